This is an optimization exercise on Yosys and OpenROAD, whose aim is small area, a short achievable clock period and few clock cycles, not a production implementation. The RTL was checked by simulation tests, not by an equivalence proof against the original design. The runs stand in the order in which they began. Some may have run side by side, so a run need not build on the results above it, and the first need not be the original design. Some runs may be left out. An edit can pass the tests and still lose a function that they never use. Power and IR drop assume default switching activity.

File: flow/config.mk
export PLATFORM = sky130hd
export DESIGN_NAME = trb_palette
export DESIGN_NICKNAME = trb_palette
export VERILOG_FILES = /design/flow/design.v
export SDC_FILE = /design/flow/constraint.sdc
export NUM_CORES = 4
export LEC_CHECK = 0
export CAP_MARGIN = 20
export CORE_MARGIN = 2
export CORE_UTILIZATION = 40
export SLEW_MARGIN = 20
export SYNTH_MEMORY_MAX_BITS = 16384
File: flow/constraint.sdc
create_clock -name core_clock -period 25.0 [get_ports {clk}]
set_input_delay 5.0000 -clock core_clock [delete_from_list [all_inputs] [get_ports {clk}]]
set_output_delay 5.0000 -clock core_clock [all_outputs]
set_load 0.01 [all_outputs]
File: flow/design.v
module trb_palette (
    input  wire        clk,
    input  wire        rst,           
    input  wire        start,         
    input  wire [31:0] cmd,           
    output reg         busy,
    output reg         done,
    output reg         err,
    output reg  [3:0]  errcode,
    output reg  [31:0] err_info,
    output reg         pal_valid,
    output wire [9:0]  pal_count,
    output wire [23:0] lut_rgb,
    output reg         fb_rd,
    output wire [9:0]  fb_addr,
    input  wire [7:0]  fb_rdata,
    output reg         rgb_we,
    output wire [9:0]  rgb_addr,
    output wire [23:0] rgb_wdata
);
    localparam [9:0] LAST = 10'd959;      
    localparam [3:0] E_BADCMD     = 4'd1;
    localparam [3:0] E_PAL_LEVELS = 4'd4;
    localparam [3:0] E_NO_PAL     = 4'd7;
    localparam [3:0] E_PAL_RANGE  = 4'd8;
    function [5:0] chan;              
        input [2:0] v;
        input [4:0] oh;               
        reg nz;
        begin
            nz = |v;
            chan = ({6{oh[0]}} & {6{v[0]}})
                 | ({6{oh[1]}} & {v[1], nz, nz, nz, nz, nz})
                 | ({6{oh[2]}} & {v[1], v[0], v[1], v[0], v[1], v[0]})
                 | ({6{oh[3]}} & {v[2] | (v[1] & v[0]), v[2] | (v[1] & ~v[0]), nz, nz, nz, nz})
                 | ({6{oh[4]}} & {v[2] | (v[1] & v[0]), v[2] | (v[1] & ~v[0]),
                                  v[2] | (v[1] & v[0]), v[2] | (v[1] & ~v[0]),
                                  (~v[2] & (v[1] ^ v[0])) | (v[2] & v[0]), v[0]});
        end
    endfunction
    function [8:0] dm3;
        input [6:0] x;
        integer i;
        reg [2:0] r;
        reg [6:0] qq;
        begin
            r  = 3'd0;
            qq = 7'd0;
            for (i = 6; i >= 0; i = i - 1) begin
                r = {r[1:0], x[i]};
                if (r >= 3'd3) begin
                    r     = r - 3'd3;
                    qq[i] = 1'b1;
                end
            end
            dm3 = {qq, r[1:0]};
        end
    endfunction
    function [9:0] dm5;
        input [6:0] x;
        integer i;
        reg [3:0] r;
        reg [6:0] qq;
        begin
            r  = 4'd0;
            qq = 7'd0;
            for (i = 6; i >= 0; i = i - 1) begin
                r = {r[2:0], x[i]};
                if (r >= 4'd5) begin
                    r     = r - 4'd5;
                    qq[i] = 1'b1;
                end
            end
            dm5 = {qq, r[2:0]};
        end
    endfunction
    reg        dec;                   
    reg        rph;                   
    reg        v1, p1, v2, p2;        
    reg        bq;                    
    reg  [9:0] ra;                    
    reg  [9:0] wa;                    
    reg  [7:0] fb_q;                  
    reg  [17:0] lut_q, wd_q;
    reg  [6:0] cnt_q;                 
    assign pal_count = {2'b00, cnt_q[6], cnt_q[5], cnt_q[2], cnt_q[4], cnt_q[3],
                        cnt_q[2], cnt_q[1], cnt_q[0]};
    assign fb_addr   = ra;
    assign rgb_addr  = wa;
    assign lut_rgb   = {lut_q[17:16], lut_q[13:12], lut_q[15:12],
                        lut_q[11:10], lut_q[7:6],   lut_q[9:6],
                        lut_q[5:4],   lut_q[1:0],   lut_q[3:0]};
    assign rgb_wdata = {wd_q[17:16], wd_q[13:12], wd_q[15:12],
                        wd_q[11:10], wd_q[7:6],   wd_q[9:6],
                        wd_q[5:4],   wd_q[1:0],   wd_q[3:0]};
    wire L2 = cnt_q[3] & ~cnt_q[4];
    wire L3 = cnt_q[1];
    wire L4 = cnt_q[5] & ~cnt_q[3];
    wire L5 = cnt_q[2];
    wire L6 = cnt_q[6];
    wire [4:0] oh = {L6, L5, L4, L3, L2};
    wire [6:0] a1 = L6 ? fb_q[7:1] : {2'b00, fb_q[4:0]};
    wire [8:0] s1 = dm3(a1);
    wire [6:0] a2 = L6 ? {2'b00, s1[7:3]} : {3'b000, s1[5:2]};
    wire [8:0] s2 = dm3(a2);
    wire [9:0] t1 = dm5(fb_q[6:0]);
    wire [9:0] t2 = dm5(t1[9:3]);
    reg  [2:0] dr, dg, db;
    always @(*) begin
        dr = 3'd0; dg = 3'd0; db = 3'd0;
        if (L2) begin
            dr = {2'b00, fb_q[2]}; dg = {2'b00, fb_q[1]}; db = {2'b00, fb_q[0]};
        end
        if (L3) begin
            dr = s2[4:2]; dg = {1'b0, s2[1:0]}; db = {1'b0, s1[1:0]};
        end
        if (L4) begin
            dr = {1'b0, fb_q[5:4]}; dg = {1'b0, fb_q[3:2]}; db = {1'b0, fb_q[1:0]};
        end
        if (L5) begin
            dr = t2[5:3]; dg = t2[2:0]; db = t1[2:0];
        end
        if (L6) begin
            dr = s2[4:2]; dg = {s2[1:0], s1[2]}; db = {s1[1:0], fb_q[0]};
        end
    end
    wire [17:0] pal_out = {chan(dr, oh), chan(dg, oh), chan(db, oh)};
    wire over = (L2 & (fb_q >= 8'd8))  | (L3 & (fb_q >= 8'd27)) |
                (L4 & (fb_q >= 8'd64)) | (L5 & (fb_q >= 8'd125)) |
                (L6 & (fb_q >= 8'd216));
    wire [31:0] w = err_info;
    wire        is_build  = (w[7:0] == 8'h02) && (w[31:12] == 20'd0);
    wire        is_expand = (w == 32'h00000004);
    wire        is_lookup = (w[15:0] == 16'h0005) && (w[31:25] == 7'd0);
    wire [3:0]  lv        = w[11:8];
    wire        lv_ok     = (lv >= 4'd2) && (lv <= 4'd6);
    wire        last_wr   = rgb_we && (wa == LAST);
    always @(posedge clk) begin
        fb_q  <= busy ? fb_rdata : cmd[23:16];
        wd_q  <= pal_out;
        v1    <= fb_rd;
        p1    <= rph;
        v2    <= v1;
        p2    <= p1;
        bq    <= v2 && !p2 && over;
        done  <= 1'b0;
        if (!busy) begin
            err_info <= cmd;
            ra       <= 10'd0;
            wa       <= 10'h3FF;
            rph      <= 1'b0;
            busy     <= start;
            dec      <= start;
        end else begin
            dec <= 1'b0;
            if (dec) begin
                err      <= 1'b1;
                errcode  <= E_BADCMD;
                done     <= 1'b1;
                busy     <= 1'b0;
                if (is_build) begin
                    if (!lv_ok) begin
                        errcode  <= E_PAL_LEVELS;
                        err_info <= {28'd0, lv};
                    end else begin
                        err       <= 1'b0;
                        errcode   <= 4'd0;
                        err_info  <= 32'd0;
                        pal_valid <= 1'b1;
                        cnt_q     <= {lv == 4'd6, lv >= 4'd4, lv == 4'd3 || lv >= 4'd5,
                                      lv != 4'd4, lv == 4'd5, lv == 4'd3,
                                      lv == 4'd3 || lv == 4'd5};
                    end
                end else if (is_lookup || is_expand) begin
                    if (!pal_valid) begin
                        errcode  <= E_NO_PAL;
                        err_info <= 32'd0;
                    end else if (is_lookup && (w[24] || over)) begin
                        errcode  <= E_PAL_RANGE;
                        err_info <= {23'd0, w[24:16]};
                    end else if (is_lookup) begin
                        err      <= 1'b0;
                        errcode  <= 4'd0;
                        err_info <= 32'd0;
                        lut_q    <= pal_out;
                    end else begin
                        done  <= 1'b0;
                        busy  <= 1'b1;
                        fb_rd <= 1'b1;
                    end
                end
            end
            if (fb_rd) begin
                if (ra == LAST) begin
                    ra  <= 10'd0;
                    rph <= 1'b1;
                    if (rph) fb_rd <= 1'b0;
                end else begin
                    ra <= ra + 10'd1;
                end
            end
            if (v2)
                wa <= (wa == LAST) ? 10'd0 : wa + 10'd1;
            rgb_we <= v2 && p2 && !bq;
            if (bq) begin
                err      <= 1'b1;
                errcode  <= E_PAL_RANGE;
                err_info <= {22'd0, wa};
                done     <= 1'b1;
                busy     <= 1'b0;
                fb_rd    <= 1'b0;
                v1       <= 1'b0;
                v2       <= 1'b0;
                rgb_we   <= 1'b0;
            end
            if (last_wr) begin
                err      <= 1'b0;
                errcode  <= 4'd0;
                err_info <= 32'd0;
                done     <= 1'b1;
                busy     <= 1'b0;
                rgb_we   <= 1'b0;
            end
        end
        if (rst) begin
            busy      <= 1'b0;
            done      <= 1'b0;
            dec       <= 1'b0;
            fb_rd     <= 1'b0;
            rgb_we    <= 1'b0;
            v1        <= 1'b0;
            v2        <= 1'b0;
            pal_valid <= 1'b0;
            cnt_q     <= 7'd0;
            lut_q     <= 18'd0;
        end
    end
endmodule
File: flow/run.sh
#!/bin/bash
# synth_recipe.tcl (not shown) runs the flow's synth.tcl, then flattens the netlist and writes it again
# the make line also repeats each setting of config.mk as NAME=value (left out here)
make -C /OpenROAD-flow-scripts/flow DESIGN_CONFIG=/design/flow/config.mk WORK_HOME=/design/flow/orfs CLKGATE_MAP_FILE= SYNTH_SCRIPT=/design/flow/synth_recipe.tcl finish
==> results_dict.tcl, run 1 <==
set metrics [dict create \
    outcome "no timing/DRC/antenna violations" \
    initial_core_util 0.406 \
    grt_pass1_wl_um 34500 \
    worstSetupPathType "register to register" \
    cts_resized 0 \
    seq_power_share 0.300 \
    most_frequent_cells_in_the_layout "clkdlybuf4s50_1 (160), nor2_1 (99), dfxtp_1 (82), nand2_1 (67), a21oi_1 (55)" \
    post-synth-top-area-cell "dfxtp_1" \
    clkSinkCount 120 \
    rsz0062_at_grt "no" \
    critPathArrivalTime_ns 9.33 \
    ys_seq_elements 120 \
    r2r.worst_path.cells 41 \
    power.combinational.fraction 0.386 \
    final_core_utilization 0.524 \
    timing.max_cap.violations 0 \
    hold-path-cell-count 0 \
    synth.yosys.seq_area_share 0.366 \
    drt_iter0_markers 330 \
    pwr-share-clk 0.314 \
    hp-start "p1$_DFF_P_" \
    cts_tree "built" \
    vias_per_cell 5.50 \
    timing.rr.end "wd_q[7]$_DFF_P_" \
    finalWorstSetupSlack_ns 15.95 \
    portbufs 160 \
    top_level_ports 163 \
    holdCritPathClass "register to register" \
    number_of_pins_exceeding_their_max_slew_limit_in_the_final_report 0 \
    nNetsFinal 1088 \
    cp_max_fo 10 \
    finalCritPeriodShare 0.362 \
    vias 6884 \
    gr-total-overflow 0 \
    cellPowerDensity_nw_per_um2 77.1 \
    fin_skew_ns 0.0106 \
    clk_latency_ns 0.42 \
    post_cts.repair.setup_buffers 0 \
    finalSetupTns_ns 0 \
    drt-pass1-iter-count 4 \
    final_common_cell "clkdlybuf4s50_1" \
    cts-root-to-sink-buffers 2 \
    area.growth.synth_to_final_pct 29.0 \
    worst_pin_slew_ns 1.02 \
    post-route-min-period_ns 9.05 \
    pin_count_of_the_biggest_net_entering_global_routing 69 \
    warnings_synthesis 1 \
    sw_frac_of_total 0.371 \
    maximum_achievable_frequency_mhz 111 \
    place_hpwl_um 16000 \
    synthArstFlopShare 0 \
    cts_root_buf "clkbuf_16" \
    worst_slew_margin_rel 0.319 \
    die_w_um 142 \
    floorplan.core_area_um2 18600 \
    max-vdd-ir-drop_uv 53.8 \
    final-setup-viol-count 0 \
    p_sw_uw 279 \
    avgRoutedWirePerCell_um 17.4 \
    globalplace.congestion 0.902 \
    synth_enable_flop_cells 37 \
    required_arrival_time_at_the_worst_endpoint_ns 25.28 \
    dieArea_um2 20100 \
    netlist_cell_types 88 \
    final-hold-violation-count 0 \
    antenna_found_initial 0 \
    post_synth_main_area_contributors "dfxtp_1 (22%), edfxtp_1 (15%), ha_1 (6.6%), nor2_1 (4.9%), a21oi_1 (3.6%)" \
    remaining_drc_errors 0 \
    crit-reg2reg-launch "fb_q[5]$_DFF_P_" \
    cp_slowest_stage_delay_ns 0.48 \
    critical_path_s_most_frequent_cell "ha_1" \
    fp-row-count 50 \
    cell_int_power_uw 474 \
    proportion_of_layout_cells_with_a_drive_suffix_above_1 0.0727 \
    drt-total-wl_um 21700 \
    htreeDepth 4 \
    synthesis.instances 881 \
    postCtsHoldBufs 0 \
    grt_usage 0.217 \
    synth-main-ff-cell "dfxtp_1" \
    syn_area_um2 7580 \
    clk_transition_reported_paths_ns 0.06 \
    chipHeight_um 142 \
    postRouteAntennaNets 0 \
    synthDominantCellAreaShare 0.219 \
    worst_setup_path_start_kind "register" \
    total_leakage_power_uw 0.00387 \
    critical_path_end_type "register" \
    synthesis.area_per_instance_um2 8.60 \
    critical_path.slowest_cell "dfxtp_1" \
    final_hold_slack_ns 0.352 \
    cts_made_buffers 17 \
    hold_path_end "p2$_DFF_P_" \
    grt_pass1_vias 6646 \
    place_ws_ns 16.12 \
    antenna_diode_count 0 \
    reg2reg_setup_slack_ns 15.95 \
]
==> registers in the layout (all words and copies together), names as in the netlist, 4 cells and up <==
register and flops:
ra 10, wd_q 18, err_info 32, lut_q 18, cnt_q 7, wa 10
errcode 4, fb_q 8
==> per-layer routing <==
layer,track usage,part of all wire,up-vias
li1,-,-,3401
met1,0.271,0.44,3264
met2,0.370,0.48,194
met3,0.0607,0.060,25
met4,0.0547,0.014,0
met5,0,0,-
==> Yosys cell counts, drive strengths merged (12+ instances only) <==
cell type,number
xnor2,14
a21oi,56
nand4,17
clkbuf,32
edfxtp,37
o22ai,13
nor3,21
nand2,67
nand2b,14
and2,12
inv,53
or2,12
dfxtp,83
nor2,99
o21ai,39
ha,40
nor2b,29
a21o,12
nand3,19
xor2,12
buf,28
mux2i,18
==> how the worst max path moves through the flow <==
stage,from,end,slack [ns],cells after the start
3_3_place_gp,fb_q[5]$_DFF_P_,lut_q[9]$_SDFFE_PP0P_,16.36,41
6_report,fb_q[5]$_DFF_P_,wd_q[7]$_DFF_P_,15.95,41
4_1_cts,fb_q[5]$_DFF_P_,wd_q[7]$_DFF_P_,16.04,41
2_1_floorplan,cnt_q[6]$_SDFFE_PP0P_,lut_q[8]$_SDFFE_PP0P_,16.99,42
3_5_place_dp,fb_q[5]$_DFF_P_,wd_q[7]$_DFF_P_,16.12,41
5_1_grt,fb_q[5]$_DFF_P_,wd_q[7]$_DFF_P_,15.08,40
==> critical path, delay by kind of cell, from the launching register on <==
family                     cells  cell delay (ns)
buffers and inverters          7             0.84
xor gates and xnor gates       3             0.95
adders and majority gates      9             1.98
DFF                            1             0.48
and+or+nand+nor               11             1.86
muxes                          1             0.18
AOI/OAI and AO/OA             10             2.61
==> logic make-up after synthesis <==
family | share of synthesized area
buf+inv | 0.0695
xor+xnor | 0.0301
compound gates | 0.211
mux | 0.0342
flops | 0.366
simple gates | 0.222
fa+ha+maj | 0.0674
other cells | 0.000495
==> through the flow <==
stage	area (um^2)	total power (uW)	instances
finish	9770	754	1252
global route	9770	804	1252
detailed placement	9200	518	1220
floorplan	7580	444	882
global placement	9200	518	1220
CTS	9770	758	1252
==> power groups by stage <==
stage | clock network (uW) | registers (uW) | logic, uW
after floorplan | 0 | 226 | 218
final | 237 | 226 | 291
after global placement | 0 | 230 | 289
after global routing | 252 | 227 | 325
after CTS | 241 | 226 | 291
after detailed placement | 0 | 230 | 288
==> cell type report <==
| type | count | area (um^2) |
|---|---|---|
| tap | 234 | 293 |
| fill | 1797 | 8870 |
| inverter | 55 | 206 |
| clock inverter | 13 | 108 |
| multi-input combinational | 647 | 4300 |
| sequential | 120 | 2770 |
| clock buffer | 19 | 464 |
| timing repair buffer | 164 | 1630 |
Testbench counts, summed over its fixed seeds: cycles 46,440.
==> inputs of run 2 (changes only) <==
--- a/flow/config.mk
+++ b/flow/config.mk
@@ -5,8 +5,10 @@
 export SDC_FILE = /design/flow/constraint.sdc
 export NUM_CORES = 4
 export LEC_CHECK = 0
+export ABC_AREA = 1
 export CAP_MARGIN = 20
 export CORE_MARGIN = 2
-export CORE_UTILIZATION = 40
+export CORE_UTILIZATION = 60
+export CTS_BUF_LIST = sky130_fd_sc_hd__clkbuf_4
 export SLEW_MARGIN = 20
 export SYNTH_MEMORY_MAX_BITS = 16384
==> results_dict.tcl, run 2 <==
set metrics [dict create \
    portbufs 160 \
    worst_pin_slew_ns 1.06 \
    pin_count_of_the_biggest_net_entering_global_routing 62 \
    htreeDepth 4 \
    max-vdd-ir-drop_uv 43.3 \
    syn_area_um2 7360 \
    synthDominantCellAreaShare 0.226 \
    worstSetupPathType "register to output port" \
    final-setup-viol-count 0 \
    path_delay_family "flip-flops" \
    synth-main-ff-cell "dfxtp_1" \
    synth_enable_flop_cells 37 \
    floorplan.core_area_um2 12000 \
    postCtsHoldBufs 0 \
    post-synth-top-area-cell "dfxtp_1" \
    warnings_synthesis 1 \
    clk_transition_reported_paths_ns 0.11 \
    hp-start "p1$_DFF_P_" \
    grt_usage 0.298 \
    drt-total-wl_um 18800 \
    fp-row-count 40 \
    antenna_diode_count 0 \
    critical_path_end_type "output port" \
    n_fill_cell 978 \
    cp_max_fo 61 \
    grt_pass1_vias 6758 \
    place_hpwl_um 14500 \
    clkSinkCount 120 \
    post_synth_and_or_nand_nor_area_fraction 0.316 \
    synthesis.area_per_instance_um2 7.25 \
    post_synth_main_area_contributors "dfxtp_1 (23%), edfxtp_1 (15%), nand2_1 (10%), inv_1 (8.2%), ha_1 (6.8%)" \
    maximum_achievable_frequency_mhz 137 \
    synth_top_cells_by_count "nand2_1 (205), inv_1 (160), nor2_1 (115), dfxtp_1 (83), nand3_1 (71)" \
    muxShareOfSynthArea 0 \
    rsz0062_at_grt "no" \
    crit-reg2reg-launch "fb_q[4]$_DFF_P_" \
    cts_tree "built" \
    drt_iter0_markers 412 \
    ys_seq_elements 120 \
    combinational_family_with_the_most_area_after_synthesis "simple AND/OR/NAND/NOR gates" \
    synth_most_common_cell "nand2_1" \
    cts_made_buffers 17 \
    r2r.worst_path.cells 52 \
    register_area_um2 2770 \
    synth.yosys.seq_area_share 0.377 \
    postRouteAntennaNets 0 \
    initial_core_util 0.613 \
    final-hold-violation-count 0 \
    netlist_cell_types 55 \
    synthesis.instances 1016 \
    grt_pass1_wl_um 30800 \
    cellPowerDensity_nw_per_um2 62.3 \
    cts_root_buf "clkbuf_4" \
    multi_input_area_um2 3730 \
    vias_per_cell 5.32 \
    finalCritPeriodShare 0.291 \
    cts_resized 0 \
    number_of_pins_exceeding_their_max_slew_limit_in_the_final_report 0 \
    largest_register_ffs 32 \
    total_leakage_power_uw 0.00437 \
    cp_slowest_stage_delay_ns 1.02 \
    cts-root-to-sink-buffers 2 \
    synthArstFlopShare 0 \
    largest_register "err_info" \
    globalplace.congestion 0.914 \
    top_level_ports 163 \
    holdCritPathClass "register to register" \
    antenna_found_initial 0 \
    outcome "no timing/DRC/antenna violations" \
    critPathArrivalTime_ns 2.28 \
    avgRoutedWirePerCell_um 14.2 \
    gr-total-overflow 0 \
    most_frequent_cells_in_the_layout "nand2_1 (205), inv_1 (160), clkdlybuf4s50_1 (160), nor2_1 (115), dfxtp_1 (82)" \
    compound_cell_area_share_of_the_yosys_netlist 0.112 \
    post_cts.repair.setup_buffers 0 \
    dieArea_um2 13200 \
    final_common_cell "nand2_1" \
    hold_path_end "p2$_DFF_P_" \
    die_w_um 115 \
    worst_setup_path_start_kind "register" \
    buffers_plus_inverters_on_the_worst_setup_path 1 \
    hold-path-cell-count 0 \
    synth_fa_ha_area_frac 0.0680 \
    area.growth.synth_to_final_pct 25.2 \
    reg2reg_setup_slack_ns 17.94 \
    nNetsFinal 1243 \
    finalSetupTns_ns 0 \
    proportion_of_layout_cells_with_a_drive_suffix_above_1 0.0997 \
    drt-pass1-iter-count 5 \
    worst_slew_margin_rel 0.290 \
    vias 7027 \
    post-route-min-period_ns 7.28 \
    required_arrival_time_at_the_worst_endpoint_ns 20.00 \
    report.power.total_uw 574 \
    remaining_drc_errors 0 \
    synth_xor_xnor_area_share 0.00935 \
    critical_path.slowest_cell "dfxtp_2" \
    clk_latency_ns 0.54 \
    timing.max_cap.violations 0 \
    chipHeight_um 115 \
    crit_path_cell_trace "clkdlybuf4s50_1" \
    fin_skew_ns 0.0189 \
    timing.rr.end "lut_q[6]$_SDFFE_PP0P_" \
    largest_registers "err_info: 32 flops, lut_q: 18 flops, wd_q: 18 flops" \
]
## run 2: logic make-up (layout without fill, tap and decap cells)
logic type                 Yosys count  count (layout)
and+or+nand+nor                    503             503
buffers and inverters              211             367
AOI/OAI and AO/OA                  134             134
DFF                                120             120
adders and majority gates           40              40
xor gates and xnor gates             7               7
other                                1               2
## run 2: worst max path at each step
stage | startpoint | to | slack (ns) | cells past startpoint
4_1_cts | busy$_SDFF_PP0_ | busy | 17.66 | 1
2_1_floorplan | fb_q[4]$_DFF_P_ | lut_q[8]$_SDFFE_PP0P_ | 18.79 | 52
6_report | busy$_SDFF_PP0_ | busy | 17.72 | 1
5_1_grt | fb_q[4]$_DFF_P_ | lut_q[7]$_SDFFE_PP0P_ | 17.15 | 52
3_3_place_gp | rst | busy$_SDFF_PP0_ | 18.14 | 4
3_5_place_dp | fb_q[4]$_DFF_P_ | lut_q[6]$_SDFFE_PP0P_ | 18.01 | 52
## run 2: report_power, final
| part | switching, uW | internal, uW | total (uW) |
|---|---|---|---|
| sequential | 12.9 | 212 | 225 |
| combinational | 138 | 85.1 | 223 |
| clock | 74.1 | 52.3 | 126 |
| total | 225 | 349 | 574 |
## run 2: cell type report
| type | count | area share |
|---|---|---|
| Timing Repair Buffer | 164 | 0.177 |
| Sequential cell | 120 | 0.301 |
| Tap cell | 147 | 0.0200 |
| Inverter | 171 | 0.0696 |
| Clock buffer | 20 | 0.0163 |
| Clock inverter | 12 | 0.0111 |
| Multi-Input combinational cell | 686 | 0.405 |
## run 2: routing by layer
metal / share of wire / global-route usage / up-vias
li1: - / - / 3555
met1: 0.41 / 0.350 / 3199
met2: 0.50 / 0.529 / 234
met3: 0.059 / 0.0633 / 39
met4: 0.025 / 0.124 / 0
met5: 0 / 0 / -
## run 2: through the flow
stage               cells  instance area (um^2)  hold WS [ns]  utilization  setup WS [ns]
floorplan            1017                  7370         0.310            -          18.79
global placement     1288                  8970         0.311        0.746          18.14
detailed placement   1288                  8970         0.313        0.746          18.01
CTS                  1320                  9220         0.338        0.768          17.66
global route         1320                  9220         0.341        0.768          17.15
finish               1320                  9220         0.337        0.768          17.72
==> inputs of run 3 (changes only) <==
==> flow/flow/run.sh (new file) <==
#!/bin/bash
# Layout flow: the standard ORFS flow with two changes.
#  1. Synthesis is the standard synthesis (standard.sh synth, same
#     synth_recipe.tcl, same registers), but ABC maps the combinational logic
#     with flow/abc.script (area-recovering mapping) in place of ORFS's
#     abc_area.script.
#  2. Port buffers are sky130_fd_sc_hd__buf_1 (buffer_ports -buffer_cell).
# Everything else (floorplan, tap cells, PDN, placement, CTS, routing,
# finish) is standard.sh unchanged.  Each step logs to its own file here.
set -euo pipefail
W=$(pwd)
rm -rf "$W/scripts_abc"
cp -r "$FLOW_HOME/scripts" "$W/scripts_abc"
cp "$W/flow/abc.script" "$W/scripts_abc/abc_area.script"
bash standard.sh ABC_AREA=1 SCRIPTS_DIR="$W/scripts_abc" synth > "$W/flow_synth.log" 2>&1
bash standard.sh "BUFFER_PORTS_ARGS=-buffer_cell sky130_fd_sc_hd__buf_1" finish > "$W/flow_layout.log" 2>&1
test -s "$W/out/final.def"
==> flow/flow/abc.script (new file) <==
strash
dc2
balance
rewrite
refactor
balance
rewrite
rewrite -z
balance
refactor -z
rewrite -z
balance
dc2
balance
rewrite
refactor
balance
rewrite
rewrite -z
balance
refactor -z
rewrite -z
balance
dch -f
map -a
strash
dch -f
map -a
topo
==> flow/standard.sh (new file) <==
#!/bin/bash
# synth_recipe.tcl (not shown) runs the flow's synth.tcl, then flattens the netlist and writes it again
# the make line also repeats each setting of config.mk as NAME=value (left out here)
make -C /OpenROAD-flow-scripts/flow DESIGN_CONFIG=/design/flow/config.mk WORK_HOME=/design/flow/orfs CLKGATE_MAP_FILE= SYNTH_SCRIPT=/design/flow/synth_recipe.tcl "${@:-finish}"
--- a/flow/config.mk
+++ b/flow/config.mk
@@ -9,6 +9,6 @@
 export CAP_MARGIN = 20
 export CORE_MARGIN = 2
 export CORE_UTILIZATION = 60
-export CTS_BUF_LIST = sky130_fd_sc_hd__clkbuf_4
+export CTS_BUF_LIST = sky130_fd_sc_hd__clkbuf_4 sky130_fd_sc_hd__clkbuf_8
 export SLEW_MARGIN = 20
 export SYNTH_MEMORY_MAX_BITS = 16384
removed: flow/run.sh
==> results_dict.tcl, run 3 <==
set metrics [dict create \
    outcome "no timing/DRC/antenna violations" \
    synthArstFlopShare 0 \
    cts-root-to-sink-buffers 2 \
    top_level_ports 163 \
    synth.yosys.seq_area_share 0.433 \
    synthesis.instances 820 \
    holdCritPathClass "register to register" \
    initial_core_util 0.620 \
    post-route-min-period_ns 7.85 \
    synthDominantCellAreaShare 0.260 \
    largest_register_ffs 32 \
    cp_slowest_stage_delay_ns 0.47 \
    critical_path_end_type "register" \
    gr-total-overflow 0 \
    drt-pass1-iter-count 5 \
    post_cts.repair.setup_buffers 0 \
    htreeDepth 4 \
    largest_register "err_info" \
    detailed_place.area_um2 7070 \
    postCtsHoldBufs 0 \
    area.growth.synth_to_final_pct 17.2 \
    most_frequent_cells_in_the_layout "buf_1 (160), nor2_1 (129), clkinv_1 (124), nand2_1 (111), o21ai_0 (95)" \
    synthesis.area_per_instance_um2 7.80 \
    cellPowerDensity_nw_per_um2 79.4 \
    finalSetupTns_ns 0 \
    cts_root_buf "clkbuf_8" \
    final-hold-violation-count 0 \
    total_leakage_power_uw 0.00288 \
    final-setup-viol-count 0 \
    critPathArrivalTime_ns 8.18 \
    portbufs 160 \
    die_w_um 107 \
    final_common_cell "buf_1" \
    cp_max_fo 7 \
    synth_top_cells_by_count "nor2_1 (129), clkinv_1 (124), nand2_1 (111), o21ai_0 (96), dfxtp_1 (83)" \
    remaining_drc_errors 0 \
    largest_registers "err_info: 32 flops, lut_q: 18 flops, wd_q: 18 flops" \
    grt_pass1_vias 6103 \
    timing.max_cap.violations 0 \
    vias 6275 \
    warnings_synthesis 1 \
    postRouteAntennaNets 0 \
    worst_slew_margin_rel 0.545 \
    drt-total-wl_um 16900 \
    clk_latency_ns 0.43 \
    netlist_cell_types 37 \
    crit-reg2reg-launch "fb_q[4]$_DFF_P_" \
    clkSinkCount 120 \
    place_hpwl_um 13000 \
    pin_count_of_the_biggest_net_entering_global_routing 53 \
    rsz0062_at_grt "no" \
    syn_area_um2 6400 \
    worst_setup_path_start_kind "register" \
    crit_path_start "fb_q[4]$_DFF_P_" \
    number_of_pins_exceeding_their_max_slew_limit_in_the_final_report 0 \
    clk_transition_reported_paths_ns 0.08 \
    ys_seq_elements 120 \
    proportion_of_layout_cells_with_a_drive_suffix_above_1 0.0420 \
    grt_pass1_wl_um 27700 \
    synth_most_common_cell "nor2_1" \
    required_arrival_time_at_the_worst_endpoint_ns 25.33 \
    vias_per_cell 5.53 \
    drt_iter0_markers 359 \
    worst_pin_slew_ns 0.675 \
    critical_path_s_most_frequent_cell "clkinv_1" \
    synth_enable_flop_cells 37 \
    post-synth-top-area-cell "dfxtp_1" \
    synth-main-ff-cell "dfxtp_1" \
    reg2reg_setup_slack_ns 17.15 \
    grt_usage 0.307 \
    nNetsFinal 1069 \
    fin_skew_ns 0.0129 \
    worstSetupPathType "register to register" \
    antenna_found_initial 0 \
    critical_path.slowest_cell "a31oi_1" \
    cts_tree "built" \
    cts_resized 0 \
    floorplan.core_area_um2 10300 \
    hp-start "rph$_SDFFE_PN0P_" \
    globalplace.congestion 0.941 \
    avgRoutedWirePerCell_um 14.9 \
    finish.instance_area_um2 7500 \
    max-vdd-ir-drop_uv 43.1 \
    dieArea_um2 11500 \
    chipHeight_um 107 \
    finalCritPeriodShare 0.314 \
    fp-row-count 37 \
    cts_made_buffers 17 \
    post_synth_main_area_contributors "dfxtp_1 (26%), edfxtp_1 (17%), ha_1 (7.8%), nor2_1 (7.6%), o21ai_0 (7.5%)" \
    antenna_diode_count 0 \
    maximum_achievable_frequency_mhz 127 \
]
## run 3: cell types whose count changed in the layout (fill, tap and decap cells not counted), moves of 52 or more
cell and change:
nand2_1 -94, nand3_1 -52, inv_1 -160, clkdlybuf4s50_1 -160, clkinv_1 +121, buf_1 +160
## run 3: critical path, delay by kind of cell (launching register included)
| family | cells | cell delay (ns) |
|---|---|---|
| buffers and inverters | 9 | 0.79 |
| AND/OR/NAND/NOR | 13 | 1.63 |
| flip-flops | 1 | 0.40 |
| AO/OA/AOI/OAI | 9 | 1.97 |
| XOR/XNOR | 4 | 1.16 |
| adder cells (fa/ha/maj) | 8 | 1.76 |
## run 3: per-layer routing
layer / share of wire / GRT usage / vias up / wire length [um]
met1: 0.39 / 0.343 / 2888 / 6690
met4: 0.023 / 0.139 / 0 / 391
met3: 0.064 / 0.0666 / 37 / 1090
met5: 0 / 0 / - / 0
met2: 0.52 / 0.555 / 235 / 8770
li1: - / - / 3115 / -
## run 3: logic make-up after synthesis
group,after synthesis,synth area share
mux,1,0.00156
fa+ha+maj,40,0.0782
buf+inv,142,0.0939
flops,120,0.433
compound gates,196,0.175
simple gates,305,0.197
other cells,1,0.000586
xor+xnor,15,0.0205
## run 3: metrics by stage
| step | cells | total power [uW] | worst slack (ns) | hold slack (ns) | util |
|---|---|---|---|---|---|
| 2_1_floorplan | 821 | 360 | 17.78 | 0.310 | - |
| 3_3_place_gp | 1103 | 401 | 17.52 | 0.311 | 0.685 |
| 3_5_place_dp | 1103 | 408 | 17.26 | 0.351 | 0.685 |
| 4_1_cts | 1135 | 595 | 17.22 | 0.370 | 0.726 |
| 5_1_grt | 1135 | 634 | 16.21 | 0.372 | 0.726 |
| 6_report | 1135 | 595 | 17.15 | 0.367 | 0.726 |
## run 3: worst paths after layout
check / cells after the start / endpoint
max reg2reg: 43 / lut_q[14]$_SDFFE_PP0P_
min reg2reg: 0 / p1$_DFF_P_
max: 43 / lut_q[14]$_SDFFE_PP0P_
min: 0 / p1$_DFF_P_
## run 3: area by class of cell
class | instances | area, um^2
multi-input cells | 559 | 3030
fillers | 847 | 2830
flip-flops and latches | 120 | 2770
repair buffers | 164 | 631
inverters | 124 | 465
clock buffers | 18 | 241
clock inverters | 14 | 185
well taps | 136 | 170
## run 3: report_power, final
| part | internal (uW) | leakage (uW) | total, uW | switching (uW) |
|---|---|---|---|---|
| combinational | 59.5 | 0.00161 | 184 | 124 |
| clock | 103 | 0.000217 | 190 | 87.1 |
| sequential | 212 | 0.00105 | 222 | 9.80 |
==> inputs of run 4 (changes only) <==
--- a/flow/design.v
+++ b/flow/design.v
@@ -74,6 +74,7 @@
             dm5 = {qq, r[2:0]};
         end
     endfunction
+    reg        idle;                  
     reg        dec;                   
     reg        rph;                   
     reg        v1, p1, v2, p2;        
@@ -134,105 +135,83 @@
     wire        is_lookup = (w[15:0] == 16'h0005) && (w[31:25] == 7'd0);
     wire [3:0]  lv        = w[11:8];
     wire        lv_ok     = (lv >= 4'd2) && (lv <= 4'd6);
-    wire        last_wr   = rgb_we && (wa == LAST);
+    wire        badcmd    = !is_build && !is_expand && !is_lookup;
+    wire        lv_err    = is_build && !lv_ok;
+    wire        nopal     = (is_lookup || is_expand) && !pal_valid;
+    wire        rng_err   = is_lookup && pal_valid && (w[24] || over);
+    wire        look_ok   = is_lookup && pal_valid && !(w[24] || over);
+    wire        exp_go    = is_expand && pal_valid;
+    wire        ra_last   = (ra == LAST);
+    wire        wa_last   = (wa == LAST);
+    wire        last_wr   = rgb_we && wa_last;
+    wire        finish    = (dec && !exp_go) || bq || last_wr;
+    reg  [3:0]  code_dec;
+    reg  [9:0]  info_dec;
+    always @(*) begin
+        code_dec = 4'd0;
+        info_dec = 10'd0;
+        if (badcmd) begin
+            code_dec = E_BADCMD;
+            info_dec = w[9:0];
+        end
+        if (lv_err) begin
+            code_dec = E_PAL_LEVELS;
+            info_dec = {6'd0, lv};
+        end
+        if (nopal)
+            code_dec = E_NO_PAL;
+        if (rng_err) begin
+            code_dec = E_PAL_RANGE;
+            info_dec = {1'b0, w[24:16]};
+        end
+    end
     always @(posedge clk) begin
-        fb_q  <= busy ? fb_rdata : cmd[23:16];
-        wd_q  <= pal_out;
-        v1    <= fb_rd;
-        p1    <= rph;
-        v2    <= v1;
-        p2    <= p1;
-        bq    <= v2 && !p2 && over;
-        done  <= 1'b0;
-        if (!busy) begin
+        fb_q <= idle ? cmd[23:16] : fb_rdata;
+        wd_q <= pal_out;
+        p1   <= rph;
+        p2   <= p1;
+        bq   <= v2 && !p2 && over;
+        err     <= dec ? (code_dec != 4'd0) : bq;
+        errcode <= dec ? code_dec : (bq ? E_PAL_RANGE : 4'd0);
+        if (idle)
             err_info <= cmd;
-            ra       <= 10'd0;
-            wa       <= 10'h3FF;
-            rph      <= 1'b0;
-            busy     <= start;
-            dec      <= start;
+        else begin
+            err_info[31:10] <= err_info[31:10] & {22{dec && badcmd}};
+            err_info[9:0]   <= dec ? info_dec : (wa & {10{bq}});
+        end
+        busy   <= !rst && (idle ? start : !finish);
+        idle   <= rst || (idle ? !start : finish);
+        dec    <= !rst && idle && start;
+        done   <= !rst && !idle && finish;
+        fb_rd  <= !rst && !idle && (dec ? exp_go : (fb_rd && !(ra_last && rph) && !bq));
+        v1     <= !rst && fb_rd && !bq;
+        v2     <= !rst && v1 && !bq;
+        rgb_we <= !rst && v2 && p2 && !bq;
+        if (idle) begin
+            ra  <= 10'd0;
+            wa  <= 10'h3FF;
+            rph <= 1'b0;
         end else begin
-            dec <= 1'b0;
-            if (dec) begin
-                err      <= 1'b1;
-                errcode  <= E_BADCMD;
-                done     <= 1'b1;
-                busy     <= 1'b0;
-                if (is_build) begin
-                    if (!lv_ok) begin
-                        errcode  <= E_PAL_LEVELS;
-                        err_info <= {28'd0, lv};
-                    end else begin
-                        err       <= 1'b0;
-                        errcode   <= 4'd0;
-                        err_info  <= 32'd0;
-                        pal_valid <= 1'b1;
-                        cnt_q     <= {lv == 4'd6, lv >= 4'd4, lv == 4'd3 || lv >= 4'd5,
-                                      lv != 4'd4, lv == 4'd5, lv == 4'd3,
-                                      lv == 4'd3 || lv == 4'd5};
-                    end
-                end else if (is_lookup || is_expand) begin
-                    if (!pal_valid) begin
-                        errcode  <= E_NO_PAL;
-                        err_info <= 32'd0;
-                    end else if (is_lookup && (w[24] || over)) begin
-                        errcode  <= E_PAL_RANGE;
-                        err_info <= {23'd0, w[24:16]};
-                    end else if (is_lookup) begin
-                        err      <= 1'b0;
-                        errcode  <= 4'd0;
-                        err_info <= 32'd0;
-                        lut_q    <= pal_out;
-                    end else begin
-                        done  <= 1'b0;
-                        busy  <= 1'b1;
-                        fb_rd <= 1'b1;
-                    end
-                end
-            end
             if (fb_rd) begin
-                if (ra == LAST) begin
-                    ra  <= 10'd0;
-                    rph <= 1'b1;
-                    if (rph) fb_rd <= 1'b0;
-                end else begin
-                    ra <= ra + 10'd1;
-                end
+                ra <= ra_last ? 10'd0 : ra + 10'd1;
+                if (ra_last) rph <= 1'b1;
             end
             if (v2)
-                wa <= (wa == LAST) ? 10'd0 : wa + 10'd1;
-            rgb_we <= v2 && p2 && !bq;
-            if (bq) begin
-                err      <= 1'b1;
-                errcode  <= E_PAL_RANGE;
-                err_info <= {22'd0, wa};
-                done     <= 1'b1;
-                busy     <= 1'b0;
-                fb_rd    <= 1'b0;
-                v1       <= 1'b0;
-                v2       <= 1'b0;
-                rgb_we   <= 1'b0;
-            end
-            if (last_wr) begin
-                err      <= 1'b0;
-                errcode  <= 4'd0;
-                err_info <= 32'd0;
-                done     <= 1'b1;
-                busy     <= 1'b0;
-                rgb_we   <= 1'b0;
-            end
+                wa <= wa_last ? 10'd0 : wa + 10'd1;
         end
         if (rst) begin
-            busy      <= 1'b0;
-            done      <= 1'b0;
-            dec       <= 1'b0;
-            fb_rd     <= 1'b0;
-            rgb_we    <= 1'b0;
-            v1        <= 1'b0;
-            v2        <= 1'b0;
             pal_valid <= 1'b0;
             cnt_q     <= 7'd0;
             lut_q     <= 18'd0;
+        end else if (dec) begin
+            if (is_build && lv_ok) begin
+                pal_valid <= 1'b1;
+                cnt_q     <= {lv == 4'd6, lv >= 4'd4, lv == 4'd3 || lv >= 4'd5,
+                              lv != 4'd4, lv == 4'd5, lv == 4'd3,
+                              lv == 4'd3 || lv == 4'd5};
+            end
+            if (look_ok)
+                lut_q <= pal_out;
         end
     end
 endmodule
==> flow/flow/run.sh (replaced) <==
#!/bin/bash
# Layout flow: the standard ORFS flow with two changes.
#  1. Synthesis is the standard synthesis (standard.sh synth, same
#     synth_recipe.tcl, same registers), but ABC maps the combinational logic
#     with flow/abc.script (area-recovering mapping) in place of ORFS's
#     abc_area.script, and adders are left to ABC (ADDER_MAP_FILE empty)
#     rather than mapped to fa/ha cells beforehand.
#  2. Port buffers are sky130_fd_sc_hd__buf_1 (buffer_ports -buffer_cell).
#  3. repair_timing aims at a setup slack of 19 ns (SETUP_SLACK_MARGIN), so
#     it sizes and buffers the paths that set the achieved period.
# Everything else (floorplan, tap cells, PDN, placement, CTS, routing,
# finish) is standard.sh unchanged.  Each step logs to its own file here.
set -euo pipefail
W=$(pwd)
rm -rf "$W/scripts_abc"
cp -r "$FLOW_HOME/scripts" "$W/scripts_abc"
cp "$W/flow/abc.script" "$W/scripts_abc/abc_area.script"
bash standard.sh ABC_AREA=1 SCRIPTS_DIR="$W/scripts_abc" ADDER_MAP_FILE= synth > "$W/flow_synth.log" 2>&1
bash standard.sh "BUFFER_PORTS_ARGS=-buffer_cell sky130_fd_sc_hd__buf_1" SETUP_SLACK_MARGIN=19 finish > "$W/flow_layout.log" 2>&1
test -s "$W/out/final.def"
==> results_dict.tcl, run 4 <==
set metrics [dict create \
    outcome "no timing/DRC/antenna violations" \
    clk_transition_reported_paths_ns 0.08 \
    finalWorstSetupSlack_ns 18.99 \
    reg2reg_setup_slack_ns 19.58 \
    worst_setup_path_start_kind "register" \
    area.growth.synth_to_final_pct 22.0 \
    final_common_cell "nand2_1" \
    largest_register_ffs 32 \
    synthArstFlopShare 0 \
    synth_top_cells_by_count "nand2_1 (152), nor2_1 (134), clkinv_1 (124), dfxtp_1 (111), o21ai_0 (78)" \
    report.power.total_uw 497 \
    chipHeight_um 101 \
    crit_path_cell_trace "clkbuf_2" \
    post-route-min-period_ns 6.01 \
    avgRoutedWirePerCell_um 14.9 \
    globalplace.congestion 0.882 \
    synth_most_common_cell "nand2_1" \
    cts-root-to-sink-buffers 2 \
    rsz0062_at_grt "yes" \
    syn_area_um2 5670 \
    finish.cell_count_without_fillers 1115 \
    nNetsFinal 1034 \
    most_frequent_cells_in_the_layout "nand2_1 (152), nor2_1 (134), clkinv_1 (123), buf_1 (121), o21ai_0 (78)" \
    postRouteAntennaNets 0 \
    grt_usage 0.324 \
    grt_pass1_wl_um 26400 \
    warnings_synthesis 1 \
    pin_count_of_the_biggest_net_entering_global_routing 56 \
    timing.max_cap.violations 0 \
    portbufs 160 \
    number_of_pins_exceeding_their_max_slew_limit_in_the_final_report 0 \
    top_level_ports 163 \
    synthDominantCellAreaShare 0.392 \
    critical_path.slowest_cell "edfxtp_1" \
    place_ws_ns 18.45 \
    largest_register "err_info" \
    proportion_of_layout_cells_with_a_drive_suffix_above_1 0.128 \
    holdCritPathClass "register to register" \
    post-synth-top-area-cell "dfxtp_1" \
    antenna_found_initial 0 \
    netlist_cell_types 37 \
    post_synth_main_area_contributors "dfxtp_1 (39%), nand2_1 (10%), nor2_1 (8.9%), clkinv_1 (8.2%), o21ai_0 (6.9%)" \
    clkSinkCount 121 \
    synth-main-ff-cell "dfxtp_1" \
    synth_enable_flop_cells 10 \
    gr-total-overflow 0 \
    fin_skew_ns 0.0221 \
    cp_slowest_stage_delay_ns 0.42 \
    vias 6248 \
    cts_tree "built" \
    drt_iter0_markers 341 \
    buffers_plus_inverters_on_the_worst_setup_path 1 \
    floorplan.core_area_um2 9200 \
    drt-total-wl_um 16600 \
    ys_seq_elements 121 \
    worst_pin_slew_ns 0.890 \
    cts_made_buffers 17 \
    required_arrival_time_at_the_worst_endpoint_ns 20.00 \
    clk_latency_ns 0.44 \
    worst_slew_margin_rel 0.402 \
    die_w_um 101 \
    synth.yosys.seq_area_share 0.445 \
    synthesis.area_per_instance_um2 6.95 \
    cts_root_buf "clkbuf_8" \
    place_hpwl_um 11900 \
    final_hold_slack_ns 0.344 \
    cp_max_fo 2 \
    path_delay_family "flip-flops" \
    critPathArrivalTime_ns 1.01 \
    maximum_achievable_frequency_mhz 166 \
    max-vdd-ir-drop_uv 43.3 \
    initial_core_util 0.617 \
    postCtsHoldBufs 0 \
    vias_per_cell 5.60 \
    total_leakage_power_uw 0.00281 \
    largest_registers "err_info: 32 flops, lut_q: 18 flops, wd_q: 18 flops" \
    remaining_drc_errors 0 \
    dieArea_um2 10300 \
    final-setup-viol-count 0 \
    fp-row-count 35 \
    finalCritPeriodShare 0.240 \
    drt-pass1-iter-count 5 \
    dpl.cell_count 1074 \
    synthesis.instances 816 \
    cellPowerDensity_nw_per_um2 71.8 \
    htreeDepth 4 \
    final-hold-violation-count 0 \
    worstSetupPathType "register to output port" \
    antenna_diode_count 0 \
    critical_path_end_type "output port" \
    finalSetupTns_ns 0 \
    grt_pass1_vias 5742 \
]
run 4: changes by cell type in the layout (fill, tap and decap cells not counted), sizes merged, moves of 7 or more:
cell,delta
nand2,+41
ha,-40
dfxtp,+28
edfxtp,-27
clkbuf,+25
a21oi,+24
o21ai,-18
buf,-17
nand3,+16
xor2,-12
a31oi,-7
nand4,-7
run 4: where the power goes:
group	switching (uW)	internal, uW	total [uW]
sequential	8.58	204	213
combinational	61.8	28.1	90.0
clock	91.6	103	194
run 4: path summary, 6_finish.rpt:
kind              cells after the start                  start                endpoint
setup reg to reg                     37        fb_q[6]$_DFF_P_  lut_q[13]$_SDFFE_PP0P_
hold / removal                        0             p1$_DFF_P_              p2$_DFF_P_
setup / recovery                      1  err_info[8]$_DFFE_PP_             err_info[8]
hold reg to reg                       0             p1$_DFF_P_              p2$_DFF_P_
run 4: cell families after synthesis:
group	count (synthesis)	share of synthesized area
AND/OR/NAND/NOR	363	0.262
AO/OA/AOI/OAI	188	0.185
buffers and inverters	142	0.106
flip-flops	121	0.445
XOR/XNOR	1	0.00154
other	1	0.000661
run 4: metrics by stage:
| stage | utilization | cell area, um^2 |
|---|---|---|
| after floorplan | - | 5680 |
| after global placement | 0.686 | 6310 |
| after detailed placement | 0.686 | 6310 |
| after CTS | 0.744 | 6840 |
| after global routing | 0.753 | 6920 |
| final | 0.753 | 6920 |
run 4: area by class of cell:
class,instances,area [um^2]
Clock inverter,15,200
Sequential cell,121,2580
Clock buffer,17,234
Multi-Input combinational cell,554,2550
Tap cell,111,139
Timing Repair Buffer,173,753
Inverter,124,467
Fill cell,745,2270
run 4: metal layers:
metal,up-vias,GRT usage,part of all wire
met2,284,0.556,0.50
met1,2871,0.389,0.39
li1,3049,-,-
met3,44,0.0704,0.077
met5,-,0,0
met4,0,0.149,0.028
run 4: what timing repair did:
action,CTS,global route
endpoints found under the setup margin,36,46
setup buffers,7,2
pin swaps,0,0
resized for setup,33,48
endpoints found under the hold margin,0,0
Testbench counts for the RTL of run 4, summed over its fixed seeds: cycles 46,440.
==> inputs of run 5 (changes only) <==
==> flow/flow/run.sh (replaced) <==
#!/bin/bash
# Layout flow: the standard ORFS flow with two changes.
#  1. Synthesis is the standard synthesis (standard.sh synth, same
#     synth_recipe.tcl, same registers), but ABC maps the combinational logic
#     with flow/abc.script (area-recovering mapping) in place of ORFS's
#     abc_area.script, and adders are left to ABC (ADDER_MAP_FILE empty)
#     rather than mapped to fa/ha cells beforehand.
#  2. Port buffers are sky130_fd_sc_hd__buf_1 (buffer_ports -buffer_cell).
# Everything else (floorplan, tap cells, PDN, placement, CTS, routing,
# finish) is standard.sh unchanged.  Each step logs to its own file here.
set -euo pipefail
W=$(pwd)
rm -rf "$W/scripts_abc"
cp -r "$FLOW_HOME/scripts" "$W/scripts_abc"
cp "$W/flow/abc.script" "$W/scripts_abc/abc_area.script"
bash standard.sh ABC_AREA=1 SCRIPTS_DIR="$W/scripts_abc" ADDER_MAP_FILE= synth > "$W/flow_synth.log" 2>&1
bash standard.sh "BUFFER_PORTS_ARGS=-buffer_cell sky130_fd_sc_hd__buf_1" finish > "$W/flow_layout.log" 2>&1
test -s "$W/out/final.def"
==> results_dict.tcl, run 5 <==
set metrics [dict create \
    outcome "no timing/DRC/antenna violations" \
    required_arrival_time_at_the_worst_endpoint_ns 20.00 \
    buffers_plus_inverters_on_the_worst_setup_path 1 \
    largest_registers "err_info: 32 flops, lut_q: 18 flops, wd_q: 18 flops" \
    htreeDepth 4 \
    place_ws_ns 18.45 \
    finalSetupTns_ns 0 \
    grt_pass1_vias 5697 \
    synthArstFlopShare 0 \
    antenna_diode_count 0 \
    hold-path-cell-count 0 \
    synthesis.area_per_instance_um2 6.95 \
    p_sw_uw 161 \
    path_delay_family "flip-flops" \
    most_frequent_cells_in_the_layout "buf_1 (160), nand2_1 (152), nor2_1 (134), clkinv_1 (124), dfxtp_1 (111)" \
    sw_frac_of_total 0.327 \
    worstSetupPathType "register to output port" \
    post_synth_main_area_contributors "dfxtp_1 (39%), nand2_1 (10%), nor2_1 (8.9%), clkinv_1 (8.2%), o21ai_0 (6.9%)" \
    die_w_um 101 \
    pwr-share-clk 0.394 \
    top_level_ports 163 \
    cp_max_fo 11 \
    proportion_of_layout_cells_with_a_drive_suffix_above_1 0.0452 \
    fin_skew_ns 0.0211 \
    reg2reg_setup_slack_ns 19.54 \
    postCtsHoldBufs 0 \
    cp_slowest_stage_delay_ns 0.59 \
    final_common_cell "buf_1" \
    power.combinational.fraction 0.174 \
    crit-reg2reg-launch "fb_q[6]$_DFF_P_" \
    post-synth-top-area-cell "dfxtp_1" \
    pin_count_of_the_biggest_net_entering_global_routing 56 \
    warnings_synthesis 1 \
    cellPowerDensity_nw_per_um2 73.2 \
    post_cts.repair.setup_buffers 0 \
    synth_enable_flop_cells 10 \
    largest_register "err_info" \
    fp-row-count 35 \
    vias_per_cell 5.63 \
    chipHeight_um 101 \
    finalWorstSetupSlack_ns 18.79 \
    crit_path_cell_trace "buf_1" \
    synth_top_cells_by_count "nand2_1 (152), nor2_1 (134), clkinv_1 (124), dfxtp_1 (111), o21ai_0 (78)" \
    drt-total-wl_um 16400 \
    total_leakage_power_uw 0.00263 \
    initial_core_util 0.617 \
    worst_setup_path_start_kind "register" \
    timing.max_cap.violations 0 \
    remaining_drc_errors 0 \
    worst_pin_slew_ns 0.919 \
    cts_tree "built" \
    netlist_cell_types 37 \
    max-vdd-ir-drop_uv 42.5 \
    dieArea_um2 10300 \
    synth.yosys.seq_area_share 0.445 \
    gr-total-overflow 0 \
    portbufs 160 \
    place_hpwl_um 11900 \
    rsz0062_at_grt "no" \
    ys_seq_elements 121 \
    holdCritPathClass "register to register" \
    synthesis.instances 816 \
    clk_latency_ns 0.44 \
    avgRoutedWirePerCell_um 14.8 \
    maximum_achievable_frequency_mhz 161 \
    timing.rr.end "lut_q[7]$_SDFFE_PP0P_" \
    globalplace.congestion 0.882 \
    number_of_pins_exceeding_their_max_slew_limit_in_the_final_report 0 \
    cts_resized 0 \
    worst_slew_margin_rel 0.383 \
    report.power.total_uw 494 \
    hp-start "p1$_DFF_P_" \
    syn_area_um2 5670 \
    vias 6228 \
    synthDominantCellAreaShare 0.392 \
    clkSinkCount 121 \
    cts_made_buffers 17 \
    area.growth.synth_to_final_pct 18.9 \
    final-hold-violation-count 0 \
    post-route-min-period_ns 6.21 \
    r2r.worst_path.cells 37 \
    hold_path_end "p2$_DFF_P_" \
    grt_pass1_wl_um 26300 \
    drt_iter0_markers 328 \
    cts-root-to-sink-buffers 2 \
    postRouteAntennaNets 0 \
    finalCritPeriodShare 0.248 \
    grt_usage 0.322 \
    nNetsFinal 1025 \
    critical_path.slowest_cell "dfxtp_1" \
    clk_transition_reported_paths_ns 0.08 \
    largest_register_ffs 32 \
    critical_path_end_type "output port" \
    final-setup-viol-count 0 \
    antenna_found_initial 0 \
    synth-main-ff-cell "dfxtp_1" \
    drt-pass1-iter-count 5 \
    floorplan.core_area_um2 9200 \
    synth_most_common_cell "nand2_1" \
    critPathArrivalTime_ns 1.21 \
    cts_root_buf "clkbuf_8" \
    cell_int_power_uw 332 \
    seq_power_share 0.432 \
]
[run 5: worst max path at each step]
stage,start,endpoint,slack [ns],depth (start not counted)
after global placement,rst,busy$_DFF_P_,18.54,6
after global routing,cnt_q[2]$_SDFFE_PP0P_,pal_count[5],18.73,1
after floorplan,cnt_q[6]$_SDFFE_PP0P_,pal_count[7],19.03,1
after detailed placement,rst,busy$_DFF_P_,18.45,6
after CTS,cnt_q[2]$_SDFFE_PP0P_,pal_count[5],18.78,1
final,cnt_q[2]$_SDFFE_PP0P_,pal_count[5],18.79,1
[run 5: cells by family (layout without fill, tap and decap cells)]
group	Yosys count	in the layout	synth area share
buffers and inverters	142	320	0.106
flip-flops	121	121	0.445
other	1	2	0.000661
AND/OR/NAND/NOR	363	363	0.262
AO/OA/AOI/OAI	188	188	0.185
XOR/XNOR	1	1	0.00154
[run 5: per-layer routing]
metal | global-route usage | wire length [um]
met1 | 0.390 | 6430
met2 | 0.554 | 8160
met3 | 0.0738 | 1320
met4 | 0.133 | 479
met5 | 0 | 0
[run 5: final cells by class]
class	count	area (um^2)
clock buffers	17	234
clock inverters	15	200
repair buffers	164	631
flip-flops and latches	121	2520
inverters	124	465
fillers	783	2450
multi-input cells	554	2550
well taps	111	139
[run 5: through the flow]
step / instance area [um^2] / hold WS [ns] / utilization / instances
6_report: 6750 / 0.345 / 0.734 / 1106
5_1_grt: 6750 / 0.353 / 0.734 / 1106
4_1_cts: 6750 / 0.342 / 0.734 / 1106
3_5_place_dp: 6310 / 0.333 / 0.686 / 1074
3_3_place_gp: 6310 / 0.314 / 0.686 / 1074
2_1_floorplan: 5680 / 0.310 / - / 817
[run 5: power groups by stage]
stage,clock [uW],sequential (uW),combinational [uW]
floorplan,0,219,56.5
global placement,0,217,81.6
detailed placement,0,217,83.9
CTS,196,213,84.5
global route,204,214,96.8
finish,194,213,86.0
==> inputs of run 6 (changes only) <==
--- a/flow/design.v
+++ b/flow/design.v
@@ -23,21 +23,6 @@
     localparam [3:0] E_PAL_LEVELS = 4'd4;
     localparam [3:0] E_NO_PAL     = 4'd7;
     localparam [3:0] E_PAL_RANGE  = 4'd8;
-    function [5:0] chan;              
-        input [2:0] v;
-        input [4:0] oh;               
-        reg nz;
-        begin
-            nz = |v;
-            chan = ({6{oh[0]}} & {6{v[0]}})
-                 | ({6{oh[1]}} & {v[1], nz, nz, nz, nz, nz})
-                 | ({6{oh[2]}} & {v[1], v[0], v[1], v[0], v[1], v[0]})
-                 | ({6{oh[3]}} & {v[2] | (v[1] & v[0]), v[2] | (v[1] & ~v[0]), nz, nz, nz, nz})
-                 | ({6{oh[4]}} & {v[2] | (v[1] & v[0]), v[2] | (v[1] & ~v[0]),
-                                  v[2] | (v[1] & v[0]), v[2] | (v[1] & ~v[0]),
-                                  (~v[2] & (v[1] ^ v[0])) | (v[2] & v[0]), v[0]});
-        end
-    endfunction
     function [8:0] dm3;
         input [6:0] x;
         integer i;
@@ -79,10 +64,12 @@
     reg        rph;                   
     reg        v1, p1, v2, p2;        
     reg        bq;                    
-    reg  [9:0] ra;                    
-    reg  [9:0] wa;                    
     reg  [7:0] fb_q;                  
-    reg  [17:0] lut_q, wd_q;
+    reg  [17:0] lut_q;
+    reg  [5:0] wd_hi;                 
+    wire [9:0]  wa = err_info[9:0];
+    wire [9:0]  ra = err_info[19:10];
+    wire [17:0] wd_q = {wd_hi, err_info[31:20]};
     reg  [6:0] cnt_q;                 
     assign pal_count = {2'b00, cnt_q[6], cnt_q[5], cnt_q[2], cnt_q[4], cnt_q[3],
                         cnt_q[2], cnt_q[1], cnt_q[0]};
@@ -100,32 +87,32 @@
     wire L5 = cnt_q[2];
     wire L6 = cnt_q[6];
     wire [4:0] oh = {L6, L5, L4, L3, L2};
-    wire [6:0] a1 = L6 ? fb_q[7:1] : {2'b00, fb_q[4:0]};
-    wire [8:0] s1 = dm3(a1);
-    wire [6:0] a2 = L6 ? {2'b00, s1[7:3]} : {3'b000, s1[5:2]};
-    wire [8:0] s2 = dm3(a2);
-    wire [9:0] t1 = dm5(fb_q[6:0]);
-    wire [9:0] t2 = dm5(t1[9:3]);
-    reg  [2:0] dr, dg, db;
-    always @(*) begin
-        dr = 3'd0; dg = 3'd0; db = 3'd0;
-        if (L2) begin
-            dr = {2'b00, fb_q[2]}; dg = {2'b00, fb_q[1]}; db = {2'b00, fb_q[0]};
-        end
-        if (L3) begin
-            dr = s2[4:2]; dg = {1'b0, s2[1:0]}; db = {1'b0, s1[1:0]};
-        end
-        if (L4) begin
-            dr = {1'b0, fb_q[5:4]}; dg = {1'b0, fb_q[3:2]}; db = {1'b0, fb_q[1:0]};
-        end
-        if (L5) begin
-            dr = t2[5:3]; dg = t2[2:0]; db = t1[2:0];
-        end
-        if (L6) begin
-            dr = s2[4:2]; dg = {s2[1:0], s1[2]}; db = {s1[1:0], fb_q[0]};
-        end
-    end
-    wire [17:0] pal_out = {chan(dr, oh), chan(dg, oh), chan(db, oh)};
+    function [5:0] c3; input [1:0] v; c3 = {v[1], {5{|v}}}; endfunction
+    function [5:0] c5;
+        input [2:0] v;
+        c5 = {v[2] | (v[1] & v[0]), v[2] | (v[1] & ~v[0]), {4{|v}}};
+    endfunction
+    function [5:0] c6;
+        input [2:0] v;
+        c6 = {v[2] | (v[1] & v[0]), v[2] | (v[1] & ~v[0]),
+              v[2] | (v[1] & v[0]), v[2] | (v[1] & ~v[0]),
+              (~v[2] & (v[1] ^ v[0])) | (v[2] & v[0]), v[0]};
+    endfunction
+    wire [8:0]  s1 = dm3(fb_q[7:1]);                   
+    wire [8:0]  s2 = dm3({2'b00, s1[7:3]});            
+    wire [17:0] e6 = {c6(s2[4:2]), c6({s2[1:0], s1[2]}), c6({s1[1:0], fb_q[0]})};
+    wire [8:0]  u1 = dm3({2'b00, fb_q[4:0]});          
+    wire [8:0]  u2 = dm3({3'b000, u1[5:2]});
+    wire [17:0] e3 = {c3(u2[3:2]), c3(u2[1:0]), c3(u1[1:0])};
+    wire [9:0]  t1 = dm5(fb_q[6:0]);                   
+    wire [9:0]  t2 = dm5(t1[9:3]);
+    wire [17:0] e5 = {c5(t2[5:3]), c5(t2[2:0]), c5(t1[2:0])};
+    wire [17:0] e2 = {{6{fb_q[2]}}, {6{fb_q[1]}}, {6{fb_q[0]}}};
+    wire [17:0] e4 = {fb_q[5], fb_q[4], fb_q[5], fb_q[4], fb_q[5], fb_q[4],
+                      fb_q[3], fb_q[2], fb_q[3], fb_q[2], fb_q[3], fb_q[2],
+                      fb_q[1], fb_q[0], fb_q[1], fb_q[0], fb_q[1], fb_q[0]};
+    wire [17:0] pal_out = ({18{L2}} & e2) | ({18{L3}} & e3) | ({18{L4}} & e4) |
+                          ({18{L5}} & e5) | ({18{L6}} & e6);
     wire over = (L2 & (fb_q >= 8'd8))  | (L3 & (fb_q >= 8'd27)) |
                 (L4 & (fb_q >= 8'd64)) | (L5 & (fb_q >= 8'd125)) |
                 (L6 & (fb_q >= 8'd216));
@@ -145,6 +132,10 @@
     wire        wa_last   = (wa == LAST);
     wire        last_wr   = rgb_we && wa_last;
     wire        finish    = (dec && !exp_go) || bq || last_wr;
+    wire        keep_w    = dec && badcmd;
+    wire        ra_clr    = dec || bq || last_wr || (fb_rd && ra_last);
+    wire        wa_inc    = v2 && !bq;
+    wire        wa_clr    = last_wr || (wa_inc && wa_last);
     reg  [3:0]  code_dec;
     reg  [9:0]  info_dec;
     always @(*) begin
@@ -167,18 +158,21 @@
     end
     always @(posedge clk) begin
         fb_q <= idle ? cmd[23:16] : fb_rdata;
-        wd_q <= pal_out;
+        wd_hi <= pal_out[17:12];
         p1   <= rph;
         p2   <= p1;
         bq   <= v2 && !p2 && over;
         err     <= dec ? (code_dec != 4'd0) : bq;
         errcode <= dec ? code_dec : (bq ? E_PAL_RANGE : 4'd0);
-        if (idle)
-            err_info <= cmd;
-        else begin
-            err_info[31:10] <= err_info[31:10] & {22{dec && badcmd}};
-            err_info[9:0]   <= dec ? info_dec : (wa & {10{bq}});
-        end
+        err_info[31:20] <= idle ? cmd[31:20] :
+                           keep_w ? err_info[31:20] :
+                           (pal_out[11:0] & {12{!finish}});
+        err_info[19:10] <= idle ? cmd[19:10] :
+                           keep_w ? err_info[19:10] :
+                           ((ra + {9'd0, fb_rd}) & {10{!ra_clr}});
+        err_info[9:0]   <= idle ? cmd[9:0] :
+                           dec ? (exp_go ? 10'h3FF : info_dec) :
+                           ((wa + {9'd0, wa_inc}) & {10{!wa_clr}});
         busy   <= !rst && (idle ? start : !finish);
         idle   <= rst || (idle ? !start : finish);
         dec    <= !rst && idle && start;
@@ -187,18 +181,10 @@
         v1     <= !rst && fb_rd && !bq;
         v2     <= !rst && v1 && !bq;
         rgb_we <= !rst && v2 && p2 && !bq;
-        if (idle) begin
-            ra  <= 10'd0;
-            wa  <= 10'h3FF;
+        if (idle)
             rph <= 1'b0;
-        end else begin
-            if (fb_rd) begin
-                ra <= ra_last ? 10'd0 : ra + 10'd1;
-                if (ra_last) rph <= 1'b1;
-            end
-            if (v2)
-                wa <= wa_last ? 10'd0 : wa + 10'd1;
-        end
+        else if (fb_rd && ra_last)
+            rph <= 1'b1;
         if (rst) begin
             pal_valid <= 1'b0;
             cnt_q     <= 7'd0;
--- a/flow/flow/run.sh
+++ b/flow/flow/run.sh
@@ -6,6 +6,9 @@
 #     abc_area.script, and adders are left to ABC (ADDER_MAP_FILE empty)
 #     rather than mapped to fa/ha cells beforehand.
 #  2. Port buffers are sky130_fd_sc_hd__buf_1 (buffer_ports -buffer_cell).
+#  3. repair_timing aims at a setup slack of 19 ns (SETUP_SLACK_MARGIN), so
+#     it sizes and buffers the paths that set the achieved period.
+#  4. Clock tree: larger sink clusters and no dummy loads (CTS_ARGS).
 # Everything else (floorplan, tap cells, PDN, placement, CTS, routing,
 # finish) is standard.sh unchanged.  Each step logs to its own file here.
 set -euo pipefail
@@ -14,5 +17,7 @@
 cp -r "$FLOW_HOME/scripts" "$W/scripts_abc"
 cp "$W/flow/abc.script" "$W/scripts_abc/abc_area.script"
 bash standard.sh ABC_AREA=1 SCRIPTS_DIR="$W/scripts_abc" ADDER_MAP_FILE= synth > "$W/flow_synth.log" 2>&1
-bash standard.sh "BUFFER_PORTS_ARGS=-buffer_cell sky130_fd_sc_hd__buf_1" finish > "$W/flow_layout.log" 2>&1
+bash standard.sh "BUFFER_PORTS_ARGS=-buffer_cell sky130_fd_sc_hd__buf_1" SETUP_SLACK_MARGIN=19 \
+  "CTS_ARGS=-sink_clustering_enable -repair_clock_nets -dont_use_dummy_load -sink_clustering_size 30 -sink_clustering_max_diameter 80 -buf_list {sky130_fd_sc_hd__clkbuf_4 sky130_fd_sc_hd__clkbuf_8}" \
+  finish > "$W/flow_layout.log" 2>&1
 test -s "$W/out/final.def"
--- a/flow/flow/abc.script
+++ b/flow/flow/abc.script
@@ -22,8 +22,5 @@
 rewrite -z
 balance
 dch -f
-map -a
-strash
-dch -f
-map -a
+amap -m
 topo
==> results_dict.tcl, run 6 <==
set metrics [dict create \
    antenna_found_initial 0 \
    ys_seq_elements 89 \
    vias_per_cell 5.99 \
    post-route-min-period_ns 6.00 \
    cp_max_fo 4 \
    fin_skew_ns 0.0243 \
    cts_made_buffers 9 \
    critical_path_end_type "output port" \
    critical_path.slowest_cell "edfxtp_1" \
    syn_area_um2 5150 \
    post-synth-top-area-cell "dfxtp_1" \
    floorplan.core_area_um2 8260 \
    worst_setup_path_start_kind "register" \
    cellPowerDensity_nw_per_um2 66.9 \
    avgRoutedWirePerCell_um 16.9 \
    synth.yosys.seq_area_share 0.408 \
    drt-total-wl_um 15200 \
    synthDominantCellAreaShare 0.222 \
    synth_top_cells_by_count "nor2_1 (101), clkinv_1 (73), nand2_1 (72), o21ai_0 (59), dfxtp_1 (57)" \
    portbufs 160 \
    rsz0062_at_grt "no" \
    globalplace.congestion 0.935 \
    timing.max_cap.violations 0 \
    initial_core_util 0.623 \
    cts_root_buf "clkbuf_8" \
    area.growth.synth_to_final_pct 13.7 \
    remaining_drc_errors 0 \
    number_of_pins_exceeding_their_max_slew_limit_in_the_final_report 0 \
    worstSetupPathType "register to output port" \
    proportion_of_layout_cells_with_a_drive_suffix_above_1 0.0630 \
    worst_pin_slew_ns 1.07 \
    die_w_um 96.6 \
    buffers_plus_inverters_on_the_worst_setup_path 1 \
    post_synth_main_area_contributors "dfxtp_1 (22%), edfxtp_1 (19%), nor2_1 (7.4%), buf_4 (7.3%), o21ai_0 (5.7%)" \
    warnings_synthesis 1 \
    final-setup-viol-count 0 \
    required_arrival_time_at_the_worst_endpoint_ns 20.00 \
    fp-row-count 33 \
    antenna_diode_count 0 \
    chipHeight_um 96.6 \
    sw_frac_of_total 0.383 \
    htreeDepth 3 \
    clk_transition_reported_paths_ns 0.07 \
    postRouteAntennaNets 0 \
    seq_power_share 0.442 \
    gr-total-overflow 0 \
    critPathArrivalTime_ns 1.00 \
    final_common_cell "buf_1" \
    grt_usage 0.312 \
    top_level_ports 163 \
    synth_enable_flop_cells 32 \
    largest_register "err_info" \
    postCtsHoldBufs 0 \
    power.combinational.fraction 0.361 \
    synthesis.area_per_instance_um2 7.88 \
    synth-main-ff-cell "dfxtp_1" \
    synthArstFlopShare 0 \
    total_leakage_power_uw 0.00210 \
    cts-root-to-sink-buffers 2 \
    place_hpwl_um 11600 \
    clk_latency_ns 0.36 \
    final-hold-violation-count 0 \
    grt_pass1_wl_um 24100 \
    synthesis.instances 653 \
    finish.cell_count_without_fillers 899 \
    dpl.cell_count 871 \
    crit_path_cell_trace "buf_1" \
    synth_most_common_cell "nor2_1" \
    nNetsFinal 839 \
    pwr-share-clk 0.197 \
    outcome "no timing/DRC/antenna violations" \
    holdCritPathClass "register to register" \
    max-vdd-ir-drop_uv 38.5 \
    drt-pass1-iter-count 6 \
    most_frequent_cells_in_the_layout "buf_1 (157), nor2_1 (98), nand2_1 (72), clkinv_1 (70), o21ai_0 (57)" \
    dieArea_um2 9340 \
    cts_tree "built" \
    worst_slew_margin_rel 0.279 \
    finalSetupTns_ns 0 \
    finalCritPeriodShare 0.240 \
    vias 5388 \
    p_sw_uw 150 \
    grt_pass1_vias 4759 \
    maximum_achievable_frequency_mhz 167 \
    path_delay_family "flip-flops" \
    cell_int_power_uw 242 \
    largest_register_ffs 32 \
    drt_iter0_markers 340 \
    netlist_cell_types 42 \
    cp_slowest_stage_delay_ns 0.48 \
    largest_registers "err_info: 32 flops, lut_q: 18 flops, fb_q: 8 flops" \
    clkSinkCount 89 \
    pin_count_of_the_biggest_net_entering_global_routing 35 \
]
[run 6: cell types whose count changed after synthesis, moves of 10 or more]
cell,previous run,this run
a22o_1,0,11
o21ai_0,78,59
clkinv_1,124,73
buf_4,18,50
dfxtp_1,111,57
nor2_1,134,101
a211oi_1,1,14
o21a_1,0,10
nand3_1,35,10
a21oi_1,68,29
edfxtp_1,10,32
nand2_1,152,72
o221a_1,0,17
[run 6: worst paths after layout]
path / startpoint / end / slack [ns] / cells past startpoint
worst max-delay path: err_info[23]$_DFFE_PP_ / err_info[23] / 19.00 / 1
worst min-delay path: p1$_DFF_P_ / p2$_DFF_P_ / 0.33 / 0
worst max register to register: fb_q[4]$_DFF_P_ / err_info[27]$_DFFE_PP_ / 19.50 / 30
worst min register to register: p1$_DFF_P_ / p2$_DFF_P_ / 0.33 / 0
[run 6: cell type report]
class / count / area, um^2
repair buffers: 182 / 769
flip-flops and latches: 89 / 2110
inverters: 73 / 282
multi-input cells: 441 / 2440
well taps: 105 / 131
clock buffers: 9 / 124
fillers: 701 / 2400
[run 6: per-layer routing]
| layer | up-vias | track usage | share of wire |
|---|---|---|---|
| met5 | - | 0 | 0 |
| met4 | 0 | 0.0769 | 0.017 |
| met3 | 22 | 0.0556 | 0.086 |
| met2 | 283 | 0.481 | 0.45 |
| met1 | 2500 | 0.458 | 0.45 |
| li1 | 2583 | - | - |
[run 6: repair_timing]
| action | 4_1_cts | 5_1_grt |
|---|---|---|
| endpoints found under the setup margin | 34 | 36 |
| setup buffers | 6 | 13 |
| pin swaps | 0 | 0 |
| gates resized for setup | 5 | 21 |
[run 6: power groups by stage]
stage	clock, uW	combinational [uW]	sequential (uW)
after detailed placement	0	123	178
after CTS	77.6	128	173
after global placement	0	120	178
after floorplan	0	94.4	180
after global routing	82.2	158	175
final	77.3	141	173
[run 6: kinds of logic (layout without fill, tap and decap cells)]
family | count (synthesis) | after routing | synth area share
compound gates | 194 | 194 | 0.255
buf+inv | 124 | 264 | 0.127
simple gates | 245 | 245 | 0.209
flops | 89 | 89 | 0.408
other cells | 1 | 2 | 0.000728
[run 6: metrics by stage]
step	setup WS [ns]	hold slack, ns	util	cell area [um^2]	total power (uW)
detailed placement	18.08	0.314	0.669	5530	302
finish	19.00	0.331	0.709	5860	392
floorplan	19.17	0.310	-	5150	274
global placement	18.17	0.311	0.669	5530	298
CTS	19.00	0.332	0.691	5700	379
global route	18.94	0.346	0.709	5860	415
Testbench counts for the RTL of run 6, summed over its fixed seeds: cycles 46,440.
==> inputs of run 7 (changes only) <==
--- a/flow/flow/run.sh
+++ b/flow/flow/run.sh
@@ -18,6 +18,6 @@
 cp "$W/flow/abc.script" "$W/scripts_abc/abc_area.script"
 bash standard.sh ABC_AREA=1 SCRIPTS_DIR="$W/scripts_abc" ADDER_MAP_FILE= synth > "$W/flow_synth.log" 2>&1
 bash standard.sh "BUFFER_PORTS_ARGS=-buffer_cell sky130_fd_sc_hd__buf_1" SETUP_SLACK_MARGIN=19 \
-  "CTS_ARGS=-sink_clustering_enable -repair_clock_nets -dont_use_dummy_load -sink_clustering_size 30 -sink_clustering_max_diameter 80 -buf_list {sky130_fd_sc_hd__clkbuf_4 sky130_fd_sc_hd__clkbuf_8}" \
+  "CTS_ARGS=-sink_clustering_enable -repair_clock_nets -dont_use_dummy_load -sink_clustering_size 100 -sink_clustering_max_diameter 400 -buf_list {sky130_fd_sc_hd__clkbuf_8 sky130_fd_sc_hd__clkbuf_16}" \
   finish > "$W/flow_layout.log" 2>&1
 test -s "$W/out/final.def"
==> results_dict.tcl, run 7 <==
set metrics [dict create \
    outcome "no timing/DRC/antenna violations" \
    critPathArrivalTime_ns 1.00 \
    maximum_achievable_frequency_mhz 167 \
    synthesis.area_per_instance_um2 7.88 \
    cts_root_buf "clkbuf_8" \
    pin_count_of_the_biggest_net_entering_global_routing 35 \
    n_fill_cell 701 \
    rsz0062_at_grt "no" \
    clkSinkCount 89 \
    number_of_pins_exceeding_their_max_slew_limit_in_the_final_report 0 \
    avgRoutedWirePerCell_um 16.9 \
    total_leakage_power_uw 0.00210 \
    largest_register "err_info" \
    finish.instance_area_um2 5860 \
    finalSetupTns_ns 0 \
    die_w_um 96.6 \
    crit-reg2reg-launch "fb_q[4]$_DFF_P_" \
    clk_transition_reported_paths_ns 0.07 \
    crit_path_cell_trace "buf_1" \
    cellPowerDensity_nw_per_um2 66.9 \
    place_hpwl_um 11600 \
    postRouteAntennaNets 0 \
    hp-start "p1$_DFF_P_" \
    register_area_um2 2110 \
    final_hold_slack_ns 0.331 \
    proportion_of_layout_cells_with_a_drive_suffix_above_1 0.0630 \
    area.growth.synth_to_final_pct 13.7 \
    synthDominantCellAreaShare 0.222 \
    remaining_drc_errors 0 \
    cts_made_buffers 9 \
    final-hold-violation-count 0 \
    holdCritPathClass "register to register" \
    finalCritPeriodShare 0.240 \
    largest_registers "err_info: 32 flops, lut_q: 18 flops, fb_q: 8 flops" \
    synth-main-ff-cell "dfxtp_1" \
    synthArstFlopShare 0 \
    final_common_cell "buf_1" \
    timing.rr.end "err_info[27]$_DFFE_PP_" \
    postCtsHoldBufs 0 \
    cp_slowest_stage_delay_ns 0.48 \
    largest_register_ffs 32 \
    floorplan.core_area_um2 8260 \
    cp_max_fo 4 \
    vias_per_cell 5.99 \
    dieArea_um2 9340 \
    post-route-min-period_ns 6.00 \
    netlist_cell_types 42 \
    buffers_plus_inverters_on_the_worst_setup_path 1 \
    worst_slew_margin_rel 0.279 \
    gr-total-overflow 0 \
    grt_pass1_vias 4759 \
    final-setup-viol-count 0 \
    multi_input_area_um2 2440 \
    drt_iter0_markers 340 \
    top_level_ports 163 \
    critical_path_end_type "output port" \
    most_frequent_cells_in_the_layout "buf_1 (157), nor2_1 (98), nand2_1 (72), clkinv_1 (70), o21ai_0 (57)" \
    detailed_place.area_um2 5530 \
    hold-path-cell-count 0 \
    synth_top_cells_by_count "nor2_1 (101), clkinv_1 (73), nand2_1 (72), o21ai_0 (59), dfxtp_1 (57)" \
    ys_seq_elements 89 \
    vias 5388 \
    path_delay_family "flip-flops" \
    initial_core_util 0.623 \
    drt-pass1-iter-count 6 \
    chipHeight_um 96.6 \
    timing.max_cap.violations 0 \
    synth.yosys.seq_area_share 0.408 \
    worst_pin_slew_ns 1.07 \
    globalplace.congestion 0.935 \
    worst_setup_path_start_kind "register" \
    critical_path.slowest_cell "edfxtp_1" \
    grt_usage 0.312 \
    antenna_diode_count 0 \
    synthesis.instances 653 \
    cts_tree "built" \
    worstSetupPathType "register to output port" \
    drt-total-wl_um 15200 \
    synth_enable_flop_cells 32 \
    r2r.worst_path.cells 30 \
    post-synth-top-area-cell "dfxtp_1" \
    portbufs 160 \
    syn_area_um2 5150 \
    grt_pass1_wl_um 24100 \
    required_arrival_time_at_the_worst_endpoint_ns 20.00 \
    max-vdd-ir-drop_uv 38.5 \
    nNetsFinal 839 \
    fin_skew_ns 0.0243 \
    hold_path_end "p2$_DFF_P_" \
    clk_latency_ns 0.36 \
    reg2reg_setup_slack_ns 19.50 \
    post_synth_main_area_contributors "dfxtp_1 (22%), edfxtp_1 (19%), nor2_1 (7.4%), buf_4 (7.3%), o21ai_0 (5.7%)" \
    antenna_found_initial 0 \
    warnings_synthesis 1 \
    htreeDepth 3 \
    cts-root-to-sink-buffers 2 \
    fp-row-count 33 \
    synth_most_common_cell "nor2_1" \
]
## run 7: cell counts after synthesis
No cell type changed its count.
## run 7: repair_timing
action	in CTS	in global routing
gates resized for setup	5	21
setup buffers	6	13
setup endpoints to repair	34	36
## run 7: area by class of cell
class | instances | share of cell area
tap | 105 | 0.0224
inverter | 73 | 0.0481
timing repair buffer | 182 | 0.131
clock buffer | 9 | 0.0212
sequential | 89 | 0.361
multi-input combinational | 441 | 0.416
## run 7: worst max-delay path by stage
| stage | from | end | cells after the start |
|---|---|---|---|
| CTS | err_info[5]$_DFFE_PP_ | err_info[5] | 1 |
| finish | err_info[23]$_DFFE_PP_ | err_info[23] | 1 |
| global route | fb_q[4]$_DFF_P_ | err_info[27]$_DFFE_PP_ | 30 |
| global placement | rst | busy$_DFF_P_ | 5 |
| floorplan | rst | busy$_DFF_P_ | 4 |
| detailed placement | rst | busy$_DFF_P_ | 5 |
## run 7: logic make-up (layout without fill, tap and decap cells)
family | count (synthesis) | after routing | synth area share
other | 1 | 2 | 0.000728
buffers and inverters | 124 | 264 | 0.127
and+or+nand+nor | 245 | 245 | 0.209
AOI/OAI and AO/OA | 194 | 194 | 0.255
DFF | 89 | 89 | 0.408
## run 7: metrics by stage
step	util	std cells	power [uW]	setup slack [ns]
2_1_floorplan	-	654	274	19.17
3_3_place_gp	0.669	871	298	18.17
3_5_place_dp	0.669	871	302	18.08
4_1_cts	0.691	886	379	19.00
5_1_grt	0.709	899	415	18.94
6_report	0.709	899	392	19.00
## run 7: report_power, final
| group | internal (uW) | switching, uW | leakage, uW |
|---|---|---|---|
| Sequential | 162 | 11.7 | 0.000811 |
| Clock | 32.3 | 45.0 | 0.0000647 |
| Combinational | 47.9 | 93.6 | 0.00123 |
## run 7: layer usage
| metal | global-route usage | wire (um) |
|---|---|---|
| met1 | 0.458 | 6780 |
| met2 | 0.481 | 6860 |
| met3 | 0.0556 | 1310 |
| met4 | 0.0769 | 260 |
| met5 | 0 | 0 |
==> inputs of run 8 (changes only) <==
--- a/flow/design.v
+++ b/flow/design.v
@@ -133,6 +133,9 @@
     wire        last_wr   = rgb_we && wa_last;
     wire        finish    = (dec && !exp_go) || bq || last_wr;
     wire        keep_w    = dec && badcmd;
+    wire        keep_q    = !idle && keep_w;
+    wire        run_d     = !idle && !finish;
+    wire        run_a     = !idle && !keep_w && !ra_clr;
     wire        ra_clr    = dec || bq || last_wr || (fb_rd && ra_last);
     wire        wa_inc    = v2 && !bq;
     wire        wa_clr    = last_wr || (wa_inc && wa_last);
@@ -164,15 +167,15 @@
         bq   <= v2 && !p2 && over;
         err     <= dec ? (code_dec != 4'd0) : bq;
         errcode <= dec ? code_dec : (bq ? E_PAL_RANGE : 4'd0);
-        err_info[31:20] <= idle ? cmd[31:20] :
-                           keep_w ? err_info[31:20] :
-                           (pal_out[11:0] & {12{!finish}});
-        err_info[19:10] <= idle ? cmd[19:10] :
-                           keep_w ? err_info[19:10] :
-                           ((ra + {9'd0, fb_rd}) & {10{!ra_clr}});
-        err_info[9:0]   <= idle ? cmd[9:0] :
-                           dec ? (exp_go ? 10'h3FF : info_dec) :
-                           ((wa + {9'd0, wa_inc}) & {10{!wa_clr}});
+        err_info[31:20] <= (cmd[31:20] & {12{idle}}) |
+                           (err_info[31:20] & {12{keep_q}}) |
+                           (pal_out[11:0] & {12{run_d}});
+        err_info[19:10] <= (cmd[19:10] & {10{idle}}) |
+                           (err_info[19:10] & {10{keep_q}}) |
+                           ((ra + {9'd0, fb_rd}) & {10{run_a}});
+        err_info[9:0]   <= (cmd[9:0] & {10{idle}}) |
+                           ((dec ? (exp_go ? 10'h3FF : info_dec) :
+                                   ((wa + {9'd0, wa_inc}) & {10{!wa_clr}})) & {10{!idle}});
         busy   <= !rst && (idle ? start : !finish);
         idle   <= rst || (idle ? !start : finish);
         dec    <= !rst && idle && start;
==> flow/flow/run.sh (replaced) <==
#!/bin/bash
# Layout flow: the standard ORFS flow with two changes.
#  1. Synthesis is the standard synthesis (standard.sh synth, same
#     synth_recipe.tcl, same registers), but ABC maps the combinational logic
#     with flow/abc.script (area-recovering mapping) in place of ORFS's
#     abc_area.script, and adders are left to ABC (ADDER_MAP_FILE empty)
#     rather than mapped to fa/ha cells beforehand.
#  2. Port buffers are sky130_fd_sc_hd__buf_1 (buffer_ports -buffer_cell).
#  3. repair_timing aims at a setup slack of 19 ns (SETUP_SLACK_MARGIN), so
#     it sizes the cells on the paths that set the achieved period.
#  4. Clock tree: larger sink clusters and no dummy loads (CTS_ARGS).
# Everything else (floorplan, tap cells, PDN, placement, CTS, routing,
# finish) is standard.sh unchanged.  Each step logs to its own file here.
set -euo pipefail
W=$(pwd)
rm -rf "$W/scripts_abc"
cp -r "$FLOW_HOME/scripts" "$W/scripts_abc"
cp "$W/flow/abc.script" "$W/scripts_abc/abc_area.script"
bash standard.sh ABC_AREA=1 SCRIPTS_DIR="$W/scripts_abc" ADDER_MAP_FILE= synth > "$W/flow_synth.log" 2>&1
bash standard.sh "BUFFER_PORTS_ARGS=-buffer_cell sky130_fd_sc_hd__buf_1" SETUP_SLACK_MARGIN=19 SETUP_MOVE_SEQUENCE=unbuffer,sizeup,swap \
  "CTS_ARGS=-sink_clustering_enable -repair_clock_nets -dont_use_dummy_load -sink_clustering_size 30 -sink_clustering_max_diameter 80 -buf_list {sky130_fd_sc_hd__clkbuf_4 sky130_fd_sc_hd__clkbuf_8}" \
  finish > "$W/flow_layout.log" 2>&1
test -s "$W/out/final.def"
==> results_dict.tcl, run 8 <==
set metrics [dict create \
    outcome "no timing/DRC/antenna violations" \
    cellPowerDensity_nw_per_um2 68.7 \
    worst_pin_slew_ns 0.844 \
    synth_most_common_cell "nor2_1" \
    postRouteAntennaNets 0 \
    ys_seq_elements 89 \
    place_ws_ns 18.21 \
    top_level_ports 163 \
    largest_register "err_info" \
    largest_registers "err_info: 32 flops, lut_q: 18 flops, fb_q: 8 flops" \
    synthesis.area_per_instance_um2 7.23 \
    worstSetupPathType "register to output port" \
    globalplace.congestion 0.954 \
    power.combinational.fraction 0.345 \
    fin_skew_ns 0.0292 \
    holdCritPathClass "register to register" \
    report.power.total_uw 376 \
    finalSetupTns_ns 0 \
    cts_root_buf "clkbuf_8" \
    r2r.worst_path.cells 32 \
    vias_per_cell 5.97 \
    finalWorstSetupSlack_ns 19.03 \
    maximum_achievable_frequency_mhz 168 \
    critPathArrivalTime_ns 0.97 \
    clkSinkCount 89 \
    worst-path-stages 1 \
    pwr-share-clk 0.207 \
    clk_transition_reported_paths_ns 0.09 \
    dieArea_um2 8960 \
    seq_power_share 0.448 \
    grt_usage 0.326 \
    synthesis.instances 682 \
    max-vdd-ir-drop_uv 42.3 \
    most_frequent_cells_in_the_layout "buf_1 (159), nor2_1 (107), clkinv_1 (86), dfxtp_1 (68), o21ai_0 (63)" \
    cts-root-to-sink-buffers 2 \
    area.growth.synth_to_final_pct 10.9 \
    timing.rr.end "err_info[27]$_DFF_P_" \
    initial_core_util 0.609 \
    nNetsFinal 849 \
    avgRoutedWirePerCell_um 16.4 \
    required_arrival_time_at_the_worst_endpoint_ns 20.00 \
    cts_tree "built" \
    finalCritPeriodShare 0.239 \
    post-synth-top-area-cell "dfxtp_1" \
    grt_pass1_wl_um 22800 \
    final-hold-violation-count 0 \
    worst_setup_path_endpoint "pal_count[7]" \
    worst_setup_path_start_kind "register" \
    fp-row-count 33 \
    cp_slowest_stage_delay_ns 0.45 \
    portbufs 160 \
    n_fill_cell 775 \
    critical_path.slowest_cell "dfxtp_2" \
    remaining_drc_errors 0 \
    cp_max_fo 8 \
    timing.max_cap.violations 0 \
    worst_slew_margin_rel 0.435 \
    proportion_of_layout_cells_with_a_drive_suffix_above_1 0.0448 \
    synth.yosys.seq_area_share 0.361 \
    place_hpwl_um 11600 \
    pin_count_of_the_biggest_net_entering_global_routing 29 \
    number_of_pins_exceeding_their_max_slew_limit_in_the_final_report 0 \
    die_w_um 94.6 \
    cell_int_power_uw 226 \
    buffers_plus_inverters_on_the_worst_setup_path 1 \
    htreeDepth 3 \
    hold-path-cell-count 0 \
    gr-total-overflow 0 \
    chipHeight_um 94.6 \
    synth_top_cells_by_count "nor2_1 (107), dfxtp_1 (89), clkinv_1 (88), o21ai_0 (63), nand2_1 (60)" \
    synth-main-ff-cell "dfxtp_1" \
    grt_pass1_vias 4817 \
    drt-pass1-iter-count 8 \
    synth_enable_flop_cells 0 \
    p_sw_uw 150 \
    sw_frac_of_total 0.400 \
    path_delay_family "flip-flops" \
    vias 5425 \
    crit-reg2reg-launch "fb_q[6]$_DFF_P_" \
    antenna_found_initial 0 \
    netlist_cell_types 42 \
    syn_area_um2 4930 \
    critical_path_end_type "output port" \
    post_synth_main_area_contributors "dfxtp_1 (36%), nor2_1 (8.1%), buf_4 (7.6%), clkinv_1 (6.7%), o21ai_0 (6.4%)" \
    warnings_synthesis 1 \
    largest_register_ffs 32 \
    antenna_diode_count 0 \
    drt-total-wl_um 14900 \
    rsz0062_at_grt "yes" \
    synthArstFlopShare 0 \
    final-setup-viol-count 0 \
    floorplan.core_area_um2 8090 \
    post-route-min-period_ns 5.97 \
    drt_iter0_markers 319 \
    cts_made_buffers 9 \
    crit_path_cell_trace "buf_1" \
    total_leakage_power_uw 0.00192 \
    post_cts.repair.setup_buffers 0 \
    crit_path_start "cnt_q[6]$_SDFFE_PP0P_" \
    reg2reg_setup_slack_ns 19.49 \
    clk_latency_ns 0.36 \
    final_common_cell "buf_1" \
    synthDominantCellAreaShare 0.361 \
]
==> run 8: cell count changes after synthesis, moves of 5 or more <==
cell,delta
dfxtp_1,+32
edfxtp_1,-32
a21oi_1,+26
clkinv_1,+15
nand2_1,-12
a22o_1,-10
nor3_1,+8
a222oi_1,+6
nor2_1,+6
o21a_1,-6
o221ai_1,+5
o22ai_1,+5
==> run 8: worst min-delay path by stage <==
stage	start	end	slack (ns)
floorplan	p1$_DFF_P_	p2$_DFF_P_	0.31
global placement	p1$_DFF_P_	p2$_DFF_P_	0.31
finish	p1$_DFF_P_	p2$_DFF_P_	0.36
detailed placement	p1$_DFF_P_	p2$_DFF_P_	0.32
global route	rph$_SDFFE_PP0P_	p1$_DFF_P_	0.36
CTS	rph$_SDFFE_PP0P_	p1$_DFF_P_	0.35
==> run 8: timing repair <==
item,in CTS,in global routing
endpoints found under the setup margin,37,28
gates cloned,0,0
pin swaps,0,0
hold buffers,0,0
resized for setup,10,16
==> run 8: metrics by stage <==
| step | utilization | hold slack, ns | cells | instance area (um^2) |
|---|---|---|---|---|
| after floorplan | - | 0.310 | 683 | 4930 |
| after global placement | 0.656 | 0.314 | 900 | 5310 |
| after detailed placement | 0.656 | 0.318 | 900 | 5310 |
| after CTS | 0.673 | 0.355 | 909 | 5450 |
| after global routing | 0.676 | 0.362 | 909 | 5470 |
| final | 0.676 | 0.356 | 909 | 5470 |
==> run 8: layout make-up <==
type | count | area [um^2] | area share
Clock buffer | 9 | 124 | 0.0226
Inverter | 88 | 335 | 0.0613
Multi-Input combinational cell | 456 | 2450 | 0.448
Sequential cell | 89 | 1810 | 0.331
Tap cell | 105 | 131 | 0.0240
Timing Repair Buffer | 162 | 617 | 0.113
==> run 8: power groups by stage <==
stage / combinational (uW) / sequential, uW / clock (uW)
floorplan: 98.3 / 170 / 0
global placement: 122 / 170 / 0
detailed placement: 127 / 170 / 0
CTS: 127 / 167 / 77.7
global route: 144 / 170 / 83.0
finish: 130 / 168 / 77.9
==> run 8: logic make-up after synthesis <==
logic type      Yosys count  synth area share
simple gates            233             0.204
compound gates          220             0.288
buf+inv                 138             0.143
flops                    89             0.361
mux                       1           0.00203
other cells               1          0.000761
==> run 8: layer usage <==
layer	share of wire	global-route usage	up-vias
met1	0.40	0.377	2523
met3	0.054	0.0630	47
met5	0	0	-
met4	0.042	0.156	0
li1	-	-	2629
met2	0.51	0.577	226
Testbench counts for the RTL of run 8, summed over its fixed seeds: cycles 46,440.
==> inputs of run 9 (changes only) <==
==> flow/flow/run.sh (replaced) <==
#!/bin/bash
# Layout flow: the standard ORFS flow with two changes.
#  1. Synthesis is the standard synthesis (standard.sh synth, same
#     synth_recipe.tcl, same registers), but ABC maps the combinational logic
#     with flow/abc.script (area-recovering mapping) in place of ORFS's
#     abc_area.script, and adders are left to ABC (ADDER_MAP_FILE empty)
#     rather than mapped to fa/ha cells beforehand.
#  2. Port buffers are sky130_fd_sc_hd__buf_1 (buffer_ports -buffer_cell).
#  3. Clock tree: larger sink clusters and no dummy loads (CTS_ARGS).
# Everything else (floorplan, tap cells, PDN, placement, CTS, routing,
# finish) is standard.sh unchanged.  Each step logs to its own file here.
set -euo pipefail
W=$(pwd)
rm -rf "$W/scripts_abc"
cp -r "$FLOW_HOME/scripts" "$W/scripts_abc"
cp "$W/flow/abc.script" "$W/scripts_abc/abc_area.script"
bash standard.sh ABC_AREA=1 SCRIPTS_DIR="$W/scripts_abc" ADDER_MAP_FILE= synth > "$W/flow_synth.log" 2>&1
bash standard.sh "BUFFER_PORTS_ARGS=-buffer_cell sky130_fd_sc_hd__buf_1" \
  "CTS_ARGS=-sink_clustering_enable -repair_clock_nets -dont_use_dummy_load -sink_clustering_size 30 -sink_clustering_max_diameter 80 -buf_list {sky130_fd_sc_hd__clkbuf_4 sky130_fd_sc_hd__clkbuf_8}" \
  finish > "$W/flow_layout.log" 2>&1
test -s "$W/out/final.def"
==> results_dict.tcl, run 9 <==
set metrics [dict create \
    synth-main-ff-cell "dfxtp_1" \
    antenna_found_initial 0 \
    synth.yosys.seq_area_share 0.361 \
    worstSetupPathType "input port to register" \
    area.growth.synth_to_final_pct 10.2 \
    grt_pass1_vias 4806 \
    netlist_cell_types 42 \
    avgRoutedWirePerCell_um 16.3 \
    finalWorstSetupSlack_ns 18.59 \
    cts_resized 0 \
    top_level_ports 163 \
    drt_iter0_markers 288 \
    final-hold-violation-count 0 \
    grt_usage 0.326 \
    final_common_cell "buf_1" \
    fin_skew_ns 0.0325 \
    antenna_diode_count 0 \
    synthArstFlopShare 0 \
    combinational_family_with_the_most_area_after_synthesis "compound AO/OA/AOI/OAI gates" \
    critical_path_end_type "register" \
    drt-total-wl_um 14800 \
    register_area_um2 1780 \
    worst_slew_margin_rel 0.459 \
    finalCritPeriodShare 0.256 \
    synthesis.area_per_instance_um2 7.23 \
    worst_setup_path_endpoint "busy$_DFF_P_" \
    post-route-min-period_ns 6.41 \
    post_synth_main_area_contributors "dfxtp_1 (36%), nor2_1 (8.1%), buf_4 (7.6%), clkinv_1 (6.7%), o21ai_0 (6.4%)" \
    remaining_drc_errors 0 \
    vias 5481 \
    globalplace.congestion 0.954 \
    synth_fa_ha_area_frac 0 \
    nNetsFinal 849 \
    clk_latency_ns 0.37 \
    initial_core_util 0.609 \
    rsz0062_at_grt "no" \
    worst_pin_slew_ns 0.791 \
    cts_made_buffers 9 \
    total_leakage_power_uw 0.00191 \
    ys_seq_elements 89 \
    post_synth_and_or_nand_nor_area_fraction 0.204 \
    crit-reg2reg-launch "fb_q[4]$_DFF_P_" \
    htreeDepth 3 \
    place_hpwl_um 11600 \
    largest_registers "err_info: 32 flops, lut_q: 18 flops, fb_q: 8 flops" \
    grt_pass1_wl_um 22800 \
    die_w_um 94.6 \
    timing.rr.end "err_info[27]$_DFF_P_" \
    fp-row-count 33 \
    post_cts.repair.setup_buffers 0 \
    worst_setup_path_start_kind "input port" \
    clk_transition_reported_paths_ns 0.09 \
    hp-start "rph$_SDFFE_PP0P_" \
    final-setup-viol-count 0 \
    syn_area_um2 4930 \
    finalSetupTns_ns 0 \
    muxShareOfSynthArea 0.00203 \
    largest_register_ffs 32 \
    compound_cell_area_share_of_the_yosys_netlist 0.288 \
    timing.max_cap.violations 0 \
    pin_count_of_the_biggest_net_entering_global_routing 29 \
    post-synth-top-area-cell "dfxtp_1" \
    multi_input_area_um2 2450 \
    postCtsHoldBufs 0 \
    portbufs 160 \
    outcome "no timing/DRC/antenna violations" \
    required_arrival_time_at_the_worst_endpoint_ns 25.25 \
    cts_tree "built" \
    critPathArrivalTime_ns 6.66 \
    drt-pass1-iter-count 5 \
    proportion_of_layout_cells_with_a_drive_suffix_above_1 0.0149 \
    synth_most_common_cell "nor2_1" \
    number_of_pins_exceeding_their_max_slew_limit_in_the_final_report 0 \
    max-vdd-ir-drop_uv 37.2 \
    cts-root-to-sink-buffers 2 \
    crit_path_start "rst" \
    holdCritPathClass "register to register" \
    gr-total-overflow 0 \
    warnings_synthesis 1 \
    vias_per_cell 6.03 \
    maximum_achievable_frequency_mhz 156 \
    synth_top_cells_by_count "nor2_1 (107), dfxtp_1 (89), clkinv_1 (88), o21ai_0 (63), nand2_1 (60)" \
    postRouteAntennaNets 0 \
    synthDominantCellAreaShare 0.361 \
    chipHeight_um 94.6 \
    floorplan.core_area_um2 8090 \
    largest_register "err_info" \
    clkSinkCount 89 \
    synth_enable_flop_cells 0 \
    synth_xor_xnor_area_share 0 \
    most_frequent_cells_in_the_layout "buf_1 (160), nor2_1 (107), dfxtp_1 (89), clkinv_1 (88), o21ai_0 (63)" \
    reg2reg_setup_slack_ns 19.42 \
    cellPowerDensity_nw_per_um2 68.9 \
    r2r.worst_path.cells 32 \
    n_fill_cell 774 \
    dieArea_um2 8960 \
    place_ws_ns 18.21 \
    cp_max_fo 21 \
    cts_root_buf "clkbuf_8" \
    synthesis.instances 682 \
]
run 9: cell counts after synthesis:
Identical to the previous run, type by type.
run 9: worst max-delay path, cell delays in order:
cell and delay [ns]:
buf_1 0.39, clkinv_1 0.60, and3_1 0.39, a31oi_1 0.19
clkinv_1 0.09
run 9: area by class of cell:
| class | instances | area share |
|---|---|---|
| Timing Repair Buffer | 162 | 0.113 |
| Tap cell | 105 | 0.0242 |
| Clock buffer | 9 | 0.0228 |
| Sequential cell | 89 | 0.328 |
| Inverter | 88 | 0.0608 |
| Multi-Input combinational cell | 456 | 0.451 |
run 9: cells by family (layout without fill, tap and decap cells):
group	after synthesis	in the layout
AND/OR/NAND/NOR	233	233
AO/OA/AOI/OAI	220	220
buffers and inverters	138	259
flip-flops	89	89
other	1	2
multiplexers	1	1
run 9: worst min-delay path by stage:
| stage | endpoint | cells after the start |
|---|---|---|
| floorplan | p2$_DFF_P_ | 0 |
| global placement | p2$_DFF_P_ | 0 |
| detailed placement | p2$_DFF_P_ | 0 |
| CTS | p1$_DFF_P_ | 0 |
| global route | p1$_DFF_P_ | 0 |
| finish | p1$_DFF_P_ | 0 |
run 9: routing by layer:
| metal | global-route usage | share of wire |
|---|---|---|
| met5 | 0 | 0 |
| met4 | 0.156 | 0.042 |
| met3 | 0.0630 | 0.062 |
| met2 | 0.575 | 0.50 |
| met1 | 0.377 | 0.39 |
run 9: stage by stage:
stage               total power [uW]  instance area (um^2)  cells   util  hold slack, ns
finish                           375                  5430    909  0.671           0.358
CTS                              372                  5430    909  0.671           0.355
global placement                 292                  5310    900  0.656           0.314
global route                     396                  5430    909  0.671           0.358
floorplan                        268                  4930    683      -           0.310
detailed placement               297                  5310    900  0.656           0.318
run 9: where the power goes:
part | switching, uW | total [uW] | internal (uW)
clock network | 45.6 | 77.9 | 32.3
logic | 88.7 | 129 | 40.7
registers | 15.8 | 167 | 152
==> inputs of run 10 (changes only) <==
--- a/flow/flow/run.sh
+++ b/flow/flow/run.sh
@@ -6,7 +6,9 @@
 #     abc_area.script, and adders are left to ABC (ADDER_MAP_FILE empty)
 #     rather than mapped to fa/ha cells beforehand.
 #  2. Port buffers are sky130_fd_sc_hd__buf_1 (buffer_ports -buffer_cell).
-#  3. Clock tree: larger sink clusters and no dummy loads (CTS_ARGS).
+#  3. repair_timing aims at a setup slack of 19 ns (SETUP_SLACK_MARGIN), so
+#     it sizes and buffers the paths that set the achieved period.
+#  4. Clock tree: larger sink clusters and no dummy loads (CTS_ARGS).
 # Everything else (floorplan, tap cells, PDN, placement, CTS, routing,
 # finish) is standard.sh unchanged.  Each step logs to its own file here.
 set -euo pipefail
@@ -15,7 +17,7 @@
 cp -r "$FLOW_HOME/scripts" "$W/scripts_abc"
 cp "$W/flow/abc.script" "$W/scripts_abc/abc_area.script"
 bash standard.sh ABC_AREA=1 SCRIPTS_DIR="$W/scripts_abc" ADDER_MAP_FILE= synth > "$W/flow_synth.log" 2>&1
-bash standard.sh "BUFFER_PORTS_ARGS=-buffer_cell sky130_fd_sc_hd__buf_1" \
+bash standard.sh "BUFFER_PORTS_ARGS=-buffer_cell sky130_fd_sc_hd__buf_1" SETUP_SLACK_MARGIN=19 \
   "CTS_ARGS=-sink_clustering_enable -repair_clock_nets -dont_use_dummy_load -sink_clustering_size 30 -sink_clustering_max_diameter 80 -buf_list {sky130_fd_sc_hd__clkbuf_4 sky130_fd_sc_hd__clkbuf_8}" \
   finish > "$W/flow_layout.log" 2>&1
 test -s "$W/out/final.def"
==> results_dict.tcl, run 10 <==
set metrics [dict create \
    cp_slowest_stage_delay_ns 0.45 \
    critPathArrivalTime_ns 0.97 \
    hold_path_end "p2$_DFF_P_" \
    proportion_of_layout_cells_with_a_drive_suffix_above_1 0.0448 \
    fp-row-count 33 \
    floorplan.core_area_um2 8090 \
    worst_slew_margin_rel 0.435 \
    final-setup-viol-count 0 \
    place_ws_ns 18.21 \
    rsz0062_at_grt "yes" \
    synthArstFlopShare 0 \
    htreeDepth 3 \
    avgRoutedWirePerCell_um 16.4 \
    maximum_achievable_frequency_mhz 168 \
    clk_transition_reported_paths_ns 0.09 \
    drt-total-wl_um 14900 \
    gr-total-overflow 0 \
    cp_max_fo 8 \
    dieArea_um2 8960 \
    post_cts.repair.setup_buffers 0 \
    largest_register "err_info" \
    place_hpwl_um 11600 \
    warnings_synthesis 1 \
    path_delay_family "flip-flops" \
    syn_area_um2 4930 \
    worst-path-stages 1 \
    remaining_drc_errors 0 \
    drt-pass1-iter-count 8 \
    portbufs 160 \
    grt_pass1_wl_um 22800 \
    cts-root-to-sink-buffers 2 \
    detailed_place.area_um2 5310 \
    worst_setup_path_start_kind "register" \
    antenna_found_initial 0 \
    die_w_um 94.6 \
    synthesis.area_per_instance_um2 7.23 \
    synth_enable_flop_cells 0 \
    critical_path.slowest_cell "dfxtp_2" \
    synthDominantCellAreaShare 0.361 \
    chipHeight_um 94.6 \
    crit-reg2reg-launch "fb_q[6]$_DFF_P_" \
    buffers_plus_inverters_on_the_worst_setup_path 1 \
    fin_skew_ns 0.0292 \
    worst_pin_slew_ns 0.844 \
    drt_iter0_markers 319 \
    crit_path_cell_trace "buf_1" \
    netlist_cell_types 42 \
    postRouteAntennaNets 0 \
    synth-main-ff-cell "dfxtp_1" \
    reg2reg_setup_slack_ns 19.49 \
    finalSetupTns_ns 0 \
    final-hold-violation-count 0 \
    antenna_diode_count 0 \
    synth_top_cells_by_count "nor2_1 (107), dfxtp_1 (89), clkinv_1 (88), o21ai_0 (63), nand2_1 (60)" \
    outcome "no timing/DRC/antenna violations" \
    synth_most_common_cell "nor2_1" \
    synthesis.instances 682 \
    area.growth.synth_to_final_pct 10.9 \
    cts_root_buf "clkbuf_8" \
    ys_seq_elements 89 \
    cts_made_buffers 9 \
    finish.instance_area_um2 5470 \
    pin_count_of_the_biggest_net_entering_global_routing 29 \
    number_of_pins_exceeding_their_max_slew_limit_in_the_final_report 0 \
    largest_registers "err_info: 32 flops, lut_q: 18 flops, fb_q: 8 flops" \
    largest_register_ffs 32 \
    finalWorstSetupSlack_ns 19.03 \
    holdCritPathClass "register to register" \
    synth.yosys.seq_area_share 0.361 \
    clkSinkCount 89 \
    required_arrival_time_at_the_worst_endpoint_ns 20.00 \
    hold-path-cell-count 0 \
    critical_path_end_type "output port" \
    post_synth_main_area_contributors "dfxtp_1 (36%), nor2_1 (8.1%), buf_4 (7.6%), clkinv_1 (6.7%), o21ai_0 (6.4%)" \
    worstSetupPathType "register to output port" \
    final_common_cell "buf_1" \
    globalplace.congestion 0.954 \
    grt_usage 0.326 \
    nNetsFinal 849 \
    most_frequent_cells_in_the_layout "buf_1 (159), nor2_1 (107), clkinv_1 (86), dfxtp_1 (68), o21ai_0 (63)" \
    timing.rr.end "err_info[27]$_DFF_P_" \
    r2r.worst_path.cells 32 \
    cts_tree "built" \
    vias 5425 \
    vias_per_cell 5.97 \
    hp-start "p1$_DFF_P_" \
    max-vdd-ir-drop_uv 42.3 \
    initial_core_util 0.609 \
    top_level_ports 163 \
    total_leakage_power_uw 0.00192 \
    cellPowerDensity_nw_per_um2 68.7 \
    grt_pass1_vias 4817 \
    clk_latency_ns 0.36 \
    finalCritPeriodShare 0.239 \
    post-route-min-period_ns 5.97 \
    post-synth-top-area-cell "dfxtp_1" \
    timing.max_cap.violations 0 \
]
==> run 10: cell count changes in the layout (fill, tap and decap cells not counted) <==
cell and delta:
buf_1 -1, clkinv_1 -2, clkinv_4 +1, dfxtp_4 +1, inv_2 +1, dfxtp_1 -21
dfxtp_2 +20, clkbuf_2 +1
==> run 10: how the worst max path moves through the flow <==
stage	startpoint	endpoint	slack, ns
floorplan	rst	busy$_DFF_P_	19.08
global placement	rst	busy$_DFF_P_	18.28
detailed placement	rst	busy$_DFF_P_	18.21
CTS	rst	busy$_DFF_P_	18.99
global route	fb_q[6]$_DFF_P_	err_info[27]$_DFF_P_	18.90
finish	cnt_q[6]$_SDFFE_PP0P_	pal_count[7]	19.03
==> run 10: cell type report <==
cell class,instances,area [um^2]
Fill cell,775,2620
Multi-Input combinational cell,456,2450
Sequential cell,89,1810
Timing Repair Buffer,162,617
Inverter,88,335
Tap cell,105,131
Clock buffer,9,124
==> run 10: power by group <==
part / switching [uW] / internal, uW / total (uW)
registers: 15.9 / 152 / 168
logic: 88.9 / 40.8 / 130
clock network: 45.6 / 32.3 / 77.9
total: 150 / 226 / 376
==> run 10: worst register-to-register path, delay by kind of cell, from the launching register on <==
kind | cells | cell delay [ns]
AO/OA/AOI/OAI | 9 | 1.93
flip-flops | 1 | 0.46
AND/OR/NAND/NOR | 17 | 2.17
buffers and inverters | 6 | 0.89
==> run 10: cell families (layout without fill, tap and decap cells) <==
| kind of cell | Yosys count | count (layout) | synth area share |
|---|---|---|---|
| AO/OA/AOI/OAI | 220 | 220 | 0.288 |
| buffers and inverters | 138 | 259 | 0.143 |
| flip-flops | 89 | 89 | 0.361 |
| multiplexers | 1 | 1 | 0.00203 |
| other | 1 | 2 | 0.000761 |
| AND/OR/NAND/NOR | 233 | 233 | 0.204 |
==> run 10: timing repair <==
action / 4_1_cts / 5_1_grt
hold buffers: 0 / 0
endpoints found under the setup margin: 37 / 28
pin swaps: 0 / 0
gates resized for setup: 10 / 16
==> run 10: stage by stage <==
| stage | std cells | utilization | hold slack, ns | power [uW] |
|---|---|---|---|---|
| 3_3_place_gp | 900 | 0.656 | 0.314 | 292 |
| 4_1_cts | 909 | 0.673 | 0.355 | 372 |
| 5_1_grt | 909 | 0.676 | 0.362 | 397 |
| 2_1_floorplan | 683 | - | 0.310 | 268 |
| 3_5_place_dp | 900 | 0.656 | 0.318 | 297 |
| 6_report | 909 | 0.676 | 0.356 | 376 |
==> run 10: layer usage <==
metal / vias to the layer above / track usage / wire length [um]
met5: - / 0 / 0
met4: 0 / 0.156 / 631
met3: 47 / 0.0630 / 812
met2: 226 / 0.577 / 7550
met1: 2523 / 0.377 / 5910
li1: 2629 / - / -
==> inputs of run 11 (changes only) <==
--- a/flow/flow/abc.script
+++ b/flow/flow/abc.script
@@ -22,5 +22,8 @@
 rewrite -z
 balance
 dch -f
-amap -m
+map -a
+strash
+dch -f
+map -a
 topo
==> results_dict.tcl, run 11 <==
set metrics [dict create \
    chipHeight_um 95.7 \
    nNetsFinal 924 \
    drt-pass1-iter-count 7 \
    remaining_drc_errors 0 \
    maximum_achievable_frequency_mhz 168 \
    antenna_found_initial 0 \
    cts_made_buffers 9 \
    floorplan.core_area_um2 8180 \
    synthesis.instances 757 \
    final_hold_slack_ns 0.329 \
    grt_usage 0.338 \
    post-route-min-period_ns 5.96 \
    crit_path_cell_trace "buf_1" \
    cts_tree "built" \
    critical_path.slowest_cell "dfxtp_1" \
    avgRoutedWirePerCell_um 15.8 \
    initial_core_util 0.617 \
    timing.max_cap.violations 0 \
    clk_latency_ns 0.36 \
    detailed_place.area_um2 5430 \
    required_arrival_time_at_the_worst_endpoint_ns 20.00 \
    finish.cell_count_without_fillers 984 \
    fp-row-count 33 \
    holdCritPathClass "register to register" \
    max-vdd-ir-drop_uv 32.2 \
    cp_max_fo 4 \
    final_common_cell "buf_1" \
    final-hold-violation-count 0 \
    grt_pass1_vias 5170 \
    syn_area_um2 5050 \
    final-setup-viol-count 0 \
    pin_count_of_the_biggest_net_entering_global_routing 35 \
    finalSetupTns_ns 0 \
    worstSetupPathType "register to output port" \
    dpl.cell_count 975 \
    drt_iter0_markers 224 \
    cellPowerDensity_nw_per_um2 63.8 \
    vias_per_cell 5.73 \
    synth.yosys.seq_area_share 0.353 \
    place_hpwl_um 11900 \
    most_frequent_cells_in_the_layout "buf_1 (159), clkinv_1 (117), nor2_1 (113), nand2_1 (110), o21ai_0 (76)" \
    warnings_synthesis 1 \
    cp_slowest_stage_delay_ns 0.42 \
    cts_root_buf "clkbuf_8" \
    worst_slew_margin_rel 0.403 \
    critPathArrivalTime_ns 0.96 \
    gr-total-overflow 0 \
    htreeDepth 3 \
    total_leakage_power_uw 0.00209 \
    synth-main-ff-cell "dfxtp_1" \
    postRouteAntennaNets 0 \
    synthesis.area_per_instance_um2 6.67 \
    grt_pass1_wl_um 24200 \
    buffers_plus_inverters_on_the_worst_setup_path 1 \
    post-synth-top-area-cell "dfxtp_1" \
    postCtsHoldBufs 0 \
    proportion_of_layout_cells_with_a_drive_suffix_above_1 0.0444 \
    finish.instance_area_um2 5590 \
    worst_pin_slew_ns 0.894 \
    outcome "no timing/DRC/antenna violations" \
    post_synth_main_area_contributors "dfxtp_1 (35%), clkinv_1 (8.8%), nor2_1 (8.5%), nand2_1 (8.2%), o21ai_0 (7.5%)" \
    synthDominantCellAreaShare 0.353 \
    synth_enable_flop_cells 0 \
    area.growth.synth_to_final_pct 10.8 \
    rsz0062_at_grt "no" \
    dieArea_um2 9160 \
    top_level_ports 163 \
    post_cts.repair.setup_buffers 0 \
    worst_setup_path_start_kind "register" \
    clkSinkCount 89 \
    ys_seq_elements 89 \
    drt-total-wl_um 15600 \
    finalCritPeriodShare 0.239 \
    vias 5637 \
    place_ws_ns 18.49 \
    cts-root-to-sink-buffers 2 \
    die_w_um 95.7 \
    synth_top_cells_by_count "clkinv_1 (118), nor2_1 (114), nand2_1 (110), dfxtp_1 (89), o21ai_0 (76)" \
    largest_registers "err_info: 32 flops, lut_q: 18 flops, fb_q: 8 flops" \
    synth_most_common_cell "clkinv_1" \
    portbufs 160 \
    critical_path_end_type "output port" \
    globalplace.congestion 0.982 \
    antenna_diode_count 0 \
    finalWorstSetupSlack_ns 19.04 \
    netlist_cell_types 31 \
    largest_register_ffs 32 \
    fin_skew_ns 0.0456 \
    path_delay_family "flip-flops" \
    synthArstFlopShare 0 \
    largest_register "err_info" \
    number_of_pins_exceeding_their_max_slew_limit_in_the_final_report 0 \
    clk_transition_reported_paths_ns 0.09 \
]
[run 11: cell count changes in the layout (fill, tap and decap cells not counted), sizes merged, moves of 14 or more]
cell and delta:
clkinv +31, o22ai -14, nand2 +50, nand3 +16, a22oi +14
[run 11: repair_timing]
action / 4_1_cts / 5_1_grt
gates resized for setup: 12 / 15
gates cloned: 0 / 0
setup endpoints to repair: 23 / 27
[run 11: worst paths after layout]
kind	start	end	slack, ns	cells after the start
max	pal_valid$_SDFFE_PP0P_	pal_valid	19.04	1
min	p1$_DFF_P_	p2$_DFF_P_	0.33	0
max reg2reg	fb_q[4]$_DFF_P_	lut_q[13]$_SDFFE_PP0P_	20.07	28
min reg2reg	p1$_DFF_P_	p2$_DFF_P_	0.33	0
[run 11: cell type report]
type / count / area [um^2]
fillers: 727 / 2580
well taps: 105 / 131
flip-flops and latches: 89 / 1820
multi-input cells: 501 / 2460
inverters: 118 / 444
repair buffers: 162 / 617
clock buffers: 9 / 124
[run 11: through the flow]
stage | utilization | total power [uW]
floorplan | - | 251
global placement | 0.664 | 274
detailed placement | 0.664 | 278
CTS | 0.681 | 355
global route | 0.684 | 379
finish | 0.684 | 357
[run 11: worst reg2reg max path: cells and delay by family, from the launching register on]
family                    cells  cell delay, ns
DFF                           1            0.50
AOI/OAI and AO/OA             5            0.81
xor gates and xnor gates      2            0.52
and+or+nand+nor              15            2.15
buffers and inverters         6            0.80
[run 11: cell families after synthesis]
group / after synthesis / synth area share
simple gates: 278 / 0.224
compound gates: 214 / 0.248
buf+inv: 168 / 0.162
flops: 89 / 0.353
xor+xnor: 7 / 0.0121
other cells: 1 / 0.000743
[run 11: power by group]
| group | internal [uW] | leakage [uW] | switching, uW |
|---|---|---|---|
| clock | 32.3 | 0.0000647 | 46.6 |
| combinational | 35.7 | 0.00128 | 77.5 |
| sequential | 151 | 0.000737 | 14.0 |
| total | 219 | 0.00209 | 138 |
[run 11: per-layer routing]
metal	track usage	up-vias	routed length [um]
met5	0	-	0
met4	0.176	0	716
met3	0.0587	59	1070
met2	0.603	268	7640
met1	0.384	2553	6140
li1	-	2757	-
==> inputs of run 12 (changes only) <==
--- a/flow/flow/run.sh
+++ b/flow/flow/run.sh
@@ -6,7 +6,7 @@
 #     abc_area.script, and adders are left to ABC (ADDER_MAP_FILE empty)
 #     rather than mapped to fa/ha cells beforehand.
 #  2. Port buffers are sky130_fd_sc_hd__buf_1 (buffer_ports -buffer_cell).
-#  3. repair_timing aims at a setup slack of 19 ns (SETUP_SLACK_MARGIN), so
+#  3. repair_timing aims at a setup slack of 18.8 ns (SETUP_SLACK_MARGIN), so
 #     it sizes and buffers the paths that set the achieved period.
 #  4. Clock tree: larger sink clusters and no dummy loads (CTS_ARGS).
 # Everything else (floorplan, tap cells, PDN, placement, CTS, routing,
@@ -17,7 +17,7 @@
 cp -r "$FLOW_HOME/scripts" "$W/scripts_abc"
 cp "$W/flow/abc.script" "$W/scripts_abc/abc_area.script"
 bash standard.sh ABC_AREA=1 SCRIPTS_DIR="$W/scripts_abc" ADDER_MAP_FILE= synth > "$W/flow_synth.log" 2>&1
-bash standard.sh "BUFFER_PORTS_ARGS=-buffer_cell sky130_fd_sc_hd__buf_1" SETUP_SLACK_MARGIN=19 \
+bash standard.sh "BUFFER_PORTS_ARGS=-buffer_cell sky130_fd_sc_hd__buf_1" SETUP_SLACK_MARGIN=18.8 \
   "CTS_ARGS=-sink_clustering_enable -repair_clock_nets -dont_use_dummy_load -sink_clustering_size 30 -sink_clustering_max_diameter 80 -buf_list {sky130_fd_sc_hd__clkbuf_4 sky130_fd_sc_hd__clkbuf_8}" \
   finish > "$W/flow_layout.log" 2>&1
 test -s "$W/out/final.def"
--- a/flow/flow/abc.script
+++ b/flow/flow/abc.script
@@ -22,8 +22,5 @@
 rewrite -z
 balance
 dch -f
-map -a
-strash
-dch -f
-map -a
+amap -m
 topo
==> results_dict.tcl, run 12 <==
set metrics [dict create \
    dpl.cell_count 900 \
    holdCritPathClass "register to register" \
    critical_path.slowest_cell "dfxtp_1" \
    cellPowerDensity_nw_per_um2 69.0 \
    buffers_plus_inverters_on_the_worst_setup_path 1 \
    cts-root-to-sink-buffers 2 \
    crit_path_cell_trace "buf_1" \
    clkSinkCount 89 \
    worst_slew_margin_rel 0.461 \
    critPathArrivalTime_ns 1.11 \
    finalSetupTns_ns 0 \
    cts_resized 1 \
    vias 5478 \
    grt_usage 0.326 \
    post_cts.repair.setup_buffers 0 \
    proportion_of_layout_cells_with_a_drive_suffix_above_1 0.0162 \
    synthArstFlopShare 0 \
    post-synth-top-area-cell "dfxtp_1" \
    netlist_cell_types 42 \
    nNetsFinal 849 \
    critical_path_end_type "output port" \
    worst_pin_slew_ns 0.789 \
    worstSetupPathType "register to output port" \
    cts_root_buf "clkbuf_8" \
    synth.yosys.seq_area_share 0.361 \
    largest_register_ffs 32 \
    area.growth.synth_to_final_pct 10.3 \
    post-route-min-period_ns 6.11 \
    synth-main-ff-cell "dfxtp_1" \
    die_w_um 94.6 \
    synthesis.instances 682 \
    post_synth_main_area_contributors "dfxtp_1 (36%), nor2_1 (8.1%), buf_4 (7.6%), clkinv_1 (6.7%), o21ai_0 (6.4%)" \
    rsz0062_at_grt "no" \
    synth_most_common_cell "nor2_1" \
    syn_area_um2 4930 \
    postCtsHoldBufs 0 \
    most_frequent_cells_in_the_layout "buf_1 (160), nor2_1 (107), dfxtp_1 (89), clkinv_1 (87), o21ai_0 (63)" \
    grt_pass1_vias 4806 \
    drt_iter0_markers 288 \
    number_of_pins_exceeding_their_max_slew_limit_in_the_final_report 0 \
    maximum_achievable_frequency_mhz 164 \
    gr-total-overflow 0 \
    drt-pass1-iter-count 5 \
    ys_seq_elements 89 \
    finish.cell_count_without_fillers 909 \
    path_delay_family "flip-flops" \
    cp_slowest_stage_delay_ns 0.54 \
    postRouteAntennaNets 0 \
    antenna_diode_count 0 \
    worst_setup_path_start_kind "register" \
    cts_tree "built" \
    clk_latency_ns 0.37 \
    place_ws_ns 18.21 \
    chipHeight_um 94.6 \
    max-vdd-ir-drop_uv 37.4 \
    grt_pass1_wl_um 22800 \
    timing.max_cap.violations 0 \
    required_arrival_time_at_the_worst_endpoint_ns 20.00 \
    remaining_drc_errors 0 \
    pin_count_of_the_biggest_net_entering_global_routing 29 \
    dieArea_um2 8960 \
    synthDominantCellAreaShare 0.361 \
    synthesis.area_per_instance_um2 7.23 \
    cp_max_fo 8 \
    fin_skew_ns 0.0325 \
    largest_registers "err_info: 32 flops, lut_q: 18 flops, fb_q: 8 flops" \
    antenna_found_initial 0 \
    warnings_synthesis 1 \
    finalCritPeriodShare 0.244 \
    final_common_cell "buf_1" \
    avgRoutedWirePerCell_um 16.3 \
    final-hold-violation-count 0 \
    htreeDepth 3 \
    floorplan.core_area_um2 8090 \
    cts_made_buffers 9 \
    synth_top_cells_by_count "nor2_1 (107), dfxtp_1 (89), clkinv_1 (88), o21ai_0 (63), nand2_1 (60)" \
    outcome "no timing/DRC/antenna violations" \
    portbufs 160 \
    place_hpwl_um 11600 \
    top_level_ports 163 \
    largest_register "err_info" \
    synth_enable_flop_cells 0 \
    drt-total-wl_um 14800 \
    finalWorstSetupSlack_ns 18.89 \
    fp-row-count 33 \
    total_leakage_power_uw 0.00191 \
    clk_transition_reported_paths_ns 0.09 \
    initial_core_util 0.609 \
    final-setup-viol-count 0 \
    vias_per_cell 6.03 \
    globalplace.congestion 0.954 \
]
## run 12: cell count changes after synthesis, sizes merged, moves of 7 or more
cell    previous run  this run
nand3             22         6
a22oi             17         3
o22ai              5        19
nor2             114       107
a21oi             64        55
o21ai             76        63
a211oi             7        16
a31oi             15         7
o221a              0        13
clkinv           118        88
nor2b              0         7
nand2            110        60
## run 12: report_power, final
| group | switching [uW] | internal [uW] | leakage, uW | total [uW] |
|---|---|---|---|---|
| Sequential | 15.8 | 152 | 0.000733 | 167 |
| Combinational | 88.9 | 40.7 | 0.00112 | 130 |
| Clock | 45.6 | 32.3 | 0.0000647 | 77.9 |
## run 12: cell families after synthesis
logic type	count (synthesis)	share of synthesized area
AO/OA/AOI/OAI	220	0.288
other	1	0.000761
buffers and inverters	138	0.143
multiplexers	1	0.00203
AND/OR/NAND/NOR	233	0.204
flip-flops	89	0.361
## run 12: worst paths after layout
path                                            from              endpoint  slack [ns]  cells past startpoint
worst max register to register       fb_q[4]$_DFF_P_  err_info[27]$_DFF_P_       19.41                     32
worst min-delay path                rph$_SDFFE_PP0P_            p1$_DFF_P_        0.36                      0
worst max-delay path            err_info[17]$_DFF_P_          err_info[17]       18.89                      1
worst min register to register      rph$_SDFFE_PP0P_            p1$_DFF_P_        0.36                      0
## run 12: final cells by class
type	instances	area [um^2]
fill	773	2660
timing repair buffer	162	616
clock buffer	9	124
sequential	89	1780
tap	105	131
inverter	88	333
multi-input combinational	456	2450
## run 12: worst reg2reg max path, delay by kind of cell (launching register included)
| family | cells | cell delay, ns |
|---|---|---|
| compound gates | 9 | 1.90 |
| buf+inv | 6 | 0.94 |
| flops | 1 | 0.50 |
| simple gates | 17 | 2.17 |
## run 12: metal layers
metal	part of all wire	GRT usage	vias to the layer above
met5	0	0	-
met4	0.042	0.156	0
met3	0.063	0.0630	56
met2	0.50	0.575	252
met1	0.39	0.377	2545
li1	-	-	2625
## run 12: per-stage QoR
stage          hold slack [ns]  instance area (um^2)   util  power, uW
3_5_place_dp             0.318                  5310  0.656        297
5_1_grt                  0.358                  5440  0.672        396
4_1_cts                  0.355                  5440  0.672        372
2_1_floorplan            0.310                  4930      -        268
3_3_place_gp             0.314                  5310  0.656        292
6_report                 0.358                  5440  0.672        375
==> inputs of run 13 (changes only) <==
==> flow/flow/run.sh (replaced) <==
#!/bin/bash
# Layout flow: the standard ORFS flow with two changes.
#  1. Synthesis is the standard synthesis (standard.sh synth, same
#     synth_recipe.tcl, same registers), but ABC maps the combinational logic
#     with flow/abc.script (area-recovering mapping) in place of ORFS's
#     abc_area.script, and adders are left to ABC (ADDER_MAP_FILE empty)
#     rather than mapped to fa/ha cells beforehand.
#  2. Port buffers are sky130_fd_sc_hd__buf_1 (buffer_ports -buffer_cell).
#  3. repair_timing aims at a setup slack of 19 ns (SETUP_SLACK_MARGIN), so
#     it sizes and buffers the paths that set the achieved period.
#  4. Clock tree: larger sink clusters and no dummy loads (CTS_ARGS).
# Everything else (floorplan, tap cells, PDN, placement, CTS, routing,
# finish) is standard.sh unchanged.  Each step logs to its own file here.
set -euo pipefail
W=$(pwd)
rm -rf "$W/scripts_abc"
cp -r "$FLOW_HOME/scripts" "$W/scripts_abc"
cp "$W/flow/abc.script" "$W/scripts_abc/abc_area.script"
bash standard.sh ABC_AREA=1 SCRIPTS_DIR="$W/scripts_abc" ADDER_MAP_FILE= synth > "$W/flow_synth.log" 2>&1
bash standard.sh "BUFFER_PORTS_ARGS=-buffer_cell sky130_fd_sc_hd__buf_1" SETUP_SLACK_MARGIN=19 \
  "CTS_ARGS=-sink_clustering_enable -repair_clock_nets -dont_use_dummy_load -sink_clustering_size 30 -sink_clustering_max_diameter 80 -root_buf sky130_fd_sc_hd__clkbuf_16 -buf_list {sky130_fd_sc_hd__clkbuf_8 sky130_fd_sc_hd__clkbuf_16}" \
  finish > "$W/flow_layout.log" 2>&1
test -s "$W/out/final.def"
==> results_dict.tcl, run 13 <==
set metrics [dict create \
    drt_iter0_markers 296 \
    reg2reg_setup_slack_ns 19.49 \
    worst_setup_path_start_kind "register" \
    outcome "no timing/DRC/antenna violations" \
    synth_top_cells_by_count "nor2_1 (107), dfxtp_1 (89), clkinv_1 (88), o21ai_0 (63), nand2_1 (60)" \
    floorplan.core_area_um2 8090 \
    globalRouteMet2Util 0.592 \
    worst_pin_slew_ns 0.852 \
    remaining_drc_errors 0 \
    path_delay_family "flip-flops" \
    global_route.peak_usage_layer "met2" \
    synthArstFlopShare 0 \
    finalSetupTns_ns 0 \
    synth.yosys.seq_area_share 0.361 \
    grt_pass1_vias 4825 \
    globalRouteMet3Util 0.0407 \
    area.growth.synth_to_final_pct 12.7 \
    nNetsFinal 849 \
    die_w_um 94.6 \
    cts-root-to-sink-buffers 2 \
    warnings_synthesis 1 \
    final_common_cell "buf_1" \
    timing.max_cap.violations 0 \
    grt_usage 0.330 \
    post-route-min-period_ns 5.99 \
    synth-main-ff-cell "dfxtp_1" \
    largest_register_ffs 32 \
    initial_core_util 0.609 \
    number_of_pins_exceeding_their_max_slew_limit_in_the_final_report 0 \
    final-hold-violation-count 0 \
    place_hpwl_um 11600 \
    syn_area_um2 4930 \
    total_leakage_power_uw 0.00197 \
    cp_max_fo 5 \
    grt_pass1_wl_um 23100 \
    post_cts.repair.setup_buffers 0 \
    most_frequent_cells_in_the_layout "buf_1 (159), nor2_1 (107), clkinv_1 (85), dfxtp_1 (79), o21ai_0 (63)" \
    portbufs 160 \
    postCtsHoldBufs 0 \
    fp-row-count 33 \
    worst_slew_margin_rel 0.430 \
    max-vdd-ir-drop_uv 47.6 \
    clk_latency_ns 0.35 \
    synthesis.area_per_instance_um2 7.23 \
    synth_most_common_cell "nor2_1" \
    largest_registers "err_info: 32 flops, lut_q: 18 flops, fb_q: 8 flops" \
    fin_skew_ns 0.0211 \
    rsz0062_at_grt "no" \
    buffers_plus_inverters_on_the_worst_setup_path 1 \
    critical_path.slowest_cell "dfxtp_1" \
    critPathArrivalTime_ns 0.99 \
    cp_slowest_stage_delay_ns 0.46 \
    worstSetupPathType "register to output port" \
    postRouteAntennaNets 0 \
    final_hold_slack_ns 0.342 \
    hp-start "p1$_DFF_P_" \
    cts_root_buf "clkbuf_16" \
    maximum_achievable_frequency_mhz 167 \
    cellPowerDensity_nw_per_um2 74.3 \
    htreeDepth 3 \
    chipHeight_um 94.6 \
    finish.cell_count_without_fillers 909 \
    timing.rr.end "err_info[27]$_DFF_P_" \
    r2r.worst_path.cells 32 \
    crit-reg2reg-launch "fb_q[4]$_DFF_P_" \
    drt-pass1-iter-count 5 \
    finalCritPeriodShare 0.239 \
    clk_transition_reported_paths_ns 0.06 \
    post-synth-top-area-cell "dfxtp_1" \
    hold_path_end "p2$_DFF_P_" \
    top_level_ports 163 \
    largest_register "err_info" \
    holdCritPathClass "register to register" \
    crit_path_cell_trace "buf_1" \
    cts_made_buffers 9 \
    final-setup-viol-count 0 \
    vias_per_cell 6.00 \
    synthDominantCellAreaShare 0.361 \
    gr-total-overflow 0 \
    dpl.cell_count 900 \
    clkSinkCount 89 \
    final_core_utilization 0.686 \
    required_arrival_time_at_the_worst_endpoint_ns 20.00 \
    globalplace.congestion 0.954 \
    post_synth_main_area_contributors "dfxtp_1 (36%), nor2_1 (8.1%), buf_4 (7.6%), clkinv_1 (6.7%), o21ai_0 (6.4%)" \
    drt-total-wl_um 15100 \
    cts_tree "built" \
    synthesis.instances 682 \
    netlist_cell_types 42 \
    hold-path-cell-count 0 \
    avgRoutedWirePerCell_um 16.6 \
    synth_enable_flop_cells 0 \
    proportion_of_layout_cells_with_a_drive_suffix_above_1 0.0323 \
    ys_seq_elements 89 \
    critical_path_end_type "output port" \
    antenna_found_initial 0 \
    dieArea_um2 8960 \
    pin_count_of_the_biggest_net_entering_global_routing 29 \
    grt.met1_usage 0.384 \
    antenna_diode_count 0 \
    vias 5453 \
]
[run 13: where the power goes]
group | internal (uW) | leakage, uW | total, uW | switching, uW
Clock | 63.4 | 0.000111 | 114 | 51.1
Sequential | 152 | 0.000736 | 168 | 15.9
Combinational | 40.8 | 0.00112 | 130 | 89.4
[run 13: metal layers]
metal	part of all wire	routed length, um
met5	0	0
met4	0.040	600
met3	0.059	888
met2	0.51	7730
met1	0.39	5900
[run 13: kinds of logic after synthesis]
group | count (synthesis) | synth area share
and+or+nand+nor | 233 | 0.204
AOI/OAI and AO/OA | 220 | 0.288
buffers and inverters | 138 | 0.143
DFF | 89 | 0.361
muxes | 1 | 0.00203
other | 1 | 0.000761
[run 13: layout make-up]
cell class,count,area [um^2]
Fill cell,762,2540
Multi-Input combinational cell,456,2450
Sequential cell,89,1790
Timing Repair Buffer,162,617
Inverter,88,335
Clock buffer,9,225
Tap cell,105,131
[run 13: how the worst max path moves through the flow]
stage,from,endpoint,slack [ns],cells after the start
floorplan,rst,busy$_DFF_P_,19.08,4
global placement,rst,busy$_DFF_P_,18.28,5
detailed placement,rst,busy$_DFF_P_,18.21,5
CTS,rst,busy$_DFF_P_,18.96,5
global route,err_info[4]$_DFF_P_,rgb_addr[4],19.00,1
finish,err_info[21]$_DFF_P_,rgb_wdata[5],19.01,1
[run 13: repair_timing]
| action | 4_1_cts | 5_1_grt |
|---|---|---|
| setup endpoints to repair | 30 | 12 |
| resized for setup | 6 | 9 |
| endpoints found under the hold margin | 0 | 0 |
[run 13: metrics by stage]
| step | power, uW | area, um^2 | setup slack, ns |
|---|---|---|---|
| 4_1_cts | 408 | 5550 | 18.96 |
| 6_report | 413 | 5550 | 19.01 |
| 3_5_place_dp | 297 | 5310 | 18.21 |
| 3_3_place_gp | 292 | 5310 | 18.28 |
| 5_1_grt | 433 | 5550 | 19.00 |
| 2_1_floorplan | 268 | 4930 | 19.08 |
==> inputs of run 14 (changes only) <==
--- a/flow/flow/run.sh
+++ b/flow/flow/run.sh
@@ -18,6 +18,6 @@
 cp "$W/flow/abc.script" "$W/scripts_abc/abc_area.script"
 bash standard.sh ABC_AREA=1 SCRIPTS_DIR="$W/scripts_abc" ADDER_MAP_FILE= synth > "$W/flow_synth.log" 2>&1
 bash standard.sh "BUFFER_PORTS_ARGS=-buffer_cell sky130_fd_sc_hd__buf_1" SETUP_SLACK_MARGIN=19 \
-  "CTS_ARGS=-sink_clustering_enable -repair_clock_nets -dont_use_dummy_load -sink_clustering_size 30 -sink_clustering_max_diameter 80 -root_buf sky130_fd_sc_hd__clkbuf_16 -buf_list {sky130_fd_sc_hd__clkbuf_8 sky130_fd_sc_hd__clkbuf_16}" \
+  "CTS_ARGS=-sink_clustering_enable -repair_clock_nets -dont_use_dummy_load -sink_clustering_size 30 -sink_clustering_max_diameter 80 -buf_list {sky130_fd_sc_hd__clkbuf_4 sky130_fd_sc_hd__clkbuf_8}" \
   finish > "$W/flow_layout.log" 2>&1
 test -s "$W/out/final.def"
--- a/flow/config.mk
+++ b/flow/config.mk
@@ -6,9 +6,9 @@
 export NUM_CORES = 4
 export LEC_CHECK = 0
 export ABC_AREA = 1
-export CAP_MARGIN = 20
+export CAP_MARGIN = 0
 export CORE_MARGIN = 2
 export CORE_UTILIZATION = 60
 export CTS_BUF_LIST = sky130_fd_sc_hd__clkbuf_4 sky130_fd_sc_hd__clkbuf_8
-export SLEW_MARGIN = 20
+export SLEW_MARGIN = 0
 export SYNTH_MEMORY_MAX_BITS = 16384
==> results_dict.tcl, run 14 <==
set metrics [dict create \
    post-synth-top-area-cell "dfxtp_1" \
    vias 5425 \
    combinational_family_with_the_most_area_after_synthesis "compound AO/OA/AOI/OAI gates" \
    syn_area_um2 4930 \
    antenna_diode_count 0 \
    worst_pin_slew_ns 0.844 \
    cts_root_buf "clkbuf_8" \
    pin_count_of_the_biggest_net_entering_global_routing 29 \
    drt-pass1-iter-count 8 \
    postRouteAntennaNets 0 \
    crit-reg2reg-launch "fb_q[6]$_DFF_P_" \
    netlist_cell_types 42 \
    cp_max_fo 8 \
    reg2reg_setup_slack_ns 19.49 \
    timing.max_cap.violations 0 \
    hold_path_end "p2$_DFF_P_" \
    grt_pass1_vias 4817 \
    critPathArrivalTime_ns 0.97 \
    top_level_ports 163 \
    post-route-min-period_ns 5.97 \
    place_hpwl_um 11600 \
    fin_skew_ns 0.0292 \
    postCtsHoldBufs 0 \
    critical_path_end_type "output port" \
    fp-row-count 33 \
    synth_enable_flop_cells 0 \
    remaining_drc_errors 0 \
    post_synth_and_or_nand_nor_area_fraction 0.204 \
    proportion_of_layout_cells_with_a_drive_suffix_above_1 0.0448 \
    place_ws_ns 18.21 \
    worst_slew_margin_rel 0.435 \
    critical_path.slowest_cell "dfxtp_2" \
    post_synth_main_area_contributors "dfxtp_1 (36%), nor2_1 (8.1%), buf_4 (7.6%), clkinv_1 (6.7%), o21ai_0 (6.4%)" \
    rsz0062_at_grt "yes" \
    cts_tree "built" \
    die_w_um 94.6 \
    chipHeight_um 94.6 \
    muxShareOfSynthArea 0.00203 \
    initial_core_util 0.609 \
    final_core_utilization 0.676 \
    compound_cell_area_share_of_the_yosys_netlist 0.288 \
    outcome "no timing/DRC/antenna violations" \
    holdCritPathClass "register to register" \
    finalWorstSetupSlack_ns 19.03 \
    synth_top_cells_by_count "nor2_1 (107), dfxtp_1 (89), clkinv_1 (88), o21ai_0 (63), nand2_1 (60)" \
    hp-start "p1$_DFF_P_" \
    portbufs 160 \
    largest_register "err_info" \
    synth_most_common_cell "nor2_1" \
    crit_path_start "cnt_q[6]$_SDFFE_PP0P_" \
    most_frequent_cells_in_the_layout "buf_1 (159), nor2_1 (107), clkinv_1 (86), dfxtp_1 (68), o21ai_0 (63)" \
    antenna_found_initial 0 \
    path_delay_family "flip-flops" \
    max-vdd-ir-drop_uv 42.3 \
    total_leakage_power_uw 0.00192 \
    floorplan.core_area_um2 8090 \
    drt_iter0_markers 319 \
    maximum_achievable_frequency_mhz 168 \
    largest_register_ffs 32 \
    synth.yosys.seq_area_share 0.361 \
    synthesis.area_per_instance_um2 7.23 \
    synthArstFlopShare 0 \
    warnings_synthesis 1 \
    avgRoutedWirePerCell_um 16.4 \
    largest_registers "err_info: 32 flops, lut_q: 18 flops, fb_q: 8 flops" \
    clkSinkCount 89 \
    buffers_plus_inverters_on_the_worst_setup_path 1 \
    final-hold-violation-count 0 \
    finish.instance_area_um2 5470 \
    globalplace.congestion 0.954 \
    drt-total-wl_um 14900 \
    clk_transition_reported_paths_ns 0.09 \
    synth_xor_xnor_area_share 0 \
    crit_path_cell_trace "buf_1" \
    required_arrival_time_at_the_worst_endpoint_ns 20.00 \
    timing.rr.end "err_info[27]$_DFF_P_" \
    synth_fa_ha_area_frac 0 \
    synth-main-ff-cell "dfxtp_1" \
    cts-root-to-sink-buffers 2 \
    worstSetupPathType "register to output port" \
    grt_pass1_wl_um 22800 \
    clk_latency_ns 0.36 \
    area.growth.synth_to_final_pct 10.9 \
    grt_usage 0.326 \
    nNetsFinal 849 \
    hold-path-cell-count 0 \
    vias_per_cell 5.97 \
    dpl.cell_count 900 \
    htreeDepth 3 \
    cellPowerDensity_nw_per_um2 68.7 \
    ys_seq_elements 89 \
    finish.cell_count_without_fillers 909 \
    final-setup-viol-count 0 \
    gr-total-overflow 0 \
    synthDominantCellAreaShare 0.361 \
    number_of_pins_exceeding_their_max_slew_limit_in_the_final_report 0 \
    r2r.worst_path.cells 32 \
    detailed_place.area_um2 5310 \
    dieArea_um2 8960 \
    cp_slowest_stage_delay_ns 0.45 \
    cts_made_buffers 9 \
    worst_setup_path_start_kind "register" \
    finalSetupTns_ns 0 \
    final_common_cell "buf_1" \
    synthesis.instances 682 \
    finalCritPeriodShare 0.239 \
]
[run 14: cell counts after synthesis]
No cell type changed its count.
[run 14: kinds of logic (layout without fill, tap and decap cells)]
group / after synthesis / in the layout
buffers and inverters: 138 / 259
AO/OA/AOI/OAI: 220 / 220
other: 1 / 2
multiplexers: 1 / 1
AND/OR/NAND/NOR: 233 / 233
flip-flops: 89 / 89
[run 14: per-layer routing]
layer | part of all wire | global-route usage
met2 | 0.51 | 0.577
met3 | 0.054 | 0.0630
met4 | 0.042 | 0.156
met5 | 0 | 0
met1 | 0.40 | 0.377
[run 14: worst max-delay path by stage]
stage,endpoint,slack (ns),depth (start not counted)
final,pal_count[7],19.03,1
after global routing,err_info[27]$_DFF_P_,18.90,32
after CTS,busy$_DFF_P_,18.99,5
after detailed placement,busy$_DFF_P_,18.21,5
after global placement,busy$_DFF_P_,18.28,5
after floorplan,busy$_DFF_P_,19.08,4
[run 14: final cells by class]
| cell class | instances | area (um^2) |
|---|---|---|
| Inverter | 88 | 335 |
| Clock buffer | 9 | 124 |
| Timing Repair Buffer | 162 | 617 |
| Tap cell | 105 | 131 |
| Fill cell | 775 | 2620 |
| Multi-Input combinational cell | 456 | 2450 |
| Sequential cell | 89 | 1810 |
[run 14: report_power, final]
part,internal [uW],switching [uW]
Clock,32.3,45.6
Sequential,152,15.9
Combinational,40.8,88.9
[run 14: what timing repair did]
item                                    4_1_cts  5_1_grt
pin swaps                                     0        0
setup buffers                                 0        0
gates resized for setup                      10       16
endpoints found under the setup margin       37       28
[run 14: stage by stage]
step | hold slack (ns) | total power (uW)
after floorplan | 0.310 | 268
after global placement | 0.314 | 292
after detailed placement | 0.318 | 297
after CTS | 0.355 | 372
after global routing | 0.362 | 397
final | 0.356 | 376
==> inputs of run 15 (changes only) <==
--- a/flow/design.v
+++ b/flow/design.v
@@ -23,42 +23,6 @@
     localparam [3:0] E_PAL_LEVELS = 4'd4;
     localparam [3:0] E_NO_PAL     = 4'd7;
     localparam [3:0] E_PAL_RANGE  = 4'd8;
-    function [8:0] dm3;
-        input [6:0] x;
-        integer i;
-        reg [2:0] r;
-        reg [6:0] qq;
-        begin
-            r  = 3'd0;
-            qq = 7'd0;
-            for (i = 6; i >= 0; i = i - 1) begin
-                r = {r[1:0], x[i]};
-                if (r >= 3'd3) begin
-                    r     = r - 3'd3;
-                    qq[i] = 1'b1;
-                end
-            end
-            dm3 = {qq, r[1:0]};
-        end
-    endfunction
-    function [9:0] dm5;
-        input [6:0] x;
-        integer i;
-        reg [3:0] r;
-        reg [6:0] qq;
-        begin
-            r  = 4'd0;
-            qq = 7'd0;
-            for (i = 6; i >= 0; i = i - 1) begin
-                r = {r[2:0], x[i]};
-                if (r >= 4'd5) begin
-                    r     = r - 4'd5;
-                    qq[i] = 1'b1;
-                end
-            end
-            dm5 = {qq, r[2:0]};
-        end
-    endfunction
     reg        idle;                  
     reg        dec;                   
     reg        rph;                   
@@ -87,26 +51,355 @@
     wire L5 = cnt_q[2];
     wire L6 = cnt_q[6];
     wire [4:0] oh = {L6, L5, L4, L3, L2};
-    function [5:0] c3; input [1:0] v; c3 = {v[1], {5{|v}}}; endfunction
-    function [5:0] c5;
-        input [2:0] v;
-        c5 = {v[2] | (v[1] & v[0]), v[2] | (v[1] & ~v[0]), {4{|v}}};
-    endfunction
-    function [5:0] c6;
-        input [2:0] v;
-        c6 = {v[2] | (v[1] & v[0]), v[2] | (v[1] & ~v[0]),
-              v[2] | (v[1] & v[0]), v[2] | (v[1] & ~v[0]),
-              (~v[2] & (v[1] ^ v[0])) | (v[2] & v[0]), v[0]};
-    endfunction
-    wire [8:0]  s1 = dm3(fb_q[7:1]);                   
-    wire [8:0]  s2 = dm3({2'b00, s1[7:3]});            
-    wire [17:0] e6 = {c6(s2[4:2]), c6({s2[1:0], s1[2]}), c6({s1[1:0], fb_q[0]})};
-    wire [8:0]  u1 = dm3({2'b00, fb_q[4:0]});          
-    wire [8:0]  u2 = dm3({3'b000, u1[5:2]});
-    wire [17:0] e3 = {c3(u2[3:2]), c3(u2[1:0]), c3(u1[1:0])};
-    wire [9:0]  t1 = dm5(fb_q[6:0]);                   
-    wire [9:0]  t2 = dm5(t1[9:3]);
-    wire [17:0] e5 = {c5(t2[5:3]), c5(t2[2:0]), c5(t1[2:0])};
+    wire [17:0] p3_o;
+    wire p3_00;
+    wire p3_01;
+    wire p3_02;
+    wire p3_03;
+    wire p3_04;
+    wire p3_05;
+    wire p3_06;
+    wire p3_07;
+    wire p3_08;
+    wire p3_09;
+    wire p3_10;
+    wire p3_11;
+    wire p3_12;
+    wire p3_13;
+    wire p3_14;
+    wire p3_15;
+    wire p3_16;
+    wire p3_17;
+    wire p3_18;
+    wire p3_19;
+    wire p3_20;
+    wire p3_21;
+    wire p3_22;
+    wire p3_23;
+    wire p3_24;
+    wire p3_25;
+    wire p3_26;
+    wire p3_27;
+    assign p3_00 = ~(fb_q[2] | fb_q[3]);
+    assign p3_01 = p3_00 & ~(fb_q[1]);
+    assign p3_o[17] = fb_q[4] & ~(p3_01);
+    assign p3_02 = ~fb_q[2];
+    assign p3_03 = fb_q[1] & ~(fb_q[4]);
+    assign p3_04 = p3_02 & ~(p3_03);
+    assign p3_05 = fb_q[4] & ~(fb_q[1]);
+    assign p3_06 = ~p3_05;
+    assign p3_07 = ~(fb_q[0] | fb_q[2]);
+    assign p3_08 = ~p3_03;
+    assign p3_09 = fb_q[3] ? p3_08 : p3_06;
+    assign p3_10 = p3_09 & ~(p3_07);
+    assign p3_11 = fb_q[0] & fb_q[2];
+    assign p3_12 = p3_05 ^ fb_q[3];
+    assign p3_13 = ~(p3_12 | p3_03);
+    assign p3_14 = p3_13 | p3_11;
+    assign p3_15 = ~(p3_14 | p3_10);
+    assign p3_16 = p3_06 & ~(p3_15);
+    assign p3_17 = p3_04 & ~(p3_16);
+    assign p3_18 = p3_03 & ~(p3_02);
+    assign p3_19 = p3_18 & ~(p3_15);
+    assign p3_o[11] = p3_19 | p3_17;
+    assign p3_20 = p3_15 & ~(fb_q[1]);
+    assign p3_21 = fb_q[3] & ~(p3_20);
+    assign p3_o[12] = p3_21 | fb_q[4];
+    assign p3_22 = fb_q[2] & ~(p3_05);
+    assign p3_o[0] = ~(p3_14 ^ p3_10);
+    assign p3_23 = ~(p3_o[0] | p3_04);
+    assign p3_24 = p3_23 | p3_22;
+    assign p3_o[6] = p3_24 | p3_o[11];
+    assign p3_25 = p3_13 & p3_11;
+    assign p3_26 = p3_07 & ~(p3_09);
+    assign p3_27 = p3_15 & ~(p3_26);
+    assign p3_o[5] = p3_27 | p3_25;
+    assign { p3_o[16:13], p3_o[10:7], p3_o[4:1] } = { p3_o[12], p3_o[12], p3_o[12], p3_o[12], p3_o[6], p3_o[6], p3_o[6], p3_o[6], p3_o[0], p3_o[0], p3_o[0], p3_o[0] };
+    wire [17:0] p5_o;
+    wire p5_000;
+    wire p5_001;
+    wire p5_002;
+    wire p5_003;
+    wire p5_004;
+    wire p5_005;
+    wire p5_006;
+    wire p5_007;
+    wire p5_008;
+    wire p5_009;
+    wire p5_010;
+    wire p5_011;
+    wire p5_012;
+    wire p5_013;
+    wire p5_014;
+    wire p5_015;
+    wire p5_016;
+    wire p5_017;
+    wire p5_018;
+    wire p5_019;
+    wire p5_020;
+    wire p5_021;
+    wire p5_022;
+    wire p5_023;
+    wire p5_024;
+    wire p5_025;
+    wire p5_026;
+    wire p5_027;
+    wire p5_028;
+    wire p5_029;
+    wire p5_030;
+    wire p5_031;
+    wire p5_032;
+    wire p5_033;
+    wire p5_034;
+    wire p5_035;
+    wire p5_036;
+    wire p5_037;
+    wire p5_038;
+    wire p5_039;
+    wire p5_040;
+    wire p5_041;
+    wire p5_042;
+    wire p5_043;
+    wire p5_044;
+    wire p5_045;
+    wire p5_046;
+    wire p5_047;
+    wire p5_048;
+    wire p5_049;
+    wire p5_050;
+    wire p5_051;
+    wire p5_052;
+    wire p5_053;
+    wire p5_054;
+    wire p5_055;
+    wire p5_056;
+    wire p5_057;
+    wire p5_058;
+    wire p5_059;
+    wire p5_060;
+    wire p5_061;
+    wire p5_062;
+    wire p5_063;
+    wire p5_064;
+    wire p5_065;
+    wire p5_066;
+    wire p5_067;
+    wire p5_068;
+    wire p5_069;
+    wire p5_070;
+    wire p5_071;
+    assign p5_000 = fb_q[3] | ~(fb_q[1]);
+    assign p5_001 = ~fb_q[5];
+    assign p5_002 = ~(fb_q[1] ^ fb_q[3]);
+    assign p5_003 = p5_002 & ~(p5_001);
+    assign p5_004 = p5_000 & ~(p5_003);
+    assign p5_005 = fb_q[2] & ~(p5_004);
+    assign p5_006 = p5_002 ^ p5_001;
+    assign p5_007 = ~(p5_006 | p5_005);
+    assign p5_008 = fb_q[4] & ~(fb_q[6]);
+    assign p5_009 = p5_004 & ~(fb_q[2]);
+    assign p5_010 = p5_009 | p5_005;
+    assign p5_011 = fb_q[4] | ~(fb_q[6]);
+    assign p5_012 = p5_011 & ~(p5_008);
+    assign p5_013 = p5_012 & p5_010;
+    assign p5_014 = ~(p5_013 | p5_008);
+    assign p5_015 = p5_007 & ~(p5_014);
+    assign p5_016 = p5_006 & ~(p5_009);
+    assign p5_017 = p5_011 & ~(p5_013);
+    assign p5_018 = p5_016 & ~(p5_017);
+    assign p5_019 = p5_018 | p5_015;
+    assign p5_020 = ~fb_q[0];
+    assign p5_021 = fb_q[4] & ~(p5_016);
+    assign p5_022 = ~(p5_021 | p5_007);
+    assign p5_023 = p5_022 | p5_020;
+    assign p5_024 = ~(p5_023 | p5_019);
+    assign p5_025 = ~(p5_012 ^ p5_010);
+    assign p5_026 = p5_025 ^ p5_015;
+    assign p5_027 = ~(p5_026 | p5_024);
+    assign p5_028 = ~(fb_q[4] | fb_q[6]);
+    assign p5_029 = fb_q[5] & ~(p5_028);
+    assign p5_030 = p5_012 & ~(p5_029);
+    assign p5_031 = ~fb_q[3];
+    assign p5_032 = fb_q[5] & ~(p5_012);
+    assign p5_033 = p5_032 | p5_031;
+    assign p5_034 = p5_033 | p5_030;
+    assign p5_035 = p5_034 & ~(p5_027);
+    assign p5_036 = fb_q[2] & fb_q[3];
+    assign p5_037 = p5_032 & ~(p5_036);
+    assign p5_038 = fb_q[3] | fb_q[5];
+    assign p5_039 = p5_028 & ~(p5_038);
+    assign p5_040 = p5_039 | p5_037;
+    assign p5_041 = p5_027 & ~(p5_040);
+    assign p5_o[6] = p5_041 | p5_035;
+    assign p5_042 = p5_011 | fb_q[5];
+    assign p5_043 = p5_o[6] & ~(p5_042);
+    assign p5_o[17] = fb_q[6] & ~(p5_043);
+    assign p5_044 = ~(fb_q[4] & fb_q[6]);
+    assign p5_045 = fb_q[1] & ~(p5_042);
+    assign p5_046 = ~(fb_q[5] | fb_q[6]);
+    assign p5_047 = fb_q[4] & ~(fb_q[1]);
+    assign p5_048 = p5_046 & ~(p5_047);
+    assign p5_049 = ~(p5_048 | p5_033);
+    assign p5_050 = ~(p5_049 | p5_045);
+    assign p5_051 = p5_030 | ~(fb_q[6]);
+    assign p5_052 = fb_q[4] & ~(fb_q[2]);
+    assign p5_053 = p5_051 & ~(p5_052);
+    assign p5_054 = p5_031 & ~(p5_053);
+    assign p5_055 = p5_036 & p5_030;
+    assign p5_056 = ~(p5_055 | p5_054);
+    assign p5_057 = p5_027 ? p5_050 : p5_056;
+    assign p5_058 = p5_044 & ~(p5_057);
+    assign p5_059 = p5_029 & ~(p5_058);
+    assign p5_060 = ~(p5_059 | p5_043);
+    assign p5_o[16] = ~p5_060;
+    assign p5_061 = p5_038 | ~(p5_008);
+    assign p5_o[11] = ~(p5_061 & p5_057);
+    assign p5_062 = fb_q[4] & ~(p5_o[11]);
+    assign p5_063 = p5_046 & ~(p5_062);
+    assign p5_o[12] = ~p5_063;
+    assign p5_064 = p5_060 & ~(p5_063);
+    assign p5_o[10] = p5_064 ? p5_035 : p5_041;
+    assign p5_065 = p5_026 | fb_q[0];
+    assign p5_066 = p5_065 | ~(p5_022);
+    assign p5_067 = p5_024 & ~(p5_026);
+    assign p5_068 = p5_067 | p5_019;
+    assign p5_o[5] = p5_066 & ~(p5_068);
+    assign p5_069 = p5_026 & ~(p5_020);
+    assign p5_070 = ~(p5_065 | p5_019);
+    assign p5_o[4] = p5_070 | p5_069;
+    assign p5_071 = p5_065 | ~(p5_019);
+    assign p5_o[0] = p5_071 & ~(p5_067);
+    assign { p5_o[15:13], p5_o[9:7], p5_o[3:1] } = { p5_o[12], p5_o[12], p5_o[12], p5_o[6], p5_o[6], p5_o[6], p5_o[0], p5_o[0], p5_o[0] };
+    wire [17:0] p6_o;
+    wire p6_000;
+    wire p6_001;
+    wire p6_002;
+    wire p6_003;
+    wire p6_004;
+    wire p6_005;
+    wire p6_006;
+    wire p6_007;
+    wire p6_008;
+    wire p6_009;
+    wire p6_010;
+    wire p6_011;
+    wire p6_012;
+    wire p6_013;
+    wire p6_014;
+    wire p6_015;
+    wire p6_016;
+    wire p6_017;
+    wire p6_018;
+    wire p6_019;
+    wire p6_020;
+    wire p6_021;
+    wire p6_022;
+    wire p6_023;
+    wire p6_024;
+    wire p6_025;
+    wire p6_026;
+    wire p6_027;
+    wire p6_028;
+    wire p6_029;
+    wire p6_030;
+    wire p6_031;
+    wire p6_032;
+    wire p6_033;
+    wire p6_034;
+    wire p6_035;
+    wire p6_036;
+    wire p6_037;
+    wire p6_038;
+    wire p6_039;
+    wire p6_040;
+    wire p6_041;
+    wire p6_042;
+    wire p6_043;
+    wire p6_044;
+    wire p6_045;
+    wire p6_046;
+    wire p6_047;
+    wire p6_048;
+    wire p6_049;
+    wire p6_050;
+    wire p6_051;
+    wire p6_052;
+    wire p6_053;
+    wire p6_054;
+    wire p6_055;
+    wire p6_056;
+    assign p6_000 = fb_q[2] & ~(fb_q[5]);
+    assign p6_001 = fb_q[7] & ~(fb_q[4]);
+    assign p6_002 = fb_q[6] & ~(fb_q[3]);
+    assign p6_003 = ~(p6_002 | p6_001);
+    assign p6_004 = fb_q[3] & ~(fb_q[6]);
+    assign p6_005 = fb_q[4] & ~(fb_q[7]);
+    assign p6_006 = p6_005 | p6_001;
+    assign p6_007 = p6_006 & ~(p6_004);
+    assign p6_008 = ~(p6_007 ^ p6_003);
+    assign p6_009 = p6_004 | p6_001;
+    assign p6_010 = ~(p6_005 | p6_002);
+    assign p6_011 = p6_010 ^ p6_009;
+    assign p6_012 = p6_011 | p6_008;
+    assign p6_013 = p6_000 & ~(p6_012);
+    assign p6_014 = fb_q[5] & ~(fb_q[2]);
+    assign p6_015 = ~p6_014;
+    assign p6_016 = p6_008 & ~(p6_015);
+    assign p6_017 = p6_016 | p6_013;
+    assign p6_018 = ~(p6_014 | p6_000);
+    assign p6_019 = p6_018 & p6_011;
+    assign p6_020 = ~(p6_019 | p6_017);
+    assign p6_021 = ~fb_q[1];
+    assign p6_022 = p6_015 & ~(p6_008);
+    assign p6_023 = p6_012 & ~(p6_018);
+    assign p6_024 = p6_023 ^ p6_022;
+    assign p6_025 = p6_021 & ~(p6_024);
+    assign p6_o[6] = p6_020 & ~(p6_025);
+    assign p6_026 = p6_014 & ~(p6_004);
+    assign p6_027 = p6_026 | ~(p6_003);
+    assign p6_028 = p6_027 & ~(p6_005);
+    assign p6_029 = p6_028 & ~(fb_q[5]);
+    assign p6_030 = fb_q[5] & ~(p6_028);
+    assign p6_031 = ~(p6_030 | p6_029);
+    assign p6_o[12] = ~p6_031;
+    assign p6_032 = p6_030 & fb_q[6];
+    assign p6_o[15] = p6_032 | fb_q[7];
+    assign p6_033 = p6_031 | fb_q[7];
+    assign p6_034 = fb_q[7] & ~(p6_029);
+    assign p6_035 = ~(p6_034 | fb_q[6]);
+    assign p6_o[14] = p6_033 & ~(p6_035);
+    assign p6_036 = fb_q[6] & ~(p6_034);
+    assign p6_o[13] = p6_036 ^ p6_030;
+    assign p6_037 = ~p6_o[6];
+    assign p6_038 = p6_002 | ~(p6_005);
+    assign p6_039 = p6_001 & ~(p6_017);
+    assign p6_040 = p6_038 & ~(p6_039);
+    assign p6_041 = p6_004 & ~(p6_014);
+    assign p6_042 = ~(p6_041 | p6_040);
+    assign p6_043 = p6_013 & ~(p6_028);
+    assign p6_044 = ~(p6_043 | p6_042);
+    assign p6_045 = p6_037 & ~(p6_044);
+    assign p6_046 = p6_040 ? p6_028 : p6_041;
+    assign p6_047 = p6_002 & ~(fb_q[2]);
+    assign p6_048 = p6_047 | p6_044;
+    assign p6_049 = p6_046 | ~(p6_048);
+    assign p6_o[9] = p6_049 & ~(p6_045);
+    assign p6_o[8] = p6_046 | p6_045;
+    assign p6_050 = ~p6_044;
+    assign p6_o[7] = p6_037 ? p6_050 : p6_048;
+    assign p6_051 = p6_021 & ~(p6_020);
+    assign p6_052 = p6_024 & ~(p6_051);
+    assign p6_053 = p6_020 & ~(p6_021);
+    assign p6_054 = p6_052 & ~(p6_053);
+    assign p6_055 = p6_054 & fb_q[0];
+    assign p6_056 = p6_052 & ~(p6_055);
+    assign p6_o[2] = p6_056 | p6_025;
+    assign p6_o[3] = p6_054 ? fb_q[0] : p6_o[2];
+    assign p6_o[1] = p6_054 ^ fb_q[0];
+    assign { p6_o[17:16], p6_o[11:10], p6_o[5:4], p6_o[0] } = { p6_o[15:14], p6_o[9:8], p6_o[3:2], fb_q[0] };
+    wire [17:0] e3 = p3_o;
+    wire [17:0] e5 = p5_o;
+    wire [17:0] e6 = p6_o;
     wire [17:0] e2 = {{6{fb_q[2]}}, {6{fb_q[1]}}, {6{fb_q[0]}}};
     wire [17:0] e4 = {fb_q[5], fb_q[4], fb_q[5], fb_q[4], fb_q[5], fb_q[4],
                       fb_q[3], fb_q[2], fb_q[3], fb_q[2], fb_q[3], fb_q[2],
--- a/flow/config.mk
+++ b/flow/config.mk
@@ -6,9 +6,9 @@
 export NUM_CORES = 4
 export LEC_CHECK = 0
 export ABC_AREA = 1
-export CAP_MARGIN = 0
+export CAP_MARGIN = 20
 export CORE_MARGIN = 2
 export CORE_UTILIZATION = 60
 export CTS_BUF_LIST = sky130_fd_sc_hd__clkbuf_4 sky130_fd_sc_hd__clkbuf_8
-export SLEW_MARGIN = 0
+export SLEW_MARGIN = 20
 export SYNTH_MEMORY_MAX_BITS = 16384
==> results_dict.tcl, run 15 <==
set metrics [dict create \
    cp_slowest_stage_delay_ns 0.44 \
    synth_top_cells_by_count "nor2_1 (118), dfxtp_1 (89), clkinv_1 (88), o21ai_0 (85), nand2_1 (52)" \
    largest_registers "err_info: 32 flops, lut_q: 18 flops, fb_q: 8 flops" \
    antenna_diode_count 0 \
    cts_tree "built" \
    cp_max_fo 4 \
    sw_frac_of_total 0.372 \
    holdCritPathClass "register to register" \
    fp-row-count 32 \
    largest_register "err_info" \
    htreeDepth 3 \
    grt_pass1_vias 4880 \
    clkSinkCount 89 \
    dpl.cell_count 883 \
    floorplan.core_area_um2 7770 \
    cts_made_buffers 9 \
    synthesis.area_per_instance_um2 7.22 \
    area.growth.synth_to_final_pct 10.8 \
    cts_root_buf "clkbuf_8" \
    fin_skew_ns 0.0266 \
    total_leakage_power_uw 0.00182 \
    die_w_um 93.6 \
    pin_count_of_the_biggest_net_entering_global_routing 30 \
    outcome "no timing/DRC/antenna violations" \
    initial_core_util 0.620 \
    warnings_synthesis 1 \
    synthDominantCellAreaShare 0.370 \
    final_core_utilization 0.688 \
    timing.max_cap.violations 0 \
    antenna_found_initial 0 \
    synthArstFlopShare 0 \
    syn_area_um2 4820 \
    ys_seq_elements 89 \
    final-setup-viol-count 0 \
    synth-main-ff-cell "dfxtp_1" \
    vias_per_cell 5.91 \
    final_common_cell "buf_1" \
    report.power.total_uw 342 \
    cellPowerDensity_nw_per_um2 64.0 \
    final-hold-violation-count 0 \
    remaining_drc_errors 0 \
    drt-total-wl_um 14700 \
    synth_enable_flop_cells 0 \
    largest_register_ffs 32 \
    avgRoutedWirePerCell_um 16.5 \
    gr-total-overflow 0 \
    vias 5272 \
    critical_path.slowest_cell "dfxtp_1" \
    clk_transition_reported_paths_ns 0.07 \
    worst_pin_slew_ns 0.846 \
    power.combinational.fraction 0.282 \
    required_arrival_time_at_the_worst_endpoint_ns 20.00 \
    top_level_ports 163 \
    finish.cell_count_without_fillers 892 \
    max-vdd-ir-drop_uv 42.3 \
    number_of_pins_exceeding_their_max_slew_limit_in_the_final_report 0 \
    post_synth_main_area_contributors "dfxtp_1 (37%), nor2_1 (9.2%), o21ai_0 (8.8%), buf_4 (7.8%), clkinv_1 (6.9%)" \
    postRouteAntennaNets 0 \
    dieArea_um2 8760 \
    netlist_cell_types 44 \
    synth.yosys.seq_area_share 0.370 \
    cts-root-to-sink-buffers 2 \
    finalCritPeriodShare 0.239 \
    worst_slew_margin_rel 0.433 \
    synthesis.instances 667 \
    most_frequent_cells_in_the_layout "buf_1 (160), nor2_1 (118), clkinv_1 (87), o21ai_0 (85), dfxtp_1 (77)" \
    p_sw_uw 127 \
    postCtsHoldBufs 0 \
    final_hold_slack_ns 0.350 \
    worstSetupPathType "register to output port" \
    crit_path_cell_trace "buf_1" \
    critPathArrivalTime_ns 0.96 \
    path_delay_family "flip-flops" \
    synth_most_common_cell "nor2_1" \
    buffers_plus_inverters_on_the_worst_setup_path 1 \
    reg2reg_setup_slack_ns 20.50 \
    grt_pass1_wl_um 23300 \
    portbufs 160 \
    nNetsFinal 835 \
    chipHeight_um 93.6 \
    drt_iter0_markers 416 \
    clk_latency_ns 0.36 \
    rsz0062_at_grt "no" \
    critical_path_end_type "output port" \
    worst_setup_path_start_kind "register" \
    finalSetupTns_ns 0 \
    globalplace.congestion 0.962 \
    cell_int_power_uw 215 \
    drt-pass1-iter-count 5 \
    post-route-min-period_ns 5.96 \
    place_hpwl_um 11300 \
    grt_usage 0.339 \
    pwr-share-clk 0.227 \
    proportion_of_layout_cells_with_a_drive_suffix_above_1 0.0316 \
    post-synth-top-area-cell "dfxtp_1" \
    seq_power_share 0.491 \
    maximum_achievable_frequency_mhz 168 \
]
[run 15: worst paths after layout]
path | startpoint | endpoint | cells after the start
hold reg to reg | p1$_DFF_P_ | p2$_DFF_P_ | 0
hold / removal | p1$_DFF_P_ | p2$_DFF_P_ | 0
setup / recovery | err_info[24]$_DFF_P_ | err_info[24] | 1
setup reg to reg | fb_q[3]$_DFF_P_ | err_info[30]$_DFF_P_ | 19
[run 15: cell families after synthesis]
kind of cell,Yosys count,synth area share
AOI/OAI and AO/OA,207,0.274
buffers and inverters,138,0.146
DFF,89,0.370
other,1,0.000778
and+or+nand+nor,232,0.209
[run 15: cell type report]
type                            instances  area [um^2]
Fill cell                             668         2430
Multi-Input combinational cell        441         2330
Sequential cell                        89         1800
Timing Repair Buffer                  163          623
Inverter                               88          332
Tap cell                              102          128
Clock buffer                            9          124
[run 15: per-layer routing]
layer,global-route usage,routed length (um),vias to the layer above
met4,0.139,482,0
li1,-,-,2555
met1,0.409,5890,2396
met5,0,0,-
met2,0.603,7230,282
met3,0.0475,1140,39
[run 15: what timing repair did]
item                                    in CTS  in global routing
resized for setup                            7                  7
setup buffers                                0                  0
gates cloned                                 0                  0
endpoints found under the setup margin      11                 11
[run 15: stage by stage]
step                setup slack, ns  area, um^2
floorplan                     19.27        4820
global placement              18.58        5200
detailed placement            18.54        5200
CTS                           19.00        5330
global route                  19.00        5340
finish                        19.04        5340
[run 15: power groups by stage]
stage	sequential, uW	clock, uW	combinational, uW
after floorplan	170	0	69.2
after global placement	170	0	92.3
after detailed placement	170	0	94.5
after CTS	167	78.0	95.0
after global routing	169	83.7	108
final	168	77.7	96.3
Testbench counts for the RTL of run 15, summed over its fixed seeds: cycles 46,440.
==> inputs of run 16 (changes only) <==
--- a/flow/flow/run.sh
+++ b/flow/flow/run.sh
@@ -6,7 +6,7 @@
 #     abc_area.script, and adders are left to ABC (ADDER_MAP_FILE empty)
 #     rather than mapped to fa/ha cells beforehand.
 #  2. Port buffers are sky130_fd_sc_hd__buf_1 (buffer_ports -buffer_cell).
-#  3. repair_timing aims at a setup slack of 19 ns (SETUP_SLACK_MARGIN), so
+#  3. repair_timing aims at a setup slack of 19.1 ns (SETUP_SLACK_MARGIN), so
 #     it sizes and buffers the paths that set the achieved period.
 #  4. Clock tree: larger sink clusters and no dummy loads (CTS_ARGS).
 # Everything else (floorplan, tap cells, PDN, placement, CTS, routing,
@@ -17,7 +17,7 @@
 cp -r "$FLOW_HOME/scripts" "$W/scripts_abc"
 cp "$W/flow/abc.script" "$W/scripts_abc/abc_area.script"
 bash standard.sh ABC_AREA=1 SCRIPTS_DIR="$W/scripts_abc" ADDER_MAP_FILE= synth > "$W/flow_synth.log" 2>&1
-bash standard.sh "BUFFER_PORTS_ARGS=-buffer_cell sky130_fd_sc_hd__buf_1" SETUP_SLACK_MARGIN=19 \
+bash standard.sh "BUFFER_PORTS_ARGS=-buffer_cell sky130_fd_sc_hd__buf_1" SETUP_SLACK_MARGIN=19.1 \
   "CTS_ARGS=-sink_clustering_enable -repair_clock_nets -dont_use_dummy_load -sink_clustering_size 30 -sink_clustering_max_diameter 80 -buf_list {sky130_fd_sc_hd__clkbuf_4 sky130_fd_sc_hd__clkbuf_8}" \
   finish > "$W/flow_layout.log" 2>&1
 test -s "$W/out/final.def"
==> results_dict.tcl, run 16 <==
set metrics [dict create \
    r2r.worst_path.cells 19 \
    seq_power_share 0.479 \
    synth_xor_xnor_area_share 0 \
    post-synth-top-area-cell "dfxtp_1" \
    cell_int_power_uw 222 \
    rsz0062_at_grt "yes" \
    largest_registers "err_info: 32 flops, lut_q: 18 flops, fb_q: 8 flops" \
    required_arrival_time_at_the_worst_endpoint_ns 20.00 \
    worst_pin_slew_ns 0.834 \
    nNetsFinal 840 \
    worstSetupPathType "register to output port" \
    fin_skew_ns 0.0302 \
    vias 5416 \
    avgRoutedWirePerCell_um 17.1 \
    area.growth.synth_to_final_pct 16.2 \
    fp-row-count 32 \
    synthArstFlopShare 0 \
    reg2reg_setup_slack_ns 20.41 \
    grt_pass1_wl_um 23500 \
    worst_setup_path_start_kind "register" \
    power.combinational.fraction 0.296 \
    clk_latency_ns 0.36 \
    portbufs 160 \
    synthesis.area_per_instance_um2 7.22 \
    holdCritPathClass "register to register" \
    synth-main-ff-cell "dfxtp_1" \
    hold_path_end "p2$_DFF_P_" \
    dpl.cell_count 883 \
    initial_core_util 0.620 \
    syn_area_um2 4820 \
    finish.instance_area_um2 5600 \
    ys_seq_elements 89 \
    grt_usage 0.340 \
    critical_path_end_type "output port" \
    crit_path_cell_trace "buf_1" \
    compound_cell_area_share_of_the_yosys_netlist 0.274 \
    pin_count_of_the_biggest_net_entering_global_routing 30 \
    number_of_pins_exceeding_their_max_slew_limit_in_the_final_report 0 \
    proportion_of_layout_cells_with_a_drive_suffix_above_1 0.174 \
    outcome "no timing/DRC/antenna violations" \
    warnings_synthesis 1 \
    maximum_achievable_frequency_mhz 169 \
    dieArea_um2 8760 \
    final-hold-violation-count 0 \
    htreeDepth 3 \
    place_hpwl_um 11300 \
    critPathArrivalTime_ns 0.93 \
    vias_per_cell 6.04 \
    cts-root-to-sink-buffers 2 \
    clk_transition_reported_paths_ns 0.07 \
    cp_slowest_stage_delay_ns 0.42 \
    grt_pass1_vias 4922 \
    drt_iter0_markers 361 \
    remaining_drc_errors 0 \
    critical_path.slowest_cell "dfxtp_4" \
    antenna_diode_count 0 \
    final_common_cell "nor2_1" \
    combinational_family_with_the_most_area_after_synthesis "compound AO/OA/AOI/OAI gates" \
    clkSinkCount 89 \
    chipHeight_um 93.6 \
    hp-start "p1$_DFF_P_" \
    total_leakage_power_uw 0.00212 \
    cts_made_buffers 9 \
    gr-total-overflow 0 \
    top_level_ports 163 \
    pwr-share-clk 0.224 \
    synthDominantCellAreaShare 0.370 \
    post_synth_and_or_nand_nor_area_fraction 0.209 \
    most_frequent_cells_in_the_layout "nor2_1 (118), clkinv_1 (87), o21ai_0 (85), buf_1 (81), nand2_1 (52)" \
    final-setup-viol-count 0 \
    post_synth_main_area_contributors "dfxtp_1 (37%), nor2_1 (9.2%), o21ai_0 (8.8%), buf_4 (7.8%), clkinv_1 (6.9%)" \
    detailed_place.area_um2 5200 \
    cellPowerDensity_nw_per_um2 63.0 \
    muxShareOfSynthArea 0 \
    finish.cell_count_without_fillers 897 \
    worst_slew_margin_rel 0.441 \
    synth_most_common_cell "nor2_1" \
    synth_fa_ha_area_frac 0 \
    crit-reg2reg-launch "fb_q[3]$_DFF_P_" \
    synth.yosys.seq_area_share 0.370 \
    postRouteAntennaNets 0 \
    drt-total-wl_um 15300 \
    die_w_um 93.6 \
    largest_register "err_info" \
    globalplace.congestion 0.962 \
    hold-path-cell-count 0 \
    drt-pass1-iter-count 5 \
    max-vdd-ir-drop_uv 41.8 \
    timing.rr.end "err_info[30]$_DFF_P_" \
    cts_tree "built" \
    p_sw_uw 131 \
    postCtsHoldBufs 0 \
    synth_enable_flop_cells 0 \
    floorplan.core_area_um2 7770 \
    cp_max_fo 8 \
    cts_root_buf "clkbuf_8" \
    finalSetupTns_ns 0 \
    post-route-min-period_ns 5.93 \
    netlist_cell_types 44 \
    synth_top_cells_by_count "nor2_1 (118), dfxtp_1 (89), clkinv_1 (88), o21ai_0 (85), nand2_1 (52)" \
    buffers_plus_inverters_on_the_worst_setup_path 1 \
    timing.max_cap.violations 0 \
    path_delay_family "flip-flops" \
    synthesis.instances 667 \
    largest_register_ffs 32 \
    sw_frac_of_total 0.370 \
    finalCritPeriodShare 0.237 \
    antenna_found_initial 0 \
]
## run 16: cell counts after synthesis
Identical to the previous run, type by type.
## run 16: worst max path at each step
| stage | slack (ns) | cells past startpoint | endpoint | startpoint |
|---|---|---|---|---|
| 2_1_floorplan | 19.27 | 4 | busy$_DFF_P_ | rst |
| 3_3_place_gp | 18.58 | 6 | busy$_DFF_P_ | rst |
| 3_5_place_dp | 18.54 | 6 | busy$_DFF_P_ | rst |
| 4_1_cts | 19.03 | 1 | pal_count[7] | cnt_q[6]$_SDFFE_PP0P_ |
| 5_1_grt | 19.05 | 1 | pal_count[7] | cnt_q[6]$_SDFFE_PP0P_ |
| 6_report | 19.07 | 1 | pal_count[7] | cnt_q[6]$_SDFFE_PP0P_ |
## run 16: what timing repair did
action,in CTS,in global routing
gates resized for setup,67,84
cloned,0,0
setup endpoints to repair,73,79
setup buffers,0,5
hold endpoints to repair,0,0
## run 16: routing by layer
layer	GRT usage	part of all wire
met5	0	0
met4	0.151	0.031
met3	0.0475	0.079
met2	0.606	0.50
met1	0.407	0.39
## run 16: logic make-up (layout without fill, tap and decap cells)
logic type,after synthesis,after routing
other,1,2
DFF,89,89
buffers and inverters,138,265
AOI/OAI and AO/OA,207,207
and+or+nand+nor,232,232
## run 16: layout make-up
cell class | count | area [um^2]
Timing Repair Buffer | 168 | 803
Multi-Input combinational cell | 441 | 2330
Tap cell | 102 | 128
Fill cell | 613 | 2170
Sequential cell | 89 | 1880
Inverter | 88 | 333
Clock buffer | 9 | 124
## run 16: stage by stage
step	hold slack, ns	util	total power (uW)	worst slack [ns]
3_5_place_dp	0.319	0.669	265	18.54
2_1_floorplan	0.310	-	240	19.27
3_3_place_gp	0.311	0.669	262	18.58
5_1_grt	0.344	0.721	369	19.05
4_1_cts	0.342	0.697	343	19.03
6_report	0.347	0.721	352	19.07
## run 16: power by group through the flow
stage | Clock (uW) | Combinational [uW] | Sequential (uW)
after floorplan | 0 | 69.2 | 170
after global placement | 0 | 92.3 | 170
after detailed placement | 0 | 94.5 | 170
after CTS | 78.0 | 96.5 | 168
after global routing | 83.1 | 115 | 170
final | 79.1 | 104 | 169
==> inputs of run 17 (changes only) <==
--- a/flow/design.v
+++ b/flow/design.v
@@ -5,8 +5,8 @@
     input  wire [31:0] cmd,           
     output reg         busy,
     output reg         done,
-    output reg         err,
-    output reg  [3:0]  errcode,
+    output wire        err,
+    output wire [3:0]  errcode,
     output reg  [31:0] err_info,
     output reg         pal_valid,
     output wire [9:0]  pal_count,
@@ -34,6 +34,8 @@
     wire [9:0]  wa = err_info[9:0];
     wire [9:0]  ra = err_info[19:10];
     wire [17:0] wd_q = {wd_hi, err_info[31:20]};
+    assign err     = wd_hi[4];
+    assign errcode = wd_hi[3:0];
     reg  [6:0] cnt_q;                 
     assign pal_count = {2'b00, cnt_q[6], cnt_q[5], cnt_q[2], cnt_q[4], cnt_q[3],
                         cnt_q[2], cnt_q[1], cnt_q[0]};
@@ -454,12 +456,13 @@
     end
     always @(posedge clk) begin
         fb_q <= idle ? cmd[23:16] : fb_rdata;
-        wd_hi <= pal_out[17:12];
+        wd_hi[5]   <= pal_out[17];
+        wd_hi[4:0] <= (dec && !exp_go) ? {code_dec != 4'd0, code_dec} :
+                      bq ? {1'b1, E_PAL_RANGE} :
+                      last_wr ? 5'd0 : pal_out[16:12];
         p1   <= rph;
         p2   <= p1;
         bq   <= v2 && !p2 && over;
-        err     <= dec ? (code_dec != 4'd0) : bq;
-        errcode <= dec ? code_dec : (bq ? E_PAL_RANGE : 4'd0);
         err_info[31:20] <= (cmd[31:20] & {12{idle}}) |
                            (err_info[31:20] & {12{keep_q}}) |
                            (pal_out[11:0] & {12{run_d}});
--- a/flow/flow/run.sh
+++ b/flow/flow/run.sh
@@ -6,7 +6,7 @@
 #     abc_area.script, and adders are left to ABC (ADDER_MAP_FILE empty)
 #     rather than mapped to fa/ha cells beforehand.
 #  2. Port buffers are sky130_fd_sc_hd__buf_1 (buffer_ports -buffer_cell).
-#  3. repair_timing aims at a setup slack of 19.1 ns (SETUP_SLACK_MARGIN), so
+#  3. repair_timing aims at a setup slack of 19 ns (SETUP_SLACK_MARGIN), so
 #     it sizes and buffers the paths that set the achieved period.
 #  4. Clock tree: larger sink clusters and no dummy loads (CTS_ARGS).
 # Everything else (floorplan, tap cells, PDN, placement, CTS, routing,
@@ -17,7 +17,7 @@
 cp -r "$FLOW_HOME/scripts" "$W/scripts_abc"
 cp "$W/flow/abc.script" "$W/scripts_abc/abc_area.script"
 bash standard.sh ABC_AREA=1 SCRIPTS_DIR="$W/scripts_abc" ADDER_MAP_FILE= synth > "$W/flow_synth.log" 2>&1
-bash standard.sh "BUFFER_PORTS_ARGS=-buffer_cell sky130_fd_sc_hd__buf_1" SETUP_SLACK_MARGIN=19.1 \
+bash standard.sh "BUFFER_PORTS_ARGS=-buffer_cell sky130_fd_sc_hd__buf_1" SETUP_SLACK_MARGIN=19 \
   "CTS_ARGS=-sink_clustering_enable -repair_clock_nets -dont_use_dummy_load -sink_clustering_size 30 -sink_clustering_max_diameter 80 -buf_list {sky130_fd_sc_hd__clkbuf_4 sky130_fd_sc_hd__clkbuf_8}" \
   finish > "$W/flow_layout.log" 2>&1
 test -s "$W/out/final.def"
==> results_dict.tcl, run 17 <==
set metrics [dict create \
    post_cts.repair.setup_buffers 0 \
    worst_setup_path_endpoint "rgb_wdata[6]" \
    maximum_achievable_frequency_mhz 168 \
    synthDominantCellAreaShare 0.352 \
    portbufs 160 \
    globalplace.congestion 1.00 \
    p_sw_uw 128 \
    power.combinational.fraction 0.297 \
    proportion_of_layout_cells_with_a_drive_suffix_above_1 0.0367 \
    top_level_ports 163 \
    chipHeight_um 93.2 \
    dieArea_um2 8680 \
    area.growth.synth_to_final_pct 10.3 \
    worst-path-stages 1 \
    crit_path_start "err_info[24]$_DFF_P_" \
    required_arrival_time_at_the_worst_endpoint_ns 20.00 \
    largest_register_ffs 32 \
    grt_pass1_vias 4963 \
    timing.rr.end "err_info[30]$_DFF_P_" \
    grt_pass1_wl_um 24500 \
    worst_setup_path_start_kind "register" \
    htreeDepth 3 \
    sw_frac_of_total 0.383 \
    synth_top_cells_by_count "clkinv_1 (94), nor2_1 (94), o21ai_0 (91), dfxtp_1 (84), nand2_1 (62)" \
    pwr-share-clk 0.228 \
    warnings_synthesis 1 \
    cts_tree "built" \
    fin_skew_ns 0.0240 \
    clk_latency_ns 0.36 \
    die_w_um 93.2 \
    cts-root-to-sink-buffers 2 \
    number_of_pins_exceeding_their_max_slew_limit_in_the_final_report 0 \
    antenna_diode_count 0 \
    cellPowerDensity_nw_per_um2 63.7 \
    critical_path_end_type "output port" \
    vias_per_cell 6.18 \
    cts_root_buf "clkbuf_8" \
    cp_max_fo 6 \
    post-route-min-period_ns 5.96 \
    critPathArrivalTime_ns 0.96 \
    place_hpwl_um 11700 \
    synthesis.instances 674 \
    clk_transition_reported_paths_ns 0.07 \
    initial_core_util 0.618 \
    r2r.worst_path.cells 17 \
    cell_int_power_uw 207 \
    largest_registers "err_info: 32 flops, lut_q: 18 flops, fb_q: 8 flops" \
    synth-main-ff-cell "dfxtp_1" \
    final-setup-viol-count 0 \
    rsz0062_at_grt "no" \
    holdCritPathClass "register to register" \
    synthesis.area_per_instance_um2 7.08 \
    fp-row-count 32 \
    max-vdd-ir-drop_uv 41.5 \
    antenna_found_initial 0 \
    worst_pin_slew_ns 0.732 \
    reg2reg_setup_slack_ns 20.39 \
    clkSinkCount 84 \
    remaining_drc_errors 0 \
    pin_count_of_the_biggest_net_entering_global_routing 40 \
    drt-total-wl_um 15500 \
    finalSetupTns_ns 0 \
    drt_iter0_markers 498 \
    synthArstFlopShare 0 \
    most_frequent_cells_in_the_layout "buf_1 (158), nor2_1 (94), clkinv_1 (93), o21ai_0 (91), dfxtp_1 (70)" \
    synth.yosys.seq_area_share 0.352 \
    floorplan.core_area_um2 7730 \
    timing.max_cap.violations 0 \
    syn_area_um2 4770 \
    outcome "no timing/DRC/antenna violations" \
    synth_enable_flop_cells 0 \
    total_leakage_power_uw 0.00183 \
    post-synth-top-area-cell "dfxtp_1" \
    drt-pass1-iter-count 5 \
    post_synth_main_area_contributors "dfxtp_1 (35%), o21ai_0 (9.5%), buf_4 (8.7%), clkinv_1 (7.4%), nor2_1 (7.4%)" \
    crit-reg2reg-launch "fb_q[3]$_DFF_P_" \
    seq_power_share 0.474 \
    critical_path.slowest_cell "dfxtp_2" \
    final_hold_slack_ns 0.328 \
    final_common_cell "buf_1" \
    avgRoutedWirePerCell_um 17.4 \
    worstSetupPathType "register to output port" \
    netlist_cell_types 40 \
    gr-total-overflow 0 \
    finalCritPeriodShare 0.239 \
    ys_seq_elements 84 \
    grt_usage 0.357 \
    final-hold-violation-count 0 \
    cp_slowest_stage_delay_ns 0.43 \
    vias 5521 \
    path_delay_family "flip-flops" \
    largest_register "err_info" \
    crit_path_cell_trace "buf_1" \
    nNetsFinal 836 \
    buffers_plus_inverters_on_the_worst_setup_path 1 \
    worst_slew_margin_rel 0.510 \
    cts_made_buffers 9 \
    report.power.total_uw 335 \
    postRouteAntennaNets 0 \
]
## run 17: cell count changes after synthesis, sizes merged, moves of 4 or more
cell and change:
nor2 -24, or3 -4, nand2 +10, o21ai +6, a211oi -11, buf +5, a31oi +7, dfxtp -5
a21oi +17, clkinv +6
## run 17: logic make-up after synthesis
kind of cell,count (synthesis),synth area share
AOI/OAI and AO/OA,227,0.293
and+or+nand+nor,213,0.193
buffers and inverters,149,0.160
DFF,84,0.352
other,1,0.000786
## run 17: layer usage
layer	global-route usage	routed length, um	up-vias
met5	0	0	-
met4	0.131	427	0
met3	0.0693	1800	48
met2	0.556	6750	390
met1	0.494	6520	2530
li1	-	-	2553
## run 17: power groups by stage
stage / logic, uW / clock network, uW / registers, uW
floorplan: 71.6 / 0 / 162
global placement: 94.6 / 0 / 161
detailed placement: 96.0 / 0 / 161
CTS: 97.0 / 76.6 / 158
global route: 110 / 81.9 / 160
finish: 99.7 / 76.5 / 159
## run 17: layout make-up
class / count / area (um^2)
clock buffers: 9 / 124
fillers: 711 / 2460
inverters: 94 / 358
multi-input cells: 442 / 2330
flip-flops and latches: 84 / 1700
well taps: 102 / 128
repair buffers: 162 / 618
## run 17: timing repair
action	CTS	global route
pin swaps	0	0
hold buffers	0	0
gates resized for setup	8	11
endpoints found under the setup margin	35	16
## run 17: through the flow
step           instance area [um^2]   util  setup WS [ns]  cells
2_1_floorplan                  4780      -          19.07    675
3_3_place_gp                   5110  0.661          18.26    884
3_5_place_dp                   5110  0.661          18.14    884
4_1_cts                        5240  0.678          19.00    893
5_1_grt                        5260  0.681          19.00    893
6_report                       5260  0.681          19.04    893
## run 17: worst min-delay path by stage
stage | start | to | slack [ns] | cells after the start
3_3_place_gp | p1$_DFF_P_ | p2$_DFF_P_ | 0.31 | 0
4_1_cts | p1$_DFF_P_ | p2$_DFF_P_ | 0.33 | 0
3_5_place_dp | p1$_DFF_P_ | p2$_DFF_P_ | 0.31 | 0
5_1_grt | p1$_DFF_P_ | p2$_DFF_P_ | 0.33 | 0
6_report | p1$_DFF_P_ | p2$_DFF_P_ | 0.33 | 0
2_1_floorplan | p1$_DFF_P_ | p2$_DFF_P_ | 0.31 | 0
Testbench counts for the RTL of run 17, summed over its fixed seeds: cycles 46,440.

[static timing again, ports no longer ideal]
The results above use ideal ports. As a check the final layouts listed here were re-extracted and re-timed, cells and wires unchanged. Step 1, drivers: a clkbuf_16 drives clk and a buf_2 each remaining input, both assumed. Step 2 adds t to the input delays and takes it off the output delays; t is the mean of the earliest and latest rising clock arrival at the registers after step 1. Input paths then give back, and output paths get back, about the clock's delay inside the block. Slacks: no drivers / after step 1 / after step 2; pairs: no drivers / after step 1.
run | t, ns | setup WS [ns] | worst setup path after step 2 | latest minus earliest clock arrival (ns) | slew at the worst register clock pin (ns)
run 1 | 0.459 | 15.955 / 15.955 / 15.955 | register to register | 0.011 / 0.010 | 0.06 / 0.06
run 2 | 0.565 | 17.724 / 17.689 / 17.941 | register to register | 0.019 / 0.019 | 0.11 / 0.11
run 3 | 0.465 | 17.148 / 17.148 / 17.148 | register to register | 0.013 / 0.013 | 0.08 / 0.08
run 4 | 0.465 | 18.994 / 18.959 / 18.659 | input to register | 0.022 / 0.022 | 0.09 / 0.09
run 5 | 0.465 | 18.790 / 18.754 / 18.388 | input to register | 0.021 / 0.021 | 0.09 / 0.09
run 6 | 0.381 | 19.004 / 18.968 / 18.780 | input to register | 0.024 / 0.024 | 0.09 / 0.09
run 7 | 0.381 | 19.004 / 18.968 / 18.780 | input to register | 0.024 / 0.024 | 0.09 / 0.09
run 8 | 0.385 | 19.031 / 18.996 / 18.898 | input to register | 0.029 / 0.029 | 0.10 / 0.10
run 9 | 0.387 | 18.592 / 18.605 / 18.218 | input to register | 0.032 / 0.033 | 0.10 / 0.10
run 10 | 0.385 | 19.031 / 18.996 / 18.898 | input to register | 0.029 / 0.029 | 0.10 / 0.10
run 11 | 0.377 | 19.036 / 19.000 / 18.726 | input to register | 0.046 / 0.046 | 0.10 / 0.10
run 12 | 0.387 | 18.890 / 18.854 / 18.733 | input to register | 0.033 / 0.033 | 0.10 / 0.10
run 13 | 0.373 | 19.015 / 18.979 / 18.887 | input to register | 0.021 / 0.021 | 0.07 / 0.07
run 14 | 0.385 | 19.031 / 18.996 / 18.898 | input to register | 0.029 / 0.029 | 0.10 / 0.10
run 15 | 0.381 | 19.037 / 19.006 / 18.772 | input to register | 0.026 / 0.026 | 0.10 / 0.10
run 16 | 0.381 | 19.073 / 19.041 / 18.969 | input to register | 0.031 / 0.030 | 0.10 / 0.10
run 17 | 0.381 | 19.037 / 19.002 / 18.921 | input to register | 0.024 / 0.024 | 0.09 / 0.09
After both steps every run listed still meets setup and hold. For run 5, which loses most, drivers alone change the setup slack by -0.036 ns; drivers and shift together by -0.402 ns.
